This is an optimization exercise on Yosys and OpenROAD, whose aim is small area, not a production implementation. RTL that was checked went through simulation tests only; none was proved equivalent to the original. The runs stand in the order in which they began. Some may have run side by side, so a run need not build on the results above it, and the first need not be the original design. Some runs may be left out. An edit can pass the tests and still lose a function that they never use. Function not checked in runs 1 and 6: the RTL went through the layout flow alone.

===== design/flow/config.mk =====
export PLATFORM = sky130hd
export DESIGN_NAME = sdadc_engine
export DESIGN_NICKNAME = sdadc_engine
export VERILOG_FILES = /design/flow/design.v
export SDC_FILE = /design/flow/constraint.sdc
export NUM_CORES = 4
export LEC_CHECK = 0
export CAP_MARGIN = 20
export CORE_MARGIN = 2
export CORE_UTILIZATION = 40
export SLEW_MARGIN = 20

===== design/flow/constraint.sdc =====
create_clock -name core_clock -period 10.0 [get_ports {clk}]
set_input_delay 2.0000 -clock core_clock [delete_from_list [all_inputs] [get_ports {clk}]]
set_output_delay 2.0000 -clock core_clock [all_outputs]
set_load 0.01 [all_outputs]

===== design/flow/design.v =====
module sdadc_engine (
    input  wire        clk,
    input  wire        rst,           
    input  wire        tick_i,        
    input  wire        cmd_valid,
    input  wire [31:0] cmd_word,
    output wire        cmd_ready,
    output reg         rsp_valid,
    output reg  [2:0]  rsp_status,
    output reg  [31:0] rsp_value,
    output reg  [3:0]  rsp_recn,
    input  wire        reg_wr_en,
    input  wire [2:0]  reg_wr_addr,
    input  wire [31:0] reg_wr_data,
    input  wire [3:0]  reg_rd_addr,
    output reg  [31:0] reg_rd_data,
    input  wire        pin_grant,
    output wire        sclk_o,
    output wire        sclk_oe,
    output wire        din_o,
    output wire        din_oe,
    output wire        dout_o,
    output wire        dout_oe,
    input  wire        dout_i
);
    localparam [7:0] OP_RDBIT   = 8'h01;
    localparam [7:0] OP_WRBIT   = 8'h02;
    localparam [7:0] OP_PULSE   = 8'h03;
    localparam [7:0] OP_WAITRDY = 8'h04;
    localparam [7:0] OP_RAWRD   = 8'h10;
    localparam [7:0] OP_REGWR   = 8'h11;
    localparam [7:0] OP_REGRD   = 8'h12;
    localparam [7:0] OP_CHIPRST = 8'h20;
    localparam [7:0] OP_ATTACH  = 8'h30;
    localparam [7:0] OP_DETACH  = 8'h31;
    localparam [2:0] ST_OK      = 3'd0;
    localparam [2:0] ST_TIMEOUT = 3'd1;
    localparam [2:0] ST_INVALID = 3'd2;
    localparam [2:0] ST_BUSY    = 3'd3;
    localparam [2:0] ST_NORES   = 3'd4;
    localparam [4:0] PH_IDLE    = 5'd0;
    localparam [4:0] PH_CHECK   = 5'd1;
    localparam [4:0] PH_WAIT    = 5'd2;
    localparam [4:0] PH_RECHECK = 5'd3;
    localparam [4:0] PH_DATA    = 5'd4;
    localparam [4:0] PH_TRAIL   = 5'd5;
    localparam [4:0] PH_RECOVER = 5'd6;
    localparam [4:0] PH_ENTER   = 5'd7;
    localparam [4:0] PH_CMD     = 5'd8;
    localparam [4:0] PH_PAYLOAD = 5'd9;
    localparam [4:0] PH_TURN    = 5'd10;
    localparam [4:0] PH_RDATA   = 5'd11;
    localparam [4:0] PH_EXIT    = 5'd12;
    localparam [4:0] PH_PRIM    = 5'd13;
    localparam [4:0] PH_RESET   = 5'd14;
    localparam [4:0] PH_ATTACH  = 5'd15;
    localparam [4:0] PH_DETACH  = 5'd16;
    localparam [2:0] S_DIROUT = 3'd0;    
    localparam [2:0] S_DAT    = 3'd1;    
    localparam [2:0] S_RISE   = 3'd2;    
    localparam [2:0] S_HIGH   = 3'd3;    
    localparam [2:0] S_FALL   = 3'd4;    
    localparam [2:0] S_LOW    = 3'd5;    
    localparam [2:0] S_DIRIN  = 3'd6;    
    localparam [2:0] S_TEST   = 3'd7;    
    localparam [2:0] W_DIR    = 3'd0;    
    localparam [2:0] W_SMP    = 3'd1;    
    localparam [2:0] W_HOLD   = 3'd2;    
    localparam [2:0] R_RISE   = 3'd0;
    localparam [2:0] R_HIGH   = 3'd1;
    localparam [2:0] R_FALL   = 3'd2;
    localparam [2:0] R_LOW    = 3'd3;
    reg  [31:0] cr_mode;       
    reg  [31:0] cr_cmdcode;    
    reg  [31:0] cr_timeout;    
    reg  [31:0] cr_t_high;     
    reg  [31:0] cr_t_low;      
    reg  [31:0] cr_t_poll;     
    reg  [31:0] cr_t_reset;    
    reg  [31:0] cr_t_startup;  
    wire        shared_pin   = cr_mode[0];
    wire        din_invert   = cr_mode[1];
    wire        busy_recheck = cr_mode[2];
    wire [3:0]  trail_pulses = cr_mode[11:8];
    wire [3:0]  recover_max  = cr_mode[15:12];
    wire [3:0]  cmd_width    = cr_mode[19:16];
    wire [7:0]  cmd_wr       = cr_cmdcode[7:0];
    wire [7:0]  cmd_rd       = cr_cmdcode[15:8];
    wire [7:0]  reg_mask     = cr_cmdcode[23:16];
    reg         eng_busy;      
    reg         drive;         
    reg         att_at_acc;    
    reg  [4:0]  phase;
    reg  [2:0]  sub;
    reg  [4:0]  bitcnt;
    reg         clk_q;         
    reg         data_q;        
    reg         dir_q;         
    reg  [31:0] cmd_q;         
    wire [7:0]  op   = cmd_q[31:24];
    wire [7:0]  creg = cmd_q[15:8];
    wire [7:0]  cdat = cmd_q[7:0];
    reg  [23:0] shift_q;       
    reg  [31:0] result_q;      
    reg  [3:0]  recn_q;        
    reg  [2:0]  code_q;        
    reg  [7:0]  lastop_q;      
    reg  [31:0] lasttmo_q;     
    reg  [63:0] now_q;         
    reg  [63:0] deadline_q;    
    reg  [31:0] hold_q;        
    assign cmd_ready = ~eng_busy;
    wire   accept    = cmd_valid & ~eng_busy;
    assign sclk_o  = clk_q;
    assign sclk_oe = drive;
    assign din_o   = data_q;
    assign din_oe  = drive & ~shared_pin;
    assign dout_o  = data_q;
    assign dout_oe = drive & shared_pin & dir_q;
    always @(*) begin
        case (reg_rd_addr)
            4'd0:  reg_rd_data = cr_mode;
            4'd1:  reg_rd_data = cr_cmdcode;
            4'd2:  reg_rd_data = cr_timeout;
            4'd3:  reg_rd_data = cr_t_high;
            4'd4:  reg_rd_data = cr_t_low;
            4'd5:  reg_rd_data = cr_t_poll;
            4'd6:  reg_rd_data = cr_t_reset;
            4'd7:  reg_rd_data = cr_t_startup;
            4'd8:  reg_rd_data = {23'd0, recn_q, code_q, eng_busy, drive};
            4'd9:  reg_rd_data = result_q;
            4'd10: reg_rd_data = {24'd0, lastop_q};
            4'd11: reg_rd_data = lasttmo_q;
            4'd12: reg_rd_data = now_q[31:0];
            4'd13: reg_rd_data = now_q[63:32];
            4'd14: reg_rd_data = {27'd0, drive, dout_i, dir_q, data_q, clk_q};
            default: reg_rd_data = 32'd0;
        endcase
    end
    reg fmt_ok;
    always @(*) begin
        case (op)
            OP_RDBIT, OP_PULSE, OP_WAITRDY, OP_RAWRD,
            OP_CHIPRST, OP_ATTACH, OP_DETACH: fmt_ok = (cmd_q[23:0] == 24'd0);
            OP_WRBIT:                         fmt_ok = (cmd_q[23:1] == 23'd0);
            OP_REGWR:                         fmt_ok = (cmd_q[23:16] == 8'd0);
            OP_REGRD:                         fmt_ok = (cmd_q[23:16] == 8'd0) && (cmd_q[7:0] == 8'd0);
            default:                          fmt_ok = 1'b0;
        endcase
    end
    wire is_frame  = (op == OP_RAWRD) || (op == OP_REGWR) || (op == OP_REGRD);
    wire is_regacc = (op == OP_REGWR) || (op == OP_REGRD);
    wire needs_poll = is_frame || (op == OP_WAITRDY);
    wire width_bad  = (cmd_width == 4'd0) || (cmd_width > 4'd8);
    wire addr_bad   = (creg & ~reg_mask) != 8'd0;
    wire [7:0] cmd_code = (op == OP_REGRD) ? cmd_rd : cmd_wr;
    wire [7:0] cw       = cmd_code | (creg & reg_mask);
    wire [3:0] cw_idx   = cmd_width - 4'd1 - bitcnt[3:0];
    wire [2:0] pl_idx   = 3'd7 - bitcnt[2:0];
    reg cell_bit;
    always @(*) begin
        case (phase)
            PH_CMD:     cell_bit = cw[cw_idx[2:0]];
            PH_PAYLOAD: cell_bit = cdat[pl_idx];
            default:    cell_bit = cdat[0];       
        endcase
    end
    wire cell_is_read  = (phase == PH_DATA) || (phase == PH_RDATA) ||
                         ((phase == PH_PRIM) && (op == OP_RDBIT));
    wire cell_is_write = (phase == PH_CMD) || (phase == PH_PAYLOAD) ||
                         ((phase == PH_PRIM) && (op == OP_WRBIT));
    wire [2:0] wr_start = shared_pin ? S_DIROUT : S_DAT;
    wire hold_done = (hold_q == 32'd0);
    always @(posedge clk) begin
        if (rst) begin
            cr_mode      <= 32'h0004_0000;    
            cr_cmdcode   <= 32'h0007_0008;    
            cr_timeout   <= 32'd100000;
            cr_t_high    <= 32'd2;
            cr_t_low     <= 32'd2;
            cr_t_poll    <= 32'd10;
            cr_t_reset   <= 32'd1000;
            cr_t_startup <= 32'd100;
            eng_busy   <= 1'b0;
            drive      <= 1'b0;
            att_at_acc <= 1'b0;
            phase      <= PH_IDLE;
            sub        <= 3'd0;
            bitcnt     <= 5'd0;
            clk_q      <= 1'b0;
            data_q     <= 1'b0;
            dir_q      <= 1'b0;
            cmd_q      <= 32'd0;
            shift_q    <= 24'd0;
            result_q   <= 32'd0;
            recn_q     <= 4'd0;
            code_q     <= ST_OK;
            lastop_q   <= 8'd0;
            lasttmo_q  <= 32'd0;
            now_q      <= 64'd0;
            deadline_q <= 64'd0;
            hold_q     <= 32'd0;
            rsp_valid  <= 1'b0;
            rsp_status <= 3'd0;
            rsp_value  <= 32'd0;
            rsp_recn   <= 4'd0;
        end else begin
            now_q     <= now_q + {63'd0, tick_i};
            rsp_valid <= 1'b0;
            if (reg_wr_en && !eng_busy) begin
                case (reg_wr_addr)
                    3'd0: cr_mode      <= reg_wr_data & 32'h000F_FF07;
                    3'd1: cr_cmdcode   <= reg_wr_data & 32'h00FF_FFFF;
                    3'd2: cr_timeout   <= reg_wr_data;
                    3'd3: cr_t_high    <= reg_wr_data;
                    3'd4: cr_t_low     <= reg_wr_data;
                    3'd5: cr_t_poll    <= reg_wr_data;
                    3'd6: cr_t_reset   <= reg_wr_data;
                    3'd7: cr_t_startup <= reg_wr_data;
                endcase
            end
            if (accept) begin
                eng_busy   <= 1'b1;
                att_at_acc <= drive;
                cmd_q      <= cmd_word;
                phase      <= PH_CHECK;
                sub        <= 3'd0;
                bitcnt     <= 5'd0;
            end
            case (phase)
            PH_IDLE: ;
            PH_CHECK: begin
                if (!fmt_ok)
                    complete(ST_INVALID, 1'b0, 32'd0);
                else if ((op != OP_ATTACH) && !att_at_acc)
                    complete(ST_NORES, 1'b0, 32'd0);
                else if ((op == OP_ATTACH) && att_at_acc)
                    complete(ST_INVALID, 1'b0, 32'd0);
                else if (needs_poll && (cr_t_poll == 32'd0))
                    complete(ST_INVALID, 1'b0, 32'd0);
                else if (is_regacc && width_bad)
                    complete(ST_INVALID, 1'b0, 32'd0);
                else if (is_regacc && addr_bad)
                    complete(ST_INVALID, 1'b0, 32'd0);
                else begin
                    case (op)
                        OP_RDBIT, OP_PULSE: begin
                            phase <= PH_PRIM;
                            sub   <= S_RISE;
                        end
                        OP_WRBIT: begin
                            phase <= PH_PRIM;
                            sub   <= wr_start;
                        end
                        OP_CHIPRST: begin
                            phase <= PH_RESET;
                            sub   <= R_RISE;
                        end
                        OP_ATTACH:  phase <= PH_ATTACH;
                        OP_DETACH:  phase <= PH_DETACH;
                        default: begin           
                            phase <= PH_WAIT;
                            sub   <= W_DIR;
                        end
                    endcase
                end
            end
            PH_WAIT: begin
                case (sub)
                    W_DIR: begin
                        if (shared_pin) dir_q <= 1'b0;
                        deadline_q <= now_q + {32'd0, cr_timeout};
                        sub        <= W_SMP;
                    end
                    W_SMP: begin
                        if (!dout_i) begin
                            if (op == OP_WAITRDY)
                                complete(ST_OK, 1'b0, 32'd0);
                            else if ((op == OP_RAWRD) && busy_recheck)
                                phase <= PH_RECHECK;
                            else
                                start_data();
                        end else if (now_q >= deadline_q) begin
                            complete(ST_TIMEOUT, 1'b0, 32'd0);
                        end else begin
                            hold_q <= cr_t_poll;
                            sub    <= W_HOLD;
                        end
                    end
                    default: begin                   
                        if (hold_done)   sub    <= W_SMP;
                        else if (tick_i) hold_q <= hold_q - 32'd1;
                    end
                endcase
            end
            PH_RECHECK: begin
                if (dout_i) complete(ST_BUSY, 1'b0, 32'd0);
                else        start_data();
            end
            PH_TURN: begin
                if (shared_pin) dir_q <= 1'b0;
                shift_q <= 24'd0;
                phase   <= PH_RDATA;
                bitcnt  <= 5'd0;
                sub     <= S_RISE;
            end
            PH_RESET: begin
                case (sub)
                    R_RISE: begin
                        clk_q  <= 1'b1;
                        hold_q <= cr_t_reset;
                        sub    <= R_HIGH;
                    end
                    R_HIGH: begin
                        if (hold_done)   sub    <= R_FALL;
                        else if (tick_i) hold_q <= hold_q - 32'd1;
                    end
                    R_FALL: begin
                        clk_q  <= 1'b0;
                        hold_q <= cr_t_startup;
                        sub    <= R_LOW;
                    end
                    default: begin                   
                        if (hold_done)   complete(ST_OK, 1'b0, 32'd0);
                        else if (tick_i) hold_q <= hold_q - 32'd1;
                    end
                endcase
            end
            PH_ATTACH: begin
                if (!pin_grant) begin
                    complete(ST_NORES, 1'b0, 32'd0);
                end else begin
                    clk_q  <= 1'b0;
                    data_q <= 1'b0;
                    dir_q  <= 1'b0;
                    drive  <= 1'b1;
                    complete(ST_OK, 1'b0, 32'd0);
                end
            end
            PH_DETACH: begin
                drive <= 1'b0;
                complete(ST_OK, 1'b0, 32'd0);
            end
            PH_RECOVER: begin
                if (sub == S_TEST) begin
                    if ((recn_q >= recover_max) || dout_i)
                        complete(ST_OK, 1'b1, {{8{shift_q[23]}}, shift_q});
                    else
                        sub <= S_RISE;
                end else begin
                    run_cell();
                end
            end
            default: run_cell();     
            endcase
        end
    end
    task complete(input [2:0] status, input has_value, input [31:0] value);
        begin
            code_q     <= status;
            lastop_q   <= op;
            lasttmo_q  <= cr_timeout;
            eng_busy   <= 1'b0;
            phase      <= PH_IDLE;
            sub        <= 3'd0;
            rsp_valid  <= 1'b1;
            rsp_status <= status;
            rsp_value  <= (status == ST_OK && has_value) ? value : 32'd0;
            rsp_recn   <= (status == ST_OK && op == OP_RAWRD) ? recn_q : 4'd0;
            if (status == ST_OK && has_value)
                result_q <= value;
        end
    endtask
    task start_data;
        begin
            shift_q <= 24'd0;
            phase   <= PH_DATA;
            bitcnt  <= 5'd0;
            sub     <= S_RISE;
        end
    endtask
    task run_cell;
        begin
            case (sub)
                S_DIROUT: begin
                    dir_q <= 1'b1;
                    sub   <= S_DAT;
                end
                S_DAT: begin
                    data_q <= cell_bit ^ din_invert;
                    sub    <= S_RISE;
                end
                S_RISE: begin
                    clk_q  <= 1'b1;
                    hold_q <= cr_t_high;
                    sub    <= S_HIGH;
                end
                S_HIGH: begin
                    if (hold_done)   sub    <= S_FALL;
                    else if (tick_i) hold_q <= hold_q - 32'd1;
                end
                S_FALL: begin
                    if (cell_is_read) shift_q <= {shift_q[22:0], dout_i};
                    clk_q  <= 1'b0;
                    hold_q <= cr_t_low;
                    sub    <= S_LOW;
                end
                S_LOW: begin
                    if (hold_done) begin
                        if (cell_is_write && shared_pin) sub <= S_DIRIN;
                        else                             end_cell();
                    end else if (tick_i) begin
                        hold_q <= hold_q - 32'd1;
                    end
                end
                S_DIRIN: begin
                    dir_q <= 1'b0;
                    end_cell();
                end
                default: ;
            endcase
        end
    endtask
    task end_cell;
        begin
            case (phase)
                PH_DATA: begin
                    if (bitcnt == 5'd23) begin
                        bitcnt <= 5'd0;
                        if (op != OP_RAWRD) begin
                            phase <= PH_ENTER;
                            sub   <= S_RISE;
                        end else if (trail_pulses != 4'd0) begin
                            phase <= PH_TRAIL;
                            sub   <= S_RISE;
                        end else begin
                            phase  <= PH_RECOVER;
                            recn_q <= 4'd0;
                            sub    <= S_TEST;
                        end
                    end else begin
                        bitcnt <= bitcnt + 5'd1;
                        sub    <= S_RISE;
                    end
                end
                PH_TRAIL: begin
                    if (bitcnt[3:0] == trail_pulses - 4'd1) begin
                        bitcnt <= 5'd0;
                        phase  <= PH_RECOVER;
                        recn_q <= 4'd0;
                        sub    <= S_TEST;
                    end else begin
                        bitcnt <= bitcnt + 5'd1;
                        sub    <= S_RISE;
                    end
                end
                PH_RECOVER: begin
                    recn_q <= recn_q + 4'd1;
                    sub    <= S_TEST;
                end
                PH_ENTER: begin
                    phase  <= PH_CMD;
                    bitcnt <= 5'd0;
                    sub    <= wr_start;
                end
                PH_CMD: begin
                    if (bitcnt[3:0] == cmd_width - 4'd1) begin
                        bitcnt <= 5'd0;
                        if (op == OP_REGRD) begin
                            phase <= PH_TURN;
                        end else begin
                            phase <= PH_PAYLOAD;
                            sub   <= wr_start;
                        end
                    end else begin
                        bitcnt <= bitcnt + 5'd1;
                        sub    <= wr_start;
                    end
                end
                PH_PAYLOAD: begin
                    if (bitcnt == 5'd7) begin
                        bitcnt <= 5'd0;
                        phase  <= PH_EXIT;
                        sub    <= S_RISE;
                    end else begin
                        bitcnt <= bitcnt + 5'd1;
                        sub    <= wr_start;
                    end
                end
                PH_RDATA: begin
                    if (bitcnt == 5'd7) begin
                        bitcnt <= 5'd0;
                        phase  <= PH_EXIT;
                        sub    <= S_RISE;
                    end else begin
                        bitcnt <= bitcnt + 5'd1;
                        sub    <= S_RISE;
                    end
                end
                PH_EXIT: begin
                    if (op == OP_REGRD)
                        complete(ST_OK, 1'b1, {24'd0, shift_q[7:0]});
                    else
                        complete(ST_OK, 1'b0, 32'd0);
                end
                default: begin                       
                    if (op == OP_RDBIT)
                        complete(ST_OK, 1'b1, {31'd0, shift_q[0]});
                    else
                        complete(ST_OK, 1'b0, 32'd0);
                end
            endcase
        end
    endtask
endmodule

===== design/flow/run.sh =====
#!/bin/bash
# synth_recipe.tcl (not shown) runs the flow's synth.tcl, then flattens the netlist and writes it again
# the make line also repeats each setting of config.mk as NAME=value (left out here)
make -C /OpenROAD-flow-scripts/flow DESIGN_CONFIG=/design/flow/config.mk WORK_HOME=/design/flow/orfs CLKGATE_MAP_FILE= SYNTH_SCRIPT=/design/flow/synth_recipe.tcl finish

==> results of run 1 <==
[cell type report]
class | instances | area share [%]
Sequential cell | 566 | 31.5
Clock inverter | 30 | 1.01
Inverter | 112 | 1.17
Timing Repair Buffer | 223 | 5.76
Antenna cell | 8 | 0.0557
Tap cell | 1040 | 3.62
Multi-Input combinational cell | 3197 | 51.7
Clock buffer | 87 | 5.16
[critical path, stage by stage]
cell             delay, ps
clkdlybuf4s50_1        840
nand2b_1               270
nor3_2                 640
buf_4                  470
a22o_1                 200
a221oi_1                50
nand3_1                310
clkdlybuf4s50_1        600
[cell families after synthesis]
group | after synthesis | share of synthesized area (%)
DFF | 566 | 36.0
buffers and inverters | 417 | 5.27
muxes | 90 | 2.97
AOI/OAI and AO/OA | 1191 | 23.8
adders and majority gates | 114 | 4.58
and+or+nand+nor | 1668 | 23.6
xor gates and xnor gates | 134 | 3.77
[metal layers]
layer	track usage (%)	wire, um	part of all wire [%]	up-vias
met5	0	40	0.030	-
met4	15.5	7090	5.3	6
met3	6.32	11800	8.9	384
met2	50.5	59800	45	1634
met1	41.6	54600	41	15400
li1	-	-	-	14900
[how the worst max path moves through the flow]
stage | start | end | slack, ps | cells past startpoint
global placement | reg_rd_addr[3] | reg_rd_data[11] | 2790 | 8
floorplan | reg_rd_addr[0] | reg_rd_data[15] | 4540 | 7
detailed placement | reg_rd_addr[2] | reg_rd_data[11] | 2770 | 8
CTS | reg_rd_addr[2] | reg_rd_data[11] | 2760 | 8
finish | reg_rd_addr[2] | reg_rd_data[11] | 2610 | 8
global route | reg_rd_addr[2] | reg_rd_data[10] | 2570 | 8
[metrics by stage]
step | area (sq um) | utilization (%)
final | 35900 | 46.3
after global routing | 35900 | 46.3
after CTS | 35900 | 46.3
after detailed placement | 33700 | 43.4
after global placement | 33700 | 43.4
after floorplan | 31500 | -
[cell usage in the layout, fill, tap and decap left out, types with 10 or more instances in the layout]
cell             Yosys  layout
nand2_1            873     872
nor4_1              33      32
buf_4               12      67
nor2_2               1      10
clkinv_2             0      12
and2_1              16      16
ha_1               112     112
a21oi_1            516     516
nand3b_1            11      11
a211oi_1            29      29
o22ai_1             11      11
nand3_1            155     155
a222oi_1            11      11
a31oi_1             24      24
and3_1              36      36
nor2b_1             36      35
o211ai_1            24      24
dfxtp_1            566     565
a221oi_1            84      84
inv_1              110     110
or3_1               22      22
nor3_1              71      64
o21a_1              13      13
clkbuf_1           258      12
mux2i_1             81      81
xnor2_1             61      61
a22oi_1             63      63
nand2b_1            27      27
nor2_1             276     266
clkdlybuf4s50_1      0     155
clkbuf_16            0      69
xor2_1              72      72
nand4_1             56      56
a22o_1              67      67
o221ai_1            10      10
o31ai_1             10      10
a32o_1              11      11
or4_1               12      12
o21ai_0            205     204
a21o_1              12      12
==> flow_metrics.env, run 1 <==
export IMPL_num_vias=32300
export IMPL_antenna_found_initial=9
export IMPL_place_hpwl_um=97100
export IMPL_htreeDepth=3
export IMPL_cts_setup_buffers=0
export IMPL_die_w_um=284
export IMPL_rr_worst_depth=9
export IMPL_cp_required_ps=8000
export IMPL_final_nets=4359
export IMPL_min_period_over_period_pct=73.9
export IMPL_synth_area_sq_um=31500
export IMPL_critPathKind="in -> out"
export IMPL_arrival_ps=5390
export IMPL_rrSetupSlack_ps=5240
export IMPL_status="finished clean"
export IMPL_cts_buffers_inserted=67
export IMPL_dr_pass1_iters=8
export IMPL_fin_crit_ps=7390
export IMPL_clk_latency_ps=620
export IMPL_gp_congestion=0.970
export IMPL_finalSetupViolations=0
export IMPL_rsz0062_at_grt="false"
export IMPL_whs_endpoint="deadline_q[31]"
export IMPL_clock_skew_ps=37.5
export IMPL_row_count=102
export IMPL_ys_seq_elements=566
export IMPL_finalWorstSetupSlack_ps=2610
export IMPL_syn_avg_cell_area_sq_um=7.53
export IMPL_yosys_most_used_dff="dfxtp_1"
export IMPL_placed_cells_incl_taps=5138
export IMPL_r2r_end="recn_q[1]"
export IMPL_hold_buffers=0
export IMPL_yosysMostFrequentCell="nand2_1"
export IMPL_reg_largest_list="deadline_q x64, now_q x64"
export IMPL_wirelength_um=133000
export IMPL_fin_cells=5263
export IMPL_dieHeight_um=284
export IMPL_yosys_area_top_type="dfxtp_1"
export IMPL_nFillCells=7868
export IMPL_io_pins=157
export IMPL_ant_nets=0
export IMPL_drive_gt1_share_pct=5.65
export IMPL_grt_util_all_layers_pct=31.9
export IMPL_start_kind="input port"
export IMPL_drtIter0Drc=3836
export IMPL_cts_root_buf="clkbuf_16"
export IMPL_design_die_area_sq_um=80900
export IMPL_drv_cap=0
export IMPL_synthCells=4180
export IMPL_synth_edf_count=0
export IMPL_synth_fp_nets=4372
export IMPL_hp_class="reg -> reg"
export IMPL_clk_pin_slew_ps=60
export IMPL_yosysUniqueCellTypes=93
export IMPL_yosysSeqAreaShare_pct=36.0
export IMPL_worst_hold_slack_ps=448
export IMPL_port_buffers=156
export IMPL_ys_warn_count=1
export IMPL_slew_violations=0
export IMPL_hold_viol_final=0
export IMPL_viasPerCell=6.14
export IMPL_multiInputGateArea_sq_um=18600
export IMPL_worstHoldStart="deadline_q[31]"
export IMPL_start_util_pct=40.5
export IMPL_async_flop_share_pct=0
export IMPL_synth_top_area_share_pct=36.0
export IMPL_setup_worst_path_end_class="output port"
export IMPL_seq_area_sq_um=11300
export IMPL_drcViolationCount=0
export IMPL_relSlewSlack_pct=23.4
export IMPL_first_global_vias=29500
export IMPL_grt_max_degree=98
export IMPL_tns_ps=0
export IMPL_r2r_start="hold_q[24]"
export IMPL_cts_resized=0
export IMPL_max_freq_mhz=135
export IMPL_grt_overflow=0
export IMPL_synthTopCellsByCount="873 x nand2_1, 566 x dfxtp_1, 516 x a21oi_1, 276 x nor2_1, 258 x clkbuf_1"
export IMPL_dpl_worst_slack_ps=2770
export IMPL_cp_max_fo=25
export IMPL_core_area_sq_um=77600
export IMPL_grt_pass1_wl_um=197000
export IMPL_synth_area_leaders="dfxtp_1 36%, nand2_1 10%, a21oi_1 8.2%"
export IMPL_cts_sinks=566
export IMPL_cts_tree="built"
export IMPL_drt_wirelength_per_cell_um=25.3
export IMPL_cts_buffer_depth=3
export IMPL_min_delay_path_depth=2
export IMPL_tightest_slew_ps=1120
export IMPL_area_growth_pct=14.2
Power of run 1 is not shown: the default activity estimate is doubtful for this run.
==> inputs of run 2 (changes only) <==
==> design/flow/design.v (replaced) <==
module sdadc_engine (
    input  wire        clk,
    input  wire        rst,           
    input  wire        tick_i,        
    input  wire        cmd_valid,
    input  wire [31:0] cmd_word,
    output wire        cmd_ready,
    output reg         rsp_valid,
    output wire [2:0]  rsp_status,
    output wire [31:0] rsp_value,
    output wire [3:0]  rsp_recn,
    input  wire        reg_wr_en,
    input  wire [2:0]  reg_wr_addr,
    input  wire [31:0] reg_wr_data,
    input  wire [3:0]  reg_rd_addr,
    output reg  [31:0] reg_rd_data,
    input  wire        pin_grant,
    output wire        sclk_o,
    output wire        sclk_oe,
    output wire        din_o,
    output wire        din_oe,
    output wire        dout_o,
    output wire        dout_oe,
    input  wire        dout_i
);
    localparam [2:0] ST_OK      = 3'd0;
    localparam [2:0] ST_TIMEOUT = 3'd1;
    localparam [2:0] ST_INVALID = 3'd2;
    localparam [2:0] ST_BUSY    = 3'd3;
    localparam [2:0] ST_NORES   = 3'd4;
    localparam [3:0] P_IDLE    = 4'd0;
    localparam [3:0] P_CHECK   = 4'd1;
    localparam [3:0] P_WAIT    = 4'd2;
    localparam [3:0] P_DATA    = 4'd3;
    localparam [3:0] P_TRAIL   = 4'd4;
    localparam [3:0] P_RECOVER = 4'd5;
    localparam [3:0] P_ENTER   = 4'd6;
    localparam [3:0] P_CMD     = 4'd7;
    localparam [3:0] P_PAYLOAD = 4'd8;
    localparam [3:0] P_TURN    = 4'd9;
    localparam [3:0] P_RDATA   = 4'd10;
    localparam [3:0] P_EXIT    = 4'd11;
    localparam [3:0] P_PRIM    = 4'd12;    
    localparam [3:0] P_AD      = 4'd13;    
    localparam [2:0] S_DIROUT = 3'd0;
    localparam [2:0] S_DAT    = 3'd1;
    localparam [2:0] S_RISE   = 3'd2;
    localparam [2:0] S_HIGH   = 3'd3;
    localparam [2:0] S_DIRIN  = 3'd4;
    localparam [2:0] S_TEST   = 3'd5;
    localparam [2:0] S_FALL   = 3'd6;
    localparam [2:0] S_LOW    = 3'd7;
    localparam [2:0] W_DIR    = 3'd0;
    localparam [2:0] W_SMP    = 3'd1;
    localparam [2:0] W_RECHK  = 3'd2;
    localparam [2:0] W_HOLD   = 3'd3;
    reg         m_shared, m_dinv, m_recheck;
    reg  [3:0]  m_trail, m_recmax, m_width;
    reg  [23:0] cr_cmdcode;
    reg  [31:0] cr_timeout, cr_t_high, cr_t_low, cr_t_poll, cr_t_reset, cr_t_startup;
    wire [31:0] cr_mode = {12'd0, m_width, m_recmax, m_trail, 5'd0, m_recheck, m_dinv, m_shared};
    wire [7:0]  cmd_wr   = cr_cmdcode[7:0];
    wire [7:0]  cmd_rd   = cr_cmdcode[15:8];
    wire [7:0]  reg_mask = cr_cmdcode[23:16];
    reg  [3:0]  phase;
    reg  [2:0]  sub;
    reg  [4:0]  bitcnt;
    reg         drive;
    reg         clk_q, data_q, dir_q;
    reg  [23:0] result_q;
    reg  [3:0]  recn_q;
    reg  [2:0]  code_q;
    reg  [7:0]  lastop_q;
    reg  [31:0] lasttmo_q;
    reg  [63:0] now_q;
    reg  [7:0]  op_q;          
    reg         fmt_q;         
    reg  [23:0] shift_q;       
    reg  [31:0] hold_q;        
    reg  [31:0] tmo_q;         
    wire idle   = (phase == P_IDLE);
    wire accept = cmd_valid & idle;
    assign cmd_ready = idle;
    assign sclk_o  = clk_q;
    assign sclk_oe = drive;
    assign din_o   = data_q;
    assign din_oe  = drive & ~m_shared;
    assign dout_o  = data_q;
    assign dout_oe = drive & m_shared & dir_q;
    wire last_val = (code_q == ST_OK) &&
                    ((lastop_q == 8'h01) || (lastop_q == 8'h10) || (lastop_q == 8'h12));
    wire last_raw = (code_q == ST_OK) && (lastop_q == 8'h10);
    assign rsp_status = code_q;
    assign rsp_value  = last_val ? {{8{result_q[23]}}, result_q} : 32'd0;
    assign rsp_recn   = last_raw ? recn_q : 4'd0;
    always @(*) begin
        case (reg_rd_addr)
            4'd0:  reg_rd_data = cr_mode;
            4'd1:  reg_rd_data = {8'd0, cr_cmdcode};
            4'd2:  reg_rd_data = cr_timeout;
            4'd3:  reg_rd_data = cr_t_high;
            4'd4:  reg_rd_data = cr_t_low;
            4'd5:  reg_rd_data = cr_t_poll;
            4'd6:  reg_rd_data = cr_t_reset;
            4'd7:  reg_rd_data = cr_t_startup;
            4'd8:  reg_rd_data = {23'd0, recn_q, code_q, ~idle, drive};
            4'd9:  reg_rd_data = {{8{result_q[23]}}, result_q};
            4'd10: reg_rd_data = {24'd0, lastop_q};
            4'd11: reg_rd_data = lasttmo_q;
            4'd12: reg_rd_data = now_q[31:0];
            4'd13: reg_rd_data = now_q[63:32];
            4'd14: reg_rd_data = {27'd0, drive, dout_i, dir_q, data_q, clk_q};
            default: reg_rd_data = 32'd0;
        endcase
    end
    wire [7:0] w_op = cmd_word[31:24];
    reg w_fmt;
    always @(*) begin
        case (w_op)
            8'h01, 8'h03, 8'h04, 8'h10,
            8'h20, 8'h30, 8'h31: w_fmt = (cmd_word[23:0] == 24'd0);
            8'h02:               w_fmt = (cmd_word[23:1] == 23'd0);
            8'h11:               w_fmt = (cmd_word[23:16] == 8'd0);
            8'h12:               w_fmt = (cmd_word[23:16] == 8'd0) && (cmd_word[7:0] == 8'd0);
            default:             w_fmt = 1'b0;
        endcase
    end
    wire o_frame   = op_q[4] & ~op_q[5];                  
    wire o_rawrd   = o_frame & ~op_q[1] & ~op_q[0];        
    wire o_regrd   = o_frame & op_q[1];                    
    wire o_low     = ~op_q[4] & ~op_q[5];                  
    wire o_waitrdy = o_low & op_q[2];                      
    wire o_rdbit   = o_low & ~op_q[2] & ~op_q[1];          
    wire o_wrbit   = o_low & op_q[1] & ~op_q[0];           
    wire o_chiprst = op_q[5] & ~op_q[4];                   
    wire o_attach  = op_q[5] & op_q[4] & ~op_q[0];         
    wire o_ad      = op_q[5] & op_q[4];                    
    wire o_poll    = o_frame | o_waitrdy;
    wire width_bad = (m_width == 4'd0) || (m_width > 4'd8);
    wire addr_bad  = (shift_q[15:8] & ~reg_mask) != 8'd0;
    wire [7:0] cw = (o_regrd ? cmd_rd : cmd_wr) | (shift_q[15:8] & reg_mask);
    wire       cell_bit = (phase == P_CMD) ? cw[bitcnt[2:0]] : shift_q[bitcnt[2:0]];
    wire cell_is_write = (phase == P_CMD) || (phase == P_PAYLOAD) ||
                         ((phase == P_PRIM) && o_wrbit);
    wire cell_samples  = (phase == P_RDATA) || ((phase == P_DATA) && o_rawrd) ||
                         ((phase == P_PRIM) && o_rdbit);
    wire [2:0] wr_start = m_shared ? S_DIROUT : S_DAT;
    wire hold_done = (hold_q == 32'd0);
    wire tmo_done  = (tmo_q == 32'd0);
    wire bit_last  = (bitcnt == 5'd0);
    reg  [3:0] n_phase;
    reg  [2:0] n_sub;
    reg  [4:0] n_bit;
    reg        n_clk, n_data, n_dir, n_drive;
    reg  [3:0] n_recn;
    reg        cmpl;
    reg  [2:0] cst;
    reg        shift_en;
    always @(*) begin
        n_phase  = phase;
        n_sub    = sub;
        n_bit    = bitcnt;
        n_clk    = clk_q;
        n_data   = data_q;
        n_dir    = dir_q;
        n_drive  = drive;
        n_recn   = recn_q;
        cmpl     = 1'b0;
        cst      = ST_OK;
        shift_en = 1'b0;
        case (phase)
        P_IDLE: begin
            if (cmd_valid) begin
                n_phase = P_CHECK;
                n_bit   = 5'd0;
            end
        end
        P_CHECK: begin
            if (!fmt_q) begin
                cmpl = 1'b1; cst = ST_INVALID;
            end else if (!o_attach && !drive) begin
                cmpl = 1'b1; cst = ST_NORES;
            end else if (o_attach && drive) begin
                cmpl = 1'b1; cst = ST_INVALID;
            end else if (o_poll && (cr_t_poll == 32'd0)) begin
                cmpl = 1'b1; cst = ST_INVALID;
            end else if (o_frame && !o_rawrd && (width_bad || addr_bad)) begin
                cmpl = 1'b1; cst = ST_INVALID;
            end else if (o_ad) begin
                n_phase = P_AD;
            end else if (o_poll) begin
                n_phase = P_WAIT;
                n_sub   = W_DIR;
            end else begin
                n_phase = P_PRIM;
                n_sub   = o_wrbit ? wr_start : S_RISE;
            end
        end
        P_WAIT: begin
            case (sub)
                W_DIR: begin
                    if (m_shared) n_dir = 1'b0;
                    n_sub = W_SMP;
                end
                W_SMP: begin
                    if (!dout_i) begin
                        if (o_waitrdy) begin
                            cmpl = 1'b1;
                        end else if (o_rawrd && m_recheck) begin
                            n_sub = W_RECHK;
                        end else begin
                            n_phase = P_DATA;
                            n_bit   = 5'd23;
                            n_sub   = S_RISE;
                        end
                    end else if (tmo_done) begin
                        cmpl = 1'b1; cst = ST_TIMEOUT;
                    end else begin
                        n_sub = W_HOLD;
                    end
                end
                W_RECHK: begin
                    if (dout_i) begin
                        cmpl = 1'b1; cst = ST_BUSY;
                    end else begin
                        n_phase = P_DATA;
                        n_bit   = 5'd23;
                        n_sub   = S_RISE;
                    end
                end
                default: begin                       
                    if (hold_done) n_sub = W_SMP;
                end
            endcase
        end
        P_TURN: begin
            if (m_shared) n_dir = 1'b0;
            n_phase = P_RDATA;
            n_bit   = 5'd7;
            n_sub   = S_RISE;
        end
        P_AD: begin
            cmpl = 1'b1;
            if (o_attach) begin
                if (!pin_grant) begin
                    cst = ST_NORES;
                end else begin
                    n_clk   = 1'b0;
                    n_data  = 1'b0;
                    n_dir   = 1'b0;
                    n_drive = 1'b1;
                end
            end else begin
                n_drive = 1'b0;
            end
        end
        default: begin       
            case (sub)
                S_DIROUT: begin
                    n_dir = 1'b1;
                    n_sub = S_DAT;
                end
                S_DAT: begin
                    n_data = cell_bit ^ m_dinv;
                    n_sub  = S_RISE;
                end
                S_RISE: begin
                    n_clk = 1'b1;
                    n_sub = S_HIGH;
                end
                S_HIGH: begin
                    if (hold_done) n_sub = S_FALL;
                end
                S_FALL: begin
                    shift_en = cell_samples;
                    n_clk = 1'b0;
                    n_sub = S_LOW;
                end
                S_TEST: begin                        
                    if ((recn_q >= m_recmax) || dout_i)
                        cmpl = 1'b1;
                    else
                        n_sub = S_RISE;
                end
                default: begin                       
                    if (sub == S_DIRIN) n_dir = 1'b0;
                    if (hold_done && cell_is_write && m_shared && (sub == S_LOW))
                        n_sub = S_DIRIN;
                    if ((sub == S_DIRIN) || (hold_done && !(cell_is_write && m_shared))) begin
                        n_bit = bitcnt - 5'd1;
                        case (phase)
                            P_DATA: begin
                                n_sub = S_RISE;
                                if (bit_last) begin
                                    if (!o_rawrd) begin
                                        n_phase = P_ENTER;
                                    end else if (m_trail != 4'd0) begin
                                        n_phase = P_TRAIL;
                                        n_bit   = {1'b0, m_trail - 4'd1};
                                    end else begin
                                        n_phase = P_RECOVER;
                                        n_recn  = 4'd0;
                                        n_sub   = S_TEST;
                                    end
                                end
                            end
                            P_TRAIL: begin
                                n_sub = S_RISE;
                                if (bit_last) begin
                                    n_phase = P_RECOVER;
                                    n_recn  = 4'd0;
                                    n_sub   = S_TEST;
                                end
                            end
                            P_RECOVER: begin
                                n_recn = recn_q + 4'd1;
                                n_sub  = S_TEST;
                            end
                            P_ENTER: begin
                                n_phase = P_CMD;
                                n_bit   = {1'b0, m_width - 4'd1};
                                n_sub   = wr_start;
                            end
                            P_CMD: begin
                                n_sub = wr_start;
                                if (bit_last) begin
                                    n_bit = 5'd7;
                                    n_phase = o_regrd ? P_TURN : P_PAYLOAD;
                                end
                            end
                            P_PAYLOAD: begin
                                n_sub = wr_start;
                                if (bit_last) begin
                                    n_phase = P_EXIT;
                                    n_sub   = S_RISE;
                                end
                            end
                            P_RDATA: begin
                                n_sub = S_RISE;
                                if (bit_last) n_phase = P_EXIT;
                            end
                            default: begin           
                                cmpl = 1'b1;
                            end
                        endcase
                    end
                end
            endcase
        end
        endcase
        if (cmpl) n_phase = P_IDLE;
    end
    wire res_we = cmpl && (cst == ST_OK) && ((phase == P_RECOVER) || o_regrd || o_rdbit);
    wire wr_ok = reg_wr_en & idle;
    wire [31:0] wd0 = reg_wr_data & {32{~rst}};     
    wire [31:0] wd1 = reg_wr_data | {32{rst}};      
    wire [7:0]  we  = {8{wr_ok}} & (8'd1 << reg_wr_addr);
    wire [7:0]  cre = we | {8{rst}};
    function [31:0] rv(input [31:0] v);
        rv = (wd1 & v) | (wd0 & ~v);
    endfunction
    function [23:0] rv24(input [23:0] v);
        rv24 = (wd1[23:0] & v) | (wd0[23:0] & ~v);
    endfunction
    always @(posedge clk) begin
        if (cre[0]) begin
            m_shared  <= wd0[0];
            m_dinv    <= wd0[1];
            m_recheck <= wd0[2];
            m_trail   <= wd0[11:8];
            m_recmax  <= wd0[15:12];
            m_width   <= {wd0[19], wd1[18], wd0[17:16]};                     
        end
        if (cre[1]) cr_cmdcode   <= rv24(24'h07_0008);
        if (cre[2]) cr_timeout   <= rv(32'd100000);
        if (cre[3]) cr_t_high    <= rv(32'd2);
        if (cre[4]) cr_t_low     <= rv(32'd2);
        if (cre[5]) cr_t_poll    <= rv(32'd10);
        if (cre[6]) cr_t_reset   <= rv(32'd1000);
        if (cre[7]) cr_t_startup <= rv(32'd100);
    end
    always @(posedge clk) begin
        if (rst) begin
            phase     <= P_IDLE;
            drive     <= 1'b0;
            clk_q     <= 1'b0;
            data_q    <= 1'b0;
            dir_q     <= 1'b0;
            recn_q    <= 4'd0;
            code_q    <= ST_OK;
            lastop_q  <= 8'd0;
            lasttmo_q <= 32'd0;
            result_q  <= 24'd0;
            now_q     <= 64'd0;
            rsp_valid <= 1'b0;
        end else begin
            phase     <= n_phase;
            drive     <= n_drive;
            clk_q     <= n_clk;
            data_q    <= n_data;
            dir_q     <= n_dir;
            recn_q    <= n_recn;
            now_q     <= now_q + {63'd0, tick_i};
            rsp_valid <= cmpl;
            if (cmpl) begin
                code_q    <= cst;
                lastop_q  <= op_q;
                lasttmo_q <= cr_timeout;
            end
            if (res_we)
                result_q <= {shift_q[23:8] & {16{o_rawrd}}, shift_q[7:0]};
        end
    end
    always @(posedge clk) begin
        sub    <= n_sub;
        bitcnt <= n_bit;
        if (idle) begin
            op_q  <= w_op;
            fmt_q <= w_fmt;
        end
        if (idle)
            shift_q[15:0] <= cmd_word[15:0];
        else if (shift_en)
            shift_q[15:0] <= {shift_q[14:0], dout_i};
        if (shift_en)
            shift_q[23:16] <= shift_q[22:15];
        if (sub[1] & sub[0]) begin                   
            if (tick_i && !hold_done) hold_q <= hold_q - 32'd1;
        end else if (phase == P_WAIT) begin
            hold_q <= cr_t_poll;
        end else if (sub[2]) begin
            hold_q <= o_chiprst ? cr_t_startup : cr_t_low;
        end else begin
            hold_q <= o_chiprst ? cr_t_reset : cr_t_high;
        end
        if (phase != P_WAIT)
            tmo_q <= cr_timeout;
        else if (tick_i && !tmo_done)
            tmo_q <= tmo_q - 32'd1;
    end
endmodule
==> run 2 against run 1 <==
Compared with the run above: critical path type unchanged; highest routed layer unchanged; final area down 21%; maximum frequency increased by 0.22%; global-route usage is 2.5 points lower; count of clock-buffer cells in the layout shrank 17; clock skew down 24 ps.
==> flow_metrics.env, run 2 <==
export IMPL_hold_buffers=0
export IMPL_worstHoldStart="shift_q[18]"
export IMPL_synthCells=2280
export IMPL_final_nets=2483
export IMPL_ys_warn_count=1
export IMPL_htreeDepth=2
export IMPL_synth_top_area_share_pct=42.0
export IMPL_drcViolationCount=0
export IMPL_antenna_found_initial=3
export IMPL_drtIter0Drc=2684
export IMPL_grt_util_all_layers_pct=29.5
export IMPL_area_growth_pct=17.6
export IMPL_dieHeight_um=249
export IMPL_num_vias=20600
export IMPL_finalSetupViolations=0
export IMPL_grt_pass1_wl_um=135000
export IMPL_grt_overflow=0
export IMPL_gp_congestion=0.948
export IMPL_drv_cap=0
export IMPL_max_freq_mhz=136
export IMPL_tns_ps=0
export IMPL_cts_resized=0
export IMPL_tightest_slew_ps=1090
export IMPL_regMostFlops="now_q"
export IMPL_synth_edf_count=336
export IMPL_synth_area_sq_um=24000
export IMPL_yosysMostFrequentCell="edfxtp_1"
export IMPL_arrival_ps=5380
export IMPL_first_global_vias=19800
export IMPL_r2r_start="hold_q[0]"
export IMPL_grt_max_degree=85
export IMPL_synth_area_leaders="edfxtp_1 42%, dfxtp_1 12%, nand2_1 4.1%"
export IMPL_min_period_over_period_pct=73.8
export IMPL_yosys_most_used_dff="edfxtp_1"
export IMPL_relSlewSlack_pct=27.0
export IMPL_synthTopCellsByCount="336 x edfxtp_1, 265 x nand2_1, 166 x nor2_1, 144 x dfxtp_1, 126 x clkbuf_1"
export IMPL_rsz0062_at_grt="false"
export IMPL_cts_root_buf="clkbuf_16"
export IMPL_cts_tree="built"
export IMPL_place_hpwl_um=62200
export IMPL_start_kind="input port"
export IMPL_yosysUniqueCellTypes=76
export IMPL_dr_pass1_iters=7
export IMPL_hp_class="reg -> reg"
export IMPL_ys_seq_elements=480
export IMPL_cts_buffers_inserted=52
export IMPL_layout_commonest_cell="edfxtp_1"
export IMPL_cts_sinks=480
export IMPL_status="finished clean"
export IMPL_setup_worst_path_end_class="output port"
export IMPL_yosys_area_top_type="edfxtp_1"
export IMPL_clk_pin_slew_ps=60
export IMPL_hold_viol_final=0
export IMPL_slew_violations=0
export IMPL_start_util_pct=40.6
export IMPL_critPathKind="in -> out"
export IMPL_wirelength_um=93500
export IMPL_cts_buffer_depth=3
export IMPL_syn_avg_cell_area_sq_um=10.5
export IMPL_startpoint="reg_rd_addr[1]"
export IMPL_most_common_layout_cells="336 x edfxtp_1, 263 x nand2_1, 159 x nor2_1"
export IMPL_ant_nets=0
export IMPL_row_count=89
export IMPL_async_flop_share_pct=0
export IMPL_cts_setup_buffers=0
export IMPL_drive_gt1_share_pct=9.58
export IMPL_cp_required_ps=8000
export IMPL_fin_crit_ps=7380
export IMPL_viasPerCell=6.42
export IMPL_die_w_um=249
export IMPL_design_die_area_sq_um=62000
export IMPL_drt_wirelength_per_cell_um=29.1
export IMPL_clk_latency_ps=620
export IMPL_core_area_sq_um=59100
export IMPL_io_pins=157
export IMPL_synth_fp_nets=2374
export IMPL_yosysSeqAreaShare_pct=54.1
export IMPL_clock_skew_ps=13.1
export IMPL_largest_reg_flops=64
export IMPL_port_buffers=156
export IMPL_cp_max_fo=24
-- run 2: changes by cell type after synthesis, sizes merged, moves of 73 or more --
| cell | previous run | this run |
|---|---|---|
| nand2 | 873 | 265 |
| dfxtp | 566 | 144 |
| a21oi | 516 | 110 |
| edfxtp | 0 | 336 |
| clkbuf | 270 | 126 |
| o21ai | 211 | 98 |
| nor2 | 277 | 166 |
| ha | 112 | 15 |
| inv | 111 | 38 |
-- run 2: worst paths after layout --
kind,to,slack [ps],depth (start not counted)
worst min register to register,shift_q[19],460,0
worst max-delay path,reg_rd_data[23],2620,8
worst min-delay path,shift_q[19],460,0
worst max register to register,result_q[15],5520,11
-- run 2: cell families (layout without fill, tap and decap cells) --
| kind of cell | after synthesis | after routing | share of synthesized area, % |
|---|---|---|---|
| AOI/OAI and AO/OA | 507 | 507 | 14.4 |
| adders and majority gates | 17 | 17 | 0.907 |
| buffers and inverters | 193 | 346 | 3.25 |
| muxes | 60 | 60 | 4.18 |
| DFF | 480 | 480 | 54.1 |
| and+or+nand+nor | 904 | 904 | 18.8 |
| xor gates and xnor gates | 119 | 119 | 4.34 |
| other | 0 | 1 | 0 |
-- run 2: layout make-up --
type | count | area [sq um]
Antenna cell | 1 | 2.50
Clock buffer | 70 | 1440
Clock inverter | 28 | 288
Fill cell | 5385 | 30900
Inverter | 40 | 150
Multi-Input combinational cell | 1607 | 10400
Sequential cell | 480 | 13000
Tap cell | 773 | 967
Timing Repair Buffer | 208 | 1950
-- run 2: critical path, stage by stage --
cell and delay (ps):
clkdlybuf4s50_1 700, nand2b_1 400, nor2_4 740, nand2_1 620, nand2_1 170, a221oi_1 60, nand3_1 110, clkdlybuf4s50_1 530
-- run 2: through the flow --
stage | instances | setup WS (ps) | utilization [%] | cell area [sq um] | hold WS (ps)
3_5_place_dp | 3108 | 2700 | 44.8 | 26500 | 439
4_1_cts | 3206 | 2680 | 47.7 | 28200 | 458
6_report | 3207 | 2620 | 47.7 | 28200 | 457
5_1_grt | 3206 | 2530 | 47.7 | 28200 | 476
3_3_place_gp | 3108 | 2700 | 44.8 | 26500 | 434
2_1_floorplan | 2280 | 4000 | - | 24000 | 426
-- run 2: routing by layer --
metal	vias to the layer above	wire [um]	GRT usage [%]
met4	2	4150	12.4
met3	270	9790	6.41
met2	1300	41600	45.8
met1	10200	37900	39.9
met5	-	9	0
li1	8865	-	-
Power of run 2 is not shown: the default activity estimate is doubtful for this run.
==> inputs of run 3 (changes only) <==
--- a/design/flow/design.v
+++ b/design/flow/design.v
@@ -73,6 +73,8 @@
     reg  [7:0]  lastop_q;
     reg  [31:0] lasttmo_q;
     reg  [63:0] now_q;
+    reg         done_any;      
+    reg         res_any;       
     reg  [7:0]  op_q;          
     reg         fmt_q;         
     reg  [23:0] shift_q;       
@@ -103,10 +105,10 @@
             4'd5:  reg_rd_data = cr_t_poll;
             4'd6:  reg_rd_data = cr_t_reset;
             4'd7:  reg_rd_data = cr_t_startup;
-            4'd8:  reg_rd_data = {23'd0, recn_q, code_q, ~idle, drive};
-            4'd9:  reg_rd_data = {{8{result_q[23]}}, result_q};
-            4'd10: reg_rd_data = {24'd0, lastop_q};
-            4'd11: reg_rd_data = lasttmo_q;
+            4'd8:  reg_rd_data = {23'd0, recn_q, code_q & {3{done_any}}, ~idle, drive};
+            4'd9:  reg_rd_data = {{8{result_q[23]}}, result_q} & {32{res_any}};
+            4'd10: reg_rd_data = {24'd0, lastop_q} & {32{done_any}};
+            4'd11: reg_rd_data = lasttmo_q & {32{done_any}};
             4'd12: reg_rd_data = now_q[31:0];
             4'd13: reg_rd_data = now_q[63:32];
             4'd14: reg_rd_data = {27'd0, drive, dout_i, dir_q, data_q, clk_q};
@@ -145,8 +147,31 @@
     wire cell_samples  = (phase == P_RDATA) || ((phase == P_DATA) && o_rawrd) ||
                          ((phase == P_PRIM) && o_rdbit);
     wire [2:0] wr_start = m_shared ? S_DIROUT : S_DAT;
-    wire hold_done = (hold_q == 32'd0);
-    wire tmo_done  = (tmo_q == 32'd0);
+    wire [3:0]  hold_gz, tmo_gz;               
+    wire [4:0]  hold_gb, tmo_gb;               
+    wire [31:0] hold_dec, tmo_dec;
+    wire hold_done = &hold_gz;
+    wire tmo_done  = &tmo_gz;
+    assign hold_gb[0] = tick_i & ~hold_done;
+    assign tmo_gb[0]  = tick_i & ~tmo_done;
+    genvar hg, hb;
+    generate
+        for (hg = 0; hg < 4; hg = hg + 1) begin : g_dec
+            wire [8:0] hc, tc;
+            assign hold_gz[hg]   = ~|hold_q[8*hg+7:8*hg];
+            assign tmo_gz[hg]    = ~|tmo_q[8*hg+7:8*hg];
+            assign hold_gb[hg+1] = hold_gb[hg] & hold_gz[hg];
+            assign tmo_gb[hg+1]  = tmo_gb[hg] & tmo_gz[hg];
+            assign hc[0] = hold_gb[hg];
+            assign tc[0] = tmo_gb[hg];
+            for (hb = 0; hb < 8; hb = hb + 1) begin : g_bit
+                assign hold_dec[8*hg+hb] = hc[hb];
+                assign tmo_dec[8*hg+hb]  = tc[hb];
+                assign hc[hb+1] = hc[hb] & ~hold_q[8*hg+hb];
+                assign tc[hb+1] = tc[hb] & ~tmo_q[8*hg+hb];
+            end
+        end
+    endgenerate
     wire bit_last  = (bitcnt == 5'd0);
     reg  [3:0] n_phase;
     reg  [2:0] n_sub;
@@ -387,12 +412,10 @@
             data_q    <= 1'b0;
             dir_q     <= 1'b0;
             recn_q    <= 4'd0;
-            code_q    <= ST_OK;
-            lastop_q  <= 8'd0;
-            lasttmo_q <= 32'd0;
-            result_q  <= 24'd0;
             now_q     <= 64'd0;
             rsp_valid <= 1'b0;
+            done_any  <= 1'b0;
+            res_any   <= 1'b0;
         end else begin
             phase     <= n_phase;
             drive     <= n_drive;
@@ -400,16 +423,37 @@
             data_q    <= n_data;
             dir_q     <= n_dir;
             recn_q    <= n_recn;
-            now_q     <= now_q + {63'd0, tick_i};
+            now_q     <= now_q ^ now_inc;
             rsp_valid <= cmpl;
-            if (cmpl) begin
-                code_q    <= cst;
-                lastop_q  <= op_q;
-                lasttmo_q <= cr_timeout;
+            if (cmpl)   done_any <= 1'b1;
+            if (res_we) res_any  <= 1'b1;
+        end
+    end
+    wire [7:0]  now_g1;                        
+    wire [8:0]  now_gc;                        
+    wire [63:0] now_inc;                       
+    assign now_gc[0] = tick_i;
+    genvar gi, bi;
+    generate
+        for (gi = 0; gi < 8; gi = gi + 1) begin : g_now
+            wire [8:0] c;
+            assign now_g1[gi]   = &now_q[8*gi+7:8*gi];
+            assign now_gc[gi+1] = now_gc[gi] & now_g1[gi];
+            assign c[0] = now_gc[gi];
+            for (bi = 0; bi < 8; bi = bi + 1) begin : g_bit
+                assign now_inc[8*gi+bi] = c[bi];
+                assign c[bi+1] = c[bi] & now_q[8*gi+bi];
             end
-            if (res_we)
-                result_q <= {shift_q[23:8] & {16{o_rawrd}}, shift_q[7:0]};
         end
+    endgenerate
+    always @(posedge clk) begin
+        if (cmpl) begin
+            code_q    <= cst;
+            lastop_q  <= op_q;
+            lasttmo_q <= cr_timeout;
+        end
+        if (res_we)
+            result_q <= {shift_q[23:8] & {16{o_rawrd}}, shift_q[7:0]};
     end
     always @(posedge clk) begin
         sub    <= n_sub;
@@ -424,18 +468,17 @@
             shift_q[15:0] <= {shift_q[14:0], dout_i};
         if (shift_en)
             shift_q[23:16] <= shift_q[22:15];
-        if (sub[1] & sub[0]) begin                   
-            if (tick_i && !hold_done) hold_q <= hold_q - 32'd1;
-        end else if (phase == P_WAIT) begin
+        if (sub[1] & sub[0])                         
+            hold_q <= hold_q ^ hold_dec;
+        else if (phase == P_WAIT)
             hold_q <= cr_t_poll;
-        end else if (sub[2]) begin
+        else if (sub[2])
             hold_q <= o_chiprst ? cr_t_startup : cr_t_low;
-        end else begin
+        else
             hold_q <= o_chiprst ? cr_t_reset : cr_t_high;
-        end
         if (phase != P_WAIT)
             tmo_q <= cr_timeout;
-        else if (tick_i && !tmo_done)
-            tmo_q <= tmo_q - 32'd1;
+        else
+            tmo_q <= tmo_q ^ tmo_dec;
     end
 endmodule
==> run 3 against run 2 <==
Compared with the run above: critical path depth fell by 1; clock skew rose by 19 ps; sequential share of layout area rose by 2.5 points; synthesized cell count fell by 13%; critical path type unchanged; die area fell by 4.5%; global-route usage fell by 3.3 points; sequential cell count rose by 2; worst hold slack got worse by 35 ps.
==> flow_metrics.env, run 3 <==
export IMPL_rsz0062_at_grt="false"
export IMPL_syn_avg_cell_area_sq_um=11.5
export IMPL_gp_congestion=0.928
export IMPL_cts_setup_buffers=0
export IMPL_hold_buffers=0
export IMPL_io_pins=157
export IMPL_yosysSeqAreaShare_pct=57.0
export IMPL_drt_wirelength_per_cell_um=27.0
export IMPL_status="finished clean"
export IMPL_start_util_pct=40.5
export IMPL_most_common_layout_cells="339 x edfxtp_1, 277 x nand2_1, 155 x clkdlybuf4s50_1"
export IMPL_seq_area_sq_um=13000
export IMPL_utilization_pct=47.6
export IMPL_critPathKind="in -> out"
export IMPL_max_stage_delay_ps=760
export IMPL_yosys_area_top_type="edfxtp_1"
export IMPL_core_area_sq_um=56500
export IMPL_relSlewSlack_pct=29.6
export IMPL_final_nets=2309
export IMPL_cts_sinks=482
export IMPL_grt_pass1_wl_um=115000
export IMPL_dieHeight_um=243
export IMPL_cts_tree="built"
export IMPL_cp_required_ps=8000
export IMPL_ys_warn_count=1
export IMPL_ys_seq_elements=482
export IMPL_antenna_found_initial=2
export IMPL_start_kind="input port"
export IMPL_async_flop_share_pct=0
export IMPL_critical_path_most_common_cell="clkdlybuf4s50_1"
export IMPL_clk_pin_slew_ps=60
export IMPL_cp_cell_sequence="clkdlybuf4s50_1 -> nand2b_1 -> nor4bb_4 -> buf_4 -> nand2_1 -> nand4_1 -> clkdlybuf4s50_1"
export IMPL_cpMaxStageDelayCell="clkdlybuf4s50_1"
export IMPL_clock_skew_ps=32.4
export IMPL_layout_commonest_cell="edfxtp_1"
export IMPL_fin_crit_ps=7320
export IMPL_yosys_most_used_dff="edfxtp_1"
export IMPL_tns_ps=0
export IMPL_drv_cap=0
export IMPL_wirelength_um=78400
export IMPL_wl_met1_um=32800
export IMPL_grt_overflow=0
export IMPL_grt_max_degree=67
export IMPL_die_w_um=243
export IMPL_synth_fp_nets=2191
export IMPL_yosysUniqueCellTypes=77
export IMPL_regMostFlops="now_q"
export IMPL_cts_root_buf="clkbuf_16"
export IMPL_finalSetupViolations=0
export IMPL_top_layer_used="met5"
export IMPL_synthCells=1991
export IMPL_setup_worst_path_end_class="output port"
export IMPL_antenna_cells=0
export IMPL_tightest_slew_ps=1050
export IMPL_cts_buffers_inserted=49
export IMPL_place_hpwl_um=53100
export IMPL_design_die_area_sq_um=59200
export IMPL_synthTopCellsByCount="339 x edfxtp_1, 279 x nand2_1, 143 x dfxtp_1, 122 x ha_1"
export IMPL_synth_area_sq_um=22900
export IMPL_cp_max_fo=24
export IMPL_synth_edf_count=339
export IMPL_multiInputGateArea_sq_um=9150
export IMPL_drtIter0Drc=1978
export IMPL_area_growth_pct=17.4
export IMPL_largest_reg_flops=64
export IMPL_arrival_ps=5320
export IMPL_cts_resized=0
export IMPL_synth_area_leaders="edfxtp_1 44%, dfxtp_1 13%, ha_1 6.7%"
export IMPL_max_freq_mhz=137
export IMPL_slew_violations=0
export IMPL_grt_util_all_layers_pct=26.2
export IMPL_drcViolationCount=0
export IMPL_htreeDepth=2
export IMPL_cts_buffer_depth=3
export IMPL_routed_wl_met2_um=35600
export IMPL_nFillCells=5022
export IMPL_min_period_over_period_pct=73.2
export IMPL_row_count=87
export IMPL_synth_top_area_share_pct=44.5
export IMPL_yosysMostFrequentCell="edfxtp_1"
export IMPL_drive_gt1_share_pct=9.12
export IMPL_port_buffers=156
export IMPL_hp_class="reg -> reg"
export IMPL_critPathTopFamily="buffers and inverters"
export IMPL_first_global_vias=17200
export IMPL_met3_length_um=6850
export IMPL_rrSetupSlack_ps=5910
export IMPL_crit_buf_inv=3
export IMPL_viasPerCell=6.02
export IMPL_num_vias=17500
export IMPL_dr_pass1_iters=6
export IMPL_ant_nets=0
export IMPL_hold_viol_final=0
export IMPL_clk_latency_ps=620
[run 3: changes by cell type in the layout (fill, tap and decap cells not counted), moves of 47 or more]
cell / change
a21oi_1: -68
ha_1: +107
inv_1: +47
nand3_1: -92
nor2_1: -94
nor2b_1: +54
xor2_1: -63
[run 3: worst paths after layout]
check                    endpoint      startpoint  cells past startpoint
hold / removal        lastop_q[6]         op_q[6]                      0
setup / recovery  reg_rd_data[30]  reg_rd_addr[1]                      7
setup reg to reg       hold_q[31]       hold_q[5]                     16
hold reg to reg       lastop_q[6]         op_q[6]                      0
[run 3: layout make-up]
| type | count | share of cell area (%) |
|---|---|---|
| clock buffer | 59 | 4.82 |
| tap | 756 | 3.52 |
| inverter | 86 | 1.20 |
| clock inverter | 33 | 1.09 |
| sequential | 482 | 48.5 |
| timing repair buffer | 193 | 6.83 |
| multi-input combinational | 1297 | 34.0 |
[run 3: cells by family (layout without fill, tap and decap cells)]
| family | Yosys count | after routing | share of synthesized area (%) |
|---|---|---|---|
| flops | 482 | 482 | 57.0 |
| compound gates | 394 | 394 | 12.4 |
| mux | 42 | 42 | 3.59 |
| xor+xnor | 24 | 24 | 0.918 |
| fa+ha+maj | 123 | 123 | 6.72 |
| simple gates | 714 | 714 | 15.7 |
| buf+inv | 212 | 371 | 3.67 |
[run 3: per-stage QoR]
stage                     std cells  cell area [sq um]  hold slack, ps  setup slack, ps
after floorplan                1991              22900             400             4020
after global placement         2814              25300             405             2840
after detailed placement       2814              25300             408             2770
after CTS                      2906              26900             424             2770
after global routing           2906              26900             438             2590
final                          2906              26900             423             2680
[run 3: layer usage]
layer,GRT usage (%),vias to the layer above
met2,41.4,929
li1,-,7684
met5,0,-
met3,4.58,184
met4,9.83,4
met1,36.1,8693
Power of run 3 is not shown: the default activity estimate is doubtful for this run.
==> inputs of run 4 (changes only) <==
==> design/flow/flow/run.sh (new file) <==
#!/bin/bash
# Layout flow: the standard flow (standard.sh) with three changes
#  - synthesis maps the logic with an area-oriented ABC script (amap) instead
#    of ORFS's delay-oriented one; the Yosys steps, and so the registers, are
#    the standard synthesis's;
#  - every port still gets a buffer, but a buf_1 instead of the default pick;
#  - the clock tree settings come from config.mk as usual.
set -uo pipefail
here=$(pwd)

# a copy of ORFS's scripts whose only change is the ABC script
rm -rf "$here/scripts_area"
cp -r "$FLOW_HOME/scripts" "$here/scripts_area"
cp "$here/flow/abc_area_map.script" "$here/scripts_area/abc_speed.script"

bash standard.sh SCRIPTS_DIR="$here/scripts_area" synth > "$here/synth.log" 2>&1 || exit 1

export BUFFER_PORTS_ARGS="-buffer_cell sky130_fd_sc_hd__buf_1"
bash standard.sh > "$here/layout.log" 2>&1
==> design/flow/flow/abc_area_map.script (new file) <==
strash
dch
amap
topo
stime -c
==> design/flow/standard.sh (new file) <==
#!/bin/bash
# synth_recipe.tcl (not shown) runs the flow's synth.tcl, then flattens the netlist and writes it again
# the make line also repeats each setting of config.mk as NAME=value (left out here)
make -C /OpenROAD-flow-scripts/flow DESIGN_CONFIG=/design/flow/config.mk WORK_HOME=/design/flow/orfs CLKGATE_MAP_FILE= SYNTH_SCRIPT=/design/flow/synth_recipe.tcl "${@:-finish}"
--- a/design/flow/config.mk
+++ b/design/flow/config.mk
@@ -8,4 +8,7 @@
 export CAP_MARGIN = 20
 export CORE_MARGIN = 2
 export CORE_UTILIZATION = 40
+export CTS_BUF_LIST = sky130_fd_sc_hd__clkbuf_8
+export CTS_CLUSTER_DIAMETER = 60
+export CTS_CLUSTER_SIZE = 16
 export SLEW_MARGIN = 20
removed: design/flow/run.sh
==> run 4 against run 3 <==
Compared with the run above: count of clock-buffer cells in the layout down 14; register-to-register slack worse by 1200 ps; die area decreased by 4.1%; non-clock buffer count increased by 6; synthesized cell count is 4.2% lower; first-iteration DRC count grew 20%; critical path depth grew 2; critical endpoint is now reg_rd_data[24].
==> flow_metrics.env, run 4 <==
export IMPL_status="finished clean"
export IMPL_yosys_area_top_type="edfxtp_1"
export IMPL_async_flop_share_pct=0
export IMPL_clock_skew_ps=37.1
export IMPL_design_die_area_sq_um=56700
export IMPL_synthTopCellsByCount="339 x edfxtp_1, 218 x clkinv_1, 173 x nor2_1, 143 x dfxtp_1, 122 x ha_1"
export IMPL_cts_setup_buffers=0
export IMPL_dieHeight_um=238
export IMPL_synth_top_area_share_pct=46.4
export IMPL_drive_gt1_share_pct=5.94
export IMPL_cts_sinks=482
export IMPL_layout_commonest_cell="edfxtp_1"
export IMPL_rsz0062_at_grt="false"
export IMPL_rr_worst_depth=15
export IMPL_cp_required_ps=8000
export IMPL_regMostFlops="now_q"
export IMPL_cts_resized=0
export IMPL_yosysSeqAreaShare_pct=59.5
export IMPL_finalSetupViolations=0
export IMPL_drcViolationCount=0
export IMPL_num_vias=17700
export IMPL_ys_warn_count=1
export IMPL_most_common_layout_cells="339 x edfxtp_1, 216 x clkinv_1, 167 x nor2_1"
export IMPL_relSlewSlack_pct=21.0
export IMPL_cts_buffer_depth=3
export IMPL_viasPerCell=6.17
export IMPL_synth_edf_count=339
export IMPL_synth_fp_nets=2107
export IMPL_cp_max_fo=14
export IMPL_rrSetupSlack_ps=4730
export IMPL_cts_tree="built"
export IMPL_synth_area_sq_um=21900
export IMPL_place_area_sq_um=23700
export IMPL_final_cell_area_sq_um=24600
export IMPL_fin_crit_ps=7190
export IMPL_top_layer_used="met5"
export IMPL_io_pins=157
export IMPL_antenna_cells=0
export IMPL_r2r_start="phase[2]"
export IMPL_die_w_um=238
export IMPL_tns_ps=0
export IMPL_drv_cap=0
export IMPL_hold_viol_final=0
export IMPL_clk_pin_slew_ps=100
export IMPL_tightest_slew_ps=1170
export IMPL_place_hpwl_um=52700
export IMPL_dr_pass1_iters=9
export IMPL_port_buffers=156
export IMPL_min_period_over_period_pct=71.9
export IMPL_cts_buffers_inserted=41
export IMPL_setup_worst_path_end_class="output port"
export IMPL_grt_pass1_wl_um=111000
export IMPL_cts_root_buf="clkbuf_8"
export IMPL_arrival_ps=5190
export IMPL_antenna_found_initial=1
export IMPL_yosysMostFrequentCell="edfxtp_1"
export IMPL_max_freq_mhz=139
export IMPL_core_area_sq_um=54000
export IMPL_hold_buffers=0
export IMPL_row_count=85
export IMPL_grt_max_degree=72
export IMPL_area_growth_pct=12.2
export IMPL_largest_reg_flops=64
export IMPL_wl_met1_um=31400
export IMPL_ys_seq_elements=482
export IMPL_yosys_most_used_dff="edfxtp_1"
export IMPL_htreeDepth=2
export IMPL_synthCells=1907
export IMPL_grt_overflow=0
export IMPL_start_util_pct=40.6
export IMPL_drtIter0Drc=2372
export IMPL_routed_wl_met2_um=35000
export IMPL_gp_congestion=0.944
export IMPL_hp_class="reg -> reg"
export IMPL_first_global_vias=17100
export IMPL_yosysUniqueCellTypes=48
export IMPL_ant_nets=0
export IMPL_met3_length_um=6720
export IMPL_r2r_end="result_q[6]"
export IMPL_startpoint="reg_rd_addr[3]"
export IMPL_final_nets=2340
export IMPL_grt_util_all_layers_pct=26.4
export IMPL_slew_violations=0
export IMPL_critPathKind="in -> out"
export IMPL_wirelength_um=76200
export IMPL_utilization_pct=45.6
export IMPL_start_kind="input port"
export IMPL_drt_wirelength_per_cell_um=26.6
export IMPL_critPathCapture="reg_rd_data[24]"
export IMPL_synth_area_leaders="edfxtp_1 46%, dfxtp_1 13%, ha_1 7.0%"
export IMPL_syn_avg_cell_area_sq_um=11.5
export IMPL_clk_latency_ps=670
-- run 4: cell types whose count changed in the layout (fill, tap and decap cells not counted), moves of 44 or more --
| cell | before | now |
|---|---|---|
| clkinv_1 | 10 | 216 |
| nand2_1 | 277 | 113 |
| buf_1 | 0 | 155 |
| clkdlybuf4s50_1 | 155 | 0 |
| nor2_1 | 65 | 167 |
| inv_1 | 84 | 13 |
| o221ai_1 | 1 | 72 |
| a21oi_1 | 41 | 94 |
| clkbuf_16 | 50 | 0 |
| and2_1 | 48 | 0 |
| o22ai_1 | 6 | 51 |
| clkbuf_8 | 1 | 45 |
-- run 4: cell type report --
cell class,instances,area [sq um]
repair buffers,199,912
well taps,696,871
clock buffers,45,619
clock inverters,31,259
fillers,5117,29400
multi-input cells,1198,8090
flip-flops and latches,482,13000
inverters,218,818
-- run 4: metal layers --
metal / track usage (%) / vias up
li1: - / 7868
met1: 35.2 / 8678
met2: 42.5 / 966
met3: 5.11 / 188
met4: 10.2 / 2
met5: 0 / -
-- run 4: worst min-delay path by stage --
stage,start,cells past startpoint,endpoint
global placement,op_q[3],0,lastop_q[3]
floorplan,op_q[3],0,lastop_q[3]
global route,op_q[7],0,lastop_q[7]
finish,op_q[7],0,lastop_q[7]
CTS,op_q[7],0,lastop_q[7]
detailed placement,op_q[3],0,lastop_q[3]
-- run 4: critical path, cell delays in order --
cell and delay [ps]:
buf_1 260, clkinv_1 320, nor3_1 300, nand2_1 530, buf_4 420, nor2_1 850, a221oi_1 110, nand4_1 210
buf_1 170
-- run 4: through the flow --
step / cells / setup slack, ps / hold slack, ps
2_1_floorplan: 1907 / 1850 / 400
3_3_place_gp: 2793 / 2900 / 406
3_5_place_dp: 2793 / 2850 / 410
4_1_cts: 2869 / 2860 / 435
5_1_grt: 2869 / 2580 / 436
6_report: 2869 / 2810 / 431
-- run 4: logic make-up after synthesis --
logic type / share of synthesized area (%)
and+or+nand+nor: 12.8
AOI/OAI and AO/OA: 16.7
DFF: 59.5
buffers and inverters: 4.04
adders and majority gates: 6.96
xor gates and xnor gates: 0.0399
Power of run 4 is not shown: the default activity estimate is doubtful for this run.
==> inputs of run 5 (changes only) <==
==> design/flow/flow/abc_area_map.script (replaced) <==
strash
dc2
dch
amap
topo
stime -c
==> run 5 against run 4 <==
Compared with the run above: worst hold slack better by 0.82 ps; via count is 0.88% higher; final cell count is 0.73% lower; die area is 0.31% lower; global-route usage is 1.5 points higher; critical path depth is 1 higher; first-iteration DRC count is 9.6% higher; non-clock buffer count is 7 lower; critical path type unchanged.
==> flow_metrics.env, run 5 <==
export IMPL_cts_buffers_inserted=41
export IMPL_cpMaxStageDelayCell="nor2_1"
export IMPL_syn_avg_cell_area_sq_um=11.6
export IMPL_clk_latency_ps=690
export IMPL_die_w_um=238
export IMPL_clock_skew_ps=61.2
export IMPL_fin_crit_ps=6990
export IMPL_cp_max_fo=13
export IMPL_cts_resized=0
export IMPL_final_nets=2317
export IMPL_yosys_area_top_type="edfxtp_1"
export IMPL_cts_tree="built"
export IMPL_largest_reg_flops=64
export IMPL_arrival_ps=4990
export IMPL_setup_worst_path_end_class="output port"
export IMPL_synthCells=1891
export IMPL_viasPerCell=6.27
export IMPL_design_die_area_sq_um=56500
export IMPL_drive_gt1_share_pct=5.49
export IMPL_yosysUniqueCellTypes=50
export IMPL_dieHeight_um=238
export IMPL_drtIter0Drc=2600
export IMPL_io_pins=157
export IMPL_grt_util_all_layers_pct=27.9
export IMPL_synth_edf_count=339
export IMPL_critPathKind="in -> out"
export IMPL_core_area_sq_um=53900
export IMPL_antenna_found_initial=5
export IMPL_most_common_layout_cells="339 x edfxtp_1, 204 x clkinv_1, 189 x nor2_1"
export IMPL_synth_comb_area_leader="compound AO/OA/AOI/OAI gates"
export IMPL_drv_cap=0
export IMPL_yosysSeqAreaShare_pct=59.7
export IMPL_synth_fp_nets=2091
export IMPL_slew_violations=0
export IMPL_min_period_over_period_pct=69.9
export IMPL_num_vias=17900
export IMPL_wirelength_um=79800
export IMPL_synth_mux_area_share_pct=0
export IMPL_cts_buffer_depth=3
export IMPL_first_global_vias=17300
export IMPL_htreeDepth=2
export IMPL_hold_buffers=0
export IMPL_synthTopCellsByCount="339 x edfxtp_1, 206 x clkinv_1, 194 x nor2_1, 143 x dfxtp_1, 126 x a21oi_1"
export IMPL_max_stage_delay_ps=560
export IMPL_cts_sinks=482
export IMPL_yosysMostFrequentCell="edfxtp_1"
export IMPL_gp_congestion=0.936
export IMPL_tightest_slew_ps=1110
export IMPL_hp_class="reg -> reg"
export IMPL_clk_pin_slew_ps=100
export IMPL_crit_buf_inv=5
export IMPL_drt_wirelength_per_cell_um=28.0
export IMPL_synth_top_area_share_pct=46.6
export IMPL_start_kind="input port"
export IMPL_yosys_area_share_xor_xnor_pct=0.0401
export IMPL_hold_viol_final=0
export IMPL_drcViolationCount=0
export IMPL_port_buffers=156
export IMPL_yosys_area_share_adder_pct=6.98
export IMPL_status="finished clean"
export IMPL_place_hpwl_um=54300
export IMPL_cp_required_ps=8000
export IMPL_start_util_pct=40.5
export IMPL_synth_area_sq_um=21900
export IMPL_ys_seq_elements=482
export IMPL_grt_max_degree=90
export IMPL_regMostFlops="now_q"
export IMPL_max_freq_mhz=143
export IMPL_relSlewSlack_pct=25.1
export IMPL_dr_pass1_iters=7
export IMPL_area_growth_pct=11.9
export IMPL_tns_ps=0
export IMPL_cts_root_buf="clkbuf_8"
export IMPL_synth_area_leaders="edfxtp_1 47%, dfxtp_1 13%, ha_1 7.0%"
export IMPL_finalSetupViolations=0
export IMPL_row_count=85
export IMPL_rsz0062_at_grt="false"
export IMPL_ant_nets=0
export IMPL_async_flop_share_pct=0
export IMPL_ys_warn_count=1
export IMPL_synth_compound_area_share_pct=16.6
export IMPL_yosys_area_share_simple_pct=12.8
export IMPL_critPathTopFamily="simple AND/OR/NAND/NOR gates"
export IMPL_layout_commonest_cell="edfxtp_1"
export IMPL_yosys_most_used_dff="edfxtp_1"
export IMPL_cts_setup_buffers=0
export IMPL_cp_cell_sequence="buf_1 -> clkinv_1 -> or2_0 -> nor2_2 -> buf_4 -> clkinv_1 -> nor2_1 -> a221oi_1 -> o2111ai_1 -> buf_1"
export IMPL_grt_overflow=0
export IMPL_grt_pass1_wl_um=116000
run 5: per-stage QoR:
stage	instance area [sq um]	utilization (%)	hold WS [ps]	cells	setup WS (ps)
floorplan	21900	-	400	1891	896
global placement	23600	43.8	411	2770	3270
detailed placement	23600	43.8	410	2770	3180
CTS	24500	45.4	434	2846	3130
global route	24500	45.4	449	2847	2920
finish	24500	45.4	432	2848	3010
run 5: layer usage:
metal	GRT usage, %	wire (um)
met1	38.2	31800
met2	42.5	35200
met3	5.92	9180
met4	12.8	3640
met5	0	26
run 5: worst reg2reg max path, cell delays in order, from the launching register on:
cell,delay [ps]
edfxtp_1,420
clkinv_1,80
nand4_1,170
or4_1,610
or3_1,480
nor4_1,710
a21oi_1,130
nor2_1,180
nor2_1,110
o311ai_4,130
clkinv_1,230
nor3_2,570
buf_4,430
run 5: layout make-up:
type                    count  area (sq um)
well taps                 696           871
flip-flops and latches    482         13000
multi-input cells        1194          8080
repair buffers            192           860
fillers                  5028         29500
clock buffers              43           592
inverters                 206           773
diodes                      2          5.00
clock inverters            33           243
run 5: cells by family after synthesis:
| family | after synthesis |
|---|---|
| AND/OR/NAND/NOR | 572 |
| AO/OA/AOI/OAI | 499 |
| flip-flops | 482 |
| buffers and inverters | 215 |
| adder cells (fa/ha/maj) | 122 |
| XOR/XNOR | 1 |
run 5: final timing paths:
kind,startpoint,end,slack [ps],cells past startpoint
hold reg to reg,op_q[6],lastop_q[6],430,0
setup reg to reg,cr_t_poll[19],result_q[13],5420,12
setup / recovery,reg_rd_addr[3],reg_rd_data[27],3010,10
hold / removal,op_q[6],lastop_q[6],430,0
Power of run 5 is not shown: the default activity estimate is doubtful for this run.
==> inputs of run 6 (changes only) <==
--- a/design/flow/design.v
+++ b/design/flow/design.v
@@ -78,8 +78,8 @@
     reg  [7:0]  op_q;          
     reg         fmt_q;         
     reg  [23:0] shift_q;       
-    reg  [31:0] hold_q;        
-    reg  [31:0] tmo_q;         
+    reg  [31:0] holdn_q;       
+    reg  [31:0] tmon_q;        
     wire idle   = (phase == P_IDLE);
     wire accept = cmd_valid & idle;
     assign cmd_ready = idle;
@@ -147,28 +147,28 @@
     wire cell_samples  = (phase == P_RDATA) || ((phase == P_DATA) && o_rawrd) ||
                          ((phase == P_PRIM) && o_rdbit);
     wire [2:0] wr_start = m_shared ? S_DIROUT : S_DAT;
-    wire [3:0]  hold_gz, tmo_gz;               
-    wire [4:0]  hold_gb, tmo_gb;               
-    wire [31:0] hold_dec, tmo_dec;
-    wire hold_done = &hold_gz;
-    wire tmo_done  = &tmo_gz;
-    assign hold_gb[0] = tick_i & ~hold_done;
-    assign tmo_gb[0]  = tick_i & ~tmo_done;
+    wire [3:0]  hold_g1, tmo_g1;               
+    wire [4:0]  hold_gc, tmo_gc;               
+    wire [31:0] hold_inc, tmo_inc;
+    wire hold_done = &hold_g1;
+    wire tmo_done  = &tmo_g1;
+    assign hold_gc[0] = tick_i & ~hold_done;
+    assign tmo_gc[0]  = tick_i & ~tmo_done;
     genvar hg, hb;
     generate
         for (hg = 0; hg < 4; hg = hg + 1) begin : g_dec
             wire [8:0] hc, tc;
-            assign hold_gz[hg]   = ~|hold_q[8*hg+7:8*hg];
-            assign tmo_gz[hg]    = ~|tmo_q[8*hg+7:8*hg];
-            assign hold_gb[hg+1] = hold_gb[hg] & hold_gz[hg];
-            assign tmo_gb[hg+1]  = tmo_gb[hg] & tmo_gz[hg];
-            assign hc[0] = hold_gb[hg];
-            assign tc[0] = tmo_gb[hg];
+            assign hold_g1[hg]   = &holdn_q[8*hg+7:8*hg];
+            assign tmo_g1[hg]    = &tmon_q[8*hg+7:8*hg];
+            assign hold_gc[hg+1] = hold_gc[hg] & hold_g1[hg];
+            assign tmo_gc[hg+1]  = tmo_gc[hg] & tmo_g1[hg];
+            assign hc[0] = hold_gc[hg];
+            assign tc[0] = tmo_gc[hg];
             for (hb = 0; hb < 8; hb = hb + 1) begin : g_bit
-                assign hold_dec[8*hg+hb] = hc[hb];
-                assign tmo_dec[8*hg+hb]  = tc[hb];
-                assign hc[hb+1] = hc[hb] & ~hold_q[8*hg+hb];
-                assign tc[hb+1] = tc[hb] & ~tmo_q[8*hg+hb];
+                assign hold_inc[8*hg+hb] = hc[hb];
+                assign tmo_inc[8*hg+hb]  = tc[hb];
+                assign hc[hb+1] = hc[hb] & holdn_q[8*hg+hb];
+                assign tc[hb+1] = tc[hb] & tmon_q[8*hg+hb];
             end
         end
     endgenerate
@@ -469,16 +469,16 @@
         if (shift_en)
             shift_q[23:16] <= shift_q[22:15];
         if (sub[1] & sub[0])                         
-            hold_q <= hold_q ^ hold_dec;
+            holdn_q <= holdn_q ^ hold_inc;
         else if (phase == P_WAIT)
-            hold_q <= cr_t_poll;
+            holdn_q <= ~cr_t_poll;
         else if (sub[2])
-            hold_q <= o_chiprst ? cr_t_startup : cr_t_low;
+            holdn_q <= ~(o_chiprst ? cr_t_startup : cr_t_low);
         else
-            hold_q <= o_chiprst ? cr_t_reset : cr_t_high;
+            holdn_q <= ~(o_chiprst ? cr_t_reset : cr_t_high);
         if (phase != P_WAIT)
-            tmo_q <= cr_timeout;
+            tmon_q <= ~cr_timeout;
         else
-            tmo_q <= tmo_q ^ tmo_dec;
+            tmon_q <= tmon_q ^ tmo_inc;
     end
 endmodule
==> design/flow/flow/run.sh (replaced) <==
#!/bin/bash
# Layout flow: the standard flow (standard.sh) with these changes
#  - synthesis maps the logic with an area-oriented ABC script (amap) instead
#    of ORFS's delay-oriented one; the Yosys steps, and so the registers, are
#    the standard synthesis's;
#  - every port still gets a buffer, but a buf_1 instead of the default pick;
#  - the clock tree is built from clkbuf_8 without dummy loads.
# Each make run's full output goes to its own log file here.
set -uo pipefail
here=$(pwd)

# a copy of ORFS's scripts whose only change is the ABC script
rm -rf "$here/scripts_area"
cp -r "$FLOW_HOME/scripts" "$here/scripts_area"
cp "$here/flow/abc_area_map.script" "$here/scripts_area/abc_speed.script"

bash standard.sh SCRIPTS_DIR="$here/scripts_area" synth > "$here/synth.log" 2>&1 || exit 1

export BUFFER_PORTS_ARGS="-buffer_cell sky130_fd_sc_hd__buf_1"
export CTS_ARGS="-sink_clustering_enable -repair_clock_nets -sink_clustering_size 16 -sink_clustering_max_diameter 60 -buf_list sky130_fd_sc_hd__clkbuf_8 -dont_use_dummy_load"
bash standard.sh > "$here/layout.log" 2>&1
==> run 6 against run 5 <==
Compared with the run above: final cell count shrank 5.3%; clock skew grew 17 ps; global-route usage grew 0.33 points; non-clock buffer count grew 7; wire length is essentially flat; worst hold slack lost 48 ps; via count shrank 2.4%.
==> flow_metrics.env, run 6 <==
export IMPL_drv_cap=0
export IMPL_synthCells=1777
export IMPL_die_w_um=236
export IMPL_synth_area_sq_um=21500
export IMPL_cp_required_ps=8000
export IMPL_fin_crit_ps=7070
export IMPL_design_die_area_sq_um=55600
export IMPL_rr_worst_depth=16
export IMPL_row_count=84
export IMPL_async_flop_share_pct=0
export IMPL_critPathKind="in -> out"
export IMPL_cts_sinks=482
export IMPL_cts_buffer_depth=3
export IMPL_yosysSeqAreaShare_pct=60.7
export IMPL_rrSetupSlack_ps=3910
export IMPL_cts_buffers_inserted=40
export IMPL_grt_pass1_wl_um=115000
export IMPL_hp_class="reg -> reg"
export IMPL_status="finished clean"
export IMPL_clk_latency_ps=660
export IMPL_r2r_end="result_q[10]"
export IMPL_dieHeight_um=236
export IMPL_worst_hold_slack_ps=384
export IMPL_slew_violations=0
export IMPL_regMostFlops="now_q"
export IMPL_area_growth_pct=11.1
export IMPL_grt_util_all_layers_pct=28.2
export IMPL_placed_cells_incl_taps=2655
export IMPL_critPathCapture="reg_rd_data[31]"
export IMPL_gp_congestion=0.922
export IMPL_grt_overflow=0
export IMPL_place_hpwl_um=53500
export IMPL_layout_commonest_cell="edfxtp_1"
export IMPL_grt_max_degree=71
export IMPL_hold_viol_final=0
export IMPL_yosys_most_used_dff="edfxtp_1"
export IMPL_r2r_start="phase[2]"
export IMPL_yosys_area_top_type="edfxtp_1"
export IMPL_rsz0062_at_grt="false"
export IMPL_fin_cells=2696
export IMPL_wirelength_um=79800
export IMPL_port_buffers=156
export IMPL_arrival_ps=5070
export IMPL_hold_buffers=0
export IMPL_nFillCells=4931
export IMPL_num_vias=17400
export IMPL_start_kind="input port"
export IMPL_finalSetupViolations=0
export IMPL_setup_worst_path_end_class="output port"
export IMPL_cp_max_fo=15
export IMPL_drt_wirelength_per_cell_um=29.6
export IMPL_yosysMostFrequentCell="edfxtp_1"
export IMPL_clk_pin_slew_ps=90
export IMPL_final_nets=2209
export IMPL_ys_seq_elements=482
export IMPL_most_common_layout_cells="339 x edfxtp_1, 156 x nor2_1, 155 x buf_1"
export IMPL_cp_cell_sequence="buf_1 -> clkinv_1 -> or2_0 -> nor3b_2 -> buf_4 -> clkinv_1 -> nor2_1 -> a221oi_1 -> o2111ai_1 -> buf_1"
export IMPL_tightest_slew_ps=1010
export IMPL_cpMaxStageDelayCell="clkinv_1"
export IMPL_min_period_over_period_pct=70.7
export IMPL_largest_reg_flops=64
export IMPL_startpoint="reg_rd_addr[3]"
export IMPL_utilization_pct=45.2
export IMPL_drtIter0Drc=3074
export IMPL_synthTopCellsByCount="339 x edfxtp_1, 165 x nor2_1, 143 x dfxtp_1, 135 x clkinv_1, 122 x ha_1"
export IMPL_max_freq_mhz=141
export IMPL_synth_fp_nets=1977
export IMPL_cts_setup_buffers=0
export IMPL_ys_warn_count=1
export IMPL_start_util_pct=40.6
export IMPL_htreeDepth=2
export IMPL_max_stage_delay_ps=700
export IMPL_synth_edf_count=339
export IMPL_drive_gt1_share_pct=5.48
export IMPL_ant_nets=0
export IMPL_io_pins=157
export IMPL_dr_pass1_iters=7
export IMPL_synth_area_leaders="edfxtp_1 47%, dfxtp_1 13%, ha_1 7.1%"
export IMPL_core_area_sq_um=52900
export IMPL_relSlewSlack_pct=32.5
export IMPL_tns_ps=0
export IMPL_first_global_vias=16800
export IMPL_syn_avg_cell_area_sq_um=12.1
export IMPL_cts_tree="built"
export IMPL_viasPerCell=6.46
export IMPL_antenna_found_initial=3
export IMPL_cts_resized=0
export IMPL_yosysUniqueCellTypes=49
export IMPL_synth_top_area_share_pct=47.4
export IMPL_clock_skew_ps=78.2
export IMPL_cts_root_buf="clkbuf_8"
export IMPL_drcViolationCount=0
## run 6: changes by cell type after synthesis, moves of 10 or more
| cell | previous run | this run |
|---|---|---|
| a21oi_1 | 126 | 58 |
| a221oi_1 | 93 | 51 |
| a222oi_1 | 50 | 88 |
| a22oi_1 | 52 | 23 |
| clkinv_1 | 206 | 135 |
| nor2_1 | 194 | 165 |
| nor3_1 | 61 | 71 |
| o21a_1 | 5 | 24 |
| o21ai_0 | 50 | 82 |
| o221ai_1 | 10 | 40 |
| o22ai_1 | 11 | 30 |
## run 6: routing by layer
metal	part of all wire, %	GRT usage (%)
met3	11	5.80
met2	45	44.9
met5	0.023	0
met4	4.4	11.4
met1	40	37.8
## run 6: worst max-delay path, delay by kind of cell
family | cells | cell delay [ps]
buffers and inverters | 5 | 1480
AND/OR/NAND/NOR | 3 | 1280
AO/OA/AOI/OAI | 2 | 280
## run 6: how the worst min path moves through the flow
stage,startpoint,end,cells after the start
finish,op_q[3],lastop_q[3],0
global route,op_q[3],lastop_q[3],0
CTS,op_q[3],lastop_q[3],0
detailed placement,op_q[7],lastop_q[7],0
global placement,op_q[3],lastop_q[3],0
floorplan,op_q[3],lastop_q[3],0
## run 6: metrics by stage
stage / setup WS [ps] / instance area (sq um)
finish: 2930 / 23900
global route: 2910 / 23900
floorplan: 1010 / 21500
CTS: 3110 / 23900
global placement: 3190 / 23300
detailed placement: 3110 / 23300
## run 6: layout make-up
type                       count  area [sq um]  area share, %
multi-input combinational   1151          8000           33.5
inverter                     135           507           2.12
antenna                        1          2.50         0.0105
tap                          688           861           3.61
timing repair buffer         199           912           3.82
sequential                   482         13000           54.6
clock buffer                  40           551           2.31
## run 6: cell families (layout without fill, tap and decap cells)
| family | Yosys count | after routing | synth area share, % |
|---|---|---|---|
| other cells | 0 | 1 | 0 |
| flops | 482 | 482 | 60.7 |
| xor+xnor | 1 | 1 | 0.0408 |
| compound gates | 476 | 476 | 16.7 |
| simple gates | 552 | 552 | 12.8 |
| fa+ha+maj | 122 | 122 | 7.10 |
| buf+inv | 144 | 374 | 2.67 |
Power of run 6 is not shown: the default activity estimate is doubtful for this run.
==> inputs of run 7 (changes only) <==
--- a/design/flow/design.v
+++ b/design/flow/design.v
@@ -13,7 +13,7 @@
     input  wire [2:0]  reg_wr_addr,
     input  wire [31:0] reg_wr_data,
     input  wire [3:0]  reg_rd_addr,
-    output reg  [31:0] reg_rd_data,
+    output wire [31:0] reg_rd_data,
     input  wire        pin_grant,
     output wire        sclk_o,
     output wire        sclk_oe,
@@ -95,26 +95,282 @@
     assign rsp_status = code_q;
     assign rsp_value  = last_val ? {{8{result_q[23]}}, result_q} : 32'd0;
     assign rsp_recn   = last_raw ? recn_q : 4'd0;
-    always @(*) begin
-        case (reg_rd_addr)
-            4'd0:  reg_rd_data = cr_mode;
-            4'd1:  reg_rd_data = {8'd0, cr_cmdcode};
-            4'd2:  reg_rd_data = cr_timeout;
-            4'd3:  reg_rd_data = cr_t_high;
-            4'd4:  reg_rd_data = cr_t_low;
-            4'd5:  reg_rd_data = cr_t_poll;
-            4'd6:  reg_rd_data = cr_t_reset;
-            4'd7:  reg_rd_data = cr_t_startup;
-            4'd8:  reg_rd_data = {23'd0, recn_q, code_q & {3{done_any}}, ~idle, drive};
-            4'd9:  reg_rd_data = {{8{result_q[23]}}, result_q} & {32{res_any}};
-            4'd10: reg_rd_data = {24'd0, lastop_q} & {32{done_any}};
-            4'd11: reg_rd_data = lasttmo_q & {32{done_any}};
-            4'd12: reg_rd_data = now_q[31:0];
-            4'd13: reg_rd_data = now_q[63:32];
-            4'd14: reg_rd_data = {27'd0, drive, dout_i, dir_q, data_q, clk_q};
-            default: reg_rd_data = 32'd0;
-        endcase
-    end
+    wire [15:0] rsel  = 16'd1 << reg_rd_addr;
+    wire        rsel9  = rsel[9] & res_any;
+    wire        rsel10 = rsel[10] & done_any;
+    wire        rsel11 = rsel[11] & done_any;
+    wire [8:0]  sr0 = {recn_q, code_q & {3{done_any}}, ~idle, drive};
+    wire [4:0]  sr6 = {drive, dout_i, dir_q, data_q, clk_q};
+    wire rd0_0;
+    sdadc_ao222 u_rd0_0 (.a0(rsel[0]), .b0(cr_mode[0]), .a1(rsel[1]), .b1(cr_cmdcode[0]), .a2(rsel[2]), .b2(cr_timeout[0]), .yn(rd0_0));
+    wire rd0_1;
+    sdadc_ao222 u_rd0_1 (.a0(rsel[3]), .b0(cr_t_high[0]), .a1(rsel[4]), .b1(cr_t_low[0]), .a2(rsel[5]), .b2(cr_t_poll[0]), .yn(rd0_1));
+    wire rd0_2;
+    sdadc_ao222 u_rd0_2 (.a0(rsel[6]), .b0(cr_t_reset[0]), .a1(rsel[7]), .b1(cr_t_startup[0]), .a2(rsel[8]), .b2(sr0[0]), .yn(rd0_2));
+    wire rd0_3;
+    sdadc_ao222 u_rd0_3 (.a0(rsel9), .b0(result_q[0]), .a1(rsel10), .b1(lastop_q[0]), .a2(rsel11), .b2(lasttmo_q[0]), .yn(rd0_3));
+    wire rd0_4;
+    sdadc_ao222 u_rd0_4 (.a0(rsel[12]), .b0(now_q[0]), .a1(rsel[13]), .b1(now_q[32]), .a2(rsel[14]), .b2(sr6[0]), .yn(rd0_4));
+    assign reg_rd_data[0] = ~(rd0_0 & rd0_1 & rd0_2 & rd0_3 & rd0_4);
+    wire rd1_0;
+    sdadc_ao222 u_rd1_0 (.a0(rsel[0]), .b0(cr_mode[1]), .a1(rsel[1]), .b1(cr_cmdcode[1]), .a2(rsel[2]), .b2(cr_timeout[1]), .yn(rd1_0));
+    wire rd1_1;
+    sdadc_ao222 u_rd1_1 (.a0(rsel[3]), .b0(cr_t_high[1]), .a1(rsel[4]), .b1(cr_t_low[1]), .a2(rsel[5]), .b2(cr_t_poll[1]), .yn(rd1_1));
+    wire rd1_2;
+    sdadc_ao222 u_rd1_2 (.a0(rsel[6]), .b0(cr_t_reset[1]), .a1(rsel[7]), .b1(cr_t_startup[1]), .a2(rsel[8]), .b2(sr0[1]), .yn(rd1_2));
+    wire rd1_3;
+    sdadc_ao222 u_rd1_3 (.a0(rsel9), .b0(result_q[1]), .a1(rsel10), .b1(lastop_q[1]), .a2(rsel11), .b2(lasttmo_q[1]), .yn(rd1_3));
+    wire rd1_4;
+    sdadc_ao222 u_rd1_4 (.a0(rsel[12]), .b0(now_q[1]), .a1(rsel[13]), .b1(now_q[33]), .a2(rsel[14]), .b2(sr6[1]), .yn(rd1_4));
+    assign reg_rd_data[1] = ~(rd1_0 & rd1_1 & rd1_2 & rd1_3 & rd1_4);
+    wire rd2_0;
+    sdadc_ao222 u_rd2_0 (.a0(rsel[0]), .b0(cr_mode[2]), .a1(rsel[1]), .b1(cr_cmdcode[2]), .a2(rsel[2]), .b2(cr_timeout[2]), .yn(rd2_0));
+    wire rd2_1;
+    sdadc_ao222 u_rd2_1 (.a0(rsel[3]), .b0(cr_t_high[2]), .a1(rsel[4]), .b1(cr_t_low[2]), .a2(rsel[5]), .b2(cr_t_poll[2]), .yn(rd2_1));
+    wire rd2_2;
+    sdadc_ao222 u_rd2_2 (.a0(rsel[6]), .b0(cr_t_reset[2]), .a1(rsel[7]), .b1(cr_t_startup[2]), .a2(rsel[8]), .b2(sr0[2]), .yn(rd2_2));
+    wire rd2_3;
+    sdadc_ao222 u_rd2_3 (.a0(rsel9), .b0(result_q[2]), .a1(rsel10), .b1(lastop_q[2]), .a2(rsel11), .b2(lasttmo_q[2]), .yn(rd2_3));
+    wire rd2_4;
+    sdadc_ao222 u_rd2_4 (.a0(rsel[12]), .b0(now_q[2]), .a1(rsel[13]), .b1(now_q[34]), .a2(rsel[14]), .b2(sr6[2]), .yn(rd2_4));
+    assign reg_rd_data[2] = ~(rd2_0 & rd2_1 & rd2_2 & rd2_3 & rd2_4);
+    wire rd3_0;
+    sdadc_ao222 u_rd3_0 (.a0(rsel[1]), .b0(cr_cmdcode[3]), .a1(rsel[2]), .b1(cr_timeout[3]), .a2(rsel[3]), .b2(cr_t_high[3]), .yn(rd3_0));
+    wire rd3_1;
+    sdadc_ao222 u_rd3_1 (.a0(rsel[4]), .b0(cr_t_low[3]), .a1(rsel[5]), .b1(cr_t_poll[3]), .a2(rsel[6]), .b2(cr_t_reset[3]), .yn(rd3_1));
+    wire rd3_2;
+    sdadc_ao222 u_rd3_2 (.a0(rsel[7]), .b0(cr_t_startup[3]), .a1(rsel[8]), .b1(sr0[3]), .a2(rsel9), .b2(result_q[3]), .yn(rd3_2));
+    wire rd3_3;
+    sdadc_ao222 u_rd3_3 (.a0(rsel10), .b0(lastop_q[3]), .a1(rsel11), .b1(lasttmo_q[3]), .a2(rsel[12]), .b2(now_q[3]), .yn(rd3_3));
+    assign reg_rd_data[3] = ~(rd3_0 & rd3_1 & rd3_2 & rd3_3 & ~(rsel[13] & now_q[35]) & ~(rsel[14] & sr6[3]));
+    wire rd4_0;
+    sdadc_ao222 u_rd4_0 (.a0(rsel[1]), .b0(cr_cmdcode[4]), .a1(rsel[2]), .b1(cr_timeout[4]), .a2(rsel[3]), .b2(cr_t_high[4]), .yn(rd4_0));
+    wire rd4_1;
+    sdadc_ao222 u_rd4_1 (.a0(rsel[4]), .b0(cr_t_low[4]), .a1(rsel[5]), .b1(cr_t_poll[4]), .a2(rsel[6]), .b2(cr_t_reset[4]), .yn(rd4_1));
+    wire rd4_2;
+    sdadc_ao222 u_rd4_2 (.a0(rsel[7]), .b0(cr_t_startup[4]), .a1(rsel[8]), .b1(sr0[4]), .a2(rsel9), .b2(result_q[4]), .yn(rd4_2));
+    wire rd4_3;
+    sdadc_ao222 u_rd4_3 (.a0(rsel10), .b0(lastop_q[4]), .a1(rsel11), .b1(lasttmo_q[4]), .a2(rsel[12]), .b2(now_q[4]), .yn(rd4_3));
+    assign reg_rd_data[4] = ~(rd4_0 & rd4_1 & rd4_2 & rd4_3 & ~(rsel[13] & now_q[36]) & ~(rsel[14] & sr6[4]));
+    wire rd5_0;
+    sdadc_ao222 u_rd5_0 (.a0(rsel[1]), .b0(cr_cmdcode[5]), .a1(rsel[2]), .b1(cr_timeout[5]), .a2(rsel[3]), .b2(cr_t_high[5]), .yn(rd5_0));
+    wire rd5_1;
+    sdadc_ao222 u_rd5_1 (.a0(rsel[4]), .b0(cr_t_low[5]), .a1(rsel[5]), .b1(cr_t_poll[5]), .a2(rsel[6]), .b2(cr_t_reset[5]), .yn(rd5_1));
+    wire rd5_2;
+    sdadc_ao222 u_rd5_2 (.a0(rsel[7]), .b0(cr_t_startup[5]), .a1(rsel[8]), .b1(sr0[5]), .a2(rsel9), .b2(result_q[5]), .yn(rd5_2));
+    wire rd5_3;
+    sdadc_ao222 u_rd5_3 (.a0(rsel10), .b0(lastop_q[5]), .a1(rsel11), .b1(lasttmo_q[5]), .a2(rsel[12]), .b2(now_q[5]), .yn(rd5_3));
+    assign reg_rd_data[5] = ~(rd5_0 & rd5_1 & rd5_2 & rd5_3 & ~(rsel[13] & now_q[37]));
+    wire rd6_0;
+    sdadc_ao222 u_rd6_0 (.a0(rsel[1]), .b0(cr_cmdcode[6]), .a1(rsel[2]), .b1(cr_timeout[6]), .a2(rsel[3]), .b2(cr_t_high[6]), .yn(rd6_0));
+    wire rd6_1;
+    sdadc_ao222 u_rd6_1 (.a0(rsel[4]), .b0(cr_t_low[6]), .a1(rsel[5]), .b1(cr_t_poll[6]), .a2(rsel[6]), .b2(cr_t_reset[6]), .yn(rd6_1));
+    wire rd6_2;
+    sdadc_ao222 u_rd6_2 (.a0(rsel[7]), .b0(cr_t_startup[6]), .a1(rsel[8]), .b1(sr0[6]), .a2(rsel9), .b2(result_q[6]), .yn(rd6_2));
+    wire rd6_3;
+    sdadc_ao222 u_rd6_3 (.a0(rsel10), .b0(lastop_q[6]), .a1(rsel11), .b1(lasttmo_q[6]), .a2(rsel[12]), .b2(now_q[6]), .yn(rd6_3));
+    assign reg_rd_data[6] = ~(rd6_0 & rd6_1 & rd6_2 & rd6_3 & ~(rsel[13] & now_q[38]));
+    wire rd7_0;
+    sdadc_ao222 u_rd7_0 (.a0(rsel[1]), .b0(cr_cmdcode[7]), .a1(rsel[2]), .b1(cr_timeout[7]), .a2(rsel[3]), .b2(cr_t_high[7]), .yn(rd7_0));
+    wire rd7_1;
+    sdadc_ao222 u_rd7_1 (.a0(rsel[4]), .b0(cr_t_low[7]), .a1(rsel[5]), .b1(cr_t_poll[7]), .a2(rsel[6]), .b2(cr_t_reset[7]), .yn(rd7_1));
+    wire rd7_2;
+    sdadc_ao222 u_rd7_2 (.a0(rsel[7]), .b0(cr_t_startup[7]), .a1(rsel[8]), .b1(sr0[7]), .a2(rsel9), .b2(result_q[7]), .yn(rd7_2));
+    wire rd7_3;
+    sdadc_ao222 u_rd7_3 (.a0(rsel10), .b0(lastop_q[7]), .a1(rsel11), .b1(lasttmo_q[7]), .a2(rsel[12]), .b2(now_q[7]), .yn(rd7_3));
+    assign reg_rd_data[7] = ~(rd7_0 & rd7_1 & rd7_2 & rd7_3 & ~(rsel[13] & now_q[39]));
+    wire rd8_0;
+    sdadc_ao222 u_rd8_0 (.a0(rsel[0]), .b0(cr_mode[8]), .a1(rsel[1]), .b1(cr_cmdcode[8]), .a2(rsel[2]), .b2(cr_timeout[8]), .yn(rd8_0));
+    wire rd8_1;
+    sdadc_ao222 u_rd8_1 (.a0(rsel[3]), .b0(cr_t_high[8]), .a1(rsel[4]), .b1(cr_t_low[8]), .a2(rsel[5]), .b2(cr_t_poll[8]), .yn(rd8_1));
+    wire rd8_2;
+    sdadc_ao222 u_rd8_2 (.a0(rsel[6]), .b0(cr_t_reset[8]), .a1(rsel[7]), .b1(cr_t_startup[8]), .a2(rsel[8]), .b2(sr0[8]), .yn(rd8_2));
+    wire rd8_3;
+    sdadc_ao222 u_rd8_3 (.a0(rsel9), .b0(result_q[8]), .a1(rsel11), .b1(lasttmo_q[8]), .a2(rsel[12]), .b2(now_q[8]), .yn(rd8_3));
+    assign reg_rd_data[8] = ~(rd8_0 & rd8_1 & rd8_2 & rd8_3 & ~(rsel[13] & now_q[40]));
+    wire rd9_0;
+    sdadc_ao222 u_rd9_0 (.a0(rsel[0]), .b0(cr_mode[9]), .a1(rsel[1]), .b1(cr_cmdcode[9]), .a2(rsel[2]), .b2(cr_timeout[9]), .yn(rd9_0));
+    wire rd9_1;
+    sdadc_ao222 u_rd9_1 (.a0(rsel[3]), .b0(cr_t_high[9]), .a1(rsel[4]), .b1(cr_t_low[9]), .a2(rsel[5]), .b2(cr_t_poll[9]), .yn(rd9_1));
+    wire rd9_2;
+    sdadc_ao222 u_rd9_2 (.a0(rsel[6]), .b0(cr_t_reset[9]), .a1(rsel[7]), .b1(cr_t_startup[9]), .a2(rsel9), .b2(result_q[9]), .yn(rd9_2));
+    wire rd9_3;
+    sdadc_ao222 u_rd9_3 (.a0(rsel11), .b0(lasttmo_q[9]), .a1(rsel[12]), .b1(now_q[9]), .a2(rsel[13]), .b2(now_q[41]), .yn(rd9_3));
+    assign reg_rd_data[9] = ~(rd9_0 & rd9_1 & rd9_2 & rd9_3);
+    wire rd10_0;
+    sdadc_ao222 u_rd10_0 (.a0(rsel[0]), .b0(cr_mode[10]), .a1(rsel[1]), .b1(cr_cmdcode[10]), .a2(rsel[2]), .b2(cr_timeout[10]), .yn(rd10_0));
+    wire rd10_1;
+    sdadc_ao222 u_rd10_1 (.a0(rsel[3]), .b0(cr_t_high[10]), .a1(rsel[4]), .b1(cr_t_low[10]), .a2(rsel[5]), .b2(cr_t_poll[10]), .yn(rd10_1));
+    wire rd10_2;
+    sdadc_ao222 u_rd10_2 (.a0(rsel[6]), .b0(cr_t_reset[10]), .a1(rsel[7]), .b1(cr_t_startup[10]), .a2(rsel9), .b2(result_q[10]), .yn(rd10_2));
+    wire rd10_3;
+    sdadc_ao222 u_rd10_3 (.a0(rsel11), .b0(lasttmo_q[10]), .a1(rsel[12]), .b1(now_q[10]), .a2(rsel[13]), .b2(now_q[42]), .yn(rd10_3));
+    assign reg_rd_data[10] = ~(rd10_0 & rd10_1 & rd10_2 & rd10_3);
+    wire rd11_0;
+    sdadc_ao222 u_rd11_0 (.a0(rsel[0]), .b0(cr_mode[11]), .a1(rsel[1]), .b1(cr_cmdcode[11]), .a2(rsel[2]), .b2(cr_timeout[11]), .yn(rd11_0));
+    wire rd11_1;
+    sdadc_ao222 u_rd11_1 (.a0(rsel[3]), .b0(cr_t_high[11]), .a1(rsel[4]), .b1(cr_t_low[11]), .a2(rsel[5]), .b2(cr_t_poll[11]), .yn(rd11_1));
+    wire rd11_2;
+    sdadc_ao222 u_rd11_2 (.a0(rsel[6]), .b0(cr_t_reset[11]), .a1(rsel[7]), .b1(cr_t_startup[11]), .a2(rsel9), .b2(result_q[11]), .yn(rd11_2));
+    wire rd11_3;
+    sdadc_ao222 u_rd11_3 (.a0(rsel11), .b0(lasttmo_q[11]), .a1(rsel[12]), .b1(now_q[11]), .a2(rsel[13]), .b2(now_q[43]), .yn(rd11_3));
+    assign reg_rd_data[11] = ~(rd11_0 & rd11_1 & rd11_2 & rd11_3);
+    wire rd12_0;
+    sdadc_ao222 u_rd12_0 (.a0(rsel[0]), .b0(cr_mode[12]), .a1(rsel[1]), .b1(cr_cmdcode[12]), .a2(rsel[2]), .b2(cr_timeout[12]), .yn(rd12_0));
+    wire rd12_1;
+    sdadc_ao222 u_rd12_1 (.a0(rsel[3]), .b0(cr_t_high[12]), .a1(rsel[4]), .b1(cr_t_low[12]), .a2(rsel[5]), .b2(cr_t_poll[12]), .yn(rd12_1));
+    wire rd12_2;
+    sdadc_ao222 u_rd12_2 (.a0(rsel[6]), .b0(cr_t_reset[12]), .a1(rsel[7]), .b1(cr_t_startup[12]), .a2(rsel9), .b2(result_q[12]), .yn(rd12_2));
+    wire rd12_3;
+    sdadc_ao222 u_rd12_3 (.a0(rsel11), .b0(lasttmo_q[12]), .a1(rsel[12]), .b1(now_q[12]), .a2(rsel[13]), .b2(now_q[44]), .yn(rd12_3));
+    assign reg_rd_data[12] = ~(rd12_0 & rd12_1 & rd12_2 & rd12_3);
+    wire rd13_0;
+    sdadc_ao222 u_rd13_0 (.a0(rsel[0]), .b0(cr_mode[13]), .a1(rsel[1]), .b1(cr_cmdcode[13]), .a2(rsel[2]), .b2(cr_timeout[13]), .yn(rd13_0));
+    wire rd13_1;
+    sdadc_ao222 u_rd13_1 (.a0(rsel[3]), .b0(cr_t_high[13]), .a1(rsel[4]), .b1(cr_t_low[13]), .a2(rsel[5]), .b2(cr_t_poll[13]), .yn(rd13_1));
+    wire rd13_2;
+    sdadc_ao222 u_rd13_2 (.a0(rsel[6]), .b0(cr_t_reset[13]), .a1(rsel[7]), .b1(cr_t_startup[13]), .a2(rsel9), .b2(result_q[13]), .yn(rd13_2));
+    wire rd13_3;
+    sdadc_ao222 u_rd13_3 (.a0(rsel11), .b0(lasttmo_q[13]), .a1(rsel[12]), .b1(now_q[13]), .a2(rsel[13]), .b2(now_q[45]), .yn(rd13_3));
+    assign reg_rd_data[13] = ~(rd13_0 & rd13_1 & rd13_2 & rd13_3);
+    wire rd14_0;
+    sdadc_ao222 u_rd14_0 (.a0(rsel[0]), .b0(cr_mode[14]), .a1(rsel[1]), .b1(cr_cmdcode[14]), .a2(rsel[2]), .b2(cr_timeout[14]), .yn(rd14_0));
+    wire rd14_1;
+    sdadc_ao222 u_rd14_1 (.a0(rsel[3]), .b0(cr_t_high[14]), .a1(rsel[4]), .b1(cr_t_low[14]), .a2(rsel[5]), .b2(cr_t_poll[14]), .yn(rd14_1));
+    wire rd14_2;
+    sdadc_ao222 u_rd14_2 (.a0(rsel[6]), .b0(cr_t_reset[14]), .a1(rsel[7]), .b1(cr_t_startup[14]), .a2(rsel9), .b2(result_q[14]), .yn(rd14_2));
+    wire rd14_3;
+    sdadc_ao222 u_rd14_3 (.a0(rsel11), .b0(lasttmo_q[14]), .a1(rsel[12]), .b1(now_q[14]), .a2(rsel[13]), .b2(now_q[46]), .yn(rd14_3));
+    assign reg_rd_data[14] = ~(rd14_0 & rd14_1 & rd14_2 & rd14_3);
+    wire rd15_0;
+    sdadc_ao222 u_rd15_0 (.a0(rsel[0]), .b0(cr_mode[15]), .a1(rsel[1]), .b1(cr_cmdcode[15]), .a2(rsel[2]), .b2(cr_timeout[15]), .yn(rd15_0));
+    wire rd15_1;
+    sdadc_ao222 u_rd15_1 (.a0(rsel[3]), .b0(cr_t_high[15]), .a1(rsel[4]), .b1(cr_t_low[15]), .a2(rsel[5]), .b2(cr_t_poll[15]), .yn(rd15_1));
+    wire rd15_2;
+    sdadc_ao222 u_rd15_2 (.a0(rsel[6]), .b0(cr_t_reset[15]), .a1(rsel[7]), .b1(cr_t_startup[15]), .a2(rsel9), .b2(result_q[15]), .yn(rd15_2));
+    wire rd15_3;
+    sdadc_ao222 u_rd15_3 (.a0(rsel11), .b0(lasttmo_q[15]), .a1(rsel[12]), .b1(now_q[15]), .a2(rsel[13]), .b2(now_q[47]), .yn(rd15_3));
+    assign reg_rd_data[15] = ~(rd15_0 & rd15_1 & rd15_2 & rd15_3);
+    wire rd16_0;
+    sdadc_ao222 u_rd16_0 (.a0(rsel[0]), .b0(cr_mode[16]), .a1(rsel[1]), .b1(cr_cmdcode[16]), .a2(rsel[2]), .b2(cr_timeout[16]), .yn(rd16_0));
+    wire rd16_1;
+    sdadc_ao222 u_rd16_1 (.a0(rsel[3]), .b0(cr_t_high[16]), .a1(rsel[4]), .b1(cr_t_low[16]), .a2(rsel[5]), .b2(cr_t_poll[16]), .yn(rd16_1));
+    wire rd16_2;
+    sdadc_ao222 u_rd16_2 (.a0(rsel[6]), .b0(cr_t_reset[16]), .a1(rsel[7]), .b1(cr_t_startup[16]), .a2(rsel9), .b2(result_q[16]), .yn(rd16_2));
+    wire rd16_3;
+    sdadc_ao222 u_rd16_3 (.a0(rsel11), .b0(lasttmo_q[16]), .a1(rsel[12]), .b1(now_q[16]), .a2(rsel[13]), .b2(now_q[48]), .yn(rd16_3));
+    assign reg_rd_data[16] = ~(rd16_0 & rd16_1 & rd16_2 & rd16_3);
+    wire rd17_0;
+    sdadc_ao222 u_rd17_0 (.a0(rsel[0]), .b0(cr_mode[17]), .a1(rsel[1]), .b1(cr_cmdcode[17]), .a2(rsel[2]), .b2(cr_timeout[17]), .yn(rd17_0));
+    wire rd17_1;
+    sdadc_ao222 u_rd17_1 (.a0(rsel[3]), .b0(cr_t_high[17]), .a1(rsel[4]), .b1(cr_t_low[17]), .a2(rsel[5]), .b2(cr_t_poll[17]), .yn(rd17_1));
+    wire rd17_2;
+    sdadc_ao222 u_rd17_2 (.a0(rsel[6]), .b0(cr_t_reset[17]), .a1(rsel[7]), .b1(cr_t_startup[17]), .a2(rsel9), .b2(result_q[17]), .yn(rd17_2));
+    wire rd17_3;
+    sdadc_ao222 u_rd17_3 (.a0(rsel11), .b0(lasttmo_q[17]), .a1(rsel[12]), .b1(now_q[17]), .a2(rsel[13]), .b2(now_q[49]), .yn(rd17_3));
+    assign reg_rd_data[17] = ~(rd17_0 & rd17_1 & rd17_2 & rd17_3);
+    wire rd18_0;
+    sdadc_ao222 u_rd18_0 (.a0(rsel[0]), .b0(cr_mode[18]), .a1(rsel[1]), .b1(cr_cmdcode[18]), .a2(rsel[2]), .b2(cr_timeout[18]), .yn(rd18_0));
+    wire rd18_1;
+    sdadc_ao222 u_rd18_1 (.a0(rsel[3]), .b0(cr_t_high[18]), .a1(rsel[4]), .b1(cr_t_low[18]), .a2(rsel[5]), .b2(cr_t_poll[18]), .yn(rd18_1));
+    wire rd18_2;
+    sdadc_ao222 u_rd18_2 (.a0(rsel[6]), .b0(cr_t_reset[18]), .a1(rsel[7]), .b1(cr_t_startup[18]), .a2(rsel9), .b2(result_q[18]), .yn(rd18_2));
+    wire rd18_3;
+    sdadc_ao222 u_rd18_3 (.a0(rsel11), .b0(lasttmo_q[18]), .a1(rsel[12]), .b1(now_q[18]), .a2(rsel[13]), .b2(now_q[50]), .yn(rd18_3));
+    assign reg_rd_data[18] = ~(rd18_0 & rd18_1 & rd18_2 & rd18_3);
+    wire rd19_0;
+    sdadc_ao222 u_rd19_0 (.a0(rsel[0]), .b0(cr_mode[19]), .a1(rsel[1]), .b1(cr_cmdcode[19]), .a2(rsel[2]), .b2(cr_timeout[19]), .yn(rd19_0));
+    wire rd19_1;
+    sdadc_ao222 u_rd19_1 (.a0(rsel[3]), .b0(cr_t_high[19]), .a1(rsel[4]), .b1(cr_t_low[19]), .a2(rsel[5]), .b2(cr_t_poll[19]), .yn(rd19_1));
+    wire rd19_2;
+    sdadc_ao222 u_rd19_2 (.a0(rsel[6]), .b0(cr_t_reset[19]), .a1(rsel[7]), .b1(cr_t_startup[19]), .a2(rsel9), .b2(result_q[19]), .yn(rd19_2));
+    wire rd19_3;
+    sdadc_ao222 u_rd19_3 (.a0(rsel11), .b0(lasttmo_q[19]), .a1(rsel[12]), .b1(now_q[19]), .a2(rsel[13]), .b2(now_q[51]), .yn(rd19_3));
+    assign reg_rd_data[19] = ~(rd19_0 & rd19_1 & rd19_2 & rd19_3);
+    wire rd20_0;
+    sdadc_ao222 u_rd20_0 (.a0(rsel[1]), .b0(cr_cmdcode[20]), .a1(rsel[2]), .b1(cr_timeout[20]), .a2(rsel[3]), .b2(cr_t_high[20]), .yn(rd20_0));
+    wire rd20_1;
+    sdadc_ao222 u_rd20_1 (.a0(rsel[4]), .b0(cr_t_low[20]), .a1(rsel[5]), .b1(cr_t_poll[20]), .a2(rsel[6]), .b2(cr_t_reset[20]), .yn(rd20_1));
+    wire rd20_2;
+    sdadc_ao222 u_rd20_2 (.a0(rsel[7]), .b0(cr_t_startup[20]), .a1(rsel9), .b1(result_q[20]), .a2(rsel11), .b2(lasttmo_q[20]), .yn(rd20_2));
+    assign reg_rd_data[20] = ~(rd20_0 & rd20_1 & rd20_2 & ~(rsel[12] & now_q[20]) & ~(rsel[13] & now_q[52]));
+    wire rd21_0;
+    sdadc_ao222 u_rd21_0 (.a0(rsel[1]), .b0(cr_cmdcode[21]), .a1(rsel[2]), .b1(cr_timeout[21]), .a2(rsel[3]), .b2(cr_t_high[21]), .yn(rd21_0));
+    wire rd21_1;
+    sdadc_ao222 u_rd21_1 (.a0(rsel[4]), .b0(cr_t_low[21]), .a1(rsel[5]), .b1(cr_t_poll[21]), .a2(rsel[6]), .b2(cr_t_reset[21]), .yn(rd21_1));
+    wire rd21_2;
+    sdadc_ao222 u_rd21_2 (.a0(rsel[7]), .b0(cr_t_startup[21]), .a1(rsel9), .b1(result_q[21]), .a2(rsel11), .b2(lasttmo_q[21]), .yn(rd21_2));
+    assign reg_rd_data[21] = ~(rd21_0 & rd21_1 & rd21_2 & ~(rsel[12] & now_q[21]) & ~(rsel[13] & now_q[53]));
+    wire rd22_0;
+    sdadc_ao222 u_rd22_0 (.a0(rsel[1]), .b0(cr_cmdcode[22]), .a1(rsel[2]), .b1(cr_timeout[22]), .a2(rsel[3]), .b2(cr_t_high[22]), .yn(rd22_0));
+    wire rd22_1;
+    sdadc_ao222 u_rd22_1 (.a0(rsel[4]), .b0(cr_t_low[22]), .a1(rsel[5]), .b1(cr_t_poll[22]), .a2(rsel[6]), .b2(cr_t_reset[22]), .yn(rd22_1));
+    wire rd22_2;
+    sdadc_ao222 u_rd22_2 (.a0(rsel[7]), .b0(cr_t_startup[22]), .a1(rsel9), .b1(result_q[22]), .a2(rsel11), .b2(lasttmo_q[22]), .yn(rd22_2));
+    assign reg_rd_data[22] = ~(rd22_0 & rd22_1 & rd22_2 & ~(rsel[12] & now_q[22]) & ~(rsel[13] & now_q[54]));
+    wire rd23_0;
+    sdadc_ao222 u_rd23_0 (.a0(rsel[1]), .b0(cr_cmdcode[23]), .a1(rsel[2]), .b1(cr_timeout[23]), .a2(rsel[3]), .b2(cr_t_high[23]), .yn(rd23_0));
+    wire rd23_1;
+    sdadc_ao222 u_rd23_1 (.a0(rsel[4]), .b0(cr_t_low[23]), .a1(rsel[5]), .b1(cr_t_poll[23]), .a2(rsel[6]), .b2(cr_t_reset[23]), .yn(rd23_1));
+    wire rd23_2;
+    sdadc_ao222 u_rd23_2 (.a0(rsel[7]), .b0(cr_t_startup[23]), .a1(rsel9), .b1(result_q[23]), .a2(rsel11), .b2(lasttmo_q[23]), .yn(rd23_2));
+    assign reg_rd_data[23] = ~(rd23_0 & rd23_1 & rd23_2 & ~(rsel[12] & now_q[23]) & ~(rsel[13] & now_q[55]));
+    wire rd24_0;
+    sdadc_ao222 u_rd24_0 (.a0(rsel[2]), .b0(cr_timeout[24]), .a1(rsel[3]), .b1(cr_t_high[24]), .a2(rsel[4]), .b2(cr_t_low[24]), .yn(rd24_0));
+    wire rd24_1;
+    sdadc_ao222 u_rd24_1 (.a0(rsel[5]), .b0(cr_t_poll[24]), .a1(rsel[6]), .b1(cr_t_reset[24]), .a2(rsel[7]), .b2(cr_t_startup[24]), .yn(rd24_1));
+    wire rd24_2;
+    sdadc_ao222 u_rd24_2 (.a0(rsel9), .b0(result_q[23]), .a1(rsel11), .b1(lasttmo_q[24]), .a2(rsel[12]), .b2(now_q[24]), .yn(rd24_2));
+    assign reg_rd_data[24] = ~(rd24_0 & rd24_1 & rd24_2 & ~(rsel[13] & now_q[56]));
+    wire rd25_0;
+    sdadc_ao222 u_rd25_0 (.a0(rsel[2]), .b0(cr_timeout[25]), .a1(rsel[3]), .b1(cr_t_high[25]), .a2(rsel[4]), .b2(cr_t_low[25]), .yn(rd25_0));
+    wire rd25_1;
+    sdadc_ao222 u_rd25_1 (.a0(rsel[5]), .b0(cr_t_poll[25]), .a1(rsel[6]), .b1(cr_t_reset[25]), .a2(rsel[7]), .b2(cr_t_startup[25]), .yn(rd25_1));
+    wire rd25_2;
+    sdadc_ao222 u_rd25_2 (.a0(rsel9), .b0(result_q[23]), .a1(rsel11), .b1(lasttmo_q[25]), .a2(rsel[12]), .b2(now_q[25]), .yn(rd25_2));
+    assign reg_rd_data[25] = ~(rd25_0 & rd25_1 & rd25_2 & ~(rsel[13] & now_q[57]));
+    wire rd26_0;
+    sdadc_ao222 u_rd26_0 (.a0(rsel[2]), .b0(cr_timeout[26]), .a1(rsel[3]), .b1(cr_t_high[26]), .a2(rsel[4]), .b2(cr_t_low[26]), .yn(rd26_0));
+    wire rd26_1;
+    sdadc_ao222 u_rd26_1 (.a0(rsel[5]), .b0(cr_t_poll[26]), .a1(rsel[6]), .b1(cr_t_reset[26]), .a2(rsel[7]), .b2(cr_t_startup[26]), .yn(rd26_1));
+    wire rd26_2;
+    sdadc_ao222 u_rd26_2 (.a0(rsel9), .b0(result_q[23]), .a1(rsel11), .b1(lasttmo_q[26]), .a2(rsel[12]), .b2(now_q[26]), .yn(rd26_2));
+    assign reg_rd_data[26] = ~(rd26_0 & rd26_1 & rd26_2 & ~(rsel[13] & now_q[58]));
+    wire rd27_0;
+    sdadc_ao222 u_rd27_0 (.a0(rsel[2]), .b0(cr_timeout[27]), .a1(rsel[3]), .b1(cr_t_high[27]), .a2(rsel[4]), .b2(cr_t_low[27]), .yn(rd27_0));
+    wire rd27_1;
+    sdadc_ao222 u_rd27_1 (.a0(rsel[5]), .b0(cr_t_poll[27]), .a1(rsel[6]), .b1(cr_t_reset[27]), .a2(rsel[7]), .b2(cr_t_startup[27]), .yn(rd27_1));
+    wire rd27_2;
+    sdadc_ao222 u_rd27_2 (.a0(rsel9), .b0(result_q[23]), .a1(rsel11), .b1(lasttmo_q[27]), .a2(rsel[12]), .b2(now_q[27]), .yn(rd27_2));
+    assign reg_rd_data[27] = ~(rd27_0 & rd27_1 & rd27_2 & ~(rsel[13] & now_q[59]));
+    wire rd28_0;
+    sdadc_ao222 u_rd28_0 (.a0(rsel[2]), .b0(cr_timeout[28]), .a1(rsel[3]), .b1(cr_t_high[28]), .a2(rsel[4]), .b2(cr_t_low[28]), .yn(rd28_0));
+    wire rd28_1;
+    sdadc_ao222 u_rd28_1 (.a0(rsel[5]), .b0(cr_t_poll[28]), .a1(rsel[6]), .b1(cr_t_reset[28]), .a2(rsel[7]), .b2(cr_t_startup[28]), .yn(rd28_1));
+    wire rd28_2;
+    sdadc_ao222 u_rd28_2 (.a0(rsel9), .b0(result_q[23]), .a1(rsel11), .b1(lasttmo_q[28]), .a2(rsel[12]), .b2(now_q[28]), .yn(rd28_2));
+    assign reg_rd_data[28] = ~(rd28_0 & rd28_1 & rd28_2 & ~(rsel[13] & now_q[60]));
+    wire rd29_0;
+    sdadc_ao222 u_rd29_0 (.a0(rsel[2]), .b0(cr_timeout[29]), .a1(rsel[3]), .b1(cr_t_high[29]), .a2(rsel[4]), .b2(cr_t_low[29]), .yn(rd29_0));
+    wire rd29_1;
+    sdadc_ao222 u_rd29_1 (.a0(rsel[5]), .b0(cr_t_poll[29]), .a1(rsel[6]), .b1(cr_t_reset[29]), .a2(rsel[7]), .b2(cr_t_startup[29]), .yn(rd29_1));
+    wire rd29_2;
+    sdadc_ao222 u_rd29_2 (.a0(rsel9), .b0(result_q[23]), .a1(rsel11), .b1(lasttmo_q[29]), .a2(rsel[12]), .b2(now_q[29]), .yn(rd29_2));
+    assign reg_rd_data[29] = ~(rd29_0 & rd29_1 & rd29_2 & ~(rsel[13] & now_q[61]));
+    wire rd30_0;
+    sdadc_ao222 u_rd30_0 (.a0(rsel[2]), .b0(cr_timeout[30]), .a1(rsel[3]), .b1(cr_t_high[30]), .a2(rsel[4]), .b2(cr_t_low[30]), .yn(rd30_0));
+    wire rd30_1;
+    sdadc_ao222 u_rd30_1 (.a0(rsel[5]), .b0(cr_t_poll[30]), .a1(rsel[6]), .b1(cr_t_reset[30]), .a2(rsel[7]), .b2(cr_t_startup[30]), .yn(rd30_1));
+    wire rd30_2;
+    sdadc_ao222 u_rd30_2 (.a0(rsel9), .b0(result_q[23]), .a1(rsel11), .b1(lasttmo_q[30]), .a2(rsel[12]), .b2(now_q[30]), .yn(rd30_2));
+    assign reg_rd_data[30] = ~(rd30_0 & rd30_1 & rd30_2 & ~(rsel[13] & now_q[62]));
+    wire rd31_0;
+    sdadc_ao222 u_rd31_0 (.a0(rsel[2]), .b0(cr_timeout[31]), .a1(rsel[3]), .b1(cr_t_high[31]), .a2(rsel[4]), .b2(cr_t_low[31]), .yn(rd31_0));
+    wire rd31_1;
+    sdadc_ao222 u_rd31_1 (.a0(rsel[5]), .b0(cr_t_poll[31]), .a1(rsel[6]), .b1(cr_t_reset[31]), .a2(rsel[7]), .b2(cr_t_startup[31]), .yn(rd31_1));
+    wire rd31_2;
+    sdadc_ao222 u_rd31_2 (.a0(rsel9), .b0(result_q[23]), .a1(rsel11), .b1(lasttmo_q[31]), .a2(rsel[12]), .b2(now_q[31]), .yn(rd31_2));
+    assign reg_rd_data[31] = ~(rd31_0 & rd31_1 & rd31_2 & ~(rsel[13] & now_q[63]));
     wire [7:0] w_op = cmd_word[31:24];
     reg w_fmt;
     always @(*) begin
@@ -149,11 +405,19 @@
     wire [2:0] wr_start = m_shared ? S_DIROUT : S_DAT;
     wire [3:0]  hold_g1, tmo_g1;               
     wire [4:0]  hold_gc, tmo_gc;               
-    wire [31:0] hold_inc, tmo_inc;
+    wire [31:0] hold_d, tmo_d;                 
     wire hold_done = &hold_g1;
     wire tmo_done  = &tmo_g1;
     assign hold_gc[0] = tick_i & ~hold_done;
     assign tmo_gc[0]  = tick_i & ~tmo_done;
+    wire h_dec   = sub[1] & sub[0];
+    wire h_cell  = (phase != P_WAIT);
+    wire h_poll  = ~h_cell;
+    wire h_low   = h_cell &  sub[2] & ~o_chiprst;
+    wire h_start = h_cell &  sub[2] &  o_chiprst;
+    wire h_high  = h_cell & ~sub[2] & ~o_chiprst;
+    wire h_reset = h_cell & ~sub[2] &  o_chiprst;
+    wire t_load  = (phase != P_WAIT);
     genvar hg, hb;
     generate
         for (hg = 0; hg < 4; hg = hg + 1) begin : g_dec
@@ -165,10 +429,18 @@
             assign hc[0] = hold_gc[hg];
             assign tc[0] = tmo_gc[hg];
             for (hb = 0; hb < 8; hb = hb + 1) begin : g_bit
-                assign hold_inc[8*hg+hb] = hc[hb];
-                assign tmo_inc[8*hg+hb]  = tc[hb];
-                assign hc[hb+1] = hc[hb] & holdn_q[8*hg+hb];
-                assign tc[hb+1] = tc[hb] & tmon_q[8*hg+hb];
+                sdadc_hold_bit u_h (
+                    .q(holdn_q[8*hg+hb]), .ci(hc[hb]), .inc(h_dec),
+                    .s_poll(h_poll), .s_low(h_low), .s_start(h_start),
+                    .s_high(h_high), .s_reset(h_reset),
+                    .t_poll(cr_t_poll[8*hg+hb]), .t_low(cr_t_low[8*hg+hb]),
+                    .t_start(cr_t_startup[8*hg+hb]), .t_high(cr_t_high[8*hg+hb]),
+                    .t_reset(cr_t_reset[8*hg+hb]),
+                    .d(hold_d[8*hg+hb]), .co(hc[hb+1]));
+                sdadc_tmo_bit u_t (
+                    .q(tmon_q[8*hg+hb]), .ci(tc[hb]), .load(t_load),
+                    .t(cr_timeout[8*hg+hb]),
+                    .d(tmo_d[8*hg+hb]), .co(tc[hb+1]));
             end
         end
     endgenerate
@@ -381,28 +653,29 @@
     wire [31:0] wd1 = reg_wr_data | {32{rst}};      
     wire [7:0]  we  = {8{wr_ok}} & (8'd1 << reg_wr_addr);
     wire [7:0]  cre = we | {8{rst}};
-    function [31:0] rv(input [31:0] v);
-        rv = (wd1 & v) | (wd0 & ~v);
-    endfunction
-    function [23:0] rv24(input [23:0] v);
-        rv24 = (wd1[23:0] & v) | (wd0[23:0] & ~v);
-    endfunction
+    wire [7:0]  cren = ~cre;
+    wire [14:0] m_d;
+    wire [23:0] cmdcode_d;
+    wire [31:0] timeout_d, t_high_d, t_low_d, t_poll_d, t_reset_d, t_startup_d;
+    sdadc_ld #(15) u_ld0 (.en(cre[0]), .enn(cren[0]),
+        .w({wd0[19], wd1[18], wd0[17:8], wd0[2:0]}),                        
+        .q({m_width, m_recmax, m_trail, m_recheck, m_dinv, m_shared}), .d(m_d));
+    sdadc_ld #(24) u_ld1 (.en(cre[1]), .enn(cren[1]), .w(((wd1[23:0] & 24'h07_0008) | (wd0[23:0] & ~24'h07_0008))), .q(cr_cmdcode),   .d(cmdcode_d));
+    sdadc_ld #(32) u_ld2 (.en(cre[2]), .enn(cren[2]), .w(((wd1 & 32'd100000) | (wd0 & ~32'd100000))),    .q(cr_timeout),   .d(timeout_d));
+    sdadc_ld #(32) u_ld3 (.en(cre[3]), .enn(cren[3]), .w(((wd1 & 32'd2) | (wd0 & ~32'd2))),         .q(cr_t_high),    .d(t_high_d));
+    sdadc_ld #(32) u_ld4 (.en(cre[4]), .enn(cren[4]), .w(((wd1 & 32'd2) | (wd0 & ~32'd2))),         .q(cr_t_low),     .d(t_low_d));
+    sdadc_ld #(32) u_ld5 (.en(cre[5]), .enn(cren[5]), .w(((wd1 & 32'd10) | (wd0 & ~32'd10))),        .q(cr_t_poll),    .d(t_poll_d));
+    sdadc_ld #(32) u_ld6 (.en(cre[6]), .enn(cren[6]), .w(((wd1 & 32'd1000) | (wd0 & ~32'd1000))),      .q(cr_t_reset),   .d(t_reset_d));
+    sdadc_ld #(32) u_ld7 (.en(cre[7]), .enn(cren[7]), .w(((wd1 & 32'd100) | (wd0 & ~32'd100))),       .q(cr_t_startup), .d(t_startup_d));
     always @(posedge clk) begin
-        if (cre[0]) begin
-            m_shared  <= wd0[0];
-            m_dinv    <= wd0[1];
-            m_recheck <= wd0[2];
-            m_trail   <= wd0[11:8];
-            m_recmax  <= wd0[15:12];
-            m_width   <= {wd0[19], wd1[18], wd0[17:16]};                     
-        end
-        if (cre[1]) cr_cmdcode   <= rv24(24'h07_0008);
-        if (cre[2]) cr_timeout   <= rv(32'd100000);
-        if (cre[3]) cr_t_high    <= rv(32'd2);
-        if (cre[4]) cr_t_low     <= rv(32'd2);
-        if (cre[5]) cr_t_poll    <= rv(32'd10);
-        if (cre[6]) cr_t_reset   <= rv(32'd1000);
-        if (cre[7]) cr_t_startup <= rv(32'd100);
+        {m_width, m_recmax, m_trail, m_recheck, m_dinv, m_shared} <= m_d;
+        cr_cmdcode   <= cmdcode_d;
+        cr_timeout   <= timeout_d;
+        cr_t_high    <= t_high_d;
+        cr_t_low     <= t_low_d;
+        cr_t_poll    <= t_poll_d;
+        cr_t_reset   <= t_reset_d;
+        cr_t_startup <= t_startup_d;
     end
     always @(posedge clk) begin
         if (rst) begin
@@ -446,39 +719,69 @@
             end
         end
     endgenerate
+    wire [42:0] last_d;
+    wire [23:0] result_d;
+    sdadc_ld #(43) u_ldl (.en(cmpl), .enn(~cmpl), .w({cst, op_q, cr_timeout}),
+                          .q({code_q, lastop_q, lasttmo_q}), .d(last_d));
+    sdadc_ld #(24) u_ldr (.en(res_we), .enn(~res_we),
+                          .w({shift_q[23:8] & {16{o_rawrd}}, shift_q[7:0]}),
+                          .q(result_q), .d(result_d));
     always @(posedge clk) begin
-        if (cmpl) begin
-            code_q    <= cst;
-            lastop_q  <= op_q;
-            lasttmo_q <= cr_timeout;
-        end
-        if (res_we)
-            result_q <= {shift_q[23:8] & {16{o_rawrd}}, shift_q[7:0]};
+        {code_q, lastop_q, lasttmo_q} <= last_d;
+        result_q <= result_d;
     end
+    wire [8:0]  opf_d;
+    wire [23:0] shift_d;
+    wire        sh_hold = ~idle & ~shift_en;
+    sdadc_ld #(9) u_ldo (.en(idle), .enn(~idle), .w({w_op, w_fmt}), .q({op_q, fmt_q}), .d(opf_d));
+    sdadc_ld3 #(16) u_lds0 (.e0(idle), .w0(cmd_word[15:0]), .e1(shift_en), .w1({shift_q[14:0], dout_i}),
+                            .e2(sh_hold), .w2(shift_q[15:0]), .d(shift_d[15:0]));
+    sdadc_ld #(8) u_lds1 (.en(shift_en), .enn(~shift_en), .w(shift_q[22:15]), .q(shift_q[23:16]),
+                          .d(shift_d[23:16]));
     always @(posedge clk) begin
         sub    <= n_sub;
         bitcnt <= n_bit;
-        if (idle) begin
-            op_q  <= w_op;
-            fmt_q <= w_fmt;
-        end
-        if (idle)
-            shift_q[15:0] <= cmd_word[15:0];
-        else if (shift_en)
-            shift_q[15:0] <= {shift_q[14:0], dout_i};
-        if (shift_en)
-            shift_q[23:16] <= shift_q[22:15];
-        if (sub[1] & sub[0])                         
-            holdn_q <= holdn_q ^ hold_inc;
-        else if (phase == P_WAIT)
-            holdn_q <= ~cr_t_poll;
-        else if (sub[2])
-            holdn_q <= ~(o_chiprst ? cr_t_startup : cr_t_low);
-        else
-            holdn_q <= ~(o_chiprst ? cr_t_reset : cr_t_high);
-        if (phase != P_WAIT)
-            tmon_q <= ~cr_timeout;
-        else
-            tmon_q <= tmon_q ^ tmo_inc;
+        {op_q, fmt_q} <= opf_d;
+        shift_q <= shift_d;
+        holdn_q <= hold_d;
+        tmon_q  <= tmo_d;
     end
 endmodule
+module sdadc_hold_bit (
+    input  wire q, ci, inc,
+    input  wire s_poll, s_low, s_start, s_high, s_reset,
+    input  wire t_poll, t_low, t_start, t_high, t_reset,
+    output wire d, co
+);
+    assign d  = inc ? (q ^ ci)
+                    : ~((s_poll & t_poll) | (s_low & t_low) | (s_start & t_start) |
+                        (s_high & t_high) | (s_reset & t_reset));
+    assign co = q & ci;
+endmodule
+module sdadc_tmo_bit (
+    input  wire q, ci, load, t,
+    output wire d, co
+);
+    assign d  = load ? ~t : (q ^ ci);
+    assign co = q & ci;
+endmodule
+module sdadc_ao222 (
+    input  wire a0, b0, a1, b1, a2, b2,
+    output wire yn
+);
+    assign yn = ~((a0 & b0) | (a1 & b1) | (a2 & b2));
+endmodule
+module sdadc_ld #(parameter W = 1) (
+    input  wire         en, enn,
+    input  wire [W-1:0] w, q,
+    output wire [W-1:0] d
+);
+    assign d = ({W{en}} & w) | ({W{enn}} & q);
+endmodule
+module sdadc_ld3 #(parameter W = 1) (
+    input  wire         e0, e1, e2,
+    input  wire [W-1:0] w0, w1, w2,
+    output wire [W-1:0] d
+);
+    assign d = ({W{e0}} & w0) | ({W{e1}} & w1) | ({W{e2}} & w2);
+endmodule
==> design/flow/flow/abc_area_map.script (replaced) <==
strash
dc2
dch
amap
strash
dch
amap
strash
dch
amap
topo
stime -c
==> design/flow/config.mk (replaced) <==
export PLATFORM = sky130hd
export DESIGN_NAME = sdadc_engine
export DESIGN_NICKNAME = sdadc_engine
export VERILOG_FILES = /design/flow/design.v
export SDC_FILE = /design/flow/constraint.sdc
export NUM_CORES = 4
export LEC_CHECK = 0
export CAP_MARGIN = 0
export CORE_MARGIN = 2
export CORE_UTILIZATION = 40
export SLEW_MARGIN = 0
export SYNTH_HIERARCHICAL = 1
export SYNTH_MINIMUM_KEEP_SIZE = 0
==> run 7 against run 6 <==
Compared with the run above: core utilization shrank 0.097 points; final cell count grew 6.8%; die area shrank 4.1%; first-iteration DRC count grew 14%; global-route usage grew 2.2 points; worst setup slack gained 730 ps; critical path type unchanged; critical endpoint is now reg_rd_data[6].
==> flow_metrics.env, run 7 <==
export IMPL_yosys_area_share_simple_pct=12.6
export IMPL_tns_ps=0
export IMPL_synth_compound_area_share_pct=29.6
export IMPL_htreeDepth=2
export IMPL_cts_setup_buffers=0
export IMPL_fin_crit_ps=6340
export IMPL_placed_cells_incl_taps=2834
export IMPL_yosys_most_used_dff="dfxtp_1"
export IMPL_synth_comb_area_leader="compound AO/OA/AOI/OAI gates"
export IMPL_cts_sinks=482
export IMPL_drive_gt1_share_pct=5.28
export IMPL_yosysUniqueCellTypes=49
export IMPL_port_buffers=156
export IMPL_synthCells=1967
export IMPL_arrival_ps=4340
export IMPL_use_met1_pct=38.6
export IMPL_place_hpwl_um=55500
export IMPL_synth_edf_count=8
export IMPL_met3_usage_pct=6.16
export IMPL_dieHeight_um=231
export IMPL_setup_worst_path_end_class="output port"
export IMPL_wirelength_um=83300
export IMPL_min_period_over_period_pct=63.4
export IMPL_yosys_area_share_adder_pct=7.99
export IMPL_relSlewSlack_pct=5.38
export IMPL_yosysSeqAreaShare_pct=47.2
export IMPL_regMostFlops="now_q"
export IMPL_start_kind="input port"
export IMPL_cts_root_buf="clkbuf_8"
export IMPL_hold_viol_final=0
export IMPL_tightest_slew_ps=1420
export IMPL_drt_wirelength_per_cell_um=28.9
export IMPL_gp_congestion=0.923
export IMPL_area_growth_pct=11.8
export IMPL_multiInputGateArea_sq_um=10500
export IMPL_start_util_pct=40.3
export IMPL_rr_worst_depth=16
export IMPL_ant_nets=0
export IMPL_layout_commonest_cell="dfxtp_1"
export IMPL_final_nets=2408
export IMPL_yosys_area_share_xor_xnor_pct=0.0850
export IMPL_syn_avg_cell_area_sq_um=10.5
export IMPL_min_delay_path_depth=1
export IMPL_drcViolationCount=0
export IMPL_num_vias=19400
export IMPL_grt_util_all_layers_pct=30.4
export IMPL_core_area_sq_um=51100
export IMPL_synth_area_leaders="dfxtp_1 46%, a22o_1 15%, a222oi_1 8.4%"
export IMPL_max_freq_mhz=158
export IMPL_cpMaxStageDelayCell="nor3_1"
export IMPL_drv_cap=0
export IMPL_rsz0062_at_grt="false"
export IMPL_ys_seq_elements=482
export IMPL_cts_tree="built"
export IMPL_met2_usage_pct=49.2
export IMPL_first_global_vias=18700
export IMPL_antenna_found_initial=5
export IMPL_slew_violations=0
export IMPL_hold_buffers=0
export IMPL_row_count=83
export IMPL_drtIter0Drc=3519
export IMPL_async_flop_share_pct=0
export IMPL_grt_pass1_wl_um=122000
export IMPL_ys_warn_count=7
export IMPL_die_w_um=231
export IMPL_finalSetupViolations=0
export IMPL_clk_pin_slew_ps=60
export IMPL_clock_skew_ps=94.7
export IMPL_critical_path_most_common_cell="buf_1"
export IMPL_cts_resized=0
export IMPL_grt_busiest_layer="met2"
export IMPL_hp_class="reg -> reg"
export IMPL_status="finished clean"
export IMPL_synthTopCellsByCount="474 x dfxtp_1, 347 x a22o_1, 172 x a222oi_1, 147 x nor2_1, 130 x ha_1"
export IMPL_fin_cells=2880
export IMPL_design_die_area_sq_um=53300
export IMPL_max_stage_delay_ps=1040
export IMPL_clk_latency_ps=680
export IMPL_yosysMostFrequentCell="dfxtp_1"
export IMPL_grt_overflow=0
export IMPL_cts_buffers_inserted=43
export IMPL_grt_max_degree=73
export IMPL_cp_cell_sequence="buf_1 -> clkinv_1 -> nor3_1 -> a222oi_1 -> nand2_1 -> a21oi_1 -> nand3_1 -> buf_1"
export IMPL_viasPerCell=6.73
export IMPL_synth_fp_nets=2176
export IMPL_critPathKind="in -> out"
export IMPL_seq_area_sq_um=9730
export IMPL_largest_reg_flops=64
export IMPL_yosys_area_top_type="dfxtp_1"
export IMPL_cp_max_fo=8
export IMPL_most_common_layout_cells="474 x dfxtp_1, 347 x a22o_1, 172 x a222oi_1"
export IMPL_cts_buffer_depth=3
export IMPL_nFillCells=4979
export IMPL_dr_pass1_iters=10
export IMPL_synth_mux_area_share_pct=0
export IMPL_cp_required_ps=8000
export IMPL_synth_top_area_share_pct=46.1
export IMPL_synth_area_sq_um=20600
export IMPL_io_pins=157
==> run 7: cell type report <==
class	instances	area share, %
sequential	482	42.3
timing repair buffer	196	3.86
inverter	121	1.97
clock buffer	43	2.57
antenna	3	0.0326
multi-input combinational	1355	45.6
tap	680	3.70
==> run 7: through the flow <==
stage / hold WS [ps] / area (sq um) / util [%] / worst slack, ps
2_1_floorplan: 434 / 20600 / - / 1020
3_3_place_gp: 459 / 22400 / 43.9 / 3590
3_5_place_dp: 467 / 22400 / 43.9 / 3560
4_1_cts: 485 / 23000 / 45.0 / 3820
5_1_grt: 509 / 23000 / 45.1 / 3510
6_report: 478 / 23000 / 45.1 / 3660
==> run 7: cells by family after synthesis <==
family	after synthesis
compound gates	716
buf+inv	130
xor+xnor	2
simple gates	506
flops	482
fa+ha+maj	131
==> run 7: routing by layer <==
layer	wire (um)	part of all wire (%)	vias to the layer above
li1	-	-	8475
met1	32400	39	9392
met2	38000	46	1245
met3	8820	11	257
met4	4090	4.9	2
met5	13	0.016	-
==> run 7: modules after synthesis (local to each module, per instance), excerpt <==
module          copies in the design  cells  area (sq um)  flops+latches
sdadc_tmo_bit                     32      3          21.3              0
sdadc_hold_bit                    32      4          40.0              0
sdadc_ao222                      119      1          10.0              0
sdadc_engine                       1   1277         14500            482
==> run 7: worst max-delay path, delay by kind of cell <==
kind	cells	cell delay, ps
AOI/OAI and AO/OA	2	250
buffers and inverters	3	700
and+or+nand+nor	3	1380
==> run 7: final timing paths <==
| check | from | slack [ps] | endpoint |
|---|---|---|---|
| max | reg_rd_addr[3] | 3660 | reg_rd_data[6] |
| min | shift_q[23] | 480 | shift_q[23] |
| max reg2reg | phase[1] | 4920 | result_q[20] |
| min reg2reg | shift_q[23] | 480 | shift_q[23] |
Power of run 7 is not shown: the default activity estimate is doubtful for this run.
==> inputs of run 8 (changes only) <==
--- a/design/flow/config.mk
+++ b/design/flow/config.mk
@@ -5,9 +5,9 @@
 export SDC_FILE = /design/flow/constraint.sdc
 export NUM_CORES = 4
 export LEC_CHECK = 0
-export CAP_MARGIN = 0
+export CAP_MARGIN = 20
 export CORE_MARGIN = 2
 export CORE_UTILIZATION = 40
-export SLEW_MARGIN = 0
+export SLEW_MARGIN = 20
 export SYNTH_HIERARCHICAL = 1
 export SYNTH_MINIMUM_KEEP_SIZE = 0
==> run 8 against run 7 <==
Compared with the run above: sequential share of layout area hardly changed; area after synthesis stayed put; via count is 0.34% higher; count of clock-buffer cells in the layout stayed put; synthesized cell count stayed put; highest routed layer unchanged.
==> flow_metrics.env, run 8 <==
export IMPL_status="finished clean"
export IMPL_relSlewSlack_pct=22.5
export IMPL_gp_congestion=0.923
export IMPL_design_die_area_sq_um=53300
export IMPL_layout_commonest_cell="dfxtp_1"
export IMPL_num_vias=19400
export IMPL_synth_area_sq_um=20600
export IMPL_drt_wirelength_per_cell_um=29.0
export IMPL_synth_edf_count=8
export IMPL_tightest_slew_ps=1160
export IMPL_critPathKind="in -> out"
export IMPL_yosys_most_used_dff="dfxtp_1"
export IMPL_drive_gt1_share_pct=5.37
export IMPL_drtIter0Drc=3436
export IMPL_start_util_pct=40.3
export IMPL_ant_nets=0
export IMPL_synth_area_leaders="dfxtp_1 46%, a22o_1 15%, a222oi_1 8.4%"
export IMPL_drcViolationCount=0
export IMPL_yosysSeqAreaShare_pct=47.2
export IMPL_io_pins=157
export IMPL_syn_avg_cell_area_sq_um=10.5
export IMPL_most_common_layout_cells="474 x dfxtp_1, 347 x a22o_1, 172 x a222oi_1"
export IMPL_worst_hold_slack_ps=478
export IMPL_arrival_ps=4330
export IMPL_rsz0062_at_grt="false"
export IMPL_htreeDepth=2
export IMPL_finalSetupViolations=0
export IMPL_die_w_um=231
export IMPL_largest_reg_flops=64
export IMPL_dr_pass1_iters=13
export IMPL_clock_skew_ps=102
export IMPL_core_area_sq_um=51100
export IMPL_cp_required_ps=8000
export IMPL_cts_buffer_depth=3
export IMPL_area_growth_pct=11.8
export IMPL_synth_top_area_share_pct=46.1
export IMPL_regMostFlops="now_q"
export IMPL_synthCells=1967
export IMPL_hold_viol_final=0
export IMPL_nFillCells=4980
export IMPL_clk_latency_ps=680
export IMPL_row_count=83
export IMPL_yosysMostFrequentCell="dfxtp_1"
export IMPL_cts_resized=0
export IMPL_yosysUniqueCellTypes=49
export IMPL_final_nets=2408
export IMPL_rr_worst_depth=16
export IMPL_cts_root_buf="clkbuf_8"
export IMPL_max_freq_mhz=158
export IMPL_grt_util_all_layers_pct=30.4
export IMPL_yosys_area_top_type="dfxtp_1"
export IMPL_cts_sinks=482
export IMPL_cts_tree="built"
export IMPL_ys_warn_count=7
export IMPL_port_buffers=156
export IMPL_cts_setup_buffers=0
export IMPL_dieHeight_um=231
export IMPL_hold_buffers=0
export IMPL_grt_pass1_wl_um=122000
export IMPL_ys_seq_elements=482
export IMPL_grt_max_degree=73
export IMPL_wirelength_um=83400
export IMPL_place_hpwl_um=55500
export IMPL_async_flop_share_pct=0
export IMPL_synthTopCellsByCount="474 x dfxtp_1, 347 x a22o_1, 172 x a222oi_1, 147 x nor2_1, 130 x ha_1"
export IMPL_tns_ps=0
export IMPL_antenna_found_initial=5
export IMPL_viasPerCell=6.75
export IMPL_cp_max_fo=32
export IMPL_min_delay_path_depth=1
export IMPL_start_kind="input port"
export IMPL_first_global_vias=18700
export IMPL_min_period_over_period_pct=63.3
export IMPL_grt_overflow=0
export IMPL_setup_worst_path_end_class="output port"
export IMPL_cts_buffers_inserted=43
export IMPL_slew_violations=0
export IMPL_hp_class="reg -> reg"
export IMPL_drv_cap=0
export IMPL_synth_fp_nets=2176
export IMPL_clk_pin_slew_ps=60
export IMPL_fin_crit_ps=6330
run 8: worst paths after layout:
kind / start / end / slack (ps)
setup / recovery: reg_rd_addr[3] / reg_rd_data[8] / 3670
hold reg to reg: shift_q[23] / shift_q[23] / 480
hold / removal: shift_q[23] / shift_q[23] / 480
setup reg to reg: phase[1] / result_q[20] / 4920
run 8: critical path, stage by stage:
cell      delay [ps]
buf_1            290
clkinv_1         240
nand2_1          260
nor3_2            90
buf_4            310
a222oi_1         450
nand2_1           90
a21oi_1          160
nand3_1          210
buf_1            200
run 8: per-module statistics from Yosys, one instance, submodules excluded, excerpt:
module | times used | flip-flops and latches
sdadc_ao222 | 119 | 0
sdadc_engine | 1 | 482
sdadc_hold_bit | 32 | 0
sdadc_tmo_bit | 32 | 0
run 8: cell families after synthesis:
kind of cell               Yosys count  share of synthesized area [%]
AOI/OAI and AO/OA                  716                           29.6
and+or+nand+nor                    506                           12.6
DFF                                482                           47.2
adders and majority gates          131                           7.99
buffers and inverters              130                           2.53
xor gates and xnor gates             2                         0.0850
run 8: layout make-up:
type	count	area, sq um	share of cell area, %
antenna	3	7.51	0.0326
clock buffer	43	592	2.57
inverter	121	454	1.97
multi-input combinational	1355	10500	45.6
sequential	482	9730	42.2
tap	680	851	3.69
timing repair buffer	196	890	3.86
run 8: through the flow:
| step | instance area (sq um) | setup slack [ps] | utilization (%) | cells |
|---|---|---|---|---|
| after floorplan | 20600 | 1020 | - | 1967 |
| after global placement | 22400 | 3590 | 43.9 | 2834 |
| after detailed placement | 22400 | 3560 | 43.9 | 2834 |
| after CTS | 23000 | 3820 | 45.0 | 2877 |
| after global routing | 23000 | 3550 | 45.1 | 2878 |
| final | 23000 | 3670 | 45.1 | 2880 |
run 8: metal layers:
metal	global-route usage [%]	part of all wire [%]	vias to the layer above
li1	-	-	8478
met1	38.6	39	9442
met2	49.2	46	1226
met3	6.16	11	288
met4	14.6	5.2	2
met5	0	0.016	-
Power of run 8 is not shown: the default activity estimate is doubtful for this run.
==> inputs of run 9 (changes only) <==
--- a/design/flow/flow/run.sh
+++ b/design/flow/flow/run.sh
@@ -17,5 +17,5 @@
 bash standard.sh SCRIPTS_DIR="$here/scripts_area" synth > "$here/synth.log" 2>&1 || exit 1
 
 export BUFFER_PORTS_ARGS="-buffer_cell sky130_fd_sc_hd__buf_1"
-export CTS_ARGS="-sink_clustering_enable -repair_clock_nets -sink_clustering_size 16 -sink_clustering_max_diameter 60 -buf_list sky130_fd_sc_hd__clkbuf_8 -dont_use_dummy_load"
+export CTS_ARGS="-sink_clustering_enable -repair_clock_nets -sink_clustering_size 10 -sink_clustering_max_diameter 40 -buf_list sky130_fd_sc_hd__clkbuf_4 -dont_use_dummy_load"
 bash standard.sh > "$here/layout.log" 2>&1
==> run 9 against run 8 <==
Compared with the run above: worst hold slack got worse by 7.8 ps; maximum frequency increased by 1.2%; wire length increased by 0.61%; count of clock-buffer cells in the layout increased by 32; area after synthesis did not move; die area stayed put; still clean on timing, DRC and antenna; synthesized cell count unchanged; register-to-register slack got worse by 80 ps; worst setup slack better by 74 ps; final area shrank 0.14%; non-clock buffer count stayed put.
==> flow_metrics.env, run 9 <==
export IMPL_nFillCells=4975
export IMPL_min_period_over_period_pct=62.5
export IMPL_yosysSeqAreaShare_pct=47.2
export IMPL_first_global_vias=19000
export IMPL_yosysMostFrequentCell="dfxtp_1"
export IMPL_critPathTopFamily="buffers and inverters"
export IMPL_clock_skew_ps=110
export IMPL_r2r_start="phase[1]"
export IMPL_area_growth_pct=11.6
export IMPL_drtIter0Drc=3326
export IMPL_synthCells=1967
export IMPL_cts_buffer_depth=3
export IMPL_finalSetupViolations=0
export IMPL_cpMaxStageDelayCell="a222oi_1"
export IMPL_yosys_area_share_adder_pct=7.99
export IMPL_synthTopCellsByCount="474 x dfxtp_1, 347 x a22o_1, 172 x a222oi_1, 147 x nor2_1, 130 x ha_1"
export IMPL_rsz0062_at_grt="false"
export IMPL_rrSetupSlack_ps=4840
export IMPL_antenna_found_initial=6
export IMPL_clk_pin_slew_ps=110
export IMPL_wirelength_um=83900
export IMPL_max_freq_mhz=160
export IMPL_cts_sinks=482
export IMPL_cp_required_ps=8000
export IMPL_layout_commonest_cell="dfxtp_1"
export IMPL_min_delay_path_depth=1
export IMPL_final_nets=2440
export IMPL_dr_pass1_iters=13
export IMPL_start_kind="input port"
export IMPL_grt_util_all_layers_pct=30.6
export IMPL_cts_tree="built"
export IMPL_dieHeight_um=231
export IMPL_largest_reg_flops=64
export IMPL_start_util_pct=40.3
export IMPL_drv_cap=0
export IMPL_core_area_sq_um=51100
export IMPL_r2r_end="result_q[22]"
export IMPL_ys_seq_elements=482
export IMPL_synth_comb_area_leader="compound AO/OA/AOI/OAI gates"
export IMPL_die_w_um=231
export IMPL_cts_setup_buffers=0
export IMPL_synth_fp_nets=2176
export IMPL_rr_worst_depth=16
export IMPL_async_flop_share_pct=0
export IMPL_synth_area_leaders="dfxtp_1 46%, a22o_1 15%, a222oi_1 8.4%"
export IMPL_gp_congestion=0.923
export IMPL_yosys_area_top_type="dfxtp_1"
export IMPL_worstHoldStart="cr_timeout[26]"
export IMPL_grt_overflow=0
export IMPL_arrival_ps=4250
export IMPL_num_vias=19900
export IMPL_setup_worst_path_end_class="output port"
export IMPL_drcViolationCount=0
export IMPL_relSlewSlack_pct=22.8
export IMPL_yosys_most_used_dff="dfxtp_1"
export IMPL_cp_cell_sequence="buf_1 -> clkinv_1 -> nand2_1 -> nor3_2 -> buf_4 -> a222oi_1 -> nand2_1 -> a21oi_1 -> nand3_1 -> buf_1"
export IMPL_slew_violations=0
export IMPL_hold_viol_final=0
export IMPL_grt_max_degree=73
export IMPL_tns_ps=0
export IMPL_grt_pass1_wl_um=122000
export IMPL_clk_latency_ps=850
export IMPL_ys_warn_count=7
export IMPL_htreeDepth=3
export IMPL_design_die_area_sq_um=53300
export IMPL_hold_buffers=0
export IMPL_cts_root_buf="clkbuf_4"
export IMPL_viasPerCell=6.82
export IMPL_crit_buf_inv=4
export IMPL_yosys_area_share_simple_pct=12.6
export IMPL_row_count=83
export IMPL_yosys_area_share_xor_xnor_pct=0.0850
export IMPL_drive_gt1_share_pct=6.73
export IMPL_tightest_slew_ps=1150
export IMPL_regMostFlops="now_q"
export IMPL_critPathKind="in -> out"
export IMPL_status="finished clean"
export IMPL_synth_compound_area_share_pct=29.6
export IMPL_whs_endpoint="tmon_q[26]"
export IMPL_port_buffers=156
export IMPL_synth_mux_area_share_pct=0
export IMPL_synth_top_area_share_pct=46.1
export IMPL_io_pins=157
export IMPL_fin_crit_ps=6250
export IMPL_synth_area_sq_um=20600
export IMPL_synth_edf_count=8
export IMPL_yosysUniqueCellTypes=49
export IMPL_cts_resized=0
export IMPL_hp_class="reg -> reg"
export IMPL_syn_avg_cell_area_sq_um=10.5
export IMPL_most_common_layout_cells="474 x dfxtp_1, 347 x a22o_1, 172 x a222oi_1"
export IMPL_place_hpwl_um=55500
export IMPL_ant_nets=0
export IMPL_max_stage_delay_ps=440
export IMPL_cp_max_fo=32
export IMPL_cts_buffers_inserted=75
export IMPL_drt_wirelength_per_cell_um=28.8
-- run 9: worst max path at each step --
stage	cells after the start	startpoint	endpoint
2_1_floorplan	14	phase[2]	result_q[22]
3_3_place_gp	18	tick_i	now_q[62]
3_5_place_dp	19	tick_i	now_q[63]
4_1_cts	8	reg_rd_addr[3]	reg_rd_data[6]
5_1_grt	10	reg_rd_addr[3]	reg_rd_data[8]
6_report	10	reg_rd_addr[3]	reg_rd_data[8]
-- run 9: stage by stage --
| stage | setup slack (ps) | instances | util (%) | hold slack, ps | area (sq um) |
|---|---|---|---|---|---|
| finish | 3750 | 2911 | 45.0 | 470 | 23000 |
| global route | 3570 | 2910 | 45.0 | 487 | 23000 |
| CTS | 3820 | 2909 | 45.0 | 454 | 23000 |
| detailed placement | 3560 | 2834 | 43.9 | 467 | 22400 |
| global placement | 3590 | 2834 | 43.9 | 459 | 22400 |
| floorplan | 1020 | 1967 | - | 434 | 20600 |
-- run 9: metal layers --
metal	track usage (%)	up-vias	part of all wire [%]
met5	0	-	0.039
met4	15.4	4	5.3
met3	6.58	306	11
met2	49.0	1339	45
met1	39.0	9647	38
li1	-	8571	-
-- run 9: area by class of cell --
| cell class | count | area (sq um) | area share [%] |
|---|---|---|---|
| Multi-Input combinational cell | 1355 | 10500 | 45.7 |
| Tap cell | 680 | 851 | 3.70 |
| Sequential cell | 482 | 9730 | 42.3 |
| Antenna cell | 2 | 5.00 | 0.0218 |
| Clock buffer | 75 | 563 | 2.45 |
| Timing Repair Buffer | 196 | 890 | 3.87 |
| Inverter | 121 | 454 | 1.97 |
-- run 9: per-module statistics from Yosys, one instance, submodules excluded, a selection --
module          copies in the design  flops+latches  cells
sdadc_engine                       1            482   1277
sdadc_hold_bit                    32              0      4
sdadc_tmo_bit                     32              0      3
sdadc_ao222                      119              0      1
-- run 9: kinds of logic (layout without fill, tap and decap cells) --
family,after synthesis,count (layout)
flip-flops,482,482
AND/OR/NAND/NOR,506,506
other,0,2
adder cells (fa/ha/maj),131,131
XOR/XNOR,2,2
buffers and inverters,130,392
AO/OA/AOI/OAI,716,716
Power of run 9 is not shown: the default activity estimate is doubtful for this run.
==> inputs of run 10 (changes only) <==
--- a/design/flow/flow/run.sh
+++ b/design/flow/flow/run.sh
@@ -17,5 +17,5 @@
 bash standard.sh SCRIPTS_DIR="$here/scripts_area" synth > "$here/synth.log" 2>&1 || exit 1
 
 export BUFFER_PORTS_ARGS="-buffer_cell sky130_fd_sc_hd__buf_1"
-export CTS_ARGS="-sink_clustering_enable -repair_clock_nets -sink_clustering_size 10 -sink_clustering_max_diameter 40 -buf_list sky130_fd_sc_hd__clkbuf_4 -dont_use_dummy_load"
+export CTS_ARGS="-sink_clustering_enable -repair_clock_nets -sink_clustering_size 16 -sink_clustering_max_diameter 60 -buf_list sky130_fd_sc_hd__clkbuf_8 -dont_use_dummy_load"
 bash standard.sh > "$here/layout.log" 2>&1
--- a/design/flow/config.mk
+++ b/design/flow/config.mk
@@ -7,7 +7,8 @@
 export LEC_CHECK = 0
 export CAP_MARGIN = 20
 export CORE_MARGIN = 2
-export CORE_UTILIZATION = 40
+export CORE_UTILIZATION = 65
+export PLACE_DENSITY = 0.75
 export SLEW_MARGIN = 20
 export SYNTH_HIERARCHICAL = 1
 export SYNTH_MINIMUM_KEEP_SIZE = 0
==> run 10 against run 9 <==
Compared with the run above: still clean on timing, DRC and antenna; register-to-register slack hardly changed; area after synthesis did not move; synthesized cell count unchanged; sequential cell count is the same; non-clock buffer count increased by 5; worst setup slack better by 29 ps; final area decreased by 1.5%; first-iteration DRC count rose by 17%; via count rose by 2.0%; final cell count decreased by 11%; global-route usage rose by 16 points; critical path type unchanged; highest routed layer unchanged.
==> flow_metrics.env, run 10 <==
export IMPL_relSlewSlack_pct=19.7
export IMPL_dieHeight_um=182
export IMPL_drt_wirelength_per_cell_um=30.4
export IMPL_dr_pass1_iters=12
export IMPL_synthCells=1967
export IMPL_layout_commonest_cell="dfxtp_1"
export IMPL_start_kind="input port"
export IMPL_ant_nets=0
export IMPL_synthTopCellsByCount="474 x dfxtp_1, 347 x a22o_1, 172 x a222oi_1, 147 x nor2_1, 130 x ha_1"
export IMPL_finalWorstSetupSlack_ps=3780
export IMPL_yosys_area_share_adder_pct=7.99
export IMPL_cts_tree="built"
export IMPL_place_hpwl_um=52100
export IMPL_drv_cap=0
export IMPL_yosys_area_share_simple_pct=12.6
export IMPL_nFillCells=2409
export IMPL_final_nets=2410
export IMPL_clk_latency_ps=630
export IMPL_grt_max_degree=70
export IMPL_drtIter0Drc=3894
export IMPL_regMostFlops="now_q"
export IMPL_synth_area_leaders="dfxtp_1 46%, a22o_1 15%, a222oi_1 8.4%"
export IMPL_clk_pin_slew_ps=100
export IMPL_grt_overflow=0
export IMPL_cp_max_fo=32
export IMPL_antenna_found_initial=1
export IMPL_tightest_slew_ps=1200
export IMPL_port_buffers=156
export IMPL_synth_area_sq_um=20600
export IMPL_first_global_vias=19800
export IMPL_cts_setup_buffers=0
export IMPL_start_util_pct=65.6
export IMPL_ys_seq_elements=482
export IMPL_status="finished clean"
export IMPL_synth_comb_area_leader="compound AO/OA/AOI/OAI gates"
export IMPL_largest_reg_flops=64
export IMPL_cts_buffers_inserted=40
export IMPL_cts_sinks=482
export IMPL_fin_cells=2601
export IMPL_rsz0062_at_grt="false"
export IMPL_min_period_over_period_pct=62.2
export IMPL_grt_pass1_wl_um=118000
export IMPL_most_common_layout_cells="474 x dfxtp_1, 347 x a22o_1, 172 x a222oi_1"
export IMPL_synth_top_area_share_pct=46.1
export IMPL_max_freq_mhz=161
export IMPL_clock_skew_ps=76.2
export IMPL_hold_buffers=0
export IMPL_hp_class="reg -> reg"
export IMPL_yosysUniqueCellTypes=49
export IMPL_num_vias=20300
export IMPL_yosysMostFrequentCell="dfxtp_1"
export IMPL_yosys_area_top_type="dfxtp_1"
export IMPL_slew_violations=0
export IMPL_area_growth_pct=9.97
export IMPL_synth_compound_area_share_pct=29.6
export IMPL_drive_gt1_share_pct=5.32
export IMPL_arrival_ps=4220
export IMPL_syn_avg_cell_area_sq_um=10.5
export IMPL_io_pins=157
export IMPL_cts_root_buf="clkbuf_8"
export IMPL_synth_mux_area_share_pct=0
export IMPL_yosys_most_used_dff="dfxtp_1"
export IMPL_cts_resized=0
export IMPL_async_flop_share_pct=0
export IMPL_yosysSeqAreaShare_pct=47.2
export IMPL_synth_fp_nets=2176
export IMPL_utilization_pct=72.2
export IMPL_row_count=65
export IMPL_drcViolationCount=0
export IMPL_tns_ps=0
export IMPL_finalSetupViolations=0
export IMPL_htreeDepth=2
export IMPL_antenna_cells=0
export IMPL_design_die_area_sq_um=33100
export IMPL_cp_required_ps=8000
export IMPL_wirelength_um=79000
export IMPL_cts_buffer_depth=3
export IMPL_synth_edf_count=8
export IMPL_critPathKind="in -> out"
export IMPL_dpl_worst_slack_ps=3680
export IMPL_setup_worst_path_end_class="output port"
export IMPL_yosys_area_share_xor_xnor_pct=0.0850
export IMPL_viasPerCell=7.79
export IMPL_hold_viol_final=0
export IMPL_ys_warn_count=7
export IMPL_gp_congestion=0.988
export IMPL_placed_cells_incl_taps=2561
export IMPL_grt_util_all_layers_pct=46.6
export IMPL_fin_crit_ps=6220
export IMPL_core_area_sq_um=31400
export IMPL_die_w_um=182
-- run 10: cell count changes in the layout (fill, tap and decap cells not counted), moves of 2 or more --
cell      previous run  this run
clkbuf_4            76         1
o21ai_4              4         1
clkinv_1           116       120
inv_2                5         1
nor4_2               0         2
clkbuf_8             0        40
diode_2              2         0
o21ai_2              3         6
nor4_1              18        16
buf_4               40        45
-- run 10: worst paths after layout --
path	end	cells after the start	slack (ps)	from
min	tmon_q[4]	1	480	cr_timeout[4]
max reg2reg	result_q[8]	15	4830	phase[1]
max	reg_rd_data[3]	9	3780	reg_rd_addr[3]
min reg2reg	tmon_q[4]	1	480	cr_timeout[4]
-- run 10: logic make-up (layout without fill, tap and decap cells) --
family,after synthesis,after routing
buffers and inverters,130,362
XOR/XNOR,2,2
AO/OA/AOI/OAI,716,716
adder cells (fa/ha/maj),131,131
AND/OR/NAND/NOR,506,506
flip-flops,482,482
-- run 10: worst max-delay path, cell delays in order --
cell	delay, ps
buf_1	280
clkinv_1	220
nand2_1	240
nor2_2	40
buf_4	300
a222oi_1	510
nand4_1	170
a221o_1	320
buf_1	140
-- run 10: area by class of cell --
class | instances | area [sq um] | area share [%]
Clock buffer | 40 | 551 | 2.43
Inverter | 121 | 454 | 2.00
Tap cell | 402 | 503 | 2.22
Timing Repair Buffer | 201 | 927 | 4.09
Sequential cell | 482 | 9730 | 42.9
Multi-Input combinational cell | 1355 | 10500 | 46.3
-- run 10: modules after synthesis (local to each module, per instance), a selection --
module	flip-flops and latches	cell area, sq um	copies in the design
sdadc_engine	482	14500	1
sdadc_hold_bit	0	40.0	32
sdadc_tmo_bit	0	21.3	32
sdadc_ao222	0	10.0	119
-- run 10: metal layers --
layer | share of wire, % | GRT usage [%] | vias to the layer above
li1 | - | - | 8459
met1 | 34 | 57.7 | 9396
met2 | 42 | 71.1 | 1911
met3 | 15 | 13.2 | 504
met4 | 7.9 | 30.6 | 2
met5 | 0.011 | 0.444 | -
-- run 10: per-stage QoR --
step	instance area, sq um	hold slack (ps)
floorplan	20600	434
global placement	22100	453
detailed placement	22100	468
CTS	22600	477
global route	22700	497
finish	22700	482
Power of run 10 is not shown: the default activity estimate is doubtful for this run.
==> inputs of run 11 (changes only) <==
--- a/design/flow/flow/run.sh
+++ b/design/flow/flow/run.sh
@@ -17,5 +17,5 @@
 bash standard.sh SCRIPTS_DIR="$here/scripts_area" synth > "$here/synth.log" 2>&1 || exit 1
 
 export BUFFER_PORTS_ARGS="-buffer_cell sky130_fd_sc_hd__buf_1"
-export CTS_ARGS="-sink_clustering_enable -repair_clock_nets -sink_clustering_size 16 -sink_clustering_max_diameter 60 -buf_list sky130_fd_sc_hd__clkbuf_8 -dont_use_dummy_load"
+export CTS_ARGS="-sink_clustering_enable -repair_clock_nets -sink_clustering_size 28 -sink_clustering_max_diameter 70 -buf_list sky130_fd_sc_hd__clkbuf_16 -dont_use_dummy_load"
 bash standard.sh > "$here/layout.log" 2>&1
--- a/design/flow/config.mk
+++ b/design/flow/config.mk
@@ -7,8 +7,7 @@
 export LEC_CHECK = 0
 export CAP_MARGIN = 20
 export CORE_MARGIN = 2
-export CORE_UTILIZATION = 65
-export PLACE_DENSITY = 0.75
+export CORE_UTILIZATION = 40
 export SLEW_MARGIN = 20
 export SYNTH_HIERARCHICAL = 1
 export SYNTH_MINIMUM_KEEP_SIZE = 0
==> run 11 against run 10 <==
Compared with the run above: sequential share of layout area decreased by 1.0 points; count of clock-buffer cells in the layout decreased by 10; area after synthesis unchanged; critical path type unchanged; clock skew decreased by 26 ps; final area increased by 2.4%; global-route usage decreased by 17 points; wire length increased by 5.1%.
==> flow_metrics.env, run 11 <==
export IMPL_status="finished clean"
export IMPL_die_w_um=231
export IMPL_dieHeight_um=231
export IMPL_synth_area_leaders="dfxtp_1 46%, a22o_1 15%, a222oi_1 8.4%"
export IMPL_cp_required_ps=8000
export IMPL_synth_edf_count=8
export IMPL_tns_ps=0
export IMPL_rsz0062_at_grt="false"
export IMPL_final_cell_area_sq_um=23200
export IMPL_hp_class="reg -> reg"
export IMPL_yosysUniqueCellTypes=49
export IMPL_htreeDepth=1
export IMPL_cts_tree="built"
export IMPL_drt_wirelength_per_cell_um=28.9
export IMPL_clock_skew_ps=50.1
export IMPL_clk_latency_ps=620
export IMPL_hold_viol_final=0
export IMPL_yosys_area_top_type="dfxtp_1"
export IMPL_regMostFlops="now_q"
export IMPL_yosysMostFrequentCell="dfxtp_1"
export IMPL_first_global_vias=18700
export IMPL_fin_crit_ps=6230
export IMPL_nFillCells=4934
export IMPL_grt_overflow=0
export IMPL_cp_max_fo=32
export IMPL_setup_worst_path_end_class="output port"
export IMPL_critPathKind="in -> out"
export IMPL_synth_fp_nets=2176
export IMPL_row_count=83
export IMPL_grt_util_all_layers_pct=30.1
export IMPL_dr_pass1_iters=11
export IMPL_gp_congestion=0.923
export IMPL_hold_buffers=0
export IMPL_clk_pin_slew_ps=80
export IMPL_cts_root_buf="clkbuf_16"
export IMPL_yosysSeqAreaShare_pct=47.2
export IMPL_start_kind="input port"
export IMPL_io_pins=157
export IMPL_ant_nets=0
export IMPL_viasPerCell=6.76
export IMPL_grt_max_degree=73
export IMPL_syn_avg_cell_area_sq_um=10.5
export IMPL_drv_cap=0
export IMPL_drtIter0Drc=3204
export IMPL_largest_reg_flops=64
export IMPL_max_freq_mhz=161
export IMPL_placed_cells_incl_taps=2834
export IMPL_area_growth_pct=12.6
export IMPL_num_vias=19400
export IMPL_tightest_slew_ps=1150
export IMPL_drcViolationCount=0
export IMPL_most_common_layout_cells="474 x dfxtp_1, 347 x a22o_1, 172 x a222oi_1"
export IMPL_start_util_pct=40.3
export IMPL_core_area_sq_um=51100
export IMPL_ys_seq_elements=482
export IMPL_layout_commonest_cell="dfxtp_1"
export IMPL_synth_top_area_share_pct=46.1
export IMPL_place_area_sq_um=22400
export IMPL_cts_resized=0
export IMPL_cts_buffers_inserted=30
export IMPL_grt_pass1_wl_um=121000
export IMPL_antenna_found_initial=5
export IMPL_synthCells=1967
export IMPL_min_period_over_period_pct=62.3
export IMPL_yosys_most_used_dff="dfxtp_1"
export IMPL_cts_buffer_depth=3
export IMPL_cts_sinks=482
export IMPL_arrival_ps=4230
export IMPL_synth_area_sq_um=20600
export IMPL_ys_warn_count=7
export IMPL_place_hpwl_um=55500
export IMPL_finalSetupViolations=0
export IMPL_drive_gt1_share_pct=4.81
export IMPL_slew_violations=0
export IMPL_synthTopCellsByCount="474 x dfxtp_1, 347 x a22o_1, 172 x a222oi_1, 147 x nor2_1, 130 x ha_1"
export IMPL_seq_area_sq_um=9730
export IMPL_final_nets=2395
export IMPL_fin_cells=2869
export IMPL_wirelength_um=83000
export IMPL_async_flop_share_pct=0
export IMPL_relSlewSlack_pct=23.1
export IMPL_cts_setup_buffers=0
export IMPL_multiInputGateArea_sq_um=10500
export IMPL_design_die_area_sq_um=53300
export IMPL_port_buffers=156
## run 11: changes by cell type in the layout (fill, tap and decap cells not counted), sizes merged
cell    previous run  this run
buf              200       195
inv                1         5
clkinv           120       116
clkbuf            41        31
diode              0         5
## run 11: cells by family after synthesis
group,Yosys count,synth area share (%)
buf+inv,130,2.53
flops,482,47.2
fa+ha+maj,131,7.99
xor+xnor,2,0.0850
compound gates,716,29.6
simple gates,506,12.6
## run 11: worst paths after layout
check	endpoint	start	slack, ps	cells after the start
worst max-delay path	reg_rd_data[8]	reg_rd_addr[3]	3770	10
worst min-delay path	lastop_q[7]	op_q[7]	480	1
worst max register to register	result_q[22]	phase[1]	4860	16
worst min register to register	lastop_q[7]	op_q[7]	480	1
## run 11: final cells by class
class	count	share of cell area (%)
well taps	680	3.67
repair buffers	196	3.83
multi-input cells	1355	45.3
flip-flops and latches	482	41.9
diodes	5	0.0539
inverters	121	1.96
clock buffers	30	3.24
## run 11: per-module statistics from Yosys (local to each module, per instance), a selection
| module | flip-flops and latches | times used | cells inside |
|---|---|---|---|
| sdadc_tmo_bit | 0 | 32 | 3 |
| sdadc_hold_bit | 0 | 32 | 4 |
| sdadc_engine | 482 | 1 | 1277 |
| sdadc_ao222 | 0 | 119 | 1 |
## run 11: critical path: stages
cell and delay [ps]:
buf_1 280, clkinv_1 240, nand2_1 250, nor3_2 80, buf_4 310, a222oi_1 420
nand2_1 80, a21oi_1 160, nand3_1 200, buf_1 190
## run 11: through the flow
stage,setup slack (ps),utilization [%],hold slack (ps)
final,3770,45.4,479
after global routing,3590,45.4,506
after CTS,3820,45.4,486
after detailed placement,3560,43.9,467
after global placement,3590,43.9,459
after floorplan,1020,-,434
## run 11: metal layers
metal	global-route usage (%)	up-vias	part of all wire, %
met2	48.9	1175	46
met1	38.6	9492	39
met3	5.83	257	10
li1	-	8474	-
met5	0	-	0.036
met4	13.7	4	4.8
Power of run 11 is not shown: the default activity estimate is doubtful for this run.
==> inputs of run 12 (changes only) <==
--- a/design/flow/design.v
+++ b/design/flow/design.v
@@ -396,7 +396,7 @@
     wire o_poll    = o_frame | o_waitrdy;
     wire width_bad = (m_width == 4'd0) || (m_width > 4'd8);
     wire addr_bad  = (shift_q[15:8] & ~reg_mask) != 8'd0;
-    wire [7:0] cw = (o_regrd ? cmd_rd : cmd_wr) | (shift_q[15:8] & reg_mask);
+    wire [7:0] cw = (o_regrd ? cmd_rd : cmd_wr) | shift_q[15:8];
     wire       cell_bit = (phase == P_CMD) ? cw[bitcnt[2:0]] : shift_q[bitcnt[2:0]];
     wire cell_is_write = (phase == P_CMD) || (phase == P_PAYLOAD) ||
                          ((phase == P_PRIM) && o_wrbit);
@@ -615,7 +615,7 @@
                             end
                             P_ENTER: begin
                                 n_phase = P_CMD;
-                                n_bit   = {1'b0, m_width - 4'd1};
+                                n_bit   = {2'b0, m_width[2:0] - 3'd1};    
                                 n_sub   = wr_start;
                             end
                             P_CMD: begin
--- a/design/flow/flow/run.sh
+++ b/design/flow/flow/run.sh
@@ -17,5 +17,5 @@
 bash standard.sh SCRIPTS_DIR="$here/scripts_area" synth > "$here/synth.log" 2>&1 || exit 1
 
 export BUFFER_PORTS_ARGS="-buffer_cell sky130_fd_sc_hd__buf_1"
-export CTS_ARGS="-sink_clustering_enable -repair_clock_nets -sink_clustering_size 28 -sink_clustering_max_diameter 70 -buf_list sky130_fd_sc_hd__clkbuf_16 -dont_use_dummy_load"
+export CTS_ARGS="-sink_clustering_enable -repair_clock_nets -sink_clustering_size 16 -sink_clustering_max_diameter 60 -buf_list sky130_fd_sc_hd__clkbuf_8 -dont_use_dummy_load"
 bash standard.sh > "$here/layout.log" 2>&1
==> run 12 against run 11 <==
Compared with the run above: area after synthesis fell by 0.16%; critical path depth up 8; sequential share of layout area is 0.43 points higher; worst hold slack improved by 3.7 ps; first-iteration DRC count up 10%; maximum frequency is 11% lower; final cell count up 0.17%.
==> flow_metrics.env, run 12 <==
export IMPL_die_w_um=231
export IMPL_cts_resized=0
export IMPL_drv_cap=0
export IMPL_cts_buffers_inserted=41
export IMPL_relSlewSlack_pct=20.0
export IMPL_start_kind="input port"
export IMPL_cpMaxStageDelayCell="nor3b_1"
export IMPL_start_util_pct=40.3
export IMPL_cp_required_ps=10570
export IMPL_setup_worst_path_end_class="flop"
export IMPL_synth_edf_count=8
export IMPL_grt_max_degree=71
export IMPL_hold_viol_final=0
export IMPL_cts_sinks=482
export IMPL_htreeDepth=2
export IMPL_critical_path_most_common_cell="ha_1"
export IMPL_cts_buffer_depth=3
export IMPL_yosys_area_top_type="dfxtp_1"
export IMPL_ys_seq_elements=482
export IMPL_syn_avg_cell_area_sq_um=10.5
export IMPL_dr_pass1_iters=13
export IMPL_wirelength_um=82800
export IMPL_yosys_most_used_dff="dfxtp_1"
export IMPL_grt_util_all_layers_pct=30.1
export IMPL_place_hpwl_um=54700
export IMPL_clk_latency_ps=670
export IMPL_grt_overflow=0
export IMPL_grt_pass1_wl_um=121000
export IMPL_drt_wirelength_per_cell_um=28.8
export IMPL_worst_hold_slack_ps=483
export IMPL_drcViolationCount=0
export IMPL_ys_warn_count=7
export IMPL_hold_buffers=0
export IMPL_finalSetupViolations=0
export IMPL_cp_max_fo=3
export IMPL_antenna_found_initial=2
export IMPL_gp_congestion=0.938
export IMPL_most_common_layout_cells="474 x dfxtp_1, 348 x a22o_1, 167 x a222oi_1"
export IMPL_hp_class="reg -> reg"
export IMPL_io_pins=157
export IMPL_min_period_over_period_pct=69.9
export IMPL_largest_reg_flops=64
export IMPL_yosysSeqAreaShare_pct=47.3
export IMPL_area_growth_pct=11.6
export IMPL_row_count=83
export IMPL_max_stage_delay_ps=870
export IMPL_yosysUniqueCellTypes=47
export IMPL_core_area_sq_um=51100
export IMPL_first_global_vias=18500
export IMPL_viasPerCell=6.77
export IMPL_fin_crit_ps=6990
export IMPL_drive_gt1_share_pct=5.24
export IMPL_num_vias=19500
export IMPL_cp_cell_sequence="buf_1 -> nand2_1 -> nor3_1 -> nor3b_1 -> nor3b_1 -> nor3b_1 -> nand4_1 -> nor3_1 -> nor3b_1 -> ha_1 -> ha_1 -> ha_1 -> ha_1 -> ha_1 -> ha_1 -> ha_1 -> nor2_1 -> a211oi_1"
export IMPL_yosysMostFrequentCell="dfxtp_1"
export IMPL_design_die_area_sq_um=53300
export IMPL_clk_pin_slew_ps=90
export IMPL_rsz0062_at_grt="false"
export IMPL_status="finished clean"
export IMPL_max_freq_mhz=143
export IMPL_ant_nets=0
export IMPL_cts_tree="built"
export IMPL_synthCells=1966
export IMPL_critPathKind="in -> reg"
export IMPL_regMostFlops="now_q"
export IMPL_slew_violations=0
export IMPL_synth_area_sq_um=20600
export IMPL_drtIter0Drc=3530
export IMPL_nFillCells=4931
export IMPL_port_buffers=156
export IMPL_synth_area_leaders="dfxtp_1 46%, a22o_1 15%, a222oi_1 8.1%"
export IMPL_dieHeight_um=231
export IMPL_synthTopCellsByCount="474 x dfxtp_1, 348 x a22o_1, 167 x a222oi_1, 157 x nor2_1, 130 x ha_1"
export IMPL_tightest_slew_ps=1190
export IMPL_rrSetupSlack_ps=4180
export IMPL_cts_root_buf="clkbuf_8"
export IMPL_cts_setup_buffers=0
export IMPL_final_nets=2404
export IMPL_layout_commonest_cell="dfxtp_1"
export IMPL_clock_skew_ps=77.2
export IMPL_arrival_ps=7560
export IMPL_synth_fp_nets=2175
export IMPL_tns_ps=0
export IMPL_async_flop_share_pct=0
export IMPL_synth_top_area_share_pct=46.1
[run 12: worst max-delay path, delay by kind of cell]
family                   cells  cell delay [ps]
AND/OR/NAND/NOR              9             4020
adder cells (fa/ha/maj)      7             1170
AO/OA/AOI/OAI                1              180
buffers and inverters        1              170
[run 12: path summary, 6_finish.rpt]
kind / start / to / cells past startpoint
setup reg to reg: now_q[2] / now_q[63] / 17
setup / recovery: tick_i / now_q[63] / 18
hold reg to reg: cr_timeout[21] / tmon_q[21] / 1
hold / removal: cr_timeout[21] / tmon_q[21] / 1
[run 12: cells by family (layout without fill, tap and decap cells)]
family / Yosys count / in the layout / share of synthesized area, %
flip-flops: 482 / 482 / 47.3
adder cells (fa/ha/maj): 131 / 131 / 8.00
other: 0 / 1 / 0
AND/OR/NAND/NOR: 513 / 513 / 12.7
AO/OA/AOI/OAI: 713 / 713 / 29.5
buffers and inverters: 127 / 354 / 2.48
[run 12: cell type report]
type	count	area [sq um]	area share (%)
antenna	1	2.50	0.0109
clock buffer	41	564	2.46
inverter	118	443	1.93
multi-input combinational	1357	10500	45.7
sequential	482	9730	42.4
tap	680	851	3.71
timing repair buffer	195	882	3.84
[run 12: routing by layer]
layer / vias to the layer above / part of all wire (%) / track usage, %
li1: 8437 / - / -
met1: 9381 / 39 / 39.6
met2: 1401 / 44 / 46.8
met3: 236 / 11 / 6.51
met4: 4 / 5.1 / 14.6
met5: - / 0.021 / 0
[run 12: Yosys stat by module (local to each module, per instance), a selection]
module          copies in the design  flops+latches  area (sq um)
sdadc_engine                       1            482         14400
sdadc_tmo_bit                     32              0          21.3
sdadc_ao222                      119              0          10.0
sdadc_hold_bit                    32              0          40.0
[run 12: stage by stage]
step	std cells	utilization (%)	setup WS [ps]	instance area, sq um
4_1_cts	2873	44.9	3200	23000
6_report	2874	44.9	3010	23000
2_1_floorplan	1966	-	1190	20600
3_5_place_dp	2832	43.8	2510	22400
5_1_grt	2873	44.9	2860	23000
3_3_place_gp	2832	43.8	2540	22400
Power of run 12 is not shown: the default activity estimate is doubtful for this run.
==> inputs of run 13 (changes only) <==
--- a/design/flow/design.v
+++ b/design/flow/design.v
@@ -649,24 +649,22 @@
     end
     wire res_we = cmpl && (cst == ST_OK) && ((phase == P_RECOVER) || o_regrd || o_rdbit);
     wire wr_ok = reg_wr_en & idle;
-    wire [31:0] wd0 = reg_wr_data & {32{~rst}};     
-    wire [31:0] wd1 = reg_wr_data | {32{rst}};      
     wire [7:0]  we  = {8{wr_ok}} & (8'd1 << reg_wr_addr);
-    wire [7:0]  cre = we | {8{rst}};
-    wire [7:0]  cren = ~cre;
+    wire [7:0]  cren = ~(we | {8{rst}});
+    wire [7:0]  crwe = we & {8{~rst}};
     wire [14:0] m_d;
     wire [23:0] cmdcode_d;
     wire [31:0] timeout_d, t_high_d, t_low_d, t_poll_d, t_reset_d, t_startup_d;
-    sdadc_ld #(15) u_ld0 (.en(cre[0]), .enn(cren[0]),
-        .w({wd0[19], wd1[18], wd0[17:8], wd0[2:0]}),                        
+    sdadc_cr #(15, 15'h2000) u_ld0 (.en(crwe[0]), .enn(cren[0]), .rst(rst),        
+        .w({reg_wr_data[19:8], reg_wr_data[2:0]}),
         .q({m_width, m_recmax, m_trail, m_recheck, m_dinv, m_shared}), .d(m_d));
-    sdadc_ld #(24) u_ld1 (.en(cre[1]), .enn(cren[1]), .w(((wd1[23:0] & 24'h07_0008) | (wd0[23:0] & ~24'h07_0008))), .q(cr_cmdcode),   .d(cmdcode_d));
-    sdadc_ld #(32) u_ld2 (.en(cre[2]), .enn(cren[2]), .w(((wd1 & 32'd100000) | (wd0 & ~32'd100000))),    .q(cr_timeout),   .d(timeout_d));
-    sdadc_ld #(32) u_ld3 (.en(cre[3]), .enn(cren[3]), .w(((wd1 & 32'd2) | (wd0 & ~32'd2))),         .q(cr_t_high),    .d(t_high_d));
-    sdadc_ld #(32) u_ld4 (.en(cre[4]), .enn(cren[4]), .w(((wd1 & 32'd2) | (wd0 & ~32'd2))),         .q(cr_t_low),     .d(t_low_d));
-    sdadc_ld #(32) u_ld5 (.en(cre[5]), .enn(cren[5]), .w(((wd1 & 32'd10) | (wd0 & ~32'd10))),        .q(cr_t_poll),    .d(t_poll_d));
-    sdadc_ld #(32) u_ld6 (.en(cre[6]), .enn(cren[6]), .w(((wd1 & 32'd1000) | (wd0 & ~32'd1000))),      .q(cr_t_reset),   .d(t_reset_d));
-    sdadc_ld #(32) u_ld7 (.en(cre[7]), .enn(cren[7]), .w(((wd1 & 32'd100) | (wd0 & ~32'd100))),       .q(cr_t_startup), .d(t_startup_d));
+    sdadc_cr #(24, 24'h07_0008) u_ld1 (.en(crwe[1]), .enn(cren[1]), .rst(rst), .w(reg_wr_data[23:0]), .q(cr_cmdcode),   .d(cmdcode_d));
+    sdadc_cr #(32, 32'd100000)  u_ld2 (.en(crwe[2]), .enn(cren[2]), .rst(rst), .w(reg_wr_data),       .q(cr_timeout),   .d(timeout_d));
+    sdadc_cr #(32, 32'd2)       u_ld3 (.en(crwe[3]), .enn(cren[3]), .rst(rst), .w(reg_wr_data),       .q(cr_t_high),    .d(t_high_d));
+    sdadc_cr #(32, 32'd2)       u_ld4 (.en(crwe[4]), .enn(cren[4]), .rst(rst), .w(reg_wr_data),       .q(cr_t_low),     .d(t_low_d));
+    sdadc_cr #(32, 32'd10)      u_ld5 (.en(crwe[5]), .enn(cren[5]), .rst(rst), .w(reg_wr_data),       .q(cr_t_poll),    .d(t_poll_d));
+    sdadc_cr #(32, 32'd1000)    u_ld6 (.en(crwe[6]), .enn(cren[6]), .rst(rst), .w(reg_wr_data),       .q(cr_t_reset),   .d(t_reset_d));
+    sdadc_cr #(32, 32'd100)     u_ld7 (.en(crwe[7]), .enn(cren[7]), .rst(rst), .w(reg_wr_data),       .q(cr_t_startup), .d(t_startup_d));
     always @(posedge clk) begin
         {m_width, m_recmax, m_trail, m_recheck, m_dinv, m_shared} <= m_d;
         cr_cmdcode   <= cmdcode_d;
@@ -785,3 +783,10 @@
 );
     assign d = ({W{e0}} & w0) | ({W{e1}} & w1) | ({W{e2}} & w2);
 endmodule
+module sdadc_cr #(parameter W = 1, parameter [W-1:0] RV = 0) (
+    input  wire         en, enn, rst,
+    input  wire [W-1:0] w, q,
+    output wire [W-1:0] d
+);
+    assign d = ({W{en}} & w) | ({W{enn}} & q) | ({W{rst}} & RV);
+endmodule
==> run 13 against run 12 <==
Compared with the run above: worst setup slack improved by 750 ps; first-iteration DRC count decreased by 4.2%; sequential share of layout area increased by 0.27 points; die area decreased by 0.64%; critical path depth decreased by 11; wire length about the same; synthesized cell count decreased by 1.8%; final cell count decreased by 1.3%; final area decreased by 0.64%; count of clock-buffer cells in the layout unchanged; core utilization increased by 0.44 points; worst hold slack got worse by 45 ps; critical path type is now in -> out; critical endpoint is now reg_rd_data[2]; largest cell class unchanged; highest routed layer unchanged.
==> flow_metrics.env, run 13 <==
export IMPL_status="finished clean"
export IMPL_synth_edf_count=8
export IMPL_yosys_area_top_type="dfxtp_1"
export IMPL_yosys_most_used_dff="dfxtp_1"
export IMPL_drcViolationCount=0
export IMPL_yosysMostFrequentCell="dfxtp_1"
export IMPL_synthTopCellsByCount="474 x dfxtp_1, 323 x a22o_1, 179 x nor2_1, 167 x a222oi_1, 130 x ha_1"
export IMPL_rr_worst_depth=14
export IMPL_drtIter0Drc=3380
export IMPL_r2r_end="lasttmo_q[10]"
export IMPL_clk_pin_slew_ps=110
export IMPL_arrival_ps=4240
export IMPL_ys_warn_count=7
export IMPL_finalWorstSetupSlack_ps=3760
export IMPL_cts_resized=0
export IMPL_rrSetupSlack_ps=4790
export IMPL_viasPerCell=6.85
export IMPL_hp_class="reg -> reg"
export IMPL_regMostFlops="now_q"
export IMPL_hold_viol_final=0
export IMPL_dpl_worst_slack_ps=3720
export IMPL_yosysSeqAreaShare_pct=47.6
export IMPL_hold_buffers=0
export IMPL_yosysUniqueCellTypes=45
export IMPL_die_w_um=230
export IMPL_drt_wirelength_per_cell_um=29.2
export IMPL_largest_reg_flops=64
export IMPL_clk_latency_ps=680
export IMPL_dr_pass1_iters=9
export IMPL_synthCells=1931
export IMPL_finalSetupViolations=0
export IMPL_synth_fp_nets=2140
export IMPL_ys_seq_elements=482
export IMPL_startpoint="reg_rd_addr[3]"
export IMPL_rsz0062_at_grt="false"
export IMPL_async_flop_share_pct=0
export IMPL_area_growth_pct=11.6
export IMPL_cp_required_ps=8000
export IMPL_worstHoldStart="cr_timeout[10]"
export IMPL_min_period_over_period_pct=62.4
export IMPL_grt_overflow=0
export IMPL_antenna_found_initial=3
export IMPL_io_pins=157
export IMPL_place_hpwl_um=55800
export IMPL_dieHeight_um=230
export IMPL_most_common_layout_cells="474 x dfxtp_1, 323 x a22o_1, 167 x a222oi_1"
export IMPL_design_die_area_sq_um=52900
export IMPL_cts_tree="built"
export IMPL_setup_worst_path_end_class="output port"
export IMPL_synth_area_sq_um=20400
export IMPL_grt_max_degree=85
export IMPL_syn_avg_cell_area_sq_um=10.6
export IMPL_fin_crit_ps=6240
export IMPL_wirelength_um=82700
export IMPL_start_util_pct=40.6
export IMPL_tightest_slew_ps=1170
export IMPL_drive_gt1_share_pct=5.69
export IMPL_core_area_sq_um=50300
export IMPL_ant_nets=0
export IMPL_tns_ps=0
export IMPL_grt_util_all_layers_pct=30.1
export IMPL_synth_top_area_share_pct=46.4
export IMPL_cts_root_buf="clkbuf_8"
export IMPL_start_kind="input port"
export IMPL_cts_buffer_depth=3
export IMPL_critPathKind="in -> out"
export IMPL_htreeDepth=2
export IMPL_max_freq_mhz=160
export IMPL_port_buffers=156
export IMPL_r2r_start="m_width[0]"
export IMPL_layout_commonest_cell="dfxtp_1"
export IMPL_critPathCapture="reg_rd_data[2]"
export IMPL_final_cell_area_sq_um=22800
export IMPL_cts_buffers_inserted=41
export IMPL_drv_cap=0
export IMPL_nFillCells=4862
export IMPL_gp_congestion=0.999
export IMPL_cp_max_fo=8
export IMPL_slew_violations=0
export IMPL_row_count=82
export IMPL_clock_skew_ps=105
export IMPL_place_area_sq_um=22200
export IMPL_relSlewSlack_pct=21.9
export IMPL_cts_setup_buffers=0
export IMPL_final_nets=2373
export IMPL_grt_pass1_wl_um=121000
export IMPL_num_vias=19400
export IMPL_synth_area_leaders="dfxtp_1 46%, a22o_1 14%, a222oi_1 8.2%"
export IMPL_cts_sinks=482
export IMPL_first_global_vias=18400
==> run 13: cell count changes after synthesis, moves of 4 or more <==
cell      before  now
nor2b_1      121  111
nor2_1       157  179
nand3_1       26   22
a22o_1       348  323
nand4_1       60   56
nor3_1        38   42
a21oi_1       51   56
o21ai_0       33   19
a221o_1        4   28
clkinv_1     118   94
nand2_1       58   45
==> run 13: worst min path at each step <==
| stage | to | cells past startpoint |
|---|---|---|
| floorplan | now_q[63] | 1 |
| global placement | lastop_q[3] | 1 |
| detailed placement | shift_q[23] | 1 |
| CTS | tmon_q[10] | 1 |
| global route | tmon_q[10] | 1 |
| finish | tmon_q[10] | 1 |
==> run 13: area by class of cell <==
class	instances	area [sq um]	area share, %
clock buffers	41	564	2.47
multi-input cells	1346	10400	45.6
inverters	94	353	1.55
diodes	2	5.00	0.0219
repair buffers	199	912	4.00
flip-flops and latches	482	9730	42.6
well taps	672	841	3.69
==> run 13: routing by layer <==
layer | global-route usage, % | up-vias | part of all wire, %
met1 | 39.3 | 9457 | 40
met5 | 0 | - | 0.040
li1 | - | 8382 | -
met4 | 13.4 | 4 | 4.5
met2 | 47.2 | 1349 | 44
met3 | 7.42 | 243 | 11
==> run 13: Yosys stat by module (local to each module, per instance), excerpt <==
module	times used	cells inside
sdadc_engine	1	1241
sdadc_ao222	119	1
sdadc_hold_bit	32	4
sdadc_tmo_bit	32	3
==> run 13: kinds of logic (layout without fill, tap and decap cells) <==
group,Yosys count,in the layout,synth area share (%)
simple gates,507,507,12.5
other cells,0,2,0
buf+inv,103,334,2.06
fa+ha+maj,131,131,8.06
compound gates,708,708,29.8
flops,482,482,47.6
==> run 13: worst max-delay path: stages <==
cell	delay, ps
buf_1	310
clkinv_1	240
nor3_1	880
a222oi_1	250
nand3_1	150
nand3b_1	210
buf_1	180
==> run 13: per-stage QoR <==
step / std cells / hold WS [ps] / util (%)
after detailed placement: 2793 / 462 / 44.2
after global routing: 2834 / 464 / 45.4
final: 2836 / 438 / 45.4
after global placement: 2793 / 456 / 44.2
after floorplan: 1931 / 434 / -
after CTS: 2834 / 424 / 45.4
Power of run 13 is not shown: the default activity estimate is doubtful for this run.
==> inputs of run 14 (changes only) <==
--- a/design/flow/design.v
+++ b/design/flow/design.v
@@ -73,8 +73,6 @@
     reg  [7:0]  lastop_q;
     reg  [31:0] lasttmo_q;
     reg  [63:0] now_q;
-    reg         done_any;      
-    reg         res_any;       
     reg  [7:0]  op_q;          
     reg         fmt_q;         
     reg  [23:0] shift_q;       
@@ -96,10 +94,10 @@
     assign rsp_value  = last_val ? {{8{result_q[23]}}, result_q} : 32'd0;
     assign rsp_recn   = last_raw ? recn_q : 4'd0;
     wire [15:0] rsel  = 16'd1 << reg_rd_addr;
-    wire        rsel9  = rsel[9] & res_any;
-    wire        rsel10 = rsel[10] & done_any;
-    wire        rsel11 = rsel[11] & done_any;
-    wire [8:0]  sr0 = {recn_q, code_q & {3{done_any}}, ~idle, drive};
+    wire        rsel9  = rsel[9];
+    wire        rsel10 = rsel[10];
+    wire        rsel11 = rsel[11];
+    wire [8:0]  sr0 = {recn_q, code_q, ~idle, drive};
     wire [4:0]  sr6 = {drive, dout_i, dir_q, data_q, clk_q};
     wire rd0_0;
     sdadc_ao222 u_rd0_0 (.a0(rsel[0]), .b0(cr_mode[0]), .a1(rsel[1]), .b1(cr_cmdcode[0]), .a2(rsel[2]), .b2(cr_timeout[0]), .yn(rd0_0));
@@ -685,8 +683,6 @@
             recn_q    <= 4'd0;
             now_q     <= 64'd0;
             rsp_valid <= 1'b0;
-            done_any  <= 1'b0;
-            res_any   <= 1'b0;
         end else begin
             phase     <= n_phase;
             drive     <= n_drive;
@@ -696,8 +692,6 @@
             recn_q    <= n_recn;
             now_q     <= now_q ^ now_inc;
             rsp_valid <= cmpl;
-            if (cmpl)   done_any <= 1'b1;
-            if (res_we) res_any  <= 1'b1;
         end
     end
     wire [7:0]  now_g1;                        
@@ -719,11 +713,13 @@
     endgenerate
     wire [42:0] last_d;
     wire [23:0] result_d;
-    sdadc_ld #(43) u_ldl (.en(cmpl), .enn(~cmpl), .w({cst, op_q, cr_timeout}),
+    sdadc_ld #(43) u_ldl (.en(cmpl & ~rst), .enn(~(cmpl | rst)), .w({cst, op_q, cr_timeout}),
                           .q({code_q, lastop_q, lasttmo_q}), .d(last_d));
-    sdadc_ld #(24) u_ldr (.en(res_we), .enn(~res_we),
-                          .w({shift_q[23:8] & {16{o_rawrd}}, shift_q[7:0]}),
-                          .q(result_q), .d(result_d));
+    wire res_we_hi = res_we & o_rawrd;
+    sdadc_ld #(16) u_ldr1 (.en(res_we_hi & ~rst), .enn(~(res_we | rst)), .w(shift_q[23:8]),
+                           .q(result_q[23:8]), .d(result_d[23:8]));
+    sdadc_ld #(8)  u_ldr0 (.en(res_we & ~rst), .enn(~(res_we | rst)), .w(shift_q[7:0]),
+                           .q(result_q[7:0]), .d(result_d[7:0]));
     always @(posedge clk) begin
         {code_q, lastop_q, lasttmo_q} <= last_d;
         result_q <= result_d;
==> run 14 against run 13 <==
Compared with the run above: sequential cell count is 2 lower; global-route usage is 0.17 points lower; clock skew is 17 ps lower; synthesized cell count is 1.9% lower; worst setup slack better by 38 ps; register-to-register slack better by 620 ps; die area is 1.0% lower; first-iteration DRC count is 5.9% lower; final cell count is 1.2% lower.
==> flow_metrics.env, run 14 <==
export IMPL_port_buffers=156
export IMPL_max_freq_mhz=161
export IMPL_cts_resized=0
export IMPL_met3_usage_pct=7.26
export IMPL_synth_top_area_share_pct=46.7
export IMPL_rsz0062_at_grt="false"
export IMPL_cts_root_buf="clkbuf_8"
export IMPL_wirelength_um=81200
export IMPL_most_common_layout_cells="472 x dfxtp_1, 323 x a22o_1, 167 x a222oi_1"
export IMPL_grt_pass1_wl_um=120000
export IMPL_critical_path_most_common_cell="buf_1"
export IMPL_slew_violations=0
export IMPL_use_met1_pct=39.9
export IMPL_cts_sinks=480
export IMPL_hold_viol_final=0
export IMPL_layout_commonest_cell="dfxtp_1"
export IMPL_cp_required_ps=8000
export IMPL_max_stage_delay_ps=410
export IMPL_synth_edf_count=8
export IMPL_synth_fp_nets=2103
export IMPL_ys_seq_elements=480
export IMPL_final_nets=2334
export IMPL_cp_max_fo=32
export IMPL_crit_buf_inv=4
export IMPL_drcViolationCount=0
export IMPL_min_period_over_period_pct=62.0
export IMPL_io_pins=157
export IMPL_grt_util_all_layers_pct=30.0
export IMPL_start_kind="input port"
export IMPL_dr_pass1_iters=12
export IMPL_yosys_area_top_type="dfxtp_1"
export IMPL_tns_ps=0
export IMPL_htreeDepth=2
export IMPL_relSlewSlack_pct=26.5
export IMPL_drt_wirelength_per_cell_um=29.0
export IMPL_grt_max_degree=85
export IMPL_design_die_area_sq_um=52400
export IMPL_row_count=82
export IMPL_synthTopCellsByCount="472 x dfxtp_1, 323 x a22o_1, 167 x a222oi_1, 142 x nor2_1, 130 x ha_1"
export IMPL_regMostFlops="now_q"
export IMPL_drtIter0Drc=3182
export IMPL_gp_congestion=0.936
export IMPL_async_flop_share_pct=0
export IMPL_hp_class="reg -> reg"
export IMPL_core_area_sq_um=50100
export IMPL_die_w_um=229
export IMPL_critPathTopFamily="buffers and inverters"
export IMPL_finalSetupViolations=0
export IMPL_yosysUniqueCellTypes=46
export IMPL_synthCells=1894
export IMPL_yosysMostFrequentCell="dfxtp_1"
export IMPL_place_area_sq_um=22000
export IMPL_start_util_pct=40.4
export IMPL_hold_buffers=0
export IMPL_grt_overflow=0
export IMPL_drv_cap=0
export IMPL_arrival_ps=4200
export IMPL_cts_tree="built"
export IMPL_met2_usage_pct=46.1
export IMPL_num_vias=19300
export IMPL_syn_avg_cell_area_sq_um=10.7
export IMPL_fin_crit_ps=6200
export IMPL_viasPerCell=6.88
export IMPL_largest_reg_flops=64
export IMPL_cts_setup_buffers=0
export IMPL_tightest_slew_ps=1100
export IMPL_ys_warn_count=7
export IMPL_dieHeight_um=229
export IMPL_clk_pin_slew_ps=100
export IMPL_setup_worst_path_end_class="output port"
export IMPL_area_growth_pct=11.8
export IMPL_yosysSeqAreaShare_pct=47.9
export IMPL_synth_area_sq_um=20200
export IMPL_final_cell_area_sq_um=22600
export IMPL_cpMaxStageDelayCell="a222oi_1"
export IMPL_yosys_most_used_dff="dfxtp_1"
export IMPL_clk_latency_ps=670
export IMPL_synth_area_leaders="dfxtp_1 47%, a22o_1 14%, a222oi_1 8.3%"
export IMPL_first_global_vias=18300
export IMPL_critPathKind="in -> out"
export IMPL_place_hpwl_um=54600
export IMPL_ant_nets=0
export IMPL_cts_buffers_inserted=41
export IMPL_grt_busiest_layer="met2"
export IMPL_antenna_found_initial=7
export IMPL_status="finished clean"
export IMPL_cts_buffer_depth=3
export IMPL_cp_cell_sequence="buf_1 -> clkinv_1 -> nand2_1 -> nor2_2 -> buf_4 -> a222oi_1 -> nand4_1 -> a221o_1 -> buf_1"
export IMPL_drive_gt1_share_pct=5.89
export IMPL_clock_skew_ps=87.5
==> run 14: changes by cell type after synthesis, moves of 4 or more <==
cell / delta
nand2_1: +9
nor3_1: +8
nor2b_1: -13
nand3_1: -4
o21ai_0: +7
a21oi_1: -4
nor2_1: -37
==> run 14: cells by family (layout without fill, tap and decap cells) <==
| group | Yosys count | count (layout) | share of synthesized area, % |
|---|---|---|---|
| buf+inv | 109 | 338 | 2.25 |
| simple gates | 466 | 466 | 11.7 |
| fa+ha+maj | 131 | 131 | 8.14 |
| flops | 480 | 480 | 47.9 |
| other cells | 0 | 6 | 0 |
| compound gates | 708 | 708 | 30.0 |
==> run 14: metal layers <==
metal	vias to the layer above	wire length, um	part of all wire (%)
met5	-	27	0.033
met4	4	3480	4.3
met3	227	9340	11
met2	1302	35400	44
met1	9465	33000	41
li1	8265	-	-
==> run 14: through the flow <==
step	utilization [%]	setup slack (ps)	hold WS, ps	cells
after CTS	45.1	3870	472	2795
after detailed placement	44.0	3750	455	2754
after global routing	45.1	3700	496	2799
after floorplan	-	2870	434	1894
after global placement	44.0	3830	452	2754
final	45.2	3800	477	2801
==> run 14: path summary, 6_finish.rpt <==
kind | from | to | slack (ps) | cells past startpoint
setup / recovery | reg_rd_addr[3] | reg_rd_data[3] | 3800 | 9
hold / removal | now_q[63] | now_q[63] | 480 | 1
setup reg to reg | now_q[7] | now_q[62] | 5410 | 16
hold reg to reg | now_q[63] | now_q[63] | 480 | 1
==> run 14: modules after synthesis, one instance, submodules excluded, excerpt <==
module          cells inside  flops+latches  cell area, sq um
sdadc_ao222                1              0              10.0
sdadc_engine            1204            480             14100
sdadc_tmo_bit              3              0              21.3
sdadc_hold_bit             4              0              40.0
==> run 14: final cells by class <==
cell class | instances | area [sq um]
Inverter | 96 | 360
Fill cell | 4897 | 27500
Timing Repair Buffer | 201 | 927
Multi-Input combinational cell | 1305 | 10200
Clock buffer | 41 | 564
Sequential cell | 480 | 9690
Tap cell | 672 | 841
Antenna cell | 6 | 15.0
Power of run 14 is not shown: the default activity estimate is doubtful for this run.
==> inputs of run 15 (changes only) <==
--- a/design/flow/flow/run.sh
+++ b/design/flow/flow/run.sh
@@ -17,5 +17,5 @@
 bash standard.sh SCRIPTS_DIR="$here/scripts_area" synth > "$here/synth.log" 2>&1 || exit 1
 
 export BUFFER_PORTS_ARGS="-buffer_cell sky130_fd_sc_hd__buf_1"
-export CTS_ARGS="-sink_clustering_enable -repair_clock_nets -sink_clustering_size 16 -sink_clustering_max_diameter 60 -buf_list sky130_fd_sc_hd__clkbuf_8 -dont_use_dummy_load"
+export CTS_ARGS="-sink_clustering_enable -repair_clock_nets -sink_clustering_size 12 -sink_clustering_max_diameter 45 -buf_list {sky130_fd_sc_hd__clkbuf_4 sky130_fd_sc_hd__clkbuf_8} -dont_use_dummy_load"
 bash standard.sh > "$here/layout.log" 2>&1
==> run 15 against run 14 <==
Compared with the run above: still clean; core utilization is 0.45 points higher; worst setup slack worse by 31 ps; first-iteration DRC count is 3.4% lower; non-clock buffer count stayed put; count of clock-buffer cells in the layout is 17 higher; sequential share of layout area is 0.42 points lower; register-to-register slack hardly changed; die area stayed put; final area is 1.0% higher; area after synthesis stayed put; maximum frequency is 0.50% lower; synthesized cell count stayed put; highest routed layer unchanged.
==> flow_metrics.env, run 15 <==
export IMPL_status="finished clean"
export IMPL_die_w_um=229
export IMPL_synth_top_area_share_pct=46.7
export IMPL_cts_sinks=480
export IMPL_clk_latency_ps=690
export IMPL_start_kind="input port"
export IMPL_hp_class="reg -> reg"
export IMPL_drv_cap=0
export IMPL_cp_required_ps=8000
export IMPL_ys_warn_count=7
export IMPL_grt_overflow=0
export IMPL_yosys_area_share_adder_pct=8.14
export IMPL_synth_area_leaders="dfxtp_1 47%, a22o_1 14%, a222oi_1 8.3%"
export IMPL_async_flop_share_pct=0
export IMPL_tightest_slew_ps=1130
export IMPL_min_delay_path_depth=1
export IMPL_port_buffers=156
export IMPL_core_area_sq_um=50100
export IMPL_max_freq_mhz=160
export IMPL_yosysSeqAreaShare_pct=47.9
export IMPL_grt_util_all_layers_pct=30.0
export IMPL_viasPerCell=6.84
export IMPL_cp_max_fo=32
export IMPL_antenna_found_initial=5
export IMPL_seq_area_sq_um=9690
export IMPL_clk_pin_slew_ps=60
export IMPL_largest_reg_flops=64
export IMPL_wirelength_um=81600
export IMPL_synthTopCellsByCount="472 x dfxtp_1, 323 x a22o_1, 167 x a222oi_1, 142 x nor2_1, 130 x ha_1"
export IMPL_synth_edf_count=8
export IMPL_synth_area_sq_um=20200
export IMPL_clock_skew_ps=68.6
export IMPL_cts_buffers_inserted=58
export IMPL_finalSetupViolations=0
export IMPL_yosysMostFrequentCell="dfxtp_1"
export IMPL_worstHoldStart="shift_q[23]"
export IMPL_cts_root_buf="clkbuf_8"
export IMPL_num_vias=19300
export IMPL_max_stage_delay_ps=420
export IMPL_drcViolationCount=0
export IMPL_area_growth_pct=12.9
export IMPL_whs_endpoint="result_q[23]"
export IMPL_relSlewSlack_pct=23.9
export IMPL_drt_wirelength_per_cell_um=29.0
export IMPL_tns_ps=0
export IMPL_multiInputGateArea_sq_um=10200
export IMPL_drive_gt1_share_pct=6.64
export IMPL_regMostFlops="now_q"
export IMPL_synth_compound_area_share_pct=30.0
export IMPL_yosys_area_share_simple_pct=11.7
export IMPL_place_hpwl_um=54600
export IMPL_ant_nets=0
export IMPL_synth_fp_nets=2103
export IMPL_hold_viol_final=0
export IMPL_cts_setup_buffers=0
export IMPL_ys_seq_elements=480
export IMPL_fin_crit_ps=6230
export IMPL_slew_violations=0
export IMPL_start_util_pct=40.4
export IMPL_arrival_ps=4230
export IMPL_synth_mux_area_share_pct=0
export IMPL_yosys_most_used_dff="dfxtp_1"
export IMPL_dieHeight_um=229
export IMPL_hold_buffers=0
export IMPL_first_global_vias=18400
export IMPL_r2r_end="now_q[62]"
export IMPL_syn_avg_cell_area_sq_um=10.7
export IMPL_synthCells=1894
export IMPL_grt_max_degree=85
export IMPL_critPathKind="in -> out"
export IMPL_gp_congestion=0.936
export IMPL_cts_tree="built"
export IMPL_yosys_area_share_xor_xnor_pct=0
export IMPL_nFillCells=4871
export IMPL_cp_cell_sequence="buf_1 -> clkinv_1 -> nand2_1 -> nor2_2 -> buf_4 -> a222oi_1 -> nand4_1 -> a221o_1 -> buf_1"
export IMPL_final_nets=2351
export IMPL_r2r_start="now_q[4]"
export IMPL_rrSetupSlack_ps=5420
export IMPL_yosys_area_top_type="dfxtp_1"
export IMPL_fin_cells=2815
export IMPL_placed_cells_incl_taps=2754
export IMPL_critical_path_most_common_cell="buf_1"
export IMPL_design_die_area_sq_um=52400
export IMPL_setup_worst_path_end_class="output port"
export IMPL_cts_resized=0
export IMPL_rsz0062_at_grt="false"
export IMPL_layout_commonest_cell="dfxtp_1"
export IMPL_yosysUniqueCellTypes=46
export IMPL_cts_buffer_depth=3
export IMPL_htreeDepth=2
export IMPL_crit_buf_inv=4
export IMPL_dr_pass1_iters=10
export IMPL_row_count=82
export IMPL_rr_worst_depth=16
export IMPL_io_pins=157
export IMPL_grt_pass1_wl_um=120000
export IMPL_critPathTopFamily="buffers and inverters"
export IMPL_drtIter0Drc=3073
export IMPL_min_period_over_period_pct=62.3
export IMPL_cpMaxStageDelayCell="a222oi_1"
export IMPL_most_common_layout_cells="472 x dfxtp_1, 323 x a22o_1, 167 x a222oi_1"
export IMPL_synth_comb_area_leader="compound AO/OA/AOI/OAI gates"
run 15: changes by cell type in the layout (fill, tap and decap cells not counted), sizes merged:
cell,delta
clkbuf,+17
diode,-3
run 15: worst max-delay path by stage:
stage	from	endpoint	slack (ps)	cells past startpoint
finish	reg_rd_addr[3]	reg_rd_data[3]	3770	9
global route	reg_rd_addr[3]	reg_rd_data[3]	3700	9
CTS	reg_rd_addr[3]	reg_rd_data[3]	3870	9
detailed placement	tick_i	now_q[62]	3750	17
global placement	tick_i	now_q[62]	3830	17
floorplan	phase[2]	result_q[22]	2870	15
run 15: area by class of cell:
cell class,instances,share of cell area [%]
Multi-Input combinational cell,1305,44.7
Antenna cell,3,0.0329
Inverter,96,1.58
Sequential cell,480,42.4
Tap cell,672,3.68
Timing Repair Buffer,201,4.06
Clock buffer,58,3.50
run 15: metal layers:
metal  global-route usage [%]  up-vias  share of wire (%)
met5                        0        -              0.039
met4                     11.8        4                4.1
met3                     7.95      243                 12
met2                     46.6     1318                 44
met1                     39.8     9400                 40
li1                         -     8289                  -
run 15: per-module statistics from Yosys, one instance, submodules excluded, a selection:
module,flip-flops and latches,cell area (sq um)
sdadc_tmo_bit,0,21.3
sdadc_ao222,0,10.0
sdadc_hold_bit,0,40.0
sdadc_engine,480,14100
run 15: worst reg2reg max path, cell delays in order (launching register included):
cell     delay [ps]
dfxtp_1         410
nand3_1         140
nor3_1          490
nor3b_1         570
nor3b_1         380
nor3b_1         490
nand2_1         150
nor3_1          310
nor3b_1         270
ha_1            190
ha_1            160
ha_1            150
ha_1            140
ha_1            140
ha_1            140
ha_1            210
nor2b_1         120
run 15: logic make-up after synthesis:
kind of cell | count (synthesis)
flops | 480
buf+inv | 109
fa+ha+maj | 131
compound gates | 708
simple gates | 466
run 15: through the flow:
stage | cell area (sq um) | utilization (%) | setup slack (ps) | hold WS, ps
finish | 22800 | 45.6 | 3770 | 468
global route | 22800 | 45.6 | 3700 | 491
CTS | 22800 | 45.6 | 3870 | 467
floorplan | 20200 | - | 2870 | 434
global placement | 22000 | 44.0 | 3830 | 452
detailed placement | 22000 | 44.0 | 3750 | 455
Power of run 15 is not shown: the default activity estimate is doubtful for this run.
==> inputs of run 16 (changes only) <==
--- a/design/flow/flow/run.sh
+++ b/design/flow/flow/run.sh
@@ -17,5 +17,7 @@
 bash standard.sh SCRIPTS_DIR="$here/scripts_area" synth > "$here/synth.log" 2>&1 || exit 1
 
 export BUFFER_PORTS_ARGS="-buffer_cell sky130_fd_sc_hd__buf_1"
-export CTS_ARGS="-sink_clustering_enable -repair_clock_nets -sink_clustering_size 12 -sink_clustering_max_diameter 45 -buf_list {sky130_fd_sc_hd__clkbuf_4 sky130_fd_sc_hd__clkbuf_8} -dont_use_dummy_load"
+# repair buffering with buf_2 and smaller
+export DONT_USE_CELLS="sky130_fd_sc_hd__buf_4 sky130_fd_sc_hd__buf_6 sky130_fd_sc_hd__buf_8 sky130_fd_sc_hd__buf_12 sky130_fd_sc_hd__buf_16"
+export CTS_ARGS="-sink_clustering_enable -repair_clock_nets -sink_clustering_size 16 -sink_clustering_max_diameter 60 -buf_list sky130_fd_sc_hd__clkbuf_8 -dont_use_dummy_load"
 bash standard.sh > "$here/layout.log" 2>&1
==> run 16 against run 15 <==
Compared with the run above: synthesized cell count unchanged; wire length is 0.44% lower; final cell count down 0.50%; worst setup slack better by 31 ps; critical endpoint unchanged.
==> flow_metrics.env, run 16 <==
export IMPL_status="finished clean"
export IMPL_critical_path_most_common_cell="buf_1"
export IMPL_first_global_vias=18300
export IMPL_largest_reg_flops=64
export IMPL_hold_buffers=0
export IMPL_rrSetupSlack_ps=5410
export IMPL_grt_pass1_wl_um=120000
export IMPL_cts_sinks=480
export IMPL_yosys_area_share_xor_xnor_pct=0
export IMPL_area_growth_pct=11.8
export IMPL_grt_overflow=0
export IMPL_yosysUniqueCellTypes=46
export IMPL_min_delay_path_depth=1
export IMPL_row_count=82
export IMPL_rsz0062_at_grt="false"
export IMPL_critPathTopFamily="buffers and inverters"
export IMPL_critPathCapture="reg_rd_data[3]"
export IMPL_clk_latency_ps=670
export IMPL_clk_pin_slew_ps=100
export IMPL_drcViolationCount=0
export IMPL_grt_util_all_layers_pct=30.0
export IMPL_hold_viol_final=0
export IMPL_max_freq_mhz=161
export IMPL_fin_crit_ps=6200
export IMPL_synth_compound_area_share_pct=30.0
export IMPL_min_period_over_period_pct=62.0
export IMPL_cts_buffer_depth=3
export IMPL_cp_required_ps=8000
export IMPL_drive_gt1_share_pct=5.89
export IMPL_slew_violations=0
export IMPL_synthTopCellsByCount="472 x dfxtp_1, 323 x a22o_1, 167 x a222oi_1, 142 x nor2_1, 130 x ha_1"
export IMPL_core_area_sq_um=50100
export IMPL_drtIter0Drc=3182
export IMPL_startpoint="reg_rd_addr[3]"
export IMPL_critPathKind="in -> out"
export IMPL_arrival_ps=4200
export IMPL_synth_edf_count=8
export IMPL_nFillCells=4897
export IMPL_yosys_area_share_simple_pct=11.7
export IMPL_r2r_start="now_q[7]"
export IMPL_r2r_end="now_q[62]"
export IMPL_design_die_area_sq_um=52400
export IMPL_die_w_um=229
export IMPL_ys_warn_count=7
export IMPL_io_pins=157
export IMPL_max_stage_delay_ps=410
export IMPL_finalSetupViolations=0
export IMPL_cts_resized=0
export IMPL_tightest_slew_ps=1100
export IMPL_synth_top_area_share_pct=46.7
export IMPL_synth_fp_nets=2103
export IMPL_start_util_pct=40.4
export IMPL_drt_wirelength_per_cell_um=29.0
export IMPL_yosysMostFrequentCell="dfxtp_1"
export IMPL_synthCells=1894
export IMPL_htreeDepth=2
export IMPL_async_flop_share_pct=0
export IMPL_most_common_layout_cells="472 x dfxtp_1, 323 x a22o_1, 167 x a222oi_1"
export IMPL_cts_root_buf="clkbuf_8"
export IMPL_regMostFlops="now_q"
export IMPL_place_hpwl_um=54600
export IMPL_setup_worst_path_end_class="output port"
export IMPL_grt_max_degree=85
export IMPL_antenna_found_initial=7
export IMPL_yosys_area_share_adder_pct=8.14
export IMPL_yosysSeqAreaShare_pct=47.9
export IMPL_crit_cells=9
export IMPL_wirelength_um=81200
export IMPL_synth_comb_area_leader="compound AO/OA/AOI/OAI gates"
export IMPL_tns_ps=0
export IMPL_ys_seq_elements=480
export IMPL_cts_tree="built"
export IMPL_start_kind="input port"
export IMPL_cts_setup_buffers=0
export IMPL_synth_area_sq_um=20200
export IMPL_dieHeight_um=229
export IMPL_syn_avg_cell_area_sq_um=10.7
export IMPL_ant_nets=0
export IMPL_yosys_area_top_type="dfxtp_1"
export IMPL_cpMaxStageDelayCell="a222oi_1"
export IMPL_cp_max_fo=32
export IMPL_worstHoldStart="now_q[63]"
export IMPL_synth_mux_area_share_pct=0
export IMPL_dr_pass1_iters=12
export IMPL_gp_congestion=0.936
export IMPL_clock_skew_ps=87.5
export IMPL_port_buffers=156
export IMPL_num_vias=19300
export IMPL_cp_cell_sequence="buf_1 -> clkinv_1 -> nand2_1 -> nor2_2 -> buf_4 -> a222oi_1 -> nand4_1 -> a221o_1 -> buf_1"
export IMPL_cts_buffers_inserted=41
export IMPL_drv_cap=0
export IMPL_layout_commonest_cell="dfxtp_1"
export IMPL_yosys_most_used_dff="dfxtp_1"
export IMPL_viasPerCell=6.88
export IMPL_final_nets=2334
export IMPL_crit_buf_inv=4
export IMPL_synth_area_leaders="dfxtp_1 47%, a22o_1 14%, a222oi_1 8.3%"
export IMPL_rr_worst_depth=16
export IMPL_hp_class="reg -> reg"
export IMPL_relSlewSlack_pct=26.5
-- run 16: cell counts after synthesis --
Identical to the previous run, type by type.
-- run 16: final cells by class --
cell class / count / area, sq um / area share (%)
Timing Repair Buffer: 201 / 927 / 4.10
Multi-Input combinational cell: 1305 / 10200 / 45.2
Inverter: 96 / 360 / 1.59
Tap cell: 672 / 841 / 3.72
Clock buffer: 41 / 564 / 2.50
Sequential cell: 480 / 9690 / 42.9
Antenna cell: 6 / 15.0 / 0.0664
-- run 16: worst reg2reg max path: stages (launching register included) --
cell and delay, ps:
dfxtp_1 410, nand3_1 130, nor3_1 500, nor3b_1 550, nor3b_1 370, nor3b_1 490, nand2_1 150, nor3_1 340
nor3b_1 280, ha_1 190, ha_1 160, ha_1 150, ha_1 140, ha_1 140, ha_1 140, ha_1 210
nor2b_1 120
-- run 16: metrics by stage --
step / setup slack, ps / hold slack [ps] / cells / util [%] / cell area (sq um)
2_1_floorplan: 2870 / 434 / 1894 / - / 20200
3_3_place_gp: 3830 / 452 / 2754 / 44.0 / 22000
3_5_place_dp: 3750 / 455 / 2754 / 44.0 / 22000
4_1_cts: 3870 / 472 / 2795 / 45.1 / 22600
5_1_grt: 3700 / 496 / 2799 / 45.1 / 22600
6_report: 3800 / 477 / 2801 / 45.2 / 22600
-- run 16: per-layer routing --
layer | vias up | global-route usage, % | part of all wire (%)
li1 | 8265 | - | -
met4 | 4 | 13.1 | 4.3
met5 | - | 0 | 0.033
met1 | 9465 | 39.9 | 41
met2 | 1302 | 46.1 | 44
met3 | 227 | 7.26 | 11
-- run 16: per-module statistics from Yosys, one instance, submodules excluded, excerpt --
module          cell area [sq um]  flops+latches
sdadc_ao222                  10.0              0
sdadc_engine                14100            480
sdadc_hold_bit               40.0              0
sdadc_tmo_bit                21.3              0
-- run 16: worst min path at each step --
stage and endpoint:
2_1_floorplan now_q[63], 3_3_place_gp now_q[63], 3_5_place_dp result_q[23], 4_1_cts now_q[63], 5_1_grt now_q[63], 6_report now_q[63]
-- run 16: logic make-up after synthesis --
family / count (synthesis)
buf+inv: 109
flops: 480
simple gates: 466
fa+ha+maj: 131
compound gates: 708
Power of run 16 is not shown: the default activity estimate is doubtful for this run.

-- separate check: timing with driven ports --
The results above use ideal ports. As a check the final layouts listed here were re-extracted and re-timed, cells and wires unchanged.
Step 1: set_driving_cell puts a clkbuf_16 on clk and a buf_2 on each other input, an assumption about the parent block.
Step 2, shift: input delay + t, output delay - t, t = (earliest + latest rising clock arrival at the registers) / 2. This alone moves slack from input paths to output paths.
Three values: no drivers, after step 1, after step 2; two values: the first two.
run	shift t [ns]	setup slack, ns	worst hold slack (ns)	worst setup path after step 2	clock arrival spread, ns
run 1	0.665	2.606 / 2.566 / 2.566	0.448 / 0.448 / 0.448	input to output	0.037 / 0.037
run 2	0.674	2.622 / 2.583 / 2.583	0.457 / 0.457 / 0.457	input to output	0.014 / 0.014
run 3	0.665	2.679 / 2.653 / 2.653	0.423 / 0.423 / 0.423	input to output	0.033 / 0.032
run 4	0.702	2.806 / 2.781 / 2.781	0.431 / 0.431 / 0.431	input to output	0.037 / 0.037
run 5	0.715	3.012 / 2.990 / 2.990	0.432 / 0.432 / 0.432	input to output	0.062 / 0.061
run 6	0.673	2.932 / 2.892 / 2.892	0.384 / 0.384 / 0.384	input to output	0.078 / 0.078
run 7	0.686	3.658 / 3.625 / 3.495	0.478 / 0.478 / 0.478	input to register	0.095 / 0.095
run 8	0.685	3.672 / 3.639 / 3.510	0.478 / 0.478 / 0.478	input to register	0.102 / 0.102
run 9	0.856	3.747 / 3.714 / 3.432	0.470 / 0.470 / 0.470	input to register	0.110 / 0.110
run 10	0.642	3.775 / 3.754 / 3.528	0.482 / 0.482 / 0.482	input to register	0.076 / 0.076
run 11	0.659	3.770 / 3.736 / 3.557	0.479 / 0.479 / 0.479	input to register	0.051 / 0.050
run 12	0.686	3.012 / 3.036 / 2.350	0.483 / 0.483 / 0.483	input to register	0.078 / 0.078
run 13	0.675	3.760 / 3.728 / 3.665	0.438 / 0.438 / 0.438	input to register	0.111 / 0.111
run 14	0.666	3.798 / 3.758 / 3.724	0.477 / 0.477 / 0.477	input to register	0.103 / 0.103
run 15	0.710	3.767 / 3.728 / 3.702	0.468 / 0.468 / 0.468	input to register	0.068 / 0.069
run 16	0.666	3.798 / 3.758 / 3.724	0.477 / 0.477 / 0.477	input to register	0.103 / 0.103
After both steps every run listed still meets setup and hold. The setup slack of run 12, which loses most, moves by +0.024 ns with the drivers and by -0.662 ns with both steps.
